Source: an optimization exercise on an open RTL-to-GDS flow (aim: small area). Production flows keep margins and buffers that such runs may drop.
Only simulation tests tie the RTL to the original design; equivalence was not proved.
Runs are listed by start time; runs that overlapped did not see each other's results, and the first one shown may already differ from the original design.
Not every run is shown, and edits may drop behaviour that the tests do not exercise.

==> flow/config.mk <==
export PLATFORM = sky130hd
export DESIGN_NAME = tbacc
export DESIGN_NICKNAME = tbacc
export VERILOG_FILES = /design/flow/design.v
export SDC_FILE = /design/flow/constraint.sdc
export NUM_CORES = 4
export LEC_CHECK = 0
export CAP_MARGIN = 20
export CORE_MARGIN = 2
export CORE_UTILIZATION = 40
export PLACE_DENSITY = 0.6
export SLEW_MARGIN = 20
==> flow/constraint.sdc <==
create_clock -name core_clock -period 12.5 [get_ports {clk}]
set_input_delay 2.5000 -clock core_clock [delete_from_list [all_inputs] [get_ports {clk}]]
set_output_delay 2.5000 -clock core_clock [all_outputs]
set_load 0.01 [all_outputs]
==> flow/design.v <==
module tbacc (
    input  wire         clk,
    input  wire         rst,
    input  wire         cmd_valid,
    output wire         cmd_ready,
    input  wire [7:0]   cmd_op,
    input  wire [63:0]  cmd_a,
    input  wire [63:0]  cmd_b,
    output wire         rsp_valid,
    output wire [7:0]   rsp_status,
    output wire [63:0]  rsp_data,
    output wire         mem_req,
    output wire         mem_wide,
    output wire [31:0]  mem_addr,
    input  wire         mem_ack,
    input  wire [63:0]  mem_rdata,
    input  wire         mem_err,
    output wire [63:0]  value_o,
    output wire [15:0]  status_o
);
    localparam [63:0] K0 = 64'h736f6d6570736575;
    localparam [63:0] K1 = 64'h646f72616e646f6d;
    localparam [63:0] K2 = 64'h6c7967656e657261;
    localparam [63:0] K3 = 64'h7465646279746573;
    localparam [3:0] S_IDLE   = 4'd0,
                     S_PREP   = 4'd1,
                     S_RESP   = 4'd2,
                     S_VCLR   = 4'd3,
                     S_APP    = 4'd4,
                     S_VPASS  = 4'd5,
                     S_ROUND  = 4'd6,
                     S_DIGEST = 4'd7,
                     S_WZERO  = 4'd8,
                     S_GSEL   = 4'd9,
                     S_RSUB   = 4'd10,
                     S_RDROT  = 4'd11,
                     S_RDREQ  = 4'd12,
                     S_CW     = 4'd13,
                     S_CINC   = 4'd14;
    reg [3:0]  st;
    reg [4:0]  ph;
    reg [3:0]  t4;          
    reg [63:0] v0, v1, v2, v3;
    reg [63:0] val;
    reg [63:0] w;
    reg [31:0] cur;
    reg [31:0] rem;
    reg [1:0]  f;           
    reg        is_fin;      
    reg [4:0]  wph;         
    reg [2:0]  q;           
    reg [1:0]  rnd;         
    reg        fin;         
    reg        bytes;       
    reg        wide;        
    reg [2:0]  cr;          
    reg [3:0]  nr;          
    reg [2:0]  j;           
    reg [2:0]  rlo;         
    reg        rhinz;       
    reg        c0, c2;      
    reg        cv;          
    reg        cc;          
    reg        snz;         
    reg [1:0]  h0, h2;      
    reg [1:0]  h3a, h3b, h3c;
    reg        h3d;         
    wire at31 = (ph == 5'd31);
    wire at15 = (t4 == 4'd15);
    wire op_init  = (cmd_op == 8'h01);
    wire op_c8    = (cmd_op == 8'h10);
    wire op_c16   = (cmd_op == 8'h11);
    wire op_c32   = (cmd_op == 8'h12);
    wire op_c64   = (cmd_op == 8'h13) || (cmd_op == 8'h14);
    wire op_comb  = op_c8 | op_c16 | op_c32 | op_c64;
    wire op_bytes = (cmd_op == 8'h18);
    wire op_final = (cmd_op == 8'h20);
    wire op_legal = op_init | op_comb | op_bytes | op_final;
    wire [3:0] op_n = op_c8 ? 4'd1 : op_c16 ? 4'd2 : op_c32 ? 4'd4 : 4'd8;
    wire [1:0] sa = cmd_a[{ph, 1'b0} +: 2];
    wire [1:0] sb = cmd_b[{ph, 1'b0} +: 2];
    wire in_round = (st == S_ROUND);
    wire q0 = (q == 3'd0), q1 = (q == 3'd1), q2 = (q == 3'd2),
         q3 = (q == 3'd3), q4 = (q == 3'd4);
    wire ph0 = (ph == 5'd0);
    wire ph_ge4  = (ph >= 5'd4);
    wire ph_ge17 = (ph >= 5'd17);
    wire rA = in_round & q0;                                    
    wire rB = in_round & ((q0 & !ph0) | (q1 & ph0));            
    wire rC = in_round & ((q1 & !ph0) | (q2 & ph0));            
    wire rD = in_round & ((q1 & ph_ge4) | (q2 & !ph_ge4));      
    wire rE = in_round & ((q2 & !ph0) | (q3 & ph0));            
    wire rF = in_round & ((q2 & ph_ge17) | (q3 & !ph_ge17));    
    wire rG = in_round & ((q3 & !ph0) | (q4 & ph0));            
    wire rH = in_round & ((q3 & ph_ge17) | (q4 & !ph_ge17));    
    wire round_end = in_round & q4 & (ph == 5'd16);
    wire m_en = !fin | (rnd == 2'd0);
    wire mfin = fin & (rnd == 2'd0);
    wire ffin = fin & (rnd == 2'd1);
    wire [1:0] ve = val[1:0];
    wire [1:0] we = w[1:0];
    wire [4:0] kk = rH ? (ph + 5'd15) : ph;     
    wire [3:0] csum = {1'b0, cr} + nr;
    wire       ov = csum[3];
    wire [2:0] c2n = csum[2:0];
    wire [1:0] mdig = (mfin | (kk[4:2] < cr)) ? ve : we;
    reg  [1:0] vnew;
    reg        cv_n;
    always @(*) begin
        cv_n = cv;
        if (st == S_VCLR) begin
            vnew = 2'b00;
        end else if (mfin) begin
            vnew = {1'b0, (kk == 5'd0)};
        end else if (kk < 5'd28) begin
            if ((kk[4:2] < cr) && !ov)
                vnew = ve;
            else if (kk[4:2] < c2n)
                vnew = we;
            else
                vnew = 2'b00;
        end else begin
            {cv_n, vnew} = {1'b0, ve}
                         + {1'b0, (kk == 5'd28) ? nr[1:0] : (kk == 5'd29) ? nr[3:2] : 2'b00}
                         + {2'b00, (kk == 5'd28) ? 1'b0 : cv};
        end
    end
    wire [1:0] ma = (rA & m_en) ? mdig : 2'b00;
    wire [1:0] a0 = rB ? h0 : v0[1:0];
    wire [1:0] b0 = rB ? v1[63:62] : v3[22:21];
    wire       c0i = ((q0 & (ph == 5'd1)) | (q2 & (ph == 5'd17))) ? 1'b0 : c0;
    wire [2:0] s0 = {1'b0, a0} + {1'b0, b0} + {2'b00, c0i};
    wire [1:0] ffd = (ffin & (ph < 5'd4)) ? 2'b11 : 2'b00;
    wire [1:0] a2 = rA ? (v2[1:0] ^ ffd) : h2;
    wire [1:0] b2 = rA ? (v3[1:0] ^ ma) : v1[50:49];
    wire       c2i = ((q0 & ph0) | (q2 & (ph == 5'd1))) ? 1'b0 : c2;
    wire [2:0] s2 = {1'b0, a2} + {1'b0, b2} + {2'b00, c2i};
    wire init_load = (st == S_PREP) & op_init;
    wire [1:0] k0d = K0[{ph, 1'b0} +: 2];
    wire [1:0] k1d = K1[{ph, 1'b0} +: 2];
    wire [1:0] k2d = K2[{ph, 1'b0} +: 2];
    wire [1:0] k3d = K3[{ph, 1'b0} +: 2];
    wire [1:0] v0in = init_load ? (sa ^ k0d) :
                      (rB | rF) ? s0[1:0] :
                      (rH & m_en) ? (v0[1:0] ^ mdig) : v0[1:0];
    wire [1:0] v1in = init_load ? (sb ^ k1d) :
                      rC ? (v1[1:0] ^ v0[16:15]) :
                      rG ? (v1[1:0] ^ v2[33:32]) : v1[1:0];
    wire [1:0] v2in = init_load ? (sa ^ k2d) :
                      (rA | rE) ? s2[1:0] : v2[1:0];
    wire [1:0] v3in = init_load ? (sb ^ k3d) :
                      rA ? (v3[1:0] ^ ma) :
                      rD ? ({h3c[0], h3d} ^ v2[10:9]) :
                      rH ? (v3[1:0] ^ v0[1:0]) : v3[1:0];
    always @(posedge clk) begin
        v0 <= {v0in, v0[63:2]};
        v1 <= {v1in, v1[63:2]};
        v2 <= {v2in, v2[63:2]};
        v3 <= {v3in, v3[63:2]};
        h0 <= v0[1:0];
        h2 <= v2[1:0];
        h3a <= v3[1:0];
        h3b <= h3a;
        h3c <= h3b;
        h3d <= h3c[1];
        c0 <= s0[2];
        c2 <= s2[2];
    end
    wire val_rot  = (in_round & m_en & (rA | rH)) | (st == S_VPASS) | (st == S_VCLR);
    wire val_wr   = (in_round & rH) | (st == S_VPASS) | (st == S_VCLR);
    wire [1:0] vin = val_wr ? vnew : ve;
    always @(posedge clk) begin
        if (rst)
            val <= 64'd1;
        else if (val_rot)
            val <= {vin, val[63:2]};
        if (val_rot) cv <= cv_n;
    end
    wire load_a = (f == 2'd0) & op_comb & !is_fin;
    wire [4:0] wtgt_app = {3'd0 - cr, 2'b00};
    wire [4:0] wtgt_rd  = {j, 2'b00};
    wire w_rot = (st == S_PREP) |
                 (in_round & m_en & !mfin & (rA | rH)) |
                 (st == S_VPASS) | (st == S_DIGEST) | (st == S_WZERO) |
                 ((st == S_APP) & (wph != wtgt_app)) |
                 ((st == S_RDROT) & !wide & (wph != wtgt_rd));
    wire [1:0] win = (st == S_PREP) ? (load_a ? sa : 2'b00) :
                     (st == S_DIGEST) ? (v0[1:0] ^ v1[1:0] ^ v2[1:0] ^ v3[1:0]) :
                     (rH | (st == S_VPASS) | (st == S_WZERO)) ? 2'b00 : we;
    wire w_ld  = (st == S_RDREQ) & mem_ack & !mem_err;
    wire w_ldw = w_ld & wide;
    integer i;
    always @(posedge clk) begin
        for (i = 0; i < 8; i = i + 1)
            if (w_ld) w[i] <= mem_rdata[i];
            else if (w_rot) w[i] <= w[i+2];
        for (i = 8; i < 62; i = i + 1)
            if (w_ldw) w[i] <= mem_rdata[i];
            else if (w_rot) w[i] <= w[i+2];
        if (w_ldw) w[63:62] <= mem_rdata[63:62];
        else if (w_rot) w[63:62] <= win;
    end
    wire [3:0] k16 = t4;
    wire cur_rot = ((st == S_PREP) & !ph[4]) | (st == S_CINC);
    wire [1:0] incd = (k16 == 4'd0) ? {1'b0, !wide} : (k16 == 4'd1) ? {wide, 1'b0} : 2'b00;
    wire       cci  = (k16 == 4'd0) ? 1'b0 : cc;
    wire [2:0] cinc = {1'b0, cur[1:0]} + {1'b0, incd} + {2'b00, cci};
    wire [1:0] cin  = (st == S_PREP) ? sa : cinc[1:0];
    wire [1:0] gd   = (k16 == 4'd0) ? nr[1:0] : (k16 == 4'd1) ? nr[3:2] : 2'b00;
    wire [2:0] rsub = {1'b0, rem[1:0]} - {1'b0, gd} - {2'b00, cci};
    wire [2:0] rsum = {1'b0, sa} + {1'b0, sb} + {2'b00, cci};
    wire rem_wr = ((st == S_PREP) & !ph[4]) | (st == S_RSUB);
    wire [1:0] rin  = (st == S_PREP) ? sb : rsub[1:0];
    always @(posedge clk) begin
        if (cur_rot) cur <= {cin, cur[31:2]};
        rem <= {rem_wr ? rin : rem[1:0], rem[31:2]};
        if (rem_wr) begin
            if (k16 == 4'd0) rlo[1:0] <= rin;
            if (k16 == 4'd1) begin rlo[2] <= rin[0]; rhinz <= rin[1]; end
            else if (k16 != 4'd0) rhinz <= rhinz | (rin != 2'b00);
        end
        if ((st == S_PREP) & !ph[4]) begin
            cc  <= rsum[2];
            snz <= (k16 == 4'd0) ? (rsum[1:0] != 2'b00) : (snz | (rsum[1:0] != 2'b00));
        end else if (st == S_CINC) begin
            cc <= cinc[2];
        end else if (st == S_RSUB) begin
            cc <= rsub[2];
        end
    end
    wire [2:0] clo = cur[2:0];
    wire [3:0] k8  = 4'd8 - {1'b0, clo};
    wire       g_wide = (clo == 3'd0) & rhinz;
    wire [3:0] g_n = g_wide ? 4'd8 :
                     (rhinz | ({1'b0, rlo} >= k8)) ? k8 : {1'b0, rlo};
    wire       g_done = !rhinz & (rlo == 3'd0);
    always @(posedge clk) begin
        if (rst) begin
            st     <= S_IDLE;
            ph     <= 5'd0;
            t4     <= 4'd0;
            f      <= 2'd0;
            is_fin <= 1'b1;
        end else begin
            ph <= ph + (round_end ? 5'd16 : 5'd1);
            t4 <= (st == S_IDLE) ? 4'd0 : t4 + 4'd1;
            case (st)
                S_IDLE: if (cmd_valid && at31) st <= S_PREP;
                S_PREP: if (at31) begin
                    fin   <= 1'b0;
                    bytes <= 1'b0;
                    if (f != 2'd0) begin
                        st <= S_RESP;
                    end else if (!op_legal) begin
                        f  <= 2'd2;
                        st <= S_RESP;
                    end else if (op_init) begin
                        is_fin <= 1'b0;
                        st     <= S_VCLR;
                    end else if (is_fin) begin
                        f  <= 2'd1;
                        st <= S_RESP;
                    end else if (op_bytes) begin
                        if (cc & snz) begin
                            f  <= 2'd2;
                            st <= S_RESP;
                        end else begin
                            bytes <= 1'b1;
                            st    <= S_GSEL;
                        end
                    end else if (op_final) begin
                        is_fin <= 1'b1;
                        fin    <= 1'b1;
                        rnd    <= 2'd0;
                        q      <= 3'd0;
                        st     <= S_ROUND;
                    end else begin
                        cr <= val[58:56];
                        nr <= op_n;
                        st <= S_APP;
                    end
                end
                S_RESP: st <= S_IDLE;
                S_VCLR: if (at31) st <= S_RESP;
                S_APP: if ((wph == wtgt_app) && at31) begin
                    q  <= 3'd0;
                    st <= ov ? S_ROUND : S_VPASS;
                end
                S_VPASS: if (at31) st <= bytes ? S_GSEL : S_RESP;
                S_ROUND: begin
                    if (at31) q <= q + 3'd1;
                    if (round_end) begin
                        q <= 3'd0;
                        if (fin) begin
                            if (rnd == 2'd3) st <= S_DIGEST;
                            rnd <= rnd + 2'd1;
                        end else begin
                            st <= bytes ? S_GSEL : S_RESP;
                        end
                    end
                end
                S_DIGEST: if (at31) st <= S_RESP;
                S_WZERO: if (wph == 5'd31) st <= S_RESP;
                S_GSEL: begin
                    if (g_done) begin
                        st <= S_RESP;
                    end else if (at15) begin
                        nr   <= g_n;
                        wide <= g_wide;
                        j    <= 3'd0;
                        st   <= S_RSUB;
                    end
                end
                S_RSUB: if (at15) st <= S_RDROT;
                S_RDROT: if (wide || (wph == wtgt_rd)) st <= S_RDREQ;
                S_RDREQ: if (mem_ack) begin
                    if (mem_err) begin
                        f  <= 2'd3;
                        st <= S_WZERO;
                    end else begin
                        st <= S_CW;
                    end
                end
                S_CW: if (at15) st <= S_CINC;
                S_CINC: if (at15) begin
                    if (wide || ({1'b0, j} == nr - 4'd1)) begin
                        cr <= val[58:56];
                        st <= S_APP;
                    end else begin
                        j  <= j + 3'd1;
                        st <= S_RDROT;
                    end
                end
                default: st <= S_IDLE;
            endcase
        end
    end
    always @(posedge clk) begin
        if ((st == S_PREP) || ((st == S_RDREQ) && mem_ack && (mem_err || wide)))
            wph <= 5'd0;
        else if (w_rot)
            wph <= wph + 5'd1;
    end
    wire [7:0] fcode = {5'd0, f == 2'd3, f == 2'd2, f[0] ^ f[1]};
    assign cmd_ready  = (st == S_PREP) & at31;
    assign rsp_valid  = (st == S_RESP);
    assign rsp_status = fcode;
    assign rsp_data   = w;
    assign mem_req    = (st == S_RDREQ);
    assign mem_wide   = wide;
    assign mem_addr   = cur;
    assign value_o    = val;
    assign status_o   = {fcode, 6'd0, (f != 2'd0), is_fin};
endmodule
==> flow/run.sh <==
#!/bin/bash
# synth_recipe.tcl (not shown) runs the flow's synth.tcl, then flattens the netlist and writes it again
# the make line also repeats each setting of config.mk as NAME=value (left out here)
make -C /OpenROAD-flow-scripts/flow DESIGN_CONFIG=/design/flow/config.mk WORK_HOME=/design/flow/orfs CLKGATE_MAP_FILE= SYNTH_SCRIPT=/design/flow/synth_recipe.tcl finish
==> results.txt, run 1 <==
Yosys:
- For this run, the leading register cell type out of synthesis is dfxtp_1.
- Yosys mapped a number of flops with a built-in enable equal to approximately 120.
- The number of warnings issued by yosys is 1.
- The mean post-synth cell area is ~12 um^2.
- The synthesized design contains 507 register bits.
- After synthesis, the netlist uses 85 different library cells.
- The cell count after synthesis is between 1500 and 2000.
- The post-synthesis instance area is between 15000 and 20000 um^2.
- The share of async-settable or async-resettable flops after synthesis is 0%.
- Summing the sequential cell areas from Yosys gives 61.1% of the chip area.

Routing:
- The first-iteration detailed-routing DRC count is roughly 1000.
- The average vias per placed instance is a little over 5.
- The final routed wirelength across all metal layers is between 40000 and 50000 um.
- The average wire per cell in the routed design is 19.3 um.
- The iteration count of the initial detailed-routing pass is 5.
- The number of vias in the routed layout is 13000.
- For this run, design rule violations remaining after detail routing come to 0.
- The count of antenna-violating nets left after detailed routing is 0.

Place:
- The HPWL after detailed placement is 35300 um.
- The final RePlAce weighted congestion is 0.937.
- OpenSTA, run right after detailed placement, puts the worst setup slack at roughly 6.5 ns.
- The number of port buffers is 376.

Timing:
- The clock period minus worst slack is 5.63 ns.
- Setup slack closes at a little under 7 ns.
- Setup repair after global routing left no endpoint under its margin.
- The count of final hold-check violations is 0.
- The number of slew-limit violations in the final report is 0.
- Setup violations remaining at the end of the flow were counted as 0.
- The final critical path takes up 45.0% of the cycle.
- For the pin with the worst max-slew slack, the measured transition is approximately 1.0 ns.
- The peak clock frequency supported by timing is roughly 180 MHz.
- The worst clock skew is between 0.03 and 0.04 ns.
- After routing, the total negative slack on setup checks comes to 0 ns.
- Headroom to the max-slew limit came out at ~32%.
- The final hold slack is ~0.3 ns.

GRT:
- The via count of the first global-routing pass is roughly 13000.
- The overall global routing resource usage is 20.6%.
- The initial antenna violation count is 3.
- Entering global routing, the biggest net connects 68 pins.
- The first global-routing pass estimated around 77000 um of wire.
- The total overflow reported by the global router is 0.

Die:
- From bottom edge to top edge, the die measures about 220 um.
- The die covers approximately 48000 um^2.
- Pin placement for this block handled approximately 400 I/O pins.
- The number of placement rows is a little under 80.
- The total area inside the core boundary comes to between 40000 and 50000 um^2.
- Once the floorplan was initialized, standard cells occupied roughly two fifths of the core.
- The die span in x is around 220 um.

Clock network:
- The number of hold buffers added after CTS was 0.
- No sink is reached through more buffers than the 3 on the longest clock path.
- The post-cts resize count is 0.
- Clock tree synthesis found a total of 507 sinks.
- After clock tree synthesis, the clock-pin slew on the worst setup and hold paths is about 0.07 ns.
- Once the clock tree was built, the setup fixing pass inserted 0 buffers.
- The cell at the root of the clock tree is clkbuf_16.
- The number of H-tree levels is 2.
- The clock tree from TritonCTS is done.
- The number of CTS-inserted buffers is 50.
- The clock latency at the later pin of the worst-skew pair is a little over 0.6 ns.

Setup path:
- The data required time at the worst endpoint is 10.00 ns.
- The maximum fanout count along the critical path is 22.
- The setup path with the least slack is of type register to output pin.
- The kind of launch point of the worst setup path is a register.
- The startpoint of the worst register-to-register path is ph[1]$_SDFF_PP0_.
- For this run, the slowest stage of the critical path takes just over 0.6 ns.
- Across all register-to-register paths, the minimum setup slack is about 7 ns.
- The slowest stage cell on the critical path is clkdlybuf4s50_1.
- Traced cell by cell, the critical path runs through nor2_1, nand2_1, nor2_1, clkdlybuf4s50_1.
- In this run the worst setup path begins at st[1]$_SDFFE_PP0P_.
- The kind of end point of the critical path is an output pin.
- The data arrival time of the worst path is ~3.1 ns.
- The cell that appears most often on the critical path is nor2_1.

Min path:
- In this run the most critical hold path is launched from v1[36]$_DFF_P_.
- The worst hold-check path type is register to register.

Layout:
- Relative to the synthesized area, the layout overhead comes to 32.7%.
- The library cell used most frequently in the layout, excluding fill and tap cells, is dfxtp_1.
- In the final layout, the share of cells above drive strength 1 is about an eighth.
- The filler cells instantiated in the layout total just under 4000.
- The final layout contains ~2200 nets.
- In the layout the commonest cells are 384 x dfxtp_1, 375 x clkdlybuf4s50_1, 216 x nand2_1.

Status:
- The run finished with no timing, DRC or antenna violations.

Flow run:
- The max capacitance violation total is 0.
## cell type report
| type | count | area (um^2) | area share [%] |
|---|---|---|---|
| sequential | 507 | 11400 | 46.1 |
| multi-input combinational | 927 | 6630 | 26.9 |
| timing repair buffer | 390 | 3860 | 15.7 |
| clock buffer | 67 | 1520 | 6.17 |
| tap | 600 | 751 | 3.04 |
| clock inverter | 24 | 345 | 1.40 |
| inverter | 52 | 195 | 0.791 |
| antenna | 1 | 2.50 | 0.0101 |
## registers in the layout, indices dropped and copies added (netlist names), 3 cells and up
signal	cells
wph	5
nr	4
rlo	3
v1	64
v2	64
cur	32
j	3
w	64
cr	3
ph	5
v3	64
q	3
rem	32
val	64
v0	64
st	4
t4	4
## worst max-delay path, delay by kind of cell (launching register included)
family	cells	cell delay [ns]
buffers and inverters	1	0.61
flip-flops	1	0.54
AND/OR/NAND/NOR	3	1.37
## routing by layer
metal | vias to the layer above | part of all wire (%) | GRT usage, % | wire length, um
met5 | - | 0.085 | 0 | 42
met1 | 6279 | 44 | 27.6 | 21700
met3 | 91 | 8.8 | 7.08 | 4340
li1 | 6159 | - | - | -
met2 | 422 | 45 | 32.0 | 22400
met4 | 6 | 2.1 | 5.08 | 1030
## path summary, 6_finish.rpt
kind | endpoint | cells after the start
worst max-delay path | cmd_ready | 4
worst min-delay path | v1[34]$_DFF_P_ | 0
worst max register to register | v2[63]$_DFF_P_ | 20
worst min register to register | v1[34]$_DFF_P_ | 0
## synth_stat cells (all sizes together), types with 5 or more instances
| cell | count | area (um^2) |
|---|---|---|
| a211oi | 14 | 105 |
| a21oi | 109 | 553 |
| a22oi | 11 | 82.6 |
| a31oi | 14 | 87.6 |
| and2 | 10 | 63.8 |
| and3 | 5 | 32.5 |
| buf | 55 | 335 |
| clkbuf | 37 | 140 |
| dfxtp | 386 | 7730 |
| edfxtp | 121 | 3630 |
| fa | 13 | 260 |
| ha | 41 | 513 |
| inv | 51 | 191 |
| mux2 | 60 | 676 |
| mux2i | 29 | 315 |
| mux4 | 36 | 811 |
| nand2 | 219 | 822 |
| nand2b | 17 | 106 |
| nand3 | 30 | 150 |
| nor2 | 75 | 284 |
| nor2b | 15 | 93.8 |
| nor3 | 22 | 121 |
| o21a | 6 | 45.0 |
| o21ai | 48 | 244 |
| or2 | 7 | 43.8 |
| or3 | 7 | 43.8 |
| xnor2 | 26 | 228 |
| xor2 | 21 | 184 |
## logic make-up after synthesis
family,share of synthesized area [%]
DFF,61.1
muxes,9.69
AOI/OAI and AO/OA,8.33
buffers and inverters,3.61
xor gates and xnor gates,2.34
adders and majority gates,4.21
other,0.0202
and+or+nand+nor,10.7
## metrics by stage
stage          utilization [%]  std cells  area [um^2]
6_report                  54.0       2568        24700
5_1_grt                   54.0       2567        24700
4_1_cts                   54.0       2567        24700
3_5_place_dp              49.9       2476        22800
3_3_place_gp              49.9       2476        22800
2_1_floorplan                -       1578        18600
Power of run 1 is not shown: the default activity estimate is doubtful for this run.
==> run 2: changes to the inputs <==
--- a/flow/config.mk
+++ b/flow/config.mk
@@ -6,7 +6,9 @@
 export NUM_CORES = 4
 export LEC_CHECK = 0
+export ABC_AREA = 1
 export CAP_MARGIN = 20
 export CORE_MARGIN = 2
 export CORE_UTILIZATION = 40
+export CTS_BUF_LIST = sky130_fd_sc_hd__clkbuf_4
 export PLACE_DENSITY = 0.6
 export SLEW_MARGIN = 20
==> run 2 against run 1 <==
- first-iteration DRC count grew 3.9%
- flip-flop and latch count unchanged
- setup slack got worse by 0.35 ns
- synthesized cell count grew 15%
- sequential share of layout area grew 0.41 points
- area after synthesis shrank 0.62%
- highest routed layer is now met4
==> results.txt, run 2 <==
Status:
- The flow ran to the end and the layout has no timing, DRC or antenna violations.

GRT:
- The total overflow reported by the global router is 0 (unchanged).
- The largest net degree at the start of global routing was 72 (+5.9%).
- The initial antenna violation count was 2 (-1).
- The via count of the first global-routing pass came to 14200 (+7.2%).
- The wire length of the first global-routing pass came to 78200 um (+1.9%).
- The overall global routing resource usage is 21.3% (+0.65 points).

Clock network:
- The clock sink total came to 507 (unchanged).
- The total of hold buffers inserted after clock tree synthesis came to 0 (unchanged).
- TritonCTS built the clock tree.
- The number of CTS-inserted buffers is 131 (+160%).
- The clock slew seen by the registers of the worst setup and hold paths is 0.07 ns (about the same).
- Clock tree synthesis selected as its root buffer the cell clkbuf_4.
- The post-cts resize count is 0 (unchanged).
- The number of H-tree levels was 4 (+2).
- The clock latency at the later pin of the worst-skew pair came to 0.92 ns (+0.31 ns).
- The number of setup buffers added after CTS is 0 (unchanged).
- The maximum clock path buffer count came to 3 (unchanged).

Timing:
- Setup repair after global routing left no endpoint under its margin.
- The clock period minus worst slack came to 5.98 ns (+0.352 ns).
- The number of endpoints failing setup at the final stage is 0 (unchanged).
- The number of slew-limit violations in the final report is 0 (unchanged).
- The slew at the pin closest to its max-slew limit is 0.994 ns (-0.0141 ns).
- The worst clock skew is 0.0489 ns (+0.0179 ns).
- The relative max-transition margin is 33.1% (+0.84 points).
- The final clock period utilization by the worst path is 47.9% (+2.8 points).
- The count of final hold-check violations is 0 (unchanged).
- The peak clock frequency supported by timing is 167 MHz (-5.9%).
- The sum of negative setup slack came to 0 ns (unchanged).

Yosys:
- By count the netlist is led by 386 x dfxtp_1, 232 x nand2_1, 221 x nor2_1.
- The largest area contributor in the netlist is dfxtp_1.
- The number of flops mapped to enable cells by yosys is 121 (unchanged).
- The share of async-settable or async-resettable flops after synthesis is 0% (unchanged).
- The top cell type's share of synthesized area came to 41.8% (+0.26 points).
- The flip-flop and latch count after synthesis is 507 (unchanged).
- The sequential element share of the synthesized area is 61.5% (+0.38 points).
- After synthesis, the cell types taking the most area are dfxtp_1 42%, edfxtp_1 20%, nand2_1 4.7%.
- The predominant post-synthesis flop cell is dfxtp_1.
- The post-synthesis instance area was 18500 um^2 (-0.62%).
- The most common cell in the synthesized netlist is dfxtp_1.
- The mean post-synth cell area was 10.3 um^2 (-13%).
- The cell count after synthesis is 1791 (+15%).
- The number of warnings issued by yosys is 1 (unchanged).
- The count of cell types in the netlist is 57 (-33%).

Setup path:
- The buffering stage count on the worst path with inverters included is 3 (+2).
- The data required time at the worst endpoint is 10.00 ns (about the same).
- Grouping stages by cell kind, the critical path spends the most delay in buffers and inverters.
- The critical path goes through ha_1, nand2_1, inv_1, nand2_1, nor2_1, inv_1, nor2_1, clkdlybuf4s50_1.
- The flop-to-flop setup slack is 7.56 ns (+0.68 ns).
- The maximum fanout count along the critical path is 18 (-18%).
- The category of the critical setup timing path is register to output pin.
- The data arrival time of the worst path was 3.48 ns (+0.35 ns).
- The slowest stage cell on the critical path is dfxtp_1.
- The maximum cell stage delay along the critical path is 0.75 ns (+0.14 ns).
- The worst setup path is captured at an output pin.
- The kind of launch point of the worst setup path is a register.

Layout:
- The area used by sequential logic in the layout is 11400 um^2 (about the same).
- The post-layout instance count excluding filler cells is 2958 (+15%).
- The multi-input combinational cell area is 6140 um^2 (-7.5%).
- The ratio of cells with drive above 1 in the final layout is 14.2% (+2.3 points).
- The share of the core filled with cells in the final layout is 53.8% (-0.26 points).
- The most common library cell in the layout ignoring fill and taps is dfxtp_1.
- The filler cell count in the final layout is 4188 (+6.1%).
- Relative to the synthesized area, the layout overhead comes to 32.3%.
- The top cell types in the final layout, fill and taps aside, are 386 x dfxtp_1, 376 x clkdlybuf4s50_1, 231 x nand2_1.
- The final-stage net count came to 2512 (+15%).

Die:
- The die span in y is 219 um (-0.30%).
- The number of placement rows was 78 (unchanged).
- The die span in x is 219 um (-0.30%).
- The die footprint was 47900 um^2 (-0.60%).
- The starting density of the core is 40.6% (-0.078 points).
- The core box area is 45500 um^2 (-0.43%).
- The number of ports placed on the die boundary was 393 (unchanged).

Routing:
- The detailed-route DRC error count is 0 (unchanged).
- The number of vias in the routed layout is 14500 (+12%).
- The average wire per cell in the routed design was 17.3 um (-10%).
- The final routed wirelength across all metal layers is 51200 um (+3.4%).
- The iteration count of the initial detailed-routing pass is 5 (unchanged).
- The count of antenna-violating nets left after detailed routing is 0 (unchanged).
- The average vias per placed instance came to 4.90 (-3.0%).
- The first-iteration detailed-routing DRC count is 1070 (+3.9%).

Place:
- The post-detailed-placement half-perimeter wirelength is 36700 um (+3.8%).
- The final RePlAce weighted congestion is 0.931 (-0.62%).
- The number of port buffers is 376 (unchanged).
- The post-placement cell count is 2720 (+9.9%).

Min path:
- The worst hold-check path type is register to register.

Flow run:
- The max capacitance violation total came to 0 (unchanged).
-- run 2: through the flow --
stage	setup slack, ns	area [um^2]	hold slack (ns)
after global routing	6.22	24500	0.256
after detailed placement	7.09	22700	0.312
final	6.52	24500	0.279
after global placement	7.34	22700	0.310
after floorplan	7.69	18500	0.310
after CTS	6.45	24400	0.274
-- run 2: cells by family (layout without fill, tap and decap cells) --
| family | after synthesis | after routing | share of synthesized area, % |
|---|---|---|---|
| muxes | 63 | 63 | 3.83 |
| adders and majority gates | 54 | 54 | 4.18 |
| other | 1 | 19 | 0.0203 |
| DFF | 507 | 507 | 61.5 |
| AOI/OAI and AO/OA | 275 | 275 | 8.57 |
| and+or+nand+nor | 630 | 630 | 14.9 |
| xor gates and xnor gates | 29 | 29 | 1.37 |
| buffers and inverters | 232 | 781 | 5.62 |
-- run 2: worst paths after layout --
check,from,endpoint,cells past startpoint
max,ph[0]$_SDFF_PP0_,cmd_ready,8
min,v1[44]$_DFF_P_,v1[42]$_DFF_P_,0
max reg2reg,ph[1]$_SDFF_PP0_,v2[63]$_DFF_P_,23
min reg2reg,v1[44]$_DFF_P_,v1[42]$_DFF_P_,0
-- run 2: layout make-up --
type,instances,share of cell area [%]
diodes,3,0.0307
clock buffers,191,5.86
clock inverters,44,1.27
inverters,158,2.45
multi-input cells,1067,25.1
flip-flops and latches,507,46.5
well taps,600,3.07
repair buffers,388,15.8
-- run 2: per-layer routing --
| metal | wire (um) | global-route usage, % | part of all wire, % |
|---|---|---|---|
| met5 | 0 | 0 | 0 |
| met4 | 1110 | 8.18 | 2.2 |
| met3 | 4170 | 7.30 | 8.2 |
| met2 | 23500 | 33.7 | 46 |
| met1 | 22400 | 26.7 | 44 |
Power of run 2 is not shown: the default activity estimate is doubtful for this run.
==> run 3: changes to the inputs <==
--- a/flow/config.mk
+++ b/flow/config.mk
@@ -10,5 +10,4 @@
 export CORE_MARGIN = 2
 export CORE_UTILIZATION = 40
-export CTS_BUF_LIST = sky130_fd_sc_hd__clkbuf_4
 export PLACE_DENSITY = 0.6
 export SLEW_MARGIN = 20
==> run 3 against run 2 <==
- critical path depth unchanged
- first-iteration DRC count is 10% lower
- clock-buffer cell count fell by 124
- critical path type unchanged
- largest cell class unchanged
==> results.txt, run 3 <==
Status:
- The flow ran to the end and the layout has no timing, DRC or antenna violations.

Layout:
- The final-stage net count is 2431 (-3.2%).
- The most common library cell in the layout ignoring fill and taps is dfxtp_1.
- The filler cell count in the final layout is 4099 (-2.1%).
- In the layout the commonest cells are 386 x dfxtp_1, 376 x clkdlybuf4s50_1, 231 x nand2_1.
- The ratio of cells with drive above 1 in the final layout is 9.35% (-4.8 points).
- The final non-filler cell area came to 24500 um^2 (about the same).
- The area used by sequential logic in the layout is 11400 um^2 (unchanged).
- The antenna diode instance count is 0 (-3).
- The multi-input combinational cell area is 6140 um^2 (unchanged).
- The layout overhead on the synthesized area is 32.4% (about the same).

Setup path:
- The data arrival time of the worst path is 3.18 ns (-0.30 ns).
- The maximum fanout count along the critical path is 18 (unchanged).
- The largest individual stage delay along the critical path comes from the cell dfxtp_1.
- The kind of end point of the critical path is an output pin.
- The critical path goes through ha_1, nand2_1, inv_1, nand2_1, nor2_1, inv_1, nor2_1, clkdlybuf4s50_1.
- The maximum cell stage delay along the critical path is 0.75 ns (about the same).
- The worst setup path is launched from a register.
- The data required time at the worst endpoint came to 10.00 ns (about the same).
- The category of the critical setup timing path is register to output pin.

GRT:
- The total overflow reported by the global router is 0 (unchanged).
- The largest net degree at the start of global routing is 72 (unchanged).
- The initial antenna violation count came to 0 (-2).
- The wire length of the first global-routing pass is 76200 um (-2.5%).
- The met2 global-route usage came to 33.0% (-0.73 points).
- The overall global routing resource usage came to 20.5% (-0.80 points).
- The layer flagged by global routing as most heavily used is met2.
- The global routing usage on met3 is 5.32% (-2.0 points).
- The routing usage on met1 is 26.8% (+0.16 points).
- The via count of the first global-routing pass is 13500 (-5.1%).

Die:
- The die span in x came to 219 um (unchanged).
- The die span in y is 219 um (unchanged).
- The number of ports placed on the die boundary is 393 (unchanged).
- The core box area was 45500 um^2 (unchanged).
- The number of placement rows is 78 (unchanged).
- The die footprint came to 47900 um^2 (unchanged).
- The starting density of the core came to 40.6% (unchanged).

Clock network:
- The clock slew seen by the registers of the worst setup and hold paths is 0.06 ns (about the same).
- The number of H-tree levels is 2 (-2).
- The total of hold buffers inserted after clock tree synthesis is 0 (unchanged).
- The clock latency at the later pin of the worst-skew pair is 0.61 ns (-0.31 ns).
- The number of setup buffers added after CTS came to 0 (unchanged).
- TritonCTS built the clock tree.
- The post-cts resize count is 0 (unchanged).
- The number of CTS-inserted buffers is 50 (-62%).
- The maximum clock path buffer count was 3 (unchanged).
- The cell at the root of the clock tree is clkbuf_16.
- The clock sink total came to 507 (unchanged).

Yosys:
- The cell count after synthesis is 1791 (unchanged).
- The share of async-settable or async-resettable flops after synthesis came to 0% (unchanged).
- In the post-synthesis netlist, the biggest area contributors are dfxtp_1 42%, edfxtp_1 20%, nand2_1 4.7%.
- The post-synthesis instance area is 18500 um^2 (unchanged).
- The flip-flop and latch count after synthesis was 507 (unchanged).
- The number of flops mapped to enable cells by yosys is 121 (unchanged).
- The top cell type's share of synthesized area is 41.8% (unchanged).
- The sequential element share of the synthesized area is 61.5% (unchanged).
- The number of warnings issued by yosys is 1 (unchanged).
- The most instantiated library cell after synthesis is dfxtp_1.
- After synthesis, the most frequently instantiated cells are 386 x dfxtp_1, 232 x nand2_1, 221 x nor2_1.
- The predominant post-synthesis flop cell is dfxtp_1.
- The mean post-synth cell area came to 10.3 um^2 (unchanged).
- The count of cell types in the netlist is 57 (unchanged).
- dfxtp_1 takes more of the synthesized area than any other cell.

Timing:
- The slew at the pin closest to its max-slew limit is 0.994 ns (-0.000101 ns).
- Setup repair after global routing left no endpoint under its margin.
- The final setup slack of the worst path came to 6.82 ns (+0.306 ns).
- The number of endpoints failing setup at the final stage is 0 (unchanged).
- The peak clock frequency supported by timing is 176 MHz (+5.4%).
- The count of final hold-check violations is 0 (unchanged).
- The worst clock skew was 0.0358 ns (-0.0131 ns).
- The clock period minus worst slack is 5.68 ns (-0.306 ns).
- The final clock period utilization by the worst path came to 45.4% (-2.5 points).
- The sum of negative setup slack is 0 ns (unchanged).
- The relative max-transition margin is 33.1% (about the same).
- The number of slew-limit violations in the final report is 0 (unchanged).

Routing:
- The average wire per cell in the routed design is 17.8 um (+3.0%).
- The detailed-route DRC error count came to 0 (unchanged).
- The average vias per placed instance is 4.94 (+0.90%).
- The count of antenna-violating nets left after detailed routing is 0 (unchanged).
- The number of vias in the routed layout is 13900 (-4.0%).
- The final routed wirelength across all metal layers is 50100 um (-2.1%).
- The first-iteration detailed-routing DRC count came to 962 (-10%).
- The iteration count of the initial detailed-routing pass is 7 (+2).

Place:
- The post-placement setup slack is 7.09 ns (unchanged).
- The post-place instance area is 22700 um^2 (unchanged).
- The post-detailed-placement half-perimeter wirelength is 36700 um (unchanged).
- The final RePlAce weighted congestion came to 0.931 (unchanged).
- The number of port buffers is 376 (unchanged).

Flow run:
- The max capacitance violation total came to 0 (unchanged).

Min path:
- The worst hold-check path type is register to register.
==> run 3: worst paths after layout <==
| check | startpoint | to | slack, ns | depth (start not counted) |
|---|---|---|---|---|
| worst min-delay path | v3[36]$_DFF_P_ | v3[34]$_DFF_P_ | 0.31 | 0 |
| worst max-delay path | ph[0]$_SDFF_PP0_ | cmd_ready | 6.82 | 8 |
| worst max register to register | ph[1]$_SDFF_PP0_ | v2[63]$_DFF_P_ | 7.52 | 23 |
| worst min register to register | v3[36]$_DFF_P_ | v3[34]$_DFF_P_ | 0.31 | 0 |
==> run 3: worst max-delay path: cells and delay by family, from the launching register on <==
| family | cells | cell delay, ns |
|---|---|---|
| buf+inv | 3 | 0.88 |
| flops | 1 | 0.75 |
| fa+ha+maj | 1 | 0.28 |
| simple gates | 4 | 0.67 |
==> run 3: layout make-up <==
| type | count | area share (%) |
|---|---|---|
| clock buffers | 67 | 5.92 |
| inverters | 158 | 2.45 |
| well taps | 600 | 3.07 |
| multi-input cells | 1067 | 25.1 |
| flip-flops and latches | 507 | 46.4 |
| clock inverters | 26 | 1.27 |
| repair buffers | 388 | 15.8 |
==> run 3: cell families (layout without fill, tap and decap cells) <==
| group | count (synthesis) | after routing | share of synthesized area (%) |
|---|---|---|---|
| fa+ha+maj | 54 | 54 | 4.18 |
| xor+xnor | 29 | 29 | 1.37 |
| compound gates | 275 | 275 | 8.57 |
| buf+inv | 232 | 639 | 5.62 |
| mux | 63 | 63 | 3.83 |
| other cells | 1 | 16 | 0.0203 |
| simple gates | 630 | 630 | 14.9 |
| flops | 507 | 507 | 61.5 |
==> run 3: stage by stage <==
step	hold slack (ns)	cells	util [%]
after floorplan	0.310	1806	-
after global placement	0.310	2720	49.9
after detailed placement	0.312	2720	49.9
after CTS	0.322	2813	53.8
after global routing	0.323	2813	53.8
final	0.314	2813	53.8
==> run 3: routing by layer <==
| metal | wire length [um] | vias to the layer above |
|---|---|---|
| met5 | 0 | - |
| met3 | 4250 | 83 |
| met1 | 22000 | 6591 |
| met2 | 22600 | 506 |
| li1 | - | 6715 |
| met4 | 1240 | 0 |
Power of run 3 is not shown: the default activity estimate is doubtful for this run.
==> run 4: changes to the inputs <==
==> flow/flow/run.sh (new file) <==
#!/bin/bash
# Standard ORFS layout with the smallest port buffer and a leaner clock tree.
set -euo pipefail
export BUFFER_PORTS_ARGS="-buffer_cell sky130_fd_sc_hd__buf_1"
export CTS_ARGS="-sink_clustering_enable -repair_clock_nets -dont_use_dummy_load -buf_list sky130_fd_sc_hd__clkbuf_4"
bash standard.sh > standard.log 2>&1
==> flow/standard.sh (new file) <==
#!/bin/bash
# synth_recipe.tcl (not shown) runs the flow's synth.tcl, then flattens the netlist and writes it again
# the make line also repeats each setting of config.mk as NAME=value (left out here)
make -C /OpenROAD-flow-scripts/flow DESIGN_CONFIG=/design/flow/config.mk WORK_HOME=/design/flow/orfs CLKGATE_MAP_FILE= SYNTH_SCRIPT=/design/flow/synth_recipe.tcl "${@:-finish}"
removed: flow/run.sh
==> run 4 against run 3 <==
- non-clock buffer count down 1
- global-route usage down 0.85 points
- still clean on timing, DRC and antenna
- flip-flop and latch count unchanged
- clock skew up 0.063 ns
==> results.txt, run 4 <==
Status:
- The run finished with no timing, DRC or antenna violations.

Die:
- The number of placement rows is 78 (unchanged).
- The core box area is 45500 um^2 (unchanged).
- The number of ports placed on the die boundary came to 393 (unchanged).
- The die footprint came to 47900 um^2 (unchanged).
- The starting density of the core was 40.6% (unchanged).
- The die span in y came to 219 um (unchanged).
- The die span in x is 219 um (unchanged).

Timing:
- The count of final hold-check violations is 0 (unchanged).
- The slew at the pin closest to its max-slew limit is 0.902 ns (-0.0913 ns).
- The sum of negative setup slack came to 0 ns (unchanged).
- The clock period minus worst slack is 5.45 ns (-0.230 ns).
- The final clock period utilization by the worst path is 43.6% (-1.8 points).
- The number of endpoints failing setup at the final stage was 0 (unchanged).
- The relative max-transition margin is 39.3% (+6.1 points).
- The worst clock skew is 0.0988 ns (+0.0630 ns).
- The peak clock frequency supported by timing came to 184 MHz (+4.2%).
- The number of slew-limit violations in the final report came to 0 (unchanged).
- Setup repair after global routing left no endpoint under its margin.

Setup path:
- The kind of end point of the critical path is an output pin.
- The flop-to-flop setup slack was 7.53 ns (about the same).
- The category of the critical setup timing path is register to output pin.
- The maximum fanout count along the critical path is 18 (unchanged).
- The startpoint of the worst register-to-register path is ph[0]$_SDFF_PP0_.
- The slowest stage of the critical path is the dfxtp_1 cell.
- The signal on the critical path passes through ha_1, nand2_1, inv_1, nand2_1, nor2_1, inv_1, nor2_1, buf_1.
- The data required time at the worst endpoint is 10.00 ns (about the same).
- The length in cells of the worst reg-to-reg path is 22 (-4.3%).
- The critical register-to-register path endpoint is v2[63]$_DFF_P_.
- The data arrival time of the worst path came to 2.95 ns (-0.23 ns).
- The worst setup path is launched from a register.
- The maximum cell stage delay along the critical path is 0.81 ns (+0.06 ns).

Routing:
- The detailed-route DRC error count is 0 (unchanged).
- The count of antenna-violating nets left after detailed routing is 0 (unchanged).
- The number of vias in the routed layout was 14100 (+1.8%).
- The final routed wirelength across all metal layers was 47600 um (-5.0%).
- The highest signal layer in the routed design is met4.
- The average wire per cell in the routed design was 16.8 um (-5.9%).
- The average vias per placed instance was 4.98 (+0.86%).
- The first-iteration detailed-routing DRC count is 1159 (+20%).
- The met1 wire length is 20900 um (-5.1%).
- The detailed-routed wire length on met2 is 21400 um (-5.2%).
- The total met3 wirelength after detailed routing was 4160 um (-2.2%).
- The iteration count of the initial detailed-routing pass is 9 (+2).

Layout:
- The ratio of cells with drive above 1 in the final layout is 10.7% (+1.4 points).
- The final-stage net count is 2500 (+2.8%).
- Leaving out fill and tap cells, the most frequent cell in the layout is dfxtp_1.
- The layout overhead on the synthesized area is 15.0%.
- The top cell types in the final layout, fill and taps aside, are 386 x dfxtp_1, 376 x buf_1, 231 x nand2_1.
- The share of the core filled with cells in the final layout came to 46.7% (-7.1 points).

Yosys:
- The number of flops mapped to enable cells by yosys is 121 (unchanged).
- The cell count after synthesis is 1791 (unchanged).
- The area fraction in compound gates after synthesis is 8.57% (unchanged).
- The share of synthesized area spent on multiplexers is 3.83% (unchanged).
- The flip-flop and latch count after synthesis is 507 (unchanged).
- Ranked by instance count, the synthesized netlist is headed by 386 x dfxtp_1, 232 x nand2_1, 221 x nor2_1.
- The dominant combinational cell family by area after synthesis is simple AND/OR/NAND/NOR gates.
- The predominant post-synthesis flop cell is dfxtp_1.
- The fraction of the mapped netlist area in simple logic gates is 14.9% (unchanged).
- The post-synthesis instance area is 18500 um^2 (unchanged).
- The mean post-synth cell area is 10.3 um^2 (unchanged).
- Ranked by total cell area, the synthesized netlist is headed by dfxtp_1 42%, edfxtp_1 20%, nand2_1 4.7%.
- dfxtp_1 takes more of the synthesized area than any other cell.
- The post-synthesis share of cell area spent on xor and xnor gates is 1.37% (unchanged).
- Among all cell types in the netlist, the one instantiated most often is dfxtp_1.
- The share of async-settable or async-resettable flops after synthesis is 0% (unchanged).
- The number of warnings issued by yosys is 1 (unchanged).
- The post-synthesis share of cell area spent on full adders, half adders and majority gates is 4.18% (unchanged).
- The sequential element share of the synthesized area is 61.5% (unchanged).
- The count of cell types in the netlist is 57 (unchanged).
- The top cell type's share of synthesized area is 41.8% (unchanged).

Clock network:
- The total of hold buffers inserted after clock tree synthesis is 0 (unchanged).
- The clock sink total is 507 (unchanged).
- The number of setup buffers added after CTS is 0 (unchanged).
- The maximum clock path buffer count is 3 (unchanged).
- The clock latency at the later pin of the worst-skew pair is 0.83 ns (+0.22 ns).
- The clock tree from TritonCTS is done.
- The number of CTS-inserted buffers came to 120 (+140%).
- In this run the clock root is driven by a clkbuf_4.
- The number of H-tree levels is 3 (+1).
- The post-cts resize count is 0 (unchanged).
- The clock slew seen by the registers of the worst setup and hold paths is 0.07 ns (about the same).

GRT:
- The initial antenna violation count came to 1 (+1).
- The via count of the first global-routing pass is 13700 (+1.8%).
- The total overflow reported by the global router is 0 (unchanged).
- The largest net degree at the start of global routing is 72 (unchanged).
- The wire length of the first global-routing pass is 73100 um (-4.1%).
- The overall global routing resource usage came to 19.6% (-0.85 points).

Place:
- The final RePlAce weighted congestion came to 0.899 (-3.5%).
- The number of port buffers is 376 (unchanged).
- The post-detailed-placement half-perimeter wirelength is 35200 um (-4.1%).

Min path:
- The worst min-delay path startpoint is v3[40]$_DFF_P_.
- The count of cells along the worst hold path is 0 (unchanged).
- The end point of the most critical hold path is v3[38]$_DFF_P_.
- The path class of the tightest hold or removal check is register to register.

Flow run:
- The max capacitance violation total is 0 (unchanged).
## run 4: cell counts after synthesis
No cell type changed its count.
## run 4: layer usage
metal / vias up / global-route usage, %
li1: 6852 / -
met5: - / 0
met1: 6590 / 25.7
met3: 99 / 5.45
met2: 608 / 30.9
met4: 0 / 7.23
## run 4: cell type report
class | instances | area (um^2)
inverter | 158 | 598
clock buffer | 120 | 901
fill | 4463 | 24200
multi-input combinational | 1067 | 6140
antenna | 1 | 2.50
timing repair buffer | 387 | 1490
sequential | 507 | 11400
tap | 600 | 751
## run 4: cells by family (layout without fill, tap and decap cells)
family / Yosys count / count (layout)
compound gates: 275 / 275
xor+xnor: 29 / 29
fa+ha+maj: 54 / 54
buf+inv: 232 / 665
flops: 507 / 507
mux: 63 / 63
other cells: 1 / 17
simple gates: 630 / 630
## run 4: stage by stage
step | cells | instance area [um^2] | setup WS (ns) | hold slack [ns]
3_5_place_dp | 2719 | 20300 | 7.47 | 0.312
6_report | 2840 | 21200 | 7.05 | 0.272
4_1_cts | 2839 | 21200 | 6.97 | 0.264
3_3_place_gp | 2719 | 20300 | 7.65 | 0.310
2_1_floorplan | 1806 | 18500 | 7.69 | 0.310
5_1_grt | 2840 | 21200 | 6.85 | 0.249
## run 4: how the worst max path moves through the flow
| stage | from | to | cells past startpoint |
|---|---|---|---|
| after detailed placement | cmd_op[7] | nr[2]$_DFFE_PP_ | 10 |
| after global routing | ph[0]$_SDFF_PP0_ | cmd_ready | 8 |
| after CTS | ph[0]$_SDFF_PP0_ | cmd_ready | 8 |
| after floorplan | mem_err | w[10]$_DFFE_PP_ | 7 |
| final | ph[0]$_SDFF_PP0_ | cmd_ready | 8 |
| after global placement | cmd_op[7] | nr[2]$_DFFE_PP_ | 10 |
## run 4: worst max-delay path: cells and delay by family, from the launching register on
family,cells,cell delay (ns)
DFF,1,0.81
and+or+nand+nor,4,0.65
buffers and inverters,3,0.46
adders and majority gates,1,0.28
Power of run 4 is not shown: the default activity estimate is doubtful for this run.
==> run 5: changes to the inputs <==
==> flow/flow/run.sh (replaced) <==
#!/bin/bash
# Standard ORFS layout with the smallest port buffer and a leaner clock tree.
set -euo pipefail
export BUFFER_PORTS_ARGS="-buffer_cell sky130_fd_sc_hd__buf_1"
export CTS_ARGS="-sink_clustering_enable -repair_clock_nets -dont_use_dummy_load -buf_list sky130_fd_sc_hd__clkbuf_8 -sink_clustering_size 24"
bash standard.sh > standard.log 2>&1
==> run 5 against run 4 <==
- flip-flop and latch count unchanged
- non-clock buffer count unchanged
- routed wire length down 0.58%
- cell area up 1.0%
- die area unchanged
- critical endpoint unchanged
- largest cell class unchanged
==> results.txt, run 5 <==
Status:
- The run finished with no timing, DRC or antenna violations.

Setup path:
- The slowest stage of the critical path belongs to the cell dfxtp_1.
- The startpoint of the worst register-to-register path is ph[0]$_SDFF_PP0_.
- The critical path goes through ha_1, nand2_1, inv_1, nand2_1, nor2_1, inv_1, nor2_1, buf_1.
- The buffering stage count on the worst path with inverters included is 3 (unchanged).
- The capture point of the worst path is cmd_ready.
- By startpoint and endpoint, the worst setup path is classified as register to output pin.
- The maximum fanout count along the critical path is 18 (unchanged).
- The endpoint identified for the worst register-to-register timing path is v2[63]$_DFF_P_.
- The maximum cell stage delay along the critical path came to 0.80 ns (about the same).
- The launching instance or port of the critical path is ph[0]$_SDFF_PP0_.
- The kind of end point of the critical path is an output pin.
- The data required time at the worst endpoint is 10.00 ns (about the same).
- The length in cells of the worst reg-to-reg path is 22 (unchanged).
- The kind of cell with the highest combined delay along the critical path is flip-flops.
- The flop-to-flop setup slack is 7.52 ns (about the same).
- STA classifies the critical path startpoint as a register.
- The critical path depth was 8 (unchanged).
- The data arrival time of the worst path came to 2.80 ns (-0.15 ns).

Routing:
- The first-iteration detailed-routing DRC count came to 1194 (+3.0%).
- The iteration count of the initial detailed-routing pass is 5 (-4).
- The detailed-route DRC error count is 0 (unchanged).
- The average vias per placed instance was 4.97 (-0.23%).
- The average wire per cell in the routed design is 16.9 um (+0.84%).
- The final routed wirelength across all metal layers was 47300 um (-0.58%).
- The number of vias in the routed layout came to 13900 (-1.6%).
- The count of antenna-violating nets left after detailed routing came to 0 (unchanged).

Yosys:
- In the post-synthesis netlist, the biggest area contributors are dfxtp_1 42%, edfxtp_1 20%, nand2_1 4.7%.
- In the synthesized netlist the dominant register cell turns out to be dfxtp_1.
- The post-synthesis instance area is 18500 um^2 (unchanged).
- By count the netlist is led by 386 x dfxtp_1, 232 x nand2_1, 221 x nor2_1.
- The sequential element share of the synthesized area is 61.5% (unchanged).
- The top cell type's share of synthesized area is 41.8% (unchanged).
- The share of async-settable or async-resettable flops after synthesis is 0% (unchanged).
- The largest total area in the synthesized netlist belongs to dfxtp_1.
- The count of cell types in the netlist is 57 (unchanged).
- The number of warnings issued by yosys is 1 (unchanged).
- The cell count after synthesis is 1791 (unchanged).
- The flip-flop and latch count after synthesis was 507 (unchanged).
- The mean post-synth cell area is 10.3 um^2 (unchanged).
- The number of flops mapped to enable cells by yosys was 121 (unchanged).
- The most instantiated library cell after synthesis is dfxtp_1.

GRT:
- The initial antenna violation count was 0 (-1).
- The via count of the first global-routing pass was 13400 (-2.1%).
- The overall global routing resource usage is 19.5% (-0.087 points).
- The largest net degree at the start of global routing was 72 (unchanged).
- The wire length of the first global-routing pass is 72600 um (-0.61%).
- The total overflow reported by the global router was 0 (unchanged).

Die:
- The die span in x is 219 um (unchanged).
- The starting density of the core is 40.6% (unchanged).
- The core box area is 45500 um^2 (unchanged).
- The die footprint came to 47900 um^2 (unchanged).
- The number of ports placed on the die boundary is 393 (unchanged).
- The number of placement rows came to 78 (unchanged).
- The die span in y is 219 um (unchanged).

Layout:
- The ratio of cells with drive above 1 in the final layout is 9.14% (-1.6 points).
- The final-stage net count is 2461 (-1.6%).
- The antenna diode instance count is 0 (-1).
- In the layout the commonest cells are 386 x dfxtp_1, 376 x buf_1, 231 x nand2_1.
- The most common library cell in the layout ignoring fill and taps is dfxtp_1.
- The layout overhead on the synthesized area is 16.1%.
- The share of the core filled with cells in the final layout is 47.2% (+0.46 points).

Clock network:
- The maximum clock path buffer count is 3 (unchanged).
- The post-cts resize count is 0 (unchanged).
- The clock tree from TritonCTS is done.
- The number of setup buffers added after CTS is 0 (unchanged).
- The clock sink total came to 507 (unchanged).
- The number of CTS-inserted buffers came to 81 (-33%).
- The cell at the root of the clock tree is clkbuf_8.
- The number of H-tree levels came to 3 (unchanged).
- The clock slew seen by the registers of the worst setup and hold paths is 0.05 ns (-0.02 ns).
- The clock latency at the later pin of the worst-skew pair is 0.62 ns (-0.21 ns).
- The total of hold buffers inserted after clock tree synthesis is 0 (unchanged).

Timing:
- The worst clock skew is 0.0379 ns (-0.0609 ns).
- The sum of negative setup slack was 0 ns (unchanged).
- The slew at the pin closest to its max-slew limit came to 0.905 ns (+0.00232 ns).
- The peak clock frequency supported by timing came to 189 MHz (+2.8%).
- The count of final hold-check violations is 0 (unchanged).
- The final clock period utilization by the worst path is 42.4% (-1.2 points).
- The number of endpoints failing setup at the final stage is 0 (unchanged).
- The number of slew-limit violations in the final report is 0 (unchanged).
- The clock period minus worst slack is 5.30 ns (-0.149 ns).
- Setup repair after global routing left no endpoint under its margin.
- The relative max-transition margin was 39.1% (-0.16 points).

Place:
- The post-detailed-placement half-perimeter wirelength is 35200 um (unchanged).
- The final RePlAce weighted congestion is 0.899 (unchanged).
- The number of port buffers came to 376 (unchanged).

Flow run:
- The max capacitance violation total is 0 (unchanged).

Min path:
- The tightest min-delay check is of the register to register type.
## run 5: cell counts after synthesis
No cell type changed its count.
## run 5: kinds of logic after synthesis
group	count (synthesis)	share of synthesized area, %
xor+xnor	29	1.37
other cells	1	0.0203
simple gates	630	14.9
buf+inv	232	5.62
flops	507	61.5
mux	63	3.83
fa+ha+maj	54	4.18
compound gates	275	8.57
## run 5: area by class of cell
cell class / count / area (um^2)
Clock buffer: 81 / 1110
Fill cell: 4400 / 24000
Inverter: 158 / 598
Multi-Input combinational cell: 1067 / 6140
Sequential cell: 507 / 11400
Tap cell: 600 / 751
Timing Repair Buffer: 387 / 1490
## run 5: metrics by stage
stage / hold WS, ns / std cells / area (um^2) / worst slack (ns)
finish: 0.294 / 2800 / 21500 / 7.20
global route: 0.301 / 2800 / 21500 / 7.01
CTS: 0.294 / 2800 / 21500 / 7.15
detailed placement: 0.312 / 2719 / 20300 / 7.47
global placement: 0.310 / 2719 / 20300 / 7.65
floorplan: 0.310 / 1806 / 18500 / 7.69
## run 5: metal layers
layer | part of all wire, % | GRT usage [%] | routed length, um
met3 | 8.7 | 5.57 | 4120
met5 | 0 | 0 | 0
met2 | 45 | 30.8 | 21300
met4 | 2.3 | 6.15 | 1070
met1 | 44 | 25.9 | 20800
## run 5: worst min path at each step
stage | from | endpoint | slack [ns] | cells past startpoint
finish | v2[14]$_DFF_P_ | v2[12]$_DFF_P_ | 0.29 | 0
global route | v2[6]$_DFF_P_ | v2[4]$_DFF_P_ | 0.30 | 0
CTS | v2[14]$_DFF_P_ | v2[12]$_DFF_P_ | 0.29 | 0
detailed placement | rem[29]$_DFF_P_ | rem[27]$_DFF_P_ | 0.31 | 0
global placement | v2[36]$_DFF_P_ | v2[34]$_DFF_P_ | 0.31 | 0
floorplan | h3a[0]$_DFF_P_ | h3b[0]$_DFF_P_ | 0.31 | 0
## run 5: worst register-to-register path: stages, from the launching register on
cell	delay (ns)
dfxtp_1	0.80
clkinv_1	0.62
ha_1	0.43
nand2_1	0.17
nor2_1	0.08
nor2_1	0.09
o21ai_1	0.07
o21ai_1	0.13
inv_1	0.14
ha_1	0.31
a21oi_1	0.22
nand2_1	0.13
nand2_1	0.09
nand2_1	0.10
nand3_1	0.08
nand2_1	0.05
nand3_1	0.08
o21ai_0	0.12
fa_1	0.42
fa_1	0.49
a21oi_1	0.06
o21ai_0	0.08
o21ai_0	0.10
Power of run 5 is not shown: the default activity estimate is doubtful for this run.
==> run 6: changes to the inputs <==
--- a/flow/design.v
+++ b/flow/design.v
@@ -63,4 +63,5 @@
     reg        cc;          
     reg        snz;         
+    reg        bi;          
     reg [1:0]  h0, h2;      
     reg [1:0]  h3a, h3b, h3c;
@@ -78,5 +79,4 @@
     wire op_legal = op_init | op_comb | op_bytes | op_final;
     wire [3:0] op_n = op_c8 ? 4'd1 : op_c16 ? 4'd2 : op_c32 ? 4'd4 : 4'd8;
-    wire [1:0] sa = cmd_a[{ph, 1'b0} +: 2];
     wire [1:0] sb = cmd_b[{ph, 1'b0} +: 2];
     wire in_round = (st == S_ROUND);
@@ -136,18 +136,19 @@
     wire       c2i = ((q0 & ph0) | (q2 & (ph == 5'd1))) ? 1'b0 : c2;
     wire [2:0] s2 = {1'b0, a2} + {1'b0, b2} + {2'b00, c2i};
-    wire init_load = (st == S_PREP) & op_init;
+    wire init_b = (st == S_PREP) & op_init;      
+    wire init_a = (st == S_VCLR);                
     wire [1:0] k0d = K0[{ph, 1'b0} +: 2];
     wire [1:0] k1d = K1[{ph, 1'b0} +: 2];
     wire [1:0] k2d = K2[{ph, 1'b0} +: 2];
     wire [1:0] k3d = K3[{ph, 1'b0} +: 2];
-    wire [1:0] v0in = init_load ? (sa ^ k0d) :
+    wire [1:0] v0in = init_a ? (we ^ k0d) :
                       (rB | rF) ? s0[1:0] :
                       (rH & m_en) ? (v0[1:0] ^ mdig) : v0[1:0];
-    wire [1:0] v1in = init_load ? (sb ^ k1d) :
+    wire [1:0] v1in = init_b ? (sb ^ k1d) :
                       rC ? (v1[1:0] ^ v0[16:15]) :
                       rG ? (v1[1:0] ^ v2[33:32]) : v1[1:0];
-    wire [1:0] v2in = init_load ? (sa ^ k2d) :
+    wire [1:0] v2in = init_a ? (we ^ k2d) :
                       (rA | rE) ? s2[1:0] : v2[1:0];
-    wire [1:0] v3in = init_load ? (sb ^ k3d) :
+    wire [1:0] v3in = init_b ? (sb ^ k3d) :
                       rA ? (v3[1:0] ^ ma) :
                       rD ? ({h3c[0], h3d} ^ v2[10:9]) :
@@ -177,37 +178,32 @@
         if (val_rot) cv <= cv_n;
     end
-    wire load_a = (f == 2'd0) & op_comb & !is_fin;
+    wire w_lda = (st == S_PREP) & at31 & (f == 2'd0) &
+                 (op_init | (!is_fin & (op_comb | op_bytes)));
+    wire w_ld  = (st == S_RDREQ) & mem_ack & !mem_err;
+    wire w_ldw = w_ld & wide;
     wire [4:0] wtgt_app = {3'd0 - cr, 2'b00};
-    wire [4:0] wtgt_rd  = {j, 2'b00};
-    wire w_rot = (st == S_PREP) |
+    wire [4:0] wtgt_rd  = {j, 2'b00} - 5'd1;
+    wire w_rot = (st == S_PREP) | (st == S_VCLR) | ((st == S_CINC) & bi) |
                  (in_round & m_en & !mfin & (rA | rH)) |
                  (st == S_VPASS) | (st == S_DIGEST) | (st == S_WZERO) |
                  ((st == S_APP) & (wph != wtgt_app)) |
                  ((st == S_RDROT) & !wide & (wph != wtgt_rd));
-    wire [1:0] win = (st == S_PREP) ? (load_a ? sa : 2'b00) :
-                     (st == S_DIGEST) ? (v0[1:0] ^ v1[1:0] ^ v2[1:0] ^ v3[1:0]) :
-                     (rH | (st == S_VPASS) | (st == S_WZERO)) ? 2'b00 : we;
-    wire w_ld  = (st == S_RDREQ) & mem_ack & !mem_err;
-    wire w_ldw = w_ld & wide;
-    integer i;
+    wire [1:0] win = (st == S_DIGEST) ? (v0[1:0] ^ v1[1:0] ^ v2[1:0] ^ v3[1:0]) :
+                     (rH | (st == S_PREP) | (st == S_VCLR) | (st == S_VPASS) |
+                      (st == S_WZERO) | (st == S_CINC) | w_ldw) ? 2'b00 : we;
+    wire [63:0] wld = ({{56{w_ldw}}, {8{w_ld}}} & mem_rdata) | ({64{w_lda}} & cmd_a);
     always @(posedge clk) begin
-        for (i = 0; i < 8; i = i + 1)
-            if (w_ld) w[i] <= mem_rdata[i];
-            else if (w_rot) w[i] <= w[i+2];
-        for (i = 8; i < 62; i = i + 1)
-            if (w_ldw) w[i] <= mem_rdata[i];
-            else if (w_rot) w[i] <= w[i+2];
-        if (w_ldw) w[63:62] <= mem_rdata[63:62];
-        else if (w_rot) w[63:62] <= win;
+        if (w_rot | w_ld | w_lda)
+            w <= {win, w[63:2]} | wld;
     end
     wire [3:0] k16 = t4;
-    wire cur_rot = ((st == S_PREP) & !ph[4]) | (st == S_CINC);
+    wire cur_rot = (st == S_CINC);
     wire [1:0] incd = (k16 == 4'd0) ? {1'b0, !wide} : (k16 == 4'd1) ? {wide, 1'b0} : 2'b00;
     wire       cci  = (k16 == 4'd0) ? 1'b0 : cc;
     wire [2:0] cinc = {1'b0, cur[1:0]} + {1'b0, incd} + {2'b00, cci};
-    wire [1:0] cin  = (st == S_PREP) ? sa : cinc[1:0];
+    wire [1:0] cin  = bi ? we : cinc[1:0];
     wire [1:0] gd   = (k16 == 4'd0) ? nr[1:0] : (k16 == 4'd1) ? nr[3:2] : 2'b00;
     wire [2:0] rsub = {1'b0, rem[1:0]} - {1'b0, gd} - {2'b00, cci};
-    wire [2:0] rsum = {1'b0, sa} + {1'b0, sb} + {2'b00, cci};
+    wire [2:0] rsum = {1'b0, we} + {1'b0, rem[1:0]} + {2'b00, cci};
     wire rem_wr = ((st == S_PREP) & !ph[4]) | (st == S_RSUB);
     wire [1:0] rin  = (st == S_PREP) ? sb : rsub[1:0];
@@ -220,9 +216,7 @@
             else if (k16 != 4'd0) rhinz <= rhinz | (rin != 2'b00);
         end
-        if ((st == S_PREP) & !ph[4]) begin
-            cc  <= rsum[2];
+        if (st == S_CINC) begin
+            cc  <= bi ? rsum[2] : cinc[2];
             snz <= (k16 == 4'd0) ? (rsum[1:0] != 2'b00) : (snz | (rsum[1:0] != 2'b00));
-        end else if (st == S_CINC) begin
-            cc <= cinc[2];
         end else if (st == S_RSUB) begin
             cc <= rsub[2];
@@ -250,4 +244,5 @@
                     fin   <= 1'b0;
                     bytes <= 1'b0;
+                    bi    <= 1'b0;
                     if (f != 2'd0) begin
                         st <= S_RESP;
@@ -262,11 +257,7 @@
                         st <= S_RESP;
                     end else if (op_bytes) begin
-                        if (cc & snz) begin
-                            f  <= 2'd2;
-                            st <= S_RESP;
-                        end else begin
-                            bytes <= 1'b1;
-                            st    <= S_GSEL;
-                        end
+                        bytes <= 1'b1;
+                        bi    <= 1'b1;
+                        st    <= S_CW;
                     end else if (op_final) begin
                         is_fin <= 1'b1;
@@ -301,5 +292,13 @@
                 end
                 S_DIGEST: if (at31) st <= S_RESP;
-                S_WZERO: if (wph == 5'd31) st <= S_RESP;
+                S_WZERO: if (wph == 5'd31) begin
+                    bi <= 1'b0;
+                    if (bi & !(cc & snz)) begin
+                        st <= S_GSEL;
+                    end else begin
+                        if (bi) f <= 2'd2;
+                        st <= S_RESP;
+                    end
+                end
                 S_GSEL: begin
                     if (g_done) begin
@@ -324,5 +323,7 @@
                 S_CW: if (at15) st <= S_CINC;
                 S_CINC: if (at15) begin
-                    if (wide || ({1'b0, j} == nr - 4'd1)) begin
+                    if (bi) begin
+                        st <= S_WZERO;
+                    end else if (wide || ({1'b0, j} == nr - 4'd1)) begin
                         cr <= val[58:56];
                         st <= S_APP;
@@ -339,5 +340,5 @@
         if ((st == S_PREP) || ((st == S_RDREQ) && mem_ack && (mem_err || wide)))
             wph <= 5'd0;
-        else if (w_rot)
+        else if (w_rot | w_ld)
             wph <= wph + 5'd1;
     end
==> flow/flow/run.sh (replaced) <==
#!/bin/bash
# Standard ORFS layout with the smallest port buffer and a leaner clock tree.
set -euo pipefail
export BUFFER_PORTS_ARGS="-buffer_cell sky130_fd_sc_hd__buf_1"
export CTS_ARGS="-sink_clustering_enable -repair_clock_nets -dont_use_dummy_load -buf_list sky130_fd_sc_hd__clkbuf_8 -sink_clustering_size 16 -sink_clustering_max_diameter 80"
bash standard.sh > standard.log 2>&1
==> run 6 against run 5 <==
- still clean on timing, DRC and antenna
- global-route usage is 0.43 points higher
- clock-buffer cell count decreased by 41
- final cell count about the same
==> results.txt, run 6 <==
Setup path:
- The length in cells of the worst reg-to-reg path is 22 (unchanged).
- For this design, the slowest cell found on the critical path is dfxtp_1.
- In this run the critical register-to-register path is captured at v2[63]$_DFF_P_.
- The category of the critical setup timing path is register to output pin.
- The data arrival time of the worst path came to 3.00 ns (+0.20 ns).
- The kind of launch point of the worst setup path is a register.
- Traced cell by cell, the critical path runs through ha_1, inv_1, nor3_2, nand2_1, nor2_1, buf_1.
- The buffering stage count on the worst path with inverters included is 2 (-1).
- The maximum cell stage delay along the critical path is 0.95 ns (+0.15 ns).
- The worst setup path is captured at an output pin.
- The data required time at the worst endpoint is 10.00 ns (about the same).
- The critical path's top delay family is flip-flops.
- The startpoint of the worst register-to-register path is ph[1]$_SDFF_PP0_.
- The flop-to-flop setup slack is 7.19 ns (-0.33 ns).
- The maximum fanout count along the critical path is 29 (+11).

Clock network:
- The number of setup buffers added after CTS is 0 (unchanged).
- The post-cts resize count came to 0 (unchanged).
- The number of H-tree levels is 2 (-1).
- The clock tree from TritonCTS is done.
- The number of CTS-inserted buffers is 40 (-51%).
- The clock slew seen by the registers of the worst setup and hold paths is 0.09 ns (+0.04 ns).
- The cell at the root of the clock tree is clkbuf_8.
- The clock latency at the later pin of the worst-skew pair is 0.63 ns (about the same).
- The maximum clock path buffer count is 3 (unchanged).
- The clock sink total is 508 (+0.20%).
- The total of hold buffers inserted after clock tree synthesis came to 0 (unchanged).

Timing:
- The relative max-transition margin was 29.2% (-9.9 points).
- The final clock period utilization by the worst path is 44.0% (+1.6 points).
- The worst clock skew is 0.0909 ns (+0.0530 ns).
- The peak clock frequency supported by timing was 182 MHz (-3.7%).
- Setup repair after global routing left no endpoint under its margin.
- The number of slew-limit violations in the final report was 0 (unchanged).
- The sum of negative setup slack is 0 ns (unchanged).
- The slew at the pin closest to its max-slew limit is 1.06 ns (+0.157 ns).
- The clock period minus worst slack is 5.50 ns (+0.204 ns).
- The number of endpoints failing setup at the final stage is 0 (unchanged).
- The count of final hold-check violations is 0 (unchanged).

Routing:
- The average wire per cell in the routed design is 17.4 um (+3.0%).
- The iteration count of the initial detailed-routing pass is 5 (unchanged).
- The number of vias in the routed layout came to 13800 (-0.96%).
- The detailed-route DRC error count is 0 (unchanged).
- The final routed wirelength across all metal layers is 48800 um (+3.0%).
- The average vias per placed instance is 4.92 (-0.99%).
- The count of antenna-violating nets left after detailed routing is 0 (unchanged).
- The first-iteration detailed-routing DRC count is 1027 (-14%).

Min path:
- The startpoint identified for the worst hold timing path is v1[48]$_DFF_P_.
- The count of cells along the worst hold path is 0 (unchanged).
- The worst hold path belongs to the class register to register.
- The end point of the most critical hold path is v1[46]$_DFF_P_.

Yosys:
- The commonest cells after synthesis are 386 x dfxtp_1, 282 x nor2_1, 199 x nand2_1.
- The largest area contributor in the netlist is dfxtp_1.
- The flip-flop and latch count after synthesis is 508 (+0.20%).
- The post-synthesis instance area is 18400 um^2 (-0.27%).
- The number of flops mapped to enable cells by yosys is 122 (+0.83%).
- The count of cell types in the netlist came to 58 (+1.8%).
- The top cell type's share of synthesized area is 41.9% (+0.11 points).
- The number of warnings issued by yosys is 1 (unchanged).
- Yosys instantiated no cell more often than dfxtp_1.
- The share of async-settable or async-resettable flops after synthesis is 0% (unchanged).
- The sequential element share of the synthesized area is 61.8% (+0.33 points).
- The cell count after synthesis is 1836 (+2.5%).
- For this run, the leading register cell type out of synthesis is dfxtp_1.
- The mean post-synth cell area was 10.0 um^2 (-2.7%).
- In the post-synthesis netlist, the biggest area contributors are dfxtp_1 42%, edfxtp_1 20%, nor2_1 5.7%.

GRT:
- The largest net degree at the start of global routing is 69 (-4.2%).
- The via count of the first global-routing pass was 13300 (-0.65%).
- The overall global routing resource usage is 19.9% (+0.43 points).
- The total overflow reported by the global router is 0 (unchanged).
- The wire length of the first global-routing pass is 73600 um (+1.3%).
- The initial antenna violation count was 1 (+1).

Layout:
- The multi-input combinational cell area is 5840 um^2 (-4.8%).
- The library cells used most frequently in the layout, excluding fill and tap cells, are 386 x dfxtp_1, 376 x buf_1, 282 x nor2_1.
- The antenna diode instance count is 0 (unchanged).
- The final-stage net count is 2462 (+0.041%).
- The area used by sequential logic in the layout is 11400 um^2 (+0.26%).
- The filler cell count in the final layout came to 4391 (-0.20%).
- The most common library cell in the layout ignoring fill and taps is dfxtp_1.
- Relative to the synthesized area, the layout overhead comes to 12.9%.
- The ratio of cells with drive above 1 in the final layout is 4.73% (-4.4 points).

Die:
- The core box area is 45400 um^2 (-0.21%).
- The number of ports placed on the die boundary came to 393 (unchanged).
- The die span in y is 219 um (-0.13%).
- The starting density of the core is 40.6% (about the same).
- The die span in x is 219 um (-0.13%).
- The number of placement rows is 78 (unchanged).
- The die footprint was 47800 um^2 (-0.27%).

Flow run:
- The max capacitance violation total was 0 (unchanged).

Place:
- The post-detailed-placement half-perimeter wirelength came to 36600 um (+4.0%).
- The final RePlAce weighted congestion was 0.973 (+8.2%).
- The number of port buffers is 376 (unchanged).

Status:
- The run finished with no timing, DRC or antenna violations.
## run 6: routing by layer
metal | wire (um) | global-route usage, % | vias up
li1 | - | - | 6716
met1 | 21400 | 25.7 | 6457
met5 | 13 | 0 | -
met3 | 3530 | 4.43 | 87
met4 | 1400 | 6.73 | 2
met2 | 22400 | 33.1 | 522
## run 6: stage by stage
| step | instance area [um^2] | hold WS, ns | utilization (%) | std cells | setup WS [ns] |
|---|---|---|---|---|---|
| 6_report | 20800 | 0.283 | 45.9 | 2801 | 7.00 |
| 5_1_grt | 20800 | 0.281 | 45.9 | 2801 | 6.62 |
| 4_1_cts | 20800 | 0.282 | 45.9 | 2801 | 7.01 |
| 3_5_place_dp | 20300 | 0.312 | 44.6 | 2761 | 7.23 |
| 3_3_place_gp | 20300 | 0.310 | 44.6 | 2761 | 7.37 |
| 2_1_floorplan | 18500 | 0.310 | - | 1851 | 8.20 |
## run 6: worst max path at each step
stage / from / to / slack [ns] / depth (start not counted)
floorplan: mem_ack / wph[3]$_SDFFE_PP0P_ / 8.20 / 9
global placement: ph[1]$_SDFF_PP0_ / v2[63]$_DFF_P_ / 7.37 / 22
detailed placement: ph[1]$_SDFF_PP0_ / v2[63]$_DFF_P_ / 7.23 / 22
CTS: ph[1]$_SDFF_PP0_ / cmd_ready / 7.01 / 6
global route: ph[1]$_SDFF_PP0_ / v2[63]$_DFF_P_ / 6.62 / 22
finish: ph[1]$_SDFF_PP0_ / cmd_ready / 7.00 / 6
## run 6: cell families (layout without fill, tap and decap cells)
| family | after synthesis | count (layout) | share of synthesized area (%) |
|---|---|---|---|
| other cells | 1 | 16 | 0.0203 |
| xor+xnor | 27 | 27 | 1.28 |
| flops | 508 | 508 | 61.8 |
| simple gates | 631 | 631 | 14.9 |
| buf+inv | 287 | 637 | 6.87 |
| compound gates | 327 | 327 | 10.9 |
| fa+ha+maj | 54 | 54 | 4.20 |
| mux | 1 | 1 | 0.0543 |
## run 6: final cells by class
type / count / area share [%]
tap: 600 / 3.61
multi-input combinational: 1056 / 28.1
clock buffer: 40 / 2.65
inverter: 213 / 3.85
timing repair buffer: 384 / 7.07
sequential: 508 / 54.7
Power of run 6 is not shown: the default activity estimate is doubtful for this run.
==> run 7: changes to the inputs <==
==> flow/flow/run.sh (replaced) <==
#!/bin/bash
# Standard ORFS layout with the smallest port buffer and a leaner clock tree.
set -euo pipefail
export BUFFER_PORTS_ARGS="-buffer_cell sky130_fd_sc_hd__buf_1"
export CTS_ARGS="-sink_clustering_enable -repair_clock_nets -dont_use_dummy_load -buf_list sky130_fd_sc_hd__clkbuf_4 -sink_clustering_size 10 -sink_clustering_max_diameter 60"
bash standard.sh > standard.log 2>&1
==> run 7 against run 6 <==
- worst hold slack improved by 0.0060 ns
- final cell count increased by 0.68%
- clock skew decreased by 0.012 ns
- non-clock buffer count unchanged
- routed wire length increased by 0.49%
- still clean
- setup slack got worse by 0.16 ns
- first-iteration DRC count decreased by 5.6%
- die area unchanged
- critical endpoint unchanged
- sequential share of layout area increased by 0.30 points
- fmax decreased by 2.9%
- global-route usage increased by 0.15 points
==> results.txt, run 7 <==
Place:
- The post-placement setup slack came to 7.23 ns (unchanged).
- The post-detailed-placement half-perimeter wirelength is 36600 um (unchanged).
- The post-placement cell count is 2761 (unchanged).
- The final RePlAce weighted congestion came to 0.973 (unchanged).
- The number of port buffers came to 376 (unchanged).

GRT:
- The initial antenna violation count is 2 (+1).
- The wire length of the first global-routing pass was 74200 um (+0.89%).
- The overall global routing resource usage is 20.1% (+0.15 points).
- The largest net degree at the start of global routing was 69 (unchanged).
- The via count of the first global-routing pass is 13500 (+1.4%).
- The total overflow reported by the global router is 0 (unchanged).

Timing:
- The worst clock skew is 0.0791 ns (-0.0118 ns).
- The final setup slack of the worst path is 6.84 ns (-0.163 ns).
- The number of slew-limit violations in the final report was 0 (unchanged).
- The relative max-transition margin is 30.1% (+0.86 points).
- Setup repair after global routing left no endpoint under its margin.
- The peak clock frequency supported by timing came to 177 MHz (-2.9%).
- The count of final hold-check violations is 0 (unchanged).
- The sum of negative setup slack came to 0 ns (unchanged).
- The slew at the pin closest to its max-slew limit is 1.05 ns (-0.0130 ns).
- The clock period minus worst slack was 5.66 ns (+0.163 ns).
- The number of endpoints failing setup at the final stage came to 0 (unchanged).
- The final clock period utilization by the worst path was 45.3% (+1.3 points).

Yosys:
- The number of warnings issued by yosys is 1 (unchanged).
- The share of async-settable or async-resettable flops after synthesis is 0% (unchanged).
- The number of flops mapped to enable cells by yosys came to 122 (unchanged).
- dfxtp_1 is the most common cell in the netlist.
- The count of cell types in the netlist is 58 (unchanged).
- The post-synthesis instance area was 18400 um^2 (unchanged).
- The flip-flop and latch count after synthesis is 508 (unchanged).
- The largest area contributor in the netlist is dfxtp_1.
- The cell count after synthesis is 1836 (unchanged).
- The top cell type's share of synthesized area is 41.9% (unchanged).
- The sequential element share of the synthesized area was 61.8% (unchanged).
- By area the synthesized netlist is led by dfxtp_1 42%, edfxtp_1 20%, nor2_1 5.7%.
- Ranked by instance count, the synthesized netlist is headed by 386 x dfxtp_1, 282 x nor2_1, 199 x nand2_1.
- The most used flip-flop cell after synthesis is dfxtp_1.
- The mean post-synth cell area came to 10.0 um^2 (unchanged).

Setup path:
- For this design, the slowest cell found on the critical path is dfxtp_1.
- STA classifies the critical path startpoint as a register.
- The maximum fanout count along the critical path is 29 (unchanged).
- The data arrival time of the worst path is 3.16 ns (+0.16 ns).
- STA classifies the critical path endpoint as an output pin.
- The category of the critical setup timing path is register to output pin.
- The maximum cell stage delay along the critical path is 0.94 ns (about the same).
- The data required time at the worst endpoint came to 10.00 ns (about the same).
- The critical path goes through ha_1, inv_1, nor3_2, nand2_1, nor2_1, buf_1.

Routing:
- The number of vias in the routed layout is 14000 (+1.3%).
- The average vias per placed instance is 4.95 (+0.60%).
- The final routed wirelength across all metal layers is 49000 um (+0.49%).
- The detailed-route DRC error count was 0 (unchanged).
- The first-iteration detailed-routing DRC count is 970 (-5.6%).
- The average wire per cell in the routed design is 17.4 um (-0.19%).
- The count of antenna-violating nets left after detailed routing came to 0 (unchanged).
- The iteration count of the initial detailed-routing pass is 5 (unchanged).

Clock network:
- The clock latency at the later pin of the worst-skew pair is 0.80 ns (+0.17 ns).
- TritonCTS built the clock tree.
- The clock slew seen by the registers of the worst setup and hold paths came to 0.11 ns (+0.02 ns).
- The number of CTS-inserted buffers is 58 (+45%).
- The clock sink total is 508 (unchanged).
- The number of H-tree levels is 2 (unchanged).
- The number of setup buffers added after CTS is 0 (unchanged).
- The post-cts resize count is 0 (unchanged).
- The tree is rooted in a clkbuf_4.
- The total of hold buffers inserted after clock tree synthesis came to 0 (unchanged).
- The maximum clock path buffer count is 3 (unchanged).

Die:
- The die footprint came to 47800 um^2 (unchanged).
- The number of ports placed on the die boundary is 393 (unchanged).
- The die span in y is 219 um (unchanged).
- The core box area is 45400 um^2 (unchanged).
- The die span in x came to 219 um (unchanged).
- The starting density of the core is 40.6% (unchanged).
- The number of placement rows is 78 (unchanged).

Layout:
- The post-layout instance count excluding filler cells is 2820 (+0.68%).
- The ratio of cells with drive above 1 in the final layout came to 5.50% (+0.77 points).
- The most common library cell in the layout ignoring fill and taps is dfxtp_1.
- In the layout the commonest cells are 386 x dfxtp_1, 376 x buf_1, 282 x nor2_1.
- The share of the core filled with cells in the final layout is 45.6% (-0.25 points).
- Compared with the post-synthesis result, the final layout area differs by 12.3%.
- The final-stage net count is 2480 (+0.73%).

Min path:
- In this run the worst hold path is classified as register to register.

Flow run:
- The max capacitance violation total came to 0 (unchanged).

Status:
- The flow ran to the end and the layout has no timing, DRC or antenna violations.
==> run 7: final cells by class <==
type                            count  area, um^2
Clock buffer                       58         435
Fill cell                        4417       24700
Inverter                          213         802
Multi-Input combinational cell   1056        5840
Timing Repair Buffer              384        1470
Antenna cell                        1        2.50
Sequential cell                   508       11400
Tap cell                          600         751
==> run 7: logic make-up (layout without fill, tap and decap cells) <==
| logic type | Yosys count | after routing | synth area share, % |
|---|---|---|---|
| compound gates | 327 | 327 | 10.9 |
| simple gates | 631 | 631 | 14.9 |
| fa+ha+maj | 54 | 54 | 4.20 |
| xor+xnor | 27 | 27 | 1.28 |
| mux | 1 | 1 | 0.0543 |
| flops | 508 | 508 | 61.8 |
| buf+inv | 287 | 655 | 6.87 |
| other cells | 1 | 17 | 0.0203 |
==> run 7: path summary, 6_finish.rpt <==
check | slack, ns | endpoint | startpoint | cells after the start
worst min-delay path | 0.29 | v1[19]$_DFF_P_ | v1[21]$_DFF_P_ | 0
worst max register to register | 7.19 | v2[63]$_DFF_P_ | ph[1]$_SDFF_PP0_ | 22
worst min register to register | 0.29 | v1[19]$_DFF_P_ | v1[21]$_DFF_P_ | 0
worst max-delay path | 6.84 | cmd_ready | ph[1]$_SDFF_PP0_ | 6
==> run 7: metrics by stage <==
stage,cell area (um^2),hold slack [ns]
finish,20700,0.289
global route,20700,0.288
CTS,20700,0.298
detailed placement,20300,0.312
global placement,20300,0.310
floorplan,18500,0.310
==> run 7: worst max-delay path, delay by kind of cell (launching register included) <==
family / cells / cell delay (ns)
flops: 1 / 0.94
simple gates: 3 / 0.76
buf+inv: 2 / 0.38
fa+ha+maj: 1 / 0.30
==> run 7: metal layers <==
metal | share of wire [%] | vias up | track usage (%) | wire (um)
met2 | 46 | 567 | 33.2 | 22500
met4 | 3.1 | 2 | 7.76 | 1520
met5 | 0.027 | - | 0 | 13
li1 | - | 6777 | - | -
met1 | 43 | 6514 | 25.7 | 21300
met3 | 7.6 | 101 | 4.36 | 3710
Power of run 7 is not shown: the default activity estimate is doubtful for this run.
==> run 8: changes to the inputs <==
==> flow/flow/run.sh (replaced) <==
#!/bin/bash
# Standard ORFS layout, with three changes that only affect area:
#  - the combinational logic of the standard synthesis is re-mapped for area
#    (flow/remap.tcl; flip-flops, their cells and names are kept),
#  - ports get the smallest buffer (buf_1),
#  - the clock tree uses clkbuf_4 without dummy loads.
set -euo pipefail
export BUFFER_PORTS_ARGS="-buffer_cell sky130_fd_sc_hd__buf_1"
export CTS_ARGS="-sink_clustering_enable -repair_clock_nets -dont_use_dummy_load -buf_list sky130_fd_sc_hd__clkbuf_4 -sink_clustering_size 10 -sink_clustering_max_diameter 60"
RES="$PWD/orfs/results/$FLOW_PLATFORM/tbacc/base"
bash standard.sh synth > synth.log 2>&1
cp "$RES/1_2_yosys.v" 1_2_yosys.standard.v
REMAP_LIB="$FLOW_HOME/platforms/$FLOW_PLATFORM/lib/sky130_fd_sc_hd__tt_025C_1v80.lib" \
REMAP_NET="$RES/1_2_yosys.v" yosys -c flow/remap.tcl > remap.log 2>&1
rm -f "$RES/1_synth.odb"
bash standard.sh > standard.log 2>&1
==> flow/flow/remap.tcl (new file) <==
# Re-map the combinational logic of the standard synthesis for area.
# The flip-flops (their cells and instance names) are kept as they are.
set lib $::env(REMAP_LIB)
set net $::env(REMAP_NET)
yosys read_verilog $net
yosys read_liberty -ignore_miss_func $lib
yosys hierarchy -top tbacc
set ffs [list]
foreach c [split [string trim [exec grep -o {sky130_fd_sc_hd__[a-z0-9_]*} $net | sort -u]] "\n"] {
  if {[regexp {__(df|edf|sdf|dl)} $c]} { lappend ffs $c }
}
yosys setattr -mod -set blackbox 1 {*}$ffs
yosys flatten
yosys rename -hide w:*.*
yosys opt_clean
yosys opt -full
yosys abc -liberty $lib -dont_use *lpflow* -dont_use *probe*
yosys opt_clean -purge
yosys hilomap -singleton -hicell sky130_fd_sc_hd__conb_1 HI -locell sky130_fd_sc_hd__conb_1 LO
yosys insbuf -buf sky130_fd_sc_hd__buf_4 A X
yosys splitnets
yosys opt_clean -purge
yosys read_liberty -lib $lib
yosys tee -o remap_stat.txt stat -liberty $lib
yosys check -assert -mapped
yosys write_verilog -noattr -nohex -nodec $net
==> run 8 against run 7 <==
- still clean on timing, DRC and antenna
- flip-flop and latch count did not move
- clock skew is 0.023 ns higher
- via count fell by 8.8%
- register-to-register slack improved by 0.53 ns
- final cell count is 15% lower
- fmax up 5.7%
- cell area decreased by 6.6%
==> results.txt, run 8 <==
Status:
- The run finished with no timing, DRC or antenna violations.

Min path:
- The worst min-delay path startpoint is v1[17]$_DFF_P_.
- The min-delay analysis places its worst path in the category register to register.
- The count of cells along the worst hold path is 0 (unchanged).

Routing:
- The final routed wirelength across all metal layers is 45600 um (-6.9%).
- The detailed-route DRC error count was 0 (unchanged).
- The first-iteration detailed-routing DRC count was 1055 (+8.8%).
- The number of vias in the routed layout is 12700 (-8.8%).
- The average wire per cell in the routed design is 18.9 um (+9.0%).
- The count of antenna-violating nets left after detailed routing is 0 (unchanged).
- The iteration count of the initial detailed-routing pass came to 6 (+1).
- The average vias per placed instance is 5.29 (+6.8%).

Yosys:
- The cell count after synthesis is 1432 (-22%).
- The number of warnings issued by yosys was 1 (unchanged).
- The mean post-synth cell area is 11.7 um^2 (+17%).
- The post-synthesis instance area is 16700 um^2 (-9.1%).

Clock network:
- The number of H-tree levels was 2 (unchanged).
- The clock latency at the later pin of the worst-skew pair is 0.80 ns (about the same).
- The number of CTS-inserted buffers was 60 (+3.4%).
- The maximum clock path buffer count is 3 (unchanged).
- The number of setup buffers added after CTS was 0 (unchanged).
- The clock slew seen by the registers of the worst setup and hold paths came to 0.10 ns (about the same).
- The clock sink total was 508 (unchanged).
- The total of hold buffers inserted after clock tree synthesis was 0 (unchanged).
- The post-cts resize count is 0 (unchanged).
- TritonCTS built the clock tree.
- The cell at the root of the clock tree is clkbuf_4.

GRT:
- The initial antenna violation count was 2 (unchanged).
- The via count of the first global-routing pass is 12200 (-10%).
- The wire length of the first global-routing pass came to 69400 um (-6.5%).
- The overall global routing resource usage was 20.4% (+0.28 points).
- The largest net degree at the start of global routing came to 67 (-2.9%).
- The total overflow reported by the global router was 0 (unchanged).

Layout:
- The share of the core filled with cells in the final layout is 47.0% (+1.4 points).
- The ratio of cells with drive above 1 in the final layout came to 4.43% (-1.1 points).
- Relative to the synthesized area, the layout overhead comes to 15.4%.
- The top cell types in the final layout, fill and taps aside, are 386 x dfxtp_1, 375 x buf_1, 213 x nand2_1.
- Leaving out fill and tap cells, the most frequent cell in the layout is dfxtp_1.
- The post-layout instance count excluding filler cells came to 2409 (-15%).
- The final-stage net count is 2082 (-16%).

Die:
- The number of placement rows is 74 (-5.1%).
- The number of ports placed on the die boundary is 393 (unchanged).
- The die span in y is 209 um (-4.6%).
- The core box area is 41100 um^2 (-9.4%).
- The die footprint is 43500 um^2 (-8.9%).
- The die span in x is 209 um (-4.6%).
- The starting density of the core is 40.7% (+0.14 points).

Place:
- The post-detailed-placement half-perimeter wirelength came to 32800 um (-10%).
- The post-placement cell count is 2347 (-15%).
- The number of port buffers came to 376 (unchanged).
- The final RePlAce weighted congestion is 0.900 (-7.5%).

Setup path:
- The length in cells of the worst reg-to-reg path is 13 (-41%).
- Tracing the worst setup path back leads to its startpoint at ph[4]$_SDFF_PP0_.
- The maximum fanout count along the critical path is 25 (-14%).
- The data required time at the worst endpoint was 10.00 ns (about the same).
- STA classifies the critical path startpoint as a register.
- STA classifies the critical path endpoint as an output pin.
- The category of the critical setup timing path is register to output pin.
- The startpoint of the worst register-to-register path is st[2]$_SDFFE_PP0P_.
- The data arrival time of the worst path is 2.86 ns (-0.30 ns).

Timing:
- The relative max-transition margin was 28.0% (-2.1 points).
- Setup repair after global routing left no endpoint under its margin.
- The sum of negative setup slack is 0 ns (unchanged).
- The final clock period utilization by the worst path is 42.9% (-2.5 points).
- The number of endpoints failing setup at the final stage is 0 (unchanged).
- The slew at the pin closest to its max-slew limit came to 1.07 ns (+0.0235 ns).
- The worst clock skew was 0.103 ns (+0.0235 ns).
- The clock period minus worst slack was 5.36 ns (-0.306 ns).
- The peak clock frequency supported by timing is 187 MHz (+5.7%).
- The final hold slack is 0.276 ns (-0.0130 ns).
- The count of final hold-check violations was 0 (unchanged).
- The number of slew-limit violations in the final report came to 0 (unchanged).

Flow run:
- The max capacitance violation total is 0 (unchanged).
-- run 8: path summary, 6_finish.rpt --
check	endpoint	slack [ns]
setup / recovery	cmd_ready	7.14
hold / removal	v1[15]$_DFF_P_	0.28
setup reg to reg	v2[63]$_DFF_P_	7.72
hold reg to reg	v1[15]$_DFF_P_	0.28
-- run 8: cell type report --
type	count	area, um^2
tap	532	666
antenna	2	5.00
sequential	508	11400
fill	3880	21800
clock buffer	60	450
inverter	15	56.3
timing repair buffer	388	1500
multi-input combinational	904	5260
-- run 8: routing by layer --
metal  share of wire, %  vias up  wire length, um  GRT usage [%]
li1                   -     6061                -              -
met2                 46      553            21100           32.8
met1                 43     6042            19700           26.9
met3                8.1       80             3690           5.15
met5                  0        -                0              0
met4                2.5        0             1150           6.82
-- run 8: critical path: stages, from the launching register on --
cell,delay (ns)
dfxtp_1,0.98
nand2_1,0.25
nor3_1,0.20
buf_4,0.19
nand2_1,0.17
clkinv_1,0.14
buf_1,0.16
-- run 8: metrics by stage --
stage / worst slack [ns] / cell area, um^2
6_report: 7.14 / 19300
3_3_place_gp: 7.55 / 18900
4_1_cts: 7.09 / 19300
2_1_floorplan: 5.27 / 16800
5_1_grt: 6.88 / 19300
3_5_place_dp: 7.43 / 18900
Power of run 8 is not shown: the default activity estimate is doubtful for this run.
==> run 9: changes to the inputs <==
--- a/flow/design.v
+++ b/flow/design.v
@@ -34,5 +34,4 @@
                      S_GSEL   = 4'd9,
                      S_RSUB   = 4'd10,
-                     S_RDROT  = 4'd11,
                      S_RDREQ  = 4'd12,
                      S_CW     = 4'd13,
@@ -56,7 +55,4 @@
     reg [2:0]  cr;          
     reg [3:0]  nr;          
-    reg [2:0]  j;           
-    reg [2:0]  rlo;         
-    reg        rhinz;       
     reg        c0, c2;      
     reg        cv;          
@@ -183,13 +179,12 @@
     wire w_ldw = w_ld & wide;
     wire [4:0] wtgt_app = {3'd0 - cr, 2'b00};
-    wire [4:0] wtgt_rd  = {j, 2'b00} - 5'd1;
     wire w_rot = (st == S_PREP) | (st == S_VCLR) | ((st == S_CINC) & bi) |
                  (in_round & m_en & !mfin & (rA | rH)) |
                  (st == S_VPASS) | (st == S_DIGEST) | (st == S_WZERO) |
                  ((st == S_APP) & (wph != wtgt_app)) |
-                 ((st == S_RDROT) & !wide & (wph != wtgt_rd));
+                 ((st == S_CINC) & !wide & (k16 < 4'd3));
     wire [1:0] win = (st == S_DIGEST) ? (v0[1:0] ^ v1[1:0] ^ v2[1:0] ^ v3[1:0]) :
                      (rH | (st == S_PREP) | (st == S_VCLR) | (st == S_VPASS) |
-                      (st == S_WZERO) | (st == S_CINC) | w_ldw) ? 2'b00 : we;
+                      (st == S_WZERO) | ((st == S_CINC) & bi) | w_ldw) ? 2'b00 : we;
     wire [63:0] wld = ({{56{w_ldw}}, {8{w_ld}}} & mem_rdata) | ({64{w_lda}} & cmd_a);
     always @(posedge clk) begin
@@ -203,24 +198,22 @@
     wire [2:0] cinc = {1'b0, cur[1:0]} + {1'b0, incd} + {2'b00, cci};
     wire [1:0] cin  = bi ? we : cinc[1:0];
-    wire [1:0] gd   = (k16 == 4'd0) ? nr[1:0] : (k16 == 4'd1) ? nr[3:2] : 2'b00;
+    wire [1:0] gd   = (k16 == 4'd0) ? g_n[1:0] : (k16 == 4'd1) ? nr[3:2] : 2'b00;
     wire [2:0] rsub = {1'b0, rem[1:0]} - {1'b0, gd} - {2'b00, cci};
     wire [2:0] rsum = {1'b0, we} + {1'b0, rem[1:0]} + {2'b00, cci};
-    wire rem_wr = ((st == S_PREP) & !ph[4]) | (st == S_RSUB);
+    wire rem_wr = ((st == S_PREP) & !ph[4]) | (st == S_RSUB) |
+                  ((st == S_GSEL) & (k16 == 4'd0) & !g_done);
     wire [1:0] rin  = (st == S_PREP) ? sb : rsub[1:0];
     always @(posedge clk) begin
         if (cur_rot) cur <= {cin, cur[31:2]};
         rem <= {rem_wr ? rin : rem[1:0], rem[31:2]};
-        if (rem_wr) begin
-            if (k16 == 4'd0) rlo[1:0] <= rin;
-            if (k16 == 4'd1) begin rlo[2] <= rin[0]; rhinz <= rin[1]; end
-            else if (k16 != 4'd0) rhinz <= rhinz | (rin != 2'b00);
-        end
         if (st == S_CINC) begin
             cc  <= bi ? rsum[2] : cinc[2];
             snz <= (k16 == 4'd0) ? (rsum[1:0] != 2'b00) : (snz | (rsum[1:0] != 2'b00));
-        end else if (st == S_RSUB) begin
+        end else if ((st == S_GSEL) | (st == S_RSUB)) begin
             cc <= rsub[2];
         end
     end
+    wire [2:0] rlo   = rem[2:0];
+    wire       rhinz = (rem[31:3] != 29'd0);
     wire [2:0] clo = cur[2:0];
     wire [3:0] k8  = 4'd8 - {1'b0, clo};
@@ -301,16 +294,14 @@
                     end
                 end
-                S_GSEL: begin
+                S_GSEL: if (k16 == 4'd0) begin
                     if (g_done) begin
                         st <= S_RESP;
-                    end else if (at15) begin
+                    end else begin
                         nr   <= g_n;
                         wide <= g_wide;
-                        j    <= 3'd0;
                         st   <= S_RSUB;
                     end
                 end
-                S_RSUB: if (at15) st <= S_RDROT;
-                S_RDROT: if (wide || (wph == wtgt_rd)) st <= S_RDREQ;
+                S_RSUB: if (at15) st <= S_RDREQ;
                 S_RDREQ: if (mem_ack) begin
                     if (mem_err) begin
@@ -325,10 +316,9 @@
                     if (bi) begin
                         st <= S_WZERO;
-                    end else if (wide || ({1'b0, j} == nr - 4'd1)) begin
+                    end else if (wide || (wph[4:2] == nr[2:0] - 3'd1)) begin
                         cr <= val[58:56];
                         st <= S_APP;
                     end else begin
-                        j  <= j + 3'd1;
-                        st <= S_RDROT;
+                        st <= S_RDREQ;
                     end
                 end
@@ -340,4 +330,6 @@
         if ((st == S_PREP) || ((st == S_RDREQ) && mem_ack && (mem_err || wide)))
             wph <= 5'd0;
+        else if (st == S_GSEL)
+            wph <= 5'd31;       
         else if (w_rot | w_ld)
             wph <= wph + 5'd1;
--- a/flow/flow/remap.tcl
+++ b/flow/flow/remap.tcl
@@ -18,5 +18,5 @@
 yosys opt_clean -purge
 yosys hilomap -singleton -hicell sky130_fd_sc_hd__conb_1 HI -locell sky130_fd_sc_hd__conb_1 LO
-yosys insbuf -buf sky130_fd_sc_hd__buf_4 A X
+yosys insbuf -buf sky130_fd_sc_hd__buf_1 A X
 yosys splitnets
 yosys opt_clean -purge
==> run 9 against run 8 <==
- still clean on timing, DRC and antenna
- worst hold slack gained 0.017 ns
- fmax shrank 6.3%
- non-clock buffer count grew 1
- area after synthesis shrank 2.2%
- final cell count shrank 0.79%
- cell area shrank 1.7%
==> results.txt, run 9 <==
Setup path:
- The maximum cell stage delay along the critical path was 0.74 ns (-0.24 ns).
- The launching instance or port of the critical path is ph[0]$_SDFF_PP0_.
- The maximum fanout count along the critical path is 21 (-16%).
- The data arrival time of the worst path came to 3.22 ns (+0.36 ns).
- The critical path's top delay family is simple AND/OR/NAND/NOR gates.
- The data required time at the worst endpoint is 10.00 ns (about the same).
- The slowest stage cell on the critical path is dfxtp_1.
- Walking the worst path, the cells encountered are and3_1, nand3_1, nor2_1, buf_1.
- The buffering stage count on the worst path with inverters included is 1 (-2).
- In this run the critical register-to-register path is launched from st[2]$_SDFFE_PP0P_.
- The kind of end point of the critical path is an output pin.
- The category of the critical setup timing path is register to output pin.
- The worst setup path is launched from a register.

Routing:
- The iteration count of the initial detailed-routing pass is 6 (unchanged).
- The detailed-route DRC error count was 0 (unchanged).
- The final routed wirelength across all metal layers was 44900 um (-1.7%).
- The number of vias in the routed layout was 12700 (-0.039%).
- The first-iteration detailed-routing DRC count is 1039 (-1.5%).
- The count of antenna-violating nets left after detailed routing came to 0 (unchanged).
- The average vias per placed instance is 5.33 (+0.76%).
- The average wire per cell in the routed design was 18.8 um (-0.88%).

GRT:
- The largest net degree at the start of global routing is 81 (+21%).
- The total overflow reported by the global router is 0 (unchanged).
- The layer with the highest usage after global routing is met2.
- The overall global routing resource usage is 19.9% (-0.49 points).
- The global routing usage on met3 is 4.90% (-0.25 points).
- The initial antenna violation count is 4 (+2).
- The via count of the first global-routing pass is 11500 (-5.7%).
- The routing usage on met1 is 26.1% (-0.77 points).
- The met2 global-route usage came to 31.2% (-1.5 points).
- The wire length of the first global-routing pass is 65100 um (-6.3%).

Min path:
- The worst hold-check path type is register to register.
- The worst min-delay path startpoint is v2[36]$_DFF_P_.

Clock network:
- The number of setup buffers added after CTS came to 0 (unchanged).
- The clock sink total is 501 (-1.4%).
- The total of hold buffers inserted after clock tree synthesis is 0 (unchanged).
- The cell at the root of the clock tree is clkbuf_4.
- The clock slew seen by the registers of the worst setup and hold paths is 0.09 ns (about the same).
- The post-cts resize count is 0 (unchanged).
- The maximum clock path buffer count was 3 (unchanged).
- The clock latency at the later pin of the worst-skew pair came to 0.81 ns (about the same).
- The number of H-tree levels came to 2 (unchanged).
- The number of CTS-inserted buffers is 60 (unchanged).
- The clock tree from TritonCTS is done.

Timing:
- The count of final hold-check violations is 0 (unchanged).
- The slew at the pin closest to its max-slew limit came to 1.04 ns (-0.0308 ns).
- The peak clock frequency supported by timing is 175 MHz (-6.3%).
- The clock period minus worst slack was 5.72 ns (+0.359 ns).
- The sum of negative setup slack is 0 ns (unchanged).
- The final clock period utilization by the worst path is 45.7% (+2.9 points).
- The relative max-transition margin came to 29.7% (+1.7 points).
- The final hold slack was 0.293 ns (+0.0167 ns).
- The worst clock skew is 0.0762 ns (-0.0264 ns).
- The number of endpoints failing setup at the final stage was 0 (unchanged).
- The number of slew-limit violations in the final report is 0 (unchanged).
- The final setup slack of the worst path is 6.78 ns (-0.359 ns).
- Setup repair after global routing left no endpoint under its margin.

Place:
- The final RePlAce weighted congestion was 0.943 (+4.8%).
- The number of port buffers came to 376 (unchanged).
- The post-placement setup slack is 7.26 ns (-0.168 ns).
- The post-detailed-placement half-perimeter wirelength was 31800 um (-3.1%).

Flow run:
- The max capacitance violation total is 0 (unchanged).

Die:
- The number of placement rows was 74 (unchanged).
- The starting density of the core came to 40.3% (-0.44 points).
- The die footprint was 42600 um^2 (-2.1%).
- The die span in x is 206 um (-1.1%).
- The die span in y was 206 um (-1.1%).
- The number of ports placed on the die boundary is 393 (unchanged).
- The core box area is 40600 um^2 (-1.1%).

Yosys:
- The mean post-synth cell area is 11.6 um^2 (-0.87%).
- The post-synthesis instance area is 16400 um^2 (-2.2%).
- The number of warnings issued by yosys is 1 (unchanged).
- The cell count after synthesis is 1413 (-1.3%).

Layout:
- Leaving out fill and tap cells, the most frequent cells in the layout are 386 x dfxtp_1, 375 x buf_1, 209 x nand2_1.
- Compared with the post-synthesis result, the final layout area differs by 16.1%.
- The share of the core filled with cells in the final layout is 46.8% (-0.25 points).
- The final-stage net count was 2064 (-0.86%).
- The library cell used most frequently in the layout, excluding fill and tap cells, is dfxtp_1.
- The ratio of cells with drive above 1 in the final layout is 4.31% (-0.12 points).

Status:
- The flow ran to the end and the layout has no timing, DRC or antenna violations.
## run 9: area by class of cell
class                   instances  area [um^2]
fillers                      3817        21600
flip-flops and latches        501        11200
multi-input cells             895         5160
repair buffers                389         1510
well taps                     532          666
clock buffers                  60          450
inverters                      12         45.0
diodes                          1         2.50
## run 9: worst paths after layout
check                                       to  depth (start not counted)  slack [ns]
worst max-delay path                 cmd_ready                          4        6.78
worst min-delay path            v2[34]$_DFF_P_                          0        0.29
worst max register to register  v2[63]$_DFF_P_                         13        7.77
worst min register to register  v2[34]$_DFF_P_                          0        0.29
## run 9: worst register-to-register path, delay by kind of cell, from the launching register on
family / cells / cell delay [ns]
AO/OA/AOI/OAI: 5 / 1.09
XOR/XNOR: 2 / 0.72
flip-flops: 1 / 0.77
multiplexers: 1 / 0.48
AND/OR/NAND/NOR: 5 / 1.56
## run 9: through the flow
stage | instances | instance area [um^2]
2_1_floorplan | 1428 | 16400
5_1_grt | 2390 | 19000
3_5_place_dp | 2329 | 18600
4_1_cts | 2389 | 19000
3_3_place_gp | 2329 | 18600
6_report | 2390 | 19000
## run 9: layer usage
metal	routed length [um]	vias to the layer above
met5	44	-
met4	1380	6
met3	3890	86
met2	20400	589
met1	19100	6012
li1	-	6038
Power of run 9 is not shown: the default activity estimate is doubtful for this run.
==> run 10: changes to the inputs <==
--- a/flow/flow/run.sh
+++ b/flow/flow/run.sh
@@ -12,5 +12,5 @@
 cp "$RES/1_2_yosys.v" 1_2_yosys.standard.v
 REMAP_LIB="$FLOW_HOME/platforms/$FLOW_PLATFORM/lib/sky130_fd_sc_hd__tt_025C_1v80.lib" \
-REMAP_NET="$RES/1_2_yosys.v" yosys -c flow/remap.tcl > remap.log 2>&1
+REMAP_ABC="$PWD/flow/area.abc" REMAP_NET="$RES/1_2_yosys.v" yosys -c flow/remap.tcl > remap.log 2>&1
 rm -f "$RES/1_synth.odb"
 bash standard.sh > standard.log 2>&1
==> flow/flow/area.abc (new file) <==
strash
&get -n
&deepsyn -T 120
&put
dch -f
map -a
topo
--- a/flow/flow/remap.tcl
+++ b/flow/flow/remap.tcl
@@ -15,5 +15,5 @@
 yosys opt_clean
 yosys opt -full
-yosys abc -liberty $lib -dont_use *lpflow* -dont_use *probe*
+yosys abc -script $::env(REMAP_ABC) -liberty $lib -dont_use *lpflow* -dont_use *probe*
 yosys opt_clean -purge
 yosys hilomap -singleton -hicell sky130_fd_sc_hd__conb_1 HI -locell sky130_fd_sc_hd__conb_1 LO
==> run 10 against run 9 <==
- clock-buffer cell count decreased by 2
- synthesized cell count increased by 2.9%
- final cell count increased by 1.3%
- worst hold slack got worse by 0.0095 ns
- highest routed layer unchanged
==> results.txt, run 10 <==
Timing:
- The final clock period utilization by the worst path came to 46.6% (+0.91 points).
- The sum of negative setup slack is 0 ns (unchanged).
- The slew at the pin closest to its max-slew limit was 1.01 ns (-0.0343 ns).
- The number of endpoints failing setup at the final stage was 0 (unchanged).
- The number of slew-limit violations in the final report came to 0 (unchanged).
- Setup repair after global routing left no endpoint under its margin.
- The peak clock frequency supported by timing was 172 MHz (-2.0%).
- The worst clock skew came to 0.0546 ns (-0.0216 ns).
- The count of final hold-check violations is 0 (unchanged).
- The relative max-transition margin is 32.9% (+3.2 points).
- The clock period minus worst slack was 5.83 ns (+0.114 ns).

Setup path:
- STA classifies the critical path startpoint as a register.
- In this run the critical register-to-register path is launched from st[2]$_SDFFE_PP0P_.
- The buffering stage count on the worst path with inverters included is 3 (+2).
- The flop-to-flop setup slack is 6.80 ns (-0.97 ns).
- The critical path goes through clkinv_1, nor2_2, clkinv_1, nor2_1, nand2_1, nor2_1, buf_1.
- The critical path depth came to 7 (+3).
- The worst setup path is of the register to output pin kind.
- The endpoint identified for the worst register-to-register timing path is v2[63]$_DFF_P_.
- The kind of end point of the critical path is an output pin.
- The data arrival time of the worst path is 3.33 ns (+0.11 ns).
- The maximum cell stage delay along the critical path is 0.59 ns (-0.15 ns).
- The length in cells of the worst reg-to-reg path was 23 (+10).
- The data required time at the worst endpoint was 10.00 ns (about the same).
- The capture point of the worst path is cmd_ready.
- In this design, the largest share of critical-path delay is due to simple AND/OR/NAND/NOR gates.
- The most critical setup path has its startpoint at ph[1]$_SDFF_PP0_.
- The largest individual stage delay along the critical path comes from the cell nor2_2.
- The maximum fanout count along the critical path is 15 (-29%).

Routing:
- The total met3 wirelength after detailed routing was 3360 um (-14%).
- The detailed-routed wire length on met2 is 22100 um (+8.1%).
- The average vias per placed instance is 5.15 (-3.4%).
- The count of antenna-violating nets left after detailed routing is 0 (unchanged).
- The average wire per cell in the routed design is 19.2 um (+2.3%).
- The met1 wire length is 19200 um (+0.25%).
- The first-iteration detailed-routing DRC count came to 915 (-12%).
- The highest signal layer in the routed design is met5.
- The final routed wirelength across all metal layers is 46500 um (+3.6%).
- The detailed-route DRC error count came to 0 (unchanged).
- The iteration count of the initial detailed-routing pass is 5 (-1).
- The number of vias in the routed layout is 12500 (-2.1%).

GRT:
- The total overflow reported by the global router came to 0 (unchanged).
- The via count of the first global-routing pass is 12100 (+5.0%).
- The overall global routing resource usage came to 21.6% (+1.7 points).
- The initial antenna violation count is 7 (+3).
- The largest net degree at the start of global routing came to 67 (-17%).
- The wire length of the first global-routing pass is 68900 um (+5.9%).

Die:
- The number of placement rows is 73 (-1.4%).
- The starting density of the core is 40.6% (+0.31 points).
- The die footprint came to 42200 um^2 (-1.0%).
- The die span in y is 205 um (-0.51%).
- The die span in x is 205 um (-0.51%).
- The number of ports placed on the die boundary came to 393 (unchanged).
- The core box area is 39900 um^2 (-1.8%).

Clock network:
- The number of CTS-inserted buffers came to 58 (-3.3%).
- The clock latency at the later pin of the worst-skew pair was 0.80 ns (about the same).
- The post-cts resize count was 0 (unchanged).
- The number of H-tree levels is 2 (unchanged).
- TritonCTS built the clock tree.
- The cell at the root of the clock tree is clkbuf_4.
- The total of hold buffers inserted after clock tree synthesis is 0 (unchanged).
- The clock slew seen by the registers of the worst setup and hold paths is 0.09 ns (about the same).
- The maximum clock path buffer count is 3 (unchanged).
- The clock sink total came to 501 (unchanged).
- The number of setup buffers added after CTS is 0 (unchanged).

Flow run:
- The max capacitance violation total is 0 (unchanged).

Layout:
- The final non-filler cell area is 18800 um^2 (-1.1%).
- The layout overhead on the synthesized area is 16.0% (about the same).
- The filler cell count in the final layout was 3841 (+0.63%).
- The post-layout instance count excluding filler cells is 2422 (+1.3%).
- Leaving out fill and tap cells, the most frequent cells in the layout are 386 x dfxtp_1, 376 x buf_1, 193 x clkinv_1.
- The ratio of cells with drive above 1 in the final layout is 7.72% (+3.4 points).
- The library cell used most frequently in the layout, excluding fill and tap cells, is dfxtp_1.
- The final-stage net count was 2099 (+1.7%).

Status:
- The flow ran to the end and the layout has no timing, DRC or antenna violations.

Place:
- The post-placement cell count is 2359 (+1.3%).
- The post-detailed-placement half-perimeter wirelength came to 35300 um (+11%).
- The final RePlAce weighted congestion is 0.909 (-3.6%).
- The post-place instance area came to 18400 um^2 (-1.1%).
- The number of port buffers is 376 (unchanged).

Yosys:
- The mean post-synth cell area is 11.1 um^2 (-3.8%).
- The post-synthesis instance area is 16200 um^2 (-1.0%).
- The number of warnings issued by yosys is 1 (unchanged).
- The cell count after synthesis is 1454 (+2.9%).

Min path:
- The worst hold-check path type is register to register.
==> run 10: stage by stage <==
stage | utilization [%] | hold WS (ns) | setup WS (ns)
after global routing | 47.1 | 0.273 | 6.26
after global placement | 46.0 | 0.310 | 6.98
after floorplan | - | 0.310 | 6.86
final | 47.1 | 0.284 | 6.67
after detailed placement | 46.0 | 0.312 | 6.92
after CTS | 47.1 | 0.290 | 6.20
==> run 10: layout make-up <==
cell class              count  area (um^2)  area share, %
repair buffers            385         1480           7.86
multi-input cells         754         4320           22.9
clock buffers              58          435           2.31
diodes                      5         12.5         0.0665
well taps                 525          657           3.49
flip-flops and latches    501        11200           59.4
inverters                 194          728           3.87
==> run 10: how the worst min path moves through the flow <==
stage,cells past startpoint,endpoint,start,slack (ns)
floorplan,0,h3b[0]$_DFF_P_,h3a[0]$_DFF_P_,0.31
global placement,0,v0[52]$_DFF_P_,v0[54]$_DFF_P_,0.31
detailed placement,0,v0[27]$_DFF_P_,v0[29]$_DFF_P_,0.31
CTS,0,v0[15]$_DFF_P_,v0[17]$_DFF_P_,0.29
global route,0,v0[15]$_DFF_P_,v0[17]$_DFF_P_,0.27
finish,0,v0[15]$_DFF_P_,v0[17]$_DFF_P_,0.28
==> run 10: metal layers <==
layer | vias to the layer above | track usage (%)
li1 | 5990 | -
met1 | 5872 | 27.2
met2 | 503 | 35.5
met3 | 101 | 4.81
met4 | 2 | 10.2
met5 | - | 0
Power of run 10 is not shown: the default activity estimate is doubtful for this run.
==> run 11: changes to the inputs <==
--- a/flow/flow/run.sh
+++ b/flow/flow/run.sh
@@ -7,5 +7,5 @@
 set -euo pipefail
 export BUFFER_PORTS_ARGS="-buffer_cell sky130_fd_sc_hd__buf_1"
-export CTS_ARGS="-sink_clustering_enable -repair_clock_nets -dont_use_dummy_load -buf_list sky130_fd_sc_hd__clkbuf_4 -sink_clustering_size 10 -sink_clustering_max_diameter 60"
+export CTS_ARGS="-sink_clustering_enable -repair_clock_nets -dont_use_dummy_load -buf_list sky130_fd_sc_hd__clkbuf_4 -sink_clustering_size 8 -sink_clustering_max_diameter 60"
 RES="$PWD/orfs/results/$FLOW_PLATFORM/tbacc/base"
 bash standard.sh synth > synth.log 2>&1
==> flow/flow/area.abc (replaced) <==
strash
&get -n
&deepsyn -T 90
&put
dch
amap -A 10 -F 2
topo
==> run 11 against run 10 <==
- final cell count fell by 3.3%
- critical path depth is 4 higher
- non-clock buffer count down 3
- routed wire length decreased by 3.8%
- via count rose by 0.52%
- cell area down 0.90%
- fmax down 13%
==> results.txt, run 11 <==
Status:
- The run finished with no timing, DRC or antenna violations.

Setup path:
- The data required time at the worst endpoint is 10.00 ns (about the same).
- The length in cells of the worst reg-to-reg path was 23 (unchanged).
- The kind of launch point of the worst setup path is a register.
- The data arrival time of the worst path was 4.21 ns (+0.88 ns).
- The worst setup path is captured at an output pin.
- The maximum fanout count along the critical path is 10 (-5).
- The category of the critical setup timing path is register to output pin.
- The worst register-to-register path ends at v2[63]$_DFF_P_.
- The flop-to-flop setup slack is 6.55 ns (-0.25 ns).
- The startpoint of the worst register-to-register path is ph[0]$_SDFF_PP0_.

Yosys:
- The cell count after synthesis came to 1365 (-6.1%).
- The post-synthesis instance area was 15900 um^2 (-1.7%).
- The mean post-synth cell area is 11.7 um^2 (+4.7%).
- The number of warnings issued by yosys is 1 (unchanged).

Timing:
- The number of endpoints failing setup at the final stage is 0 (unchanged).
- The number of slew-limit violations in the final report is 0 (unchanged).
- The clock period minus worst slack is 6.71 ns (+0.881 ns).
- The slew at the pin closest to its max-slew limit is 0.944 ns (-0.0632 ns).
- Setup repair after global routing left no endpoint under its margin.
- The peak clock frequency supported by timing is 149 MHz (-13%).
- The sum of negative setup slack is 0 ns (unchanged).
- The worst clock skew is 0.0841 ns (+0.0296 ns).
- The count of final hold-check violations is 0 (unchanged).
- The final clock period utilization by the worst path came to 53.7% (+7.0 points).
- The relative max-transition margin is 35.5% (+2.6 points).

Layout:
- The share of the core filled with cells in the final layout came to 47.1% (about the same).
- In the layout the commonest cells are 386 x dfxtp_1, 376 x buf_1, 183 x clkinv_1.
- The final non-filler cell area came to 18600 um^2 (-0.90%).
- The final-stage net count is 2023 (-3.6%).
- The most common library cell in the layout ignoring fill and taps is dfxtp_1.
- The ratio of cells with drive above 1 in the final layout is 4.79% (-2.9 points).
- The area growth from synthesis to layout is 17.0%.
- The filler cell count in the final layout is 3833 (-0.21%).

Routing:
- The detailed-route DRC error count is 0 (unchanged).
- The met1 wire length is 19500 um (+1.7%).
- The detailed-routed wire length on met2 came to 19300 um (-13%).
- The highest signal layer in the routed design is met4.
- The number of vias in the routed layout is 12500 (+0.52%).
- The iteration count of the initial detailed-routing pass was 6 (+1).
- The final routed wirelength across all metal layers is 44700 um (-3.8%).
- The count of antenna-violating nets left after detailed routing is 0 (unchanged).
- The average wire per cell in the routed design is 19.1 um (-0.55%).
- The total met3 wirelength after detailed routing came to 4690 um (+40%).
- The first-iteration detailed-routing DRC count was 1189 (+30%).
- The average vias per placed instance is 5.35 (+3.9%).

GRT:
- The via count of the first global-routing pass is 11700 (-3.0%).
- The largest net degree at the start of global routing is 68 (+1.5%).
- The wire length of the first global-routing pass came to 66000 um (-4.3%).
- The initial antenna violation count is 2 (-5).
- The total overflow reported by the global router is 0 (unchanged).
- The overall global routing resource usage is 20.8% (-0.83 points).

Min path:
- The count of cells along the worst hold path is 0 (unchanged).
- The worst min-delay path startpoint is v2[63]$_DFF_P_.
- The path with the worst hold slack has its endpoint at v2[61]$_DFF_P_.
- The worst hold-check path type is register to register.

Die:
- The die span in y came to 204 um (-0.85%).
- The starting density of the core was 40.3% (-0.33 points).
- The number of ports placed on the die boundary is 393 (unchanged).
- The die footprint is 41400 um^2 (-1.7%).
- The die span in x is 204 um (-0.85%).
- The core box area is 39500 um^2 (-0.92%).
- The number of placement rows is 73 (unchanged).

Clock network:
- The maximum clock path buffer count is 3 (unchanged).
- The number of H-tree levels came to 3 (+1).
- TritonCTS built the clock tree.
- In this run the clock root is driven by a clkbuf_4.
- The clock sink total is 501 (unchanged).
- The number of CTS-inserted buffers came to 74 (+28%).
- The clock slew seen by the registers of the worst setup and hold paths is 0.08 ns (about the same).
- The clock latency at the later pin of the worst-skew pair came to 0.74 ns (-0.06 ns).
- The post-cts resize count was 0 (unchanged).
- The total of hold buffers inserted after clock tree synthesis came to 0 (unchanged).
- The number of setup buffers added after CTS is 0 (unchanged).

Place:
- The final RePlAce weighted congestion is 0.929 (+2.1%).
- The post-place instance area is 18100 um^2 (-1.5%).
- The number of port buffers is 376 (unchanged).
- The post-detailed-placement half-perimeter wirelength is 33300 um (-5.8%).

Flow run:
- The max capacitance violation total is 0 (unchanged).
run 11: worst max path at each step:
| stage | from | end | slack, ns | depth (start not counted) |
|---|---|---|---|---|
| floorplan | cmd_op[0] | w[0]$_DFFE_PP_ | 4.72 | 10 |
| global placement | ph[1]$_SDFF_PP0_ | cmd_ready | 6.80 | 11 |
| detailed placement | ph[1]$_SDFF_PP0_ | cmd_ready | 6.62 | 11 |
| CTS | ph[1]$_SDFF_PP0_ | cmd_ready | 5.81 | 11 |
| global route | ph[1]$_SDFF_PP0_ | cmd_ready | 5.37 | 11 |
| finish | ph[1]$_SDFF_PP0_ | cmd_ready | 5.79 | 11 |
run 11: per-layer routing:
layer,GRT usage (%),up-vias
met3,6.68,91
met4,7.82,0
met5,0,-
li1,-,5893
met1,29.3,5879
met2,29.8,670
run 11: final cells by class:
type,instances,area (um^2),area share [%]
Sequential cell,501,11200,60.0
Inverter,183,687,3.69
Tap cell,525,657,3.52
Antenna cell,2,5.00,0.0268
Multi-Input combinational cell,676,4100,22.0
Timing Repair Buffer,382,1460,7.81
Clock buffer,74,556,2.98
run 11: per-stage QoR:
step / setup WS, ns / cells / hold WS [ns]
6_report: 5.79 / 2343 / 0.304
5_1_grt: 5.37 / 2342 / 0.304
4_1_cts: 5.81 / 2341 / 0.315
3_5_place_dp: 6.62 / 2267 / 0.312
3_3_place_gp: 6.80 / 2267 / 0.310
2_1_floorplan: 4.72 / 1380 / 0.310
run 11: worst max-delay path, stage by stage (launching register included):
cell and delay (ns):
dfxtp_1 0.46, clkinv_1 0.25, nor2_1 0.57, clkinv_1 0.34
nor2_1 0.38, clkinv_1 0.25, nor2_1 0.19, clkinv_1 0.13
nor2_1 0.23, clkinv_1 0.17, nor2_1 0.25, buf_1 0.30
Power of run 11 is not shown: the default activity estimate is doubtful for this run.
==> run 12: changes to the inputs <==
--- a/flow/design.v
+++ b/flow/design.v
@@ -56,9 +56,8 @@
     reg [3:0]  nr;          
     reg        c0, c2;      
-    reg        cv;          
     reg        cc;          
     reg        snz;         
     reg        bi;          
-    reg [1:0]  h0, h2;      
+    reg [1:0]  hx;          
     reg [1:0]  h3a, h3b, h3c;
     reg        h3d;         
@@ -104,5 +103,5 @@
     reg        cv_n;
     always @(*) begin
-        cv_n = cv;
+        cv_n = cc;
         if (st == S_VCLR) begin
             vnew = 2'b00;
@@ -119,14 +118,14 @@
             {cv_n, vnew} = {1'b0, ve}
                          + {1'b0, (kk == 5'd28) ? nr[1:0] : (kk == 5'd29) ? nr[3:2] : 2'b00}
-                         + {2'b00, (kk == 5'd28) ? 1'b0 : cv};
+                         + {2'b00, (kk == 5'd28) ? 1'b0 : cc};
         end
     end
     wire [1:0] ma = (rA & m_en) ? mdig : 2'b00;
-    wire [1:0] a0 = rB ? h0 : v0[1:0];
+    wire [1:0] a0 = rB ? hx : v0[1:0];
     wire [1:0] b0 = rB ? v1[63:62] : v3[22:21];
     wire       c0i = ((q0 & (ph == 5'd1)) | (q2 & (ph == 5'd17))) ? 1'b0 : c0;
     wire [2:0] s0 = {1'b0, a0} + {1'b0, b0} + {2'b00, c0i};
     wire [1:0] ffd = (ffin & (ph < 5'd4)) ? 2'b11 : 2'b00;
-    wire [1:0] a2 = rA ? (v2[1:0] ^ ffd) : h2;
+    wire [1:0] a2 = rA ? (v2[1:0] ^ ffd) : hx;
     wire [1:0] b2 = rA ? (v3[1:0] ^ ma) : v1[50:49];
     wire       c2i = ((q0 & ph0) | (q2 & (ph == 5'd1))) ? 1'b0 : c2;
@@ -155,6 +154,5 @@
         v2 <= {v2in, v2[63:2]};
         v3 <= {v3in, v3[63:2]};
-        h0 <= v0[1:0];
-        h2 <= v2[1:0];
+        hx <= q[1] ? v2[1:0] : v0[1:0];
         h3a <= v3[1:0];
         h3b <= h3a;
@@ -172,5 +170,4 @@
         else if (val_rot)
             val <= {vin, val[63:2]};
-        if (val_rot) cv <= cv_n;
     end
     wire w_lda = (st == S_PREP) & at31 & (f == 2'd0) &
@@ -207,5 +204,7 @@
         if (cur_rot) cur <= {cin, cur[31:2]};
         rem <= {rem_wr ? rin : rem[1:0], rem[31:2]};
-        if (st == S_CINC) begin
+        if (val_rot) begin
+            cc  <= cv_n;
+        end else if (st == S_CINC) begin
             cc  <= bi ? rsum[2] : cinc[2];
             snz <= (k16 == 4'd0) ? (rsum[1:0] != 2'b00) : (snz | (rsum[1:0] != 2'b00));
==> run 12 against run 11 <==
- still clean on timing, DRC and antenna
- via count is 1.1% lower
- worst hold slack got worse by 0.0047 ns
- fmax grew 15%
==> results.txt, run 12 <==
Status:
- The flow ran to the end and the layout has no timing, DRC or antenna violations.

Layout:
- In the layout the commonest cells are 384 x dfxtp_1, 376 x buf_1, 166 x clkinv_1.
- The final-stage net count is 2026 (+0.15%).
- The final non-filler cell area is 18500 um^2 (-0.65%).
- The layout overhead on the synthesized area is 17.1% (about the same).
- The most common library cell in the layout ignoring fill and taps is dfxtp_1.
- The ratio of cells with drive above 1 in the final layout is 4.89% (+0.10 points).

Clock network:
- The maximum clock path buffer count is 3 (unchanged).
- The number of H-tree levels was 3 (unchanged).
- The clock slew seen by the registers of the worst setup and hold paths was 0.09 ns (about the same).
- The number of setup buffers added after CTS is 0 (unchanged).
- The total of hold buffers inserted after clock tree synthesis is 0 (unchanged).
- The clock sink total was 498 (-0.60%).
- The post-cts resize count came to 0 (unchanged).
- TritonCTS built the clock tree.
- The cell at the root of the clock tree is clkbuf_4.
- The clock latency at the later pin of the worst-skew pair is 0.75 ns (about the same).
- The number of CTS-inserted buffers is 73 (-1.4%).

Timing:
- The final setup slack of the worst path was 6.69 ns (+0.897 ns).
- The slew at the pin closest to its max-slew limit came to 0.951 ns (+0.00724 ns).
- The peak clock frequency supported by timing was 172 MHz (+15%).
- The clock period minus worst slack is 5.81 ns (-0.897 ns).
- The count of final hold-check violations came to 0 (unchanged).
- The number of endpoints failing setup at the final stage was 0 (unchanged).
- The number of slew-limit violations in the final report is 0 (unchanged).
- The final clock period utilization by the worst path was 46.5% (-7.2 points).
- The worst clock skew is 0.0660 ns (-0.0181 ns).
- The relative max-transition margin is 36.0% (+0.56 points).
- The final hold slack is 0.299 ns (-0.00473 ns).
- The sum of negative setup slack is 0 ns (unchanged).
- Setup repair after global routing left no endpoint under its margin.

Yosys:
- The post-synthesis instance area was 15800 um^2 (-0.71%).
- The mean post-synth cell area is 11.6 um^2 (-0.71%).
- The number of warnings issued by yosys is 1 (unchanged).
- The cell count after synthesis is 1365 (unchanged).

Die:
- The die span in x is 203 um (-0.35%).
- The starting density of the core is 40.7% (+0.46 points).
- The core box area is 38800 um^2 (-1.8%).
- The number of ports placed on the die boundary is 393 (unchanged).
- The die span in y came to 203 um (-0.35%).
- The number of placement rows is 72 (-1.4%).
- The die footprint came to 41200 um^2 (-0.70%).

Routing:
- The average vias per placed instance is 5.29 (-1.1%).
- The number of vias in the routed layout was 12400 (-1.1%).
- The count of antenna-violating nets left after detailed routing came to 0 (unchanged).
- The iteration count of the initial detailed-routing pass came to 6 (unchanged).
- The first-iteration detailed-routing DRC count is 888 (-25%).
- The detailed-route DRC error count is 0 (unchanged).
- The average wire per cell in the routed design is 19.8 um (+3.7%).
- The final routed wirelength across all metal layers is 46300 um (+3.6%).

Min path:
- The min-delay analysis places its worst path in the category register to register.

Place:
- The post-detailed-placement half-perimeter wirelength is 34800 um (+4.6%).
- The final RePlAce weighted congestion is 0.936 (+0.75%).
- The number of port buffers is 376 (unchanged).
- The post-place instance area is 17900 um^2 (-0.72%).
- The post-placement setup slack is 6.80 ns (+0.180 ns).

GRT:
- The total overflow reported by the global router came to 0 (unchanged).
- The largest net degree at the start of global routing came to 65 (-4.4%).
- The initial antenna violation count came to 3 (+1).
- The wire length of the first global-routing pass is 69500 um (+5.3%).
- The via count of the first global-routing pass is 12000 (+2.8%).
- The overall global routing resource usage is 22.0% (+1.2 points).

Flow run:
- The max capacitance violation total was 0 (unchanged).

Setup path:
- The data arrival time of the worst path is 3.31 ns (-0.90 ns).
- The critical path is of the register to output pin type.
- The data required time at the worst endpoint is 10.00 ns (about the same).
- The kind of launch point of the worst setup path is a register.
- The maximum fanout count along the critical path is 8 (-2).
- STA classifies the critical path endpoint as an output pin.
[run 12: area by class of cell]
type	instances	area (um^2)
Fill cell	3650	20300
Sequential cell	498	11100
Multi-Input combinational cell	694	4080
Timing Repair Buffer	386	1490
Tap cell	518	648
Inverter	168	632
Clock buffer	73	548
Antenna cell	5	12.5
[run 12: metrics by stage]
stage	util (%)	std cells
after floorplan	-	1380
after global placement	46.2	2264
after detailed placement	46.2	2264
after CTS	47.6	2337
after global routing	47.7	2342
final	47.7	2342
[run 12: critical path: stages, from the launching register on]
cell and delay (ns):
dfxtp_1 0.47, clkinv_1 0.28, nor2_1 0.47, nand2_1 0.19, nor2_1 0.39, clkinv_1 0.23, nor2_1 0.28, buf_1 0.27
[run 12: path summary, 6_finish.rpt]
path / from / endpoint / slack, ns / depth (start not counted)
max reg2reg: st[1]$_SDFFE_PP0P_ / v2[63]$_DFF_P_ / 6.76 / 25
min reg2reg: v1[22]$_DFF_P_ / v1[20]$_DFF_P_ / 0.30 / 0
max: ph[3]$_SDFF_PP0_ / cmd_ready / 6.69 / 7
min: v1[22]$_DFF_P_ / v1[20]$_DFF_P_ / 0.30 / 0
[run 12: layer usage]
layer  track usage (%)  vias to the layer above  wire (um)
met5                 0                        -          0
met4              9.12                        0       1690
met3              5.12                      101       3670
met2              36.2                      573      21600
met1              28.0                     5822      19400
li1                  -                     5896          -
Power of run 12 is not shown: the default activity estimate is doubtful for this run.
==> run 13: changes to the inputs <==
--- a/flow/flow/run.sh
+++ b/flow/flow/run.sh
@@ -7,5 +7,5 @@
 set -euo pipefail
 export BUFFER_PORTS_ARGS="-buffer_cell sky130_fd_sc_hd__buf_1"
-export CTS_ARGS="-sink_clustering_enable -repair_clock_nets -dont_use_dummy_load -buf_list sky130_fd_sc_hd__clkbuf_4 -sink_clustering_size 8 -sink_clustering_max_diameter 60"
+export CTS_ARGS="-sink_clustering_enable -repair_clock_nets -dont_use_dummy_load -buf_list sky130_fd_sc_hd__clkbuf_4 -sink_clustering_size 10 -sink_clustering_max_diameter 40"
 RES="$PWD/orfs/results/$FLOW_PLATFORM/tbacc/base"
 bash standard.sh synth > synth.log 2>&1
==> run 13 against run 12 <==
- setup slack better by 0.052 ns
- worst hold slack got worse by 0.017 ns
- critical endpoint unchanged
- first-iteration DRC count grew 4.1%
- clock skew down 0.0047 ns
==> results.txt, run 13 <==
Die:
- The starting density of the core came to 40.7% (unchanged).
- The die span in y came to 203 um (unchanged).
- The core box area is 38800 um^2 (unchanged).
- The die span in x is 203 um (unchanged).
- The number of placement rows is 72 (unchanged).
- The number of ports placed on the die boundary came to 393 (unchanged).
- The die footprint is 41200 um^2 (unchanged).

Clock network:
- The maximum clock path buffer count is 3 (unchanged).
- The number of setup buffers added after CTS is 0 (unchanged).
- The post-cts resize count is 0 (unchanged).
- The number of H-tree levels is 3 (unchanged).
- The clock sink total is 498 (unchanged).
- TritonCTS built the clock tree.
- The total of hold buffers inserted after clock tree synthesis is 0 (unchanged).
- The tree is rooted in a clkbuf_4.
- The number of CTS-inserted buffers is 73 (unchanged).
- The clock latency at the later pin of the worst-skew pair is 0.74 ns (about the same).
- The clock slew seen by the registers of the worst setup and hold paths came to 0.09 ns (about the same).

Layout:
- Leaving out fill and tap cells, the most frequent cell in the layout is dfxtp_1.
- In the layout the commonest cells are 384 x dfxtp_1, 376 x buf_1, 166 x clkinv_1.
- The post-layout instance count excluding filler cells is 2339 (-0.13%).
- The ratio of cells with drive above 1 in the final layout was 4.89% (unchanged).
- The final-stage net count is 2026 (unchanged).
- The layout overhead on the synthesized area came to 17.0% (about the same).
- The share of the core filled with cells in the final layout is 47.7% (about the same).

Timing:
- The count of final hold-check violations is 0 (unchanged).
- The final clock period utilization by the worst path is 46.1% (-0.41 points).
- The relative max-transition margin is 35.6% (-0.48 points).
- The worst clock skew is 0.0613 ns (-0.00469 ns).
- The clock period minus worst slack is 5.76 ns (-0.0518 ns).
- The number of endpoints failing setup at the final stage came to 0 (unchanged).
- The sum of negative setup slack is 0 ns (unchanged).
- Setup repair after global routing left no endpoint under its margin.
- The slew at the pin closest to its max-slew limit is 0.958 ns (+0.00707 ns).
- The peak clock frequency supported by timing is 174 MHz (+0.90%).
- The number of slew-limit violations in the final report is 0 (unchanged).

Min path:
- The count of cells along the worst hold path is 0 (unchanged).
- The worst hold-check path type is register to register.
- The path with the worst hold slack has its endpoint at v0[25]$_DFF_P_.
- The startpoint identified for the worst hold timing path is v0[27]$_DFF_P_.

Routing:
- The final routed wirelength across all metal layers is 46200 um (-0.37%).
- The first-iteration detailed-routing DRC count is 924 (+4.1%).
- The number of vias in the routed layout was 12400 (+0.18%).
- The average vias per placed instance is 5.31 (+0.31%).
- The count of antenna-violating nets left after detailed routing is 0 (unchanged).
- The iteration count of the initial detailed-routing pass is 7 (+1).
- The detailed-route DRC error count is 0 (unchanged).
- The average wire per cell in the routed design came to 19.7 um (-0.24%).

Place:
- The post-placement cell count was 2264 (unchanged).
- The number of port buffers is 376 (unchanged).
- The post-detailed-placement half-perimeter wirelength came to 34800 um (unchanged).
- The final RePlAce weighted congestion was 0.936 (unchanged).

GRT:
- The total overflow reported by the global router is 0 (unchanged).
- The largest net degree at the start of global routing is 65 (unchanged).
- The overall global routing resource usage is 21.9% (-0.12 points).
- The via count of the first global-routing pass is 12000 (-0.71%).
- The initial antenna violation count is 2 (-1).
- The wire length of the first global-routing pass is 69000 um (-0.72%).

Setup path:
- The data required time at the worst endpoint came to 10.00 ns (about the same).
- The kind of end point of the critical path is an output pin.
- The startpoint of the worst register-to-register path is st[1]$_SDFFE_PP0P_.
- The data arrival time of the worst path is 3.26 ns (-0.05 ns).
- The maximum fanout count along the critical path is 8 (unchanged).
- The critical register-to-register path endpoint is v2[63]$_DFF_P_.
- The flop-to-flop setup slack is 6.80 ns (+0.04 ns).
- STA classifies the critical path startpoint as a register.
- The category of the critical setup timing path is register to output pin.
- The length in cells of the worst reg-to-reg path is 25 (unchanged).

Flow run:
- The max capacitance violation total is 0 (unchanged).

Yosys:
- The number of warnings issued by yosys is 1 (unchanged).
- The mean post-synth cell area is 11.6 um^2 (unchanged).
- The post-synthesis instance area is 15800 um^2 (unchanged).
- The cell count after synthesis is 1365 (unchanged).

Status:
- The run finished with no timing, DRC or antenna violations.
## run 13: how the worst max path moves through the flow
stage	start	to	slack, ns	cells past startpoint
after detailed placement	cmd_op[6]	w[27]$_DFFE_PP_	6.80	10
final	ph[3]$_SDFF_PP0_	cmd_ready	6.74	7
after global routing	st[1]$_SDFFE_PP0P_	v2[63]$_DFF_P_	6.14	25
after global placement	cmd_op[6]	w[51]$_DFFE_PP_	6.98	10
after CTS	ph[3]$_SDFF_PP0_	cmd_ready	6.71	7
after floorplan	mem_ack	w[62]$_DFFE_PP_	5.97	5
## run 13: layer usage
metal	global-route usage, %	vias up	wire (um)
li1	-	5872	-
met1	28.1	5843	19300
met2	35.8	611	21600
met3	5.04	88	3680
met4	9.07	0	1630
met5	0	-	0
## run 13: layout make-up
| class | instances | area (um^2) |
|---|---|---|
| multi-input combinational | 694 | 4080 |
| fill | 3673 | 20300 |
| clock buffer | 73 | 548 |
| timing repair buffer | 386 | 1490 |
| tap | 518 | 648 |
| inverter | 168 | 632 |
| sequential | 498 | 11100 |
| antenna | 2 | 5.00 |
## run 13: metrics by stage
step / worst slack [ns] / hold WS [ns] / cell area (um^2)
2_1_floorplan: 5.97 / 0.310 / 15900
3_3_place_gp: 6.98 / 0.310 / 17900
3_5_place_dp: 6.80 / 0.312 / 17900
4_1_cts: 6.71 / 0.278 / 18500
5_1_grt: 6.14 / 0.291 / 18500
6_report: 6.74 / 0.283 / 18500
## run 13: worst max-delay path, stage by stage (launching register included)
cell and delay [ns]:
dfxtp_1 0.45, clkinv_1 0.28, nor2_1 0.47, nand2_1 0.19, nor2_1 0.39, clkinv_1 0.22, nor2_1 0.28, buf_1 0.28
Power of run 13 is not shown: the default activity estimate is doubtful for this run.
==> run 14: changes to the inputs <==
--- a/flow/flow/run.sh
+++ b/flow/flow/run.sh
@@ -7,5 +7,5 @@
 set -euo pipefail
 export BUFFER_PORTS_ARGS="-buffer_cell sky130_fd_sc_hd__buf_1"
-export CTS_ARGS="-sink_clustering_enable -repair_clock_nets -dont_use_dummy_load -buf_list sky130_fd_sc_hd__clkbuf_4 -sink_clustering_size 10 -sink_clustering_max_diameter 40"
+export CTS_ARGS="-sink_clustering_enable -repair_clock_nets -dont_use_dummy_load -buf_list sky130_fd_sc_hd__clkbuf_4 -sink_clustering_size 10 -sink_clustering_max_diameter 60"
 RES="$PWD/orfs/results/$FLOW_PLATFORM/tbacc/base"
 bash standard.sh synth > synth.log 2>&1
--- a/flow/config.mk
+++ b/flow/config.mk
@@ -9,5 +9,5 @@
 export CAP_MARGIN = 20
 export CORE_MARGIN = 2
-export CORE_UTILIZATION = 40
-export PLACE_DENSITY = 0.6
+export CORE_UTILIZATION = 65
+export PLACE_DENSITY = 0.8
 export SLEW_MARGIN = 20
==> run 14 against run 13 <==
- sequential share of layout area is 1.3 points higher
- synthesized cell count stayed put
- setup slack worse by 0.089 ns
- first-iteration DRC count is 66% higher
- final cell count is 9.0% lower
- register-to-register slack worse by 0.15 ns
- core utilization is 28 points higher
==> results.txt, run 14 <==
Status:
- The flow ran to the end and the layout has no timing, DRC or antenna violations.

Routing:
- The number of vias in the routed layout is 12700 (+2.7%).
- The iteration count of the initial detailed-routing pass is 6 (-1).
- The average vias per placed instance is 5.99 (+13%).
- The first-iteration detailed-routing DRC count is 1534 (+66%).
- The detailed-route DRC error count is 0 (unchanged).
- The count of antenna-violating nets left after detailed routing is 0 (unchanged).
- The average wire per cell in the routed design is 21.6 um (+9.4%).
- The final routed wirelength across all metal layers was 46000 um (-0.38%).

Die:
- The number of placement rows came to 57 (-21%).
- The number of ports placed on the die boundary is 393 (unchanged).
- The die footprint is 25600 um^2 (-38%).
- The core box area is 24100 um^2 (-38%).
- The die span in x is 160 um (-21%).
- The die span in y is 160 um (-21%).
- The starting density of the core is 65.6% (+25 points).

Clock network:
- The total of hold buffers inserted after clock tree synthesis was 0 (unchanged).
- The number of CTS-inserted buffers is 56 (-23%).
- The clock slew seen by the registers of the worst setup and hold paths came to 0.11 ns (+0.02 ns).
- The clock latency at the later pin of the worst-skew pair is 0.73 ns (about the same).
- The clock tree from TritonCTS is done.
- The cell at the root of the clock tree is clkbuf_4.
- The post-cts resize count was 0 (unchanged).
- The clock sink total came to 498 (unchanged).
- The number of H-tree levels is 2 (-1).
- The maximum clock path buffer count came to 3 (unchanged).
- The number of setup buffers added after CTS is 0 (unchanged).

Yosys:
- The post-synthesis instance area was 15800 um^2 (unchanged).
- The cell count after synthesis is 1365 (unchanged).
- The mean post-synth cell area came to 11.6 um^2 (unchanged).
- The number of warnings issued by yosys is 1 (unchanged).

Setup path:
- The category of the critical setup timing path is register to register.
- The kind of launch point of the worst setup path is a register.
- The kind of end point of the critical path is a register.
- The data arrival time of the worst path is 6.52 ns (+3.26 ns).
- The maximum fanout count along the critical path is 9 (+1).
- The data required time at the worst endpoint is 13.17 ns (+3.17 ns).

Layout:
- The filler cell count in the final layout is 1650 (-55%).
- The top cell types in the final layout, fill and taps aside, are 384 x dfxtp_1, 376 x buf_1, 166 x clkinv_1.
- The library cell used most frequently in the layout, excluding fill and tap cells, is dfxtp_1.
- The ratio of cells with drive above 1 in the final layout is 3.78% (-1.1 points).
- Compared with the post-synthesis result, the final layout area differs by 14.6%.
- The final-stage net count came to 2006 (-0.99%).

GRT:
- The overall global routing resource usage came to 35.1% (+13 points).
- The via count of the first global-routing pass is 12100 (+1.6%).
- The largest net degree at the start of global routing was 65 (unchanged).
- The total overflow reported by the global router came to 0 (unchanged).
- The wire length of the first global-routing pass was 68500 um (-0.72%).
- The initial antenna violation count is 7 (+5).

Timing:
- The final clock period utilization by the worst path is 46.8% (+0.71 points).
- The slew at the pin closest to its max-slew limit was 1.11 ns (+0.155 ns).
- The relative max-transition margin is 25.7% (-9.8 points).
- The clock period minus worst slack is 5.85 ns (+0.0888 ns).
- The sum of negative setup slack is 0 ns (unchanged).
- The number of endpoints failing setup at the final stage is 0 (unchanged).
- The count of final hold-check violations is 0 (unchanged).
- The final setup slack of the worst path is 6.65 ns (-0.0888 ns).
- The peak clock frequency supported by timing is 171 MHz (-1.5%).
- Setup repair after global routing left no endpoint under its margin.
- The number of slew-limit violations in the final report is 0 (unchanged).
- The worst clock skew is 0.0795 ns (+0.0181 ns).

Place:
- The number of port buffers came to 376 (unchanged).
- The post-placement setup slack is 6.96 ns (+0.166 ns).
- The post-detailed-placement half-perimeter wirelength is 34500 um (-0.75%).
- The final RePlAce weighted congestion is 0.976 (+4.3%).

Min path:
- The worst hold path belongs to the class register to register.

Flow run:
- The max capacitance violation total is 0 (unchanged).
-- run 14: through the flow --
step                      util (%)  hold WS, ns  instances  instance area, um^2
after floorplan                  -        0.310       1380                15900
after global placement        73.3        0.310       2066                17700
after detailed placement      73.4        0.312       2067                17700
after CTS                     75.1        0.297       2123                18100
after global routing          75.2        0.296       2129                18100
final                         75.2        0.315       2129                18100
-- run 14: worst paths after layout --
check	cells past startpoint	endpoint	slack (ns)	startpoint
max	25	v2[63]$_DFF_P_	6.65	st[1]$_SDFFE_PP0P_
min	0	v3[11]$_DFF_P_	0.32	v3[13]$_DFF_P_
max reg2reg	25	v2[63]$_DFF_P_	6.65	st[1]$_SDFFE_PP0P_
min reg2reg	0	v3[11]$_DFF_P_	0.32	v3[13]$_DFF_P_
-- run 14: area by class of cell --
type	instances	area [um^2]	share of cell area (%)
Sequential cell	498	11100	61.3
Tap cell	324	405	2.24
Antenna cell	6	15.0	0.0828
Inverter	168	631	3.48
Timing Repair Buffer	383	1470	8.11
Clock buffer	56	420	2.32
Multi-Input combinational cell	694	4080	22.5
-- run 14: worst max-delay path, cell delays in order (launching register included) --
cell and delay (ns):
dfxtp_1 0.48, clkinv_1 0.19, nor2_1 0.18, clkinv_1 0.13
nor2_1 0.52, clkinv_1 0.39, nor3_1 0.38, o22ai_1 0.32
nor2_1 0.29, nor2_1 0.07, a21oi_1 0.20, o21ai_0 0.14
o22ai_1 0.17, a21oi_1 0.06, a21oi_1 0.16, or2_0 0.20
o21ai_0 0.14, o22ai_1 0.28, clkinv_1 0.14, o221ai_1 0.26
o21ai_0 0.23, o21ai_0 0.38, nor2_1 0.09, a21oi_1 0.12
o21ai_0 0.10, a31oi_1 0.16
-- run 14: metal layers --
layer	GRT usage, %	vias up	wire length [um]
li1	-	5848	-
met1	44.6	5932	17400
met2	56.2	832	21400
met3	8.44	131	4850
met4	19.0	2	2280
met5	0	-	17
Power of run 14 is not shown: the default activity estimate is doubtful for this run.
==> run 15: changes to the inputs <==
--- a/flow/design.v
+++ b/flow/design.v
@@ -60,6 +60,5 @@
     reg        bi;          
     reg [1:0]  hx;          
-    reg [1:0]  h3a, h3b, h3c;
-    reg        h3d;         
+    reg [1:0]  h3a, h3b;    
     wire at31 = (ph == 5'd31);
     wire at15 = (t4 == 4'd15);
@@ -79,10 +78,10 @@
          q3 = (q == 3'd3), q4 = (q == 3'd4);
     wire ph0 = (ph == 5'd0);
-    wire ph_ge4  = (ph >= 5'd4);
+    wire ph_ge2  = (ph >= 5'd2);
     wire ph_ge17 = (ph >= 5'd17);
     wire rA = in_round & q0;                                    
     wire rB = in_round & ((q0 & !ph0) | (q1 & ph0));            
     wire rC = in_round & ((q1 & !ph0) | (q2 & ph0));            
-    wire rD = in_round & ((q1 & ph_ge4) | (q2 & !ph_ge4));      
+    wire rD = in_round & ((q1 & ph_ge2) | (q2 & !ph_ge2));      
     wire rE = in_round & ((q2 & !ph0) | (q3 & ph0));            
     wire rF = in_round & ((q2 & ph_ge17) | (q3 & !ph_ge17));    
@@ -123,5 +122,5 @@
     wire [1:0] ma = (rA & m_en) ? mdig : 2'b00;
     wire [1:0] a0 = rB ? hx : v0[1:0];
-    wire [1:0] b0 = rB ? v1[63:62] : v3[22:21];
+    wire [1:0] b0 = rB ? v1[63:62] : v3[18:17];
     wire       c0i = ((q0 & (ph == 5'd1)) | (q2 & (ph == 5'd17))) ? 1'b0 : c0;
     wire [2:0] s0 = {1'b0, a0} + {1'b0, b0} + {2'b00, c0i};
@@ -147,6 +146,6 @@
     wire [1:0] v3in = init_b ? (sb ^ k3d) :
                       rA ? (v3[1:0] ^ ma) :
-                      rD ? ({h3c[0], h3d} ^ v2[10:9]) :
-                      rH ? (v3[1:0] ^ v0[1:0]) : v3[1:0];
+                      rD ? ({h3a[0], h3b[1]} ^ v2[14:13]) :
+                      rH ? (h3b ^ v0[1:0]) : v3[1:0];
     always @(posedge clk) begin
         v0 <= {v0in, v0[63:2]};
@@ -157,6 +156,4 @@
         h3a <= v3[1:0];
         h3b <= h3a;
-        h3c <= h3b;
-        h3d <= h3c[1];
         c0 <= s0[2];
         c2 <= s2[2];
==> run 15 against run 14 <==
- still clean on timing, DRC and antenna
- core utilization hardly changed
- non-clock buffer count is 1 lower
- clock-buffer cell count is 1 lower
- worst hold slack better by 0.00051 ns
- routed wire length is 0.66% higher
- flip-flop and latch count is 3 lower
- first-iteration DRC count is 5.9% higher
- global-route usage hardly changed
- fmax is 4.1% higher
==> results.txt, run 15 <==
Status:
- The flow ran to the end and the layout has no timing, DRC or antenna violations.

Setup path:
- The maximum fanout count along the critical path is 14 (+5).
- The data arrival time of the worst path is 3.12 ns (-3.40 ns).
- STA classifies the critical path endpoint as an output pin.
- The buffering stage count on the worst path with inverters included is 3 (-1).
- The critical register-to-register path endpoint is v2[63]$_DFF_P_.
- On the critical path the largest part of the delay comes from buffers and inverters.
- The setup path with the least slack is of type register to output pin.
- The length in cells of the worst reg-to-reg path is 23 (-8.0%).
- STA classifies the critical path startpoint as a register.
- The maximum cell stage delay along the critical path is 0.55 ns (+0.03 ns).
- The startpoint of the worst register-to-register path is st[2]$_SDFFE_PP0P_.
- Walking the worst path, the cells encountered are clkinv_1, nor2_1, clkinv_1, nor2_1, buf_1.
- The slowest stage cell on the critical path is dfxtp_1.
- The flop-to-flop setup slack was 7.16 ns (+0.51 ns).
- The data required time at the worst endpoint is 10.00 ns (-3.17 ns).

Place:
- The post-placement setup slack is 6.85 ns (-0.111 ns).
- The post-detailed-placement half-perimeter wirelength came to 34800 um (+0.73%).
- The post-placement cell count came to 2084 (+0.82%).
- The post-place instance area is 17700 um^2 (+0.14%).
- The final RePlAce weighted congestion came to 0.990 (+1.4%).
- The number of port buffers is 376 (unchanged).

Clock network:
- The maximum clock path buffer count is 3 (unchanged).
- The cell at the root of the clock tree is clkbuf_4.
- The clock latency at the later pin of the worst-skew pair is 0.73 ns (about the same).
- The number of setup buffers added after CTS came to 0 (unchanged).
- The post-cts resize count is 0 (unchanged).
- TritonCTS built the clock tree.
- The number of H-tree levels is 2 (unchanged).
- The clock sink total is 495 (-0.60%).
- The total of hold buffers inserted after clock tree synthesis is 0 (unchanged).
- The number of CTS-inserted buffers is 55 (-1.8%).
- The clock slew seen by the registers of the worst setup and hold paths is 0.12 ns (about the same).

Yosys:
- The cell count after synthesis is 1384 (+1.4%).
- The mean post-synth cell area is 11.4 um^2 (-1.2%).
- The number of warnings issued by yosys is 1 (unchanged).
- The post-synthesis instance area is 15800 um^2 (+0.16%).

Layout:
- The layout overhead on the synthesized area is 14.5%.
- In the layout the commonest cells are 381 x dfxtp_1, 376 x buf_1, 162 x clkinv_1.
- The final-stage net count was 2022 (+0.80%).
- The post-layout instance count excluding filler cells came to 2141 (+0.56%).
- The final non-filler cell area is 18100 um^2 (about the same).
- The library cell used most frequently in the layout, excluding fill and tap cells, is dfxtp_1.
- The ratio of cells with drive above 1 in the final layout is 3.64% (-0.14 points).

Die:
- The die span in y is 160 um (about the same).
- The number of placement rows came to 57 (unchanged).
- The die span in x came to 160 um (about the same).
- The number of ports placed on the die boundary is 393 (unchanged).
- The die footprint is 25600 um^2 (+0.15%).
- The core box area is 24100 um^2 (unchanged).
- The starting density of the core is 65.7% (+0.10 points).

GRT:
- The initial antenna violation count came to 2 (-5).
- The wire length of the first global-routing pass is 69400 um (+1.3%).
- The overall global routing resource usage is 35.2% (about the same).
- The total overflow reported by the global router is 0 (unchanged).
- The via count of the first global-routing pass is 12300 (+1.3%).
- The largest net degree at the start of global routing is 68 (+4.6%).

Min path:
- The worst hold-check path type is register to register.
- The end point of the most critical hold path is v3[55]$_DFF_P_.
- The count of cells along the worst hold path is 0 (unchanged).
- In this run the most critical hold path is launched from v3[57]$_DFF_P_.

Timing:
- The count of final hold-check violations was 0 (unchanged).
- The number of slew-limit violations in the final report is 0 (unchanged).
- The final clock period utilization by the worst path is 44.9% (-1.9 points).
- The sum of negative setup slack is 0 ns (unchanged).
- The relative max-transition margin is 32.1% (+6.4 points).
- The number of endpoints failing setup at the final stage is 0 (unchanged).
- The final setup slack of the worst path is 6.88 ns (+0.233 ns).
- Setup repair after global routing left no endpoint under its margin.
- The peak clock frequency supported by timing is 178 MHz (+4.1%).
- The worst clock skew is 0.0446 ns (-0.0349 ns).
- The clock period minus worst slack is 5.62 ns (-0.233 ns).
- The slew at the pin closest to its max-slew limit was 1.01 ns (-0.107 ns).

Routing:
- The average vias per placed instance came to 6.07 (+1.3%).
- The count of antenna-violating nets left after detailed routing is 0 (unchanged).
- The first-iteration detailed-routing DRC count is 1624 (+5.9%).
- The average wire per cell in the routed design was 21.6 um (about the same).
- The iteration count of the initial detailed-routing pass is 8 (+2).
- The number of vias in the routed layout is 13000 (+1.9%).
- The detailed-route DRC error count is 0 (unchanged).
- The final routed wirelength across all metal layers is 46300 um (+0.66%).

Flow run:
- The max capacitance violation total was 0 (unchanged).
run 15: worst register-to-register path: stages, from the launching register on:
cell	delay, ns
dfxtp_1	0.68
clkinv_1	0.50
nor2_1	0.41
nand4_1	0.19
or2_0	0.33
nor2_1	0.15
o21ai_0	0.10
buf_4	0.18
clkinv_1	0.10
nand2_1	0.09
o22ai_1	0.28
clkinv_1	0.11
a22oi_1	0.17
o22ai_1	0.12
nor2_1	0.21
clkinv_1	0.12
o221ai_1	0.32
clkinv_1	0.18
nor2_1	0.13
nor2_1	0.06
o32ai_1	0.47
nand2_1	0.10
o211ai_1	0.09
o311a_1	0.17
run 15: worst max-delay path by stage:
stage / from / to / slack (ns) / cells after the start
2_1_floorplan: st[2]$_SDFFE_PP0P_ / wph[4]$_SDFFE_PP0P_ / 4.74 / 14
3_3_place_gp: cmd_op[6] / w[46]$_DFFE_PP_ / 6.99 / 10
3_5_place_dp: cmd_op[6] / w[59]$_DFFE_PP_ / 6.85 / 10
4_1_cts: st[0]$_SDFFE_PP0P_ / cmd_ready / 6.91 / 5
5_1_grt: st[2]$_SDFFE_PP0P_ / v2[63]$_DFF_P_ / 6.73 / 23
6_report: st[0]$_SDFFE_PP0P_ / cmd_ready / 6.88 / 5
run 15: metal layers:
| layer | GRT usage [%] | vias to the layer above | share of wire (%) | wire length (um) |
|---|---|---|---|---|
| li1 | - | 5896 | - | - |
| met1 | 46.3 | 6127 | 39 | 18100 |
| met2 | 56.2 | 851 | 46 | 21400 |
| met3 | 8.52 | 114 | 11 | 5030 |
| met4 | 15.0 | 0 | 3.9 | 1800 |
| met5 | 0 | - | 0 | 0 |
run 15: final cells by class:
type	instances	area, um^2
Antenna cell	2	5.00
Clock buffer	55	413
Fill cell	1700	5970
Inverter	163	612
Multi-Input combinational cell	720	4190
Sequential cell	495	11100
Tap cell	324	405
Timing Repair Buffer	382	1460
run 15: per-stage QoR:
stage	util (%)	hold slack, ns
after floorplan	-	0.310
after global placement	73.5	0.311
after detailed placement	73.5	0.312
after CTS	75.2	0.325
after global routing	75.2	0.322
final	75.2	0.316
Power of run 15 is not shown: the default activity estimate is doubtful for this run.
==> run 16: changes to the inputs <==
--- a/flow/design.v
+++ b/flow/design.v
@@ -105,6 +105,4 @@
         if (st == S_VCLR) begin
             vnew = 2'b00;
-        end else if (mfin) begin
-            vnew = {1'b0, (kk == 5'd0)};
         end else if (kk < 5'd28) begin
             if ((kk[4:2] < cr) && !ov)
@@ -159,9 +157,10 @@
         c2 <= s2[2];
     end
+    wire val_one  = (st == S_DIGEST) & at31;
     wire val_rot  = (in_round & m_en & (rA | rH)) | (st == S_VPASS) | (st == S_VCLR);
-    wire val_wr   = (in_round & rH) | (st == S_VPASS) | (st == S_VCLR);
+    wire val_wr   = (in_round & rH & !mfin) | (st == S_VPASS) | (st == S_VCLR);
     wire [1:0] vin = val_wr ? vnew : ve;
     always @(posedge clk) begin
-        if (rst)
+        if (rst | val_one)
             val <= 64'd1;
         else if (val_rot)
--- a/flow/flow/run.sh
+++ b/flow/flow/run.sh
@@ -7,5 +7,5 @@
 set -euo pipefail
 export BUFFER_PORTS_ARGS="-buffer_cell sky130_fd_sc_hd__buf_1"
-export CTS_ARGS="-sink_clustering_enable -repair_clock_nets -dont_use_dummy_load -buf_list sky130_fd_sc_hd__clkbuf_4 -sink_clustering_size 10 -sink_clustering_max_diameter 60"
+export CTS_ARGS="-sink_clustering_enable -repair_clock_nets -dont_use_dummy_load -buf_list sky130_fd_sc_hd__clkbuf_4 -sink_clustering_size 10 -sink_clustering_max_diameter 40"
 RES="$PWD/orfs/results/$FLOW_PLATFORM/tbacc/base"
 bash standard.sh synth > synth.log 2>&1
--- a/flow/config.mk
+++ b/flow/config.mk
@@ -9,5 +9,5 @@
 export CAP_MARGIN = 20
 export CORE_MARGIN = 2
-export CORE_UTILIZATION = 65
-export PLACE_DENSITY = 0.8
+export CORE_UTILIZATION = 55
+export PLACE_DENSITY = 0.75
 export SLEW_MARGIN = 20
==> run 16 against run 15 <==
- clock-buffer cell count up 11
- first-iteration DRC count is 30% lower
- via count fell by 4.6%
- setup slack lost 0.22 ns
- worst hold slack lost 0.049 ns
- final cell count up 2.0%
- synthesized cell count down 2.0%
- non-clock buffer count grew 5
- routed wire length shrank 11%
- flip-flop and latch count unchanged
- die area increased by 17%
- critical endpoint unchanged
- highest routed layer unchanged
==> results.txt, run 16 <==
Status:
- The run finished with no timing, DRC or antenna violations.

Routing:
- The count of antenna-violating nets left after detailed routing is 0 (unchanged).
- The average wire per cell in the routed design is 19.0 um (-12%).
- The final routed wirelength across all metal layers is 41400 um (-11%).
- The number of vias in the routed layout is 12400 (-4.6%).
- The detailed-route DRC error count is 0 (unchanged).
- The average vias per placed instance is 5.68 (-6.4%).
- The iteration count of the initial detailed-routing pass came to 6 (-2).
- The first-iteration detailed-routing DRC count was 1131 (-30%).

Setup path:
- The category of the critical setup timing path is register to output pin.
- The maximum cell stage delay along the critical path was 0.61 ns (+0.06 ns).
- Broken down by cell family, the worst path's largest delay share belongs to simple AND/OR/NAND/NOR gates.
- The slowest stage cell on the critical path is dfxtp_1.
- The buffering stage count on the worst path with inverters included is 4 (+1).
- The data arrival time of the worst path is 3.34 ns (+0.22 ns).
- The maximum fanout count along the critical path is 13 (-1).
- The kind of launch point of the worst setup path is a register.
- The critical path goes through clkinv_1, nor2_1, clkinv_1, nor2_1, nand2_1, nor2_1, clkinv_1, nor2_1, buf_1.
- The data required time at the worst endpoint is 10.00 ns (about the same).
- In this design, the critical path's most frequently occurring cell is nor2_1.
- The worst setup path is captured at an output pin.

Yosys:
- The post-synthesis instance area is 15800 um^2 (-0.51%).
- The number of warnings issued by yosys was 1 (unchanged).
- The mean post-synth cell area is 11.6 um^2 (+1.5%).
- The cell count after synthesis was 1356 (-2.0%).

Timing:
- The slew at the pin closest to its max-slew limit is 1.10 ns (+0.0955 ns).
- The worst clock skew is 0.0766 ns (+0.0320 ns).
- The final clock period utilization by the worst path came to 46.7% (+1.8 points).
- Setup repair after global routing left no endpoint under its margin.
- The peak clock frequency supported by timing is 171 MHz (-3.8%).
- The final hold slack is 0.267 ns (-0.0488 ns).
- The number of endpoints failing setup at the final stage is 0 (unchanged).
- The number of slew-limit violations in the final report is 0 (unchanged).
- The relative max-transition margin came to 26.0% (-6.1 points).
- The count of final hold-check violations came to 0 (unchanged).
- The clock period minus worst slack came to 5.84 ns (+0.220 ns).
- The sum of negative setup slack is 0 ns (unchanged).

GRT:
- The initial antenna violation count came to 1 (-1).
- The overall global routing resource usage came to 26.9% (-8.2 points).
- The via count of the first global-routing pass is 11900 (-2.9%).
- The total overflow reported by the global router came to 0 (unchanged).
- The wire length of the first global-routing pass is 64300 um (-7.4%).
- The largest net degree at the start of global routing was 67 (-1.5%).

Clock network:
- The number of CTS-inserted buffers is 66 (+20%).
- The maximum clock path buffer count was 3 (unchanged).
- The clock tree from TritonCTS is done.
- The cell at the root of the clock tree is clkbuf_4.
- The clock latency at the later pin of the worst-skew pair is 0.69 ns (-0.04 ns).
- The number of H-tree levels is 3 (+1).
- The clock sink total is 495 (unchanged).
- The total of hold buffers inserted after clock tree synthesis is 0 (unchanged).
- The number of setup buffers added after CTS is 0 (unchanged).
- The post-cts resize count is 0 (unchanged).
- The clock slew seen by the registers of the worst setup and hold paths was 0.09 ns (-0.03 ns).

Place:
- The post-detailed-placement half-perimeter wirelength is 30300 um (-13%).
- The final RePlAce weighted congestion is 0.979 (-1.1%).
- The post-placement cell count is 2115 (+1.5%).
- The number of port buffers is 376 (unchanged).

Layout:
- The library cells used most frequently in the layout, excluding fill and tap cells, are 381 x dfxtp_1, 376 x buf_1, 172 x clkinv_1.
- The ratio of cells with drive above 1 in the final layout is 4.60% (+0.96 points).
- The most common library cell in the layout ignoring fill and taps is dfxtp_1.
- The area used by sequential logic in the layout is 11100 um^2 (unchanged).
- The final-stage net count is 2011 (-0.54%).
- The multi-input combinational cell area is 4090 um^2 (-2.5%).
- The share of the core filled with cells in the final layout was 65.2% (-10 points).
- The layout overhead on the synthesized area is 15.9%.
- The filler cell count in the final layout was 2289 (+35%).
- The post-layout instance count excluding filler cells came to 2183 (+2.0%).

Die:
- The number of placement rows is 61 (+7.0%).
- The core box area is 28000 um^2 (+16%).
- The die span in y was 173 um (+8.2%).
- The die span in x came to 173 um (+8.2%).
- The number of ports placed on the die boundary is 393 (unchanged).
- The die footprint is 30000 um^2 (+17%).
- The starting density of the core came to 56.3% (-9.5 points).

Min path:
- The worst hold-check path type is register to register.

Flow run:
- The max capacitance violation total is 0 (unchanged).
## run 16: worst paths after layout
check / start / to / slack [ns] / cells after the start
worst max-delay path: ph[0]$_SDFF_PP0_ / cmd_ready / 6.66 / 9
worst min-delay path: v2[63]$_DFF_P_ / v2[61]$_DFF_P_ / 0.27 / 0
worst max register to register: st[2]$_SDFFE_PP0P_ / v2[63]$_DFF_P_ / 6.90 / 23
worst min register to register: v2[63]$_DFF_P_ / v2[61]$_DFF_P_ / 0.27 / 0
## run 16: stage by stage
| stage | setup WS, ns | instance area [um^2] |
|---|---|---|
| finish | 6.66 | 18300 |
| global route | 6.34 | 18300 |
| CTS | 6.72 | 18200 |
| detailed placement | 7.14 | 17700 |
| global placement | 7.26 | 17700 |
| floorplan | 4.81 | 15800 |
## run 16: final cells by class
cell class              instances  share of cell area (%)
clock buffers                  66                    2.71
well taps                     378                    2.59
repair buffers                387                    8.25
inverters                     172                    3.53
flip-flops and latches        495                    60.5
diodes                          1                  0.0137
multi-input cells             684                    22.4
## run 16: per-layer routing
| metal | wire length [um] | global-route usage, % | vias up |
|---|---|---|---|
| li1 | - | - | 5843 |
| met1 | 17300 | 36.2 | 5787 |
| met4 | 1200 | 8.90 | 0 |
| met2 | 19100 | 43.4 | 651 |
| met3 | 3740 | 6.18 | 113 |
| met5 | 0 | 0 | - |
Power of run 16 is not shown: the default activity estimate is doubtful for this run.
==> run 17: changes to the inputs <==
--- a/flow/flow/run.sh
+++ b/flow/flow/run.sh
@@ -7,5 +7,5 @@
 set -euo pipefail
 export BUFFER_PORTS_ARGS="-buffer_cell sky130_fd_sc_hd__buf_1"
-export CTS_ARGS="-sink_clustering_enable -repair_clock_nets -dont_use_dummy_load -buf_list sky130_fd_sc_hd__clkbuf_4 -sink_clustering_size 10 -sink_clustering_max_diameter 40"
+export CTS_ARGS="-sink_clustering_enable -repair_clock_nets -dont_use_dummy_load -buf_list sky130_fd_sc_hd__clkbuf_4 -sink_clustering_size 10 -sink_clustering_max_diameter 35"
 RES="$PWD/orfs/results/$FLOW_PLATFORM/tbacc/base"
 bash standard.sh synth > synth.log 2>&1
--- a/flow/config.mk
+++ b/flow/config.mk
@@ -9,5 +9,5 @@
 export CAP_MARGIN = 20
 export CORE_MARGIN = 2
-export CORE_UTILIZATION = 55
-export PLACE_DENSITY = 0.75
+export CORE_UTILIZATION = 65
+export PLACE_DENSITY = 0.8
 export SLEW_MARGIN = 20
==> run 17 against run 16 <==
- sequential share of layout area is 0.37 points higher
- global-route usage is 6.2 points higher
- register-to-register slack worse by 0.27 ns
==> results.txt, run 17 <==
Setup path:
- The launching instance or port of the critical path is ph[0]$_SDFF_PP0_.
- The flop-to-flop setup slack is 6.63 ns (-0.27 ns).
- The data required time at the worst endpoint is 10.00 ns (about the same).
- The length in cells of the worst reg-to-reg path came to 23 (unchanged).
- The critical register-to-register path endpoint is v2[63]$_DFF_P_.
- The maximum fanout count along the critical path is 13 (unchanged).
- The worst setup path is of the register to output pin kind.
- The data arrival time of the worst path is 3.80 ns (+0.46 ns).
- The worst setup path is captured at an output pin.
- The startpoint of the worst register-to-register path is ph[1]$_SDFF_PP0_.
- The kind of launch point of the worst setup path is a register.

Die:
- The die span in y is 160 um (-7.8%).
- The number of placement rows is 56 (-8.2%).
- The starting density of the core is 66.8% (+10 points).
- The die span in x was 160 um (-7.8%).
- The number of ports placed on the die boundary was 393 (unchanged).
- The die footprint is 25500 um^2 (-15%).
- The core box area is 23600 um^2 (-16%).

Timing:
- The final clock period utilization by the worst path is 50.4% (+3.7 points).
- The sum of negative setup slack was 0 ns (unchanged).
- The number of slew-limit violations in the final report is 0 (unchanged).
- The count of final hold-check violations is 0 (unchanged).
- The number of endpoints failing setup at the final stage came to 0 (unchanged).
- The relative max-transition margin came to 26.5% (+0.51 points).
- The clock period minus worst slack is 6.30 ns (+0.459 ns).
- The slew at the pin closest to its max-slew limit was 1.10 ns (+0.000880 ns).
- The worst clock skew is 0.0849 ns (+0.00833 ns).
- Setup repair after global routing left no endpoint under its margin.
- The peak clock frequency supported by timing is 159 MHz (-7.3%).

Layout:
- Relative to the synthesized area, the layout overhead comes to 15.2%.
- The filler cell count in the final layout came to 1540 (-33%).
- The ratio of cells with drive above 1 in the final layout is 4.39% (-0.21 points).
- The top cell types in the final layout, fill and taps aside, are 381 x dfxtp_1, 376 x buf_1, 172 x clkinv_1.
- The most common library cell in the layout ignoring fill and taps is dfxtp_1.
- The multi-input combinational cell area is 4090 um^2 (unchanged).
- The final-stage net count came to 2007 (-0.20%).
- The post-layout instance count excluding filler cells came to 2122 (-2.8%).
- The area used by sequential logic in the layout came to 11100 um^2 (unchanged).

Routing:
- The final routed wirelength across all metal layers came to 43500 um (+5.0%).
- The first-iteration detailed-routing DRC count is 1612 (+43%).
- The average vias per placed instance is 6.00 (+5.7%).
- The average wire per cell in the routed design was 20.5 um (+8.0%).
- The number of vias in the routed layout is 12700 (+2.8%).
- The detailed-route DRC error count came to 0 (unchanged).
- The count of antenna-violating nets left after detailed routing is 0 (unchanged).
- The iteration count of the initial detailed-routing pass is 6 (unchanged).

GRT:
- The total overflow reported by the global router was 0 (unchanged).
- The overall global routing resource usage is 33.2% (+6.2 points).
- The largest net degree at the start of global routing is 67 (unchanged).
- The via count of the first global-routing pass is 12400 (+3.7%).
- The initial antenna violation count came to 2 (+1).
- The wire length of the first global-routing pass was 66500 um (+3.5%).

Yosys:
- The post-synthesis instance area came to 15800 um^2 (unchanged).
- The mean post-synth cell area is 11.6 um^2 (unchanged).
- The number of warnings issued by yosys is 1 (unchanged).
- The cell count after synthesis is 1356 (unchanged).

Clock network:
- The post-cts resize count came to 0 (unchanged).
- The cell at the root of the clock tree is clkbuf_4.
- The clock slew seen by the registers of the worst setup and hold paths is 0.10 ns (about the same).
- The number of H-tree levels is 3 (unchanged).
- The clock tree from TritonCTS is done.
- The number of CTS-inserted buffers came to 67 (+1.5%).
- The total of hold buffers inserted after clock tree synthesis was 0 (unchanged).
- The maximum clock path buffer count came to 3 (unchanged).
- The clock latency at the later pin of the worst-skew pair is 0.70 ns (about the same).
- The number of setup buffers added after CTS is 0 (unchanged).
- The clock sink total is 495 (unchanged).

Min path:
- The worst hold path begins at rem[15]$_DFF_P_.
- The count of cells along the worst hold path came to 0 (unchanged).
- The worst hold-check path type is register to register.
- The worst hold path terminates at rem[13]$_DFF_P_.

Place:
- The post-detailed-placement half-perimeter wirelength came to 32100 um (+6.1%).
- The post-placement cell count is 2052 (-3.0%).
- The number of port buffers is 376 (unchanged).
- The final RePlAce weighted congestion is 1.00 (+2.2%).

Flow run:
- The max capacitance violation total is 0 (unchanged).

Status:
- The flow ran to the end and the layout has no timing, DRC or antenna violations.
==> run 17: changes by cell type in the layout (fill, tap and decap cells not counted) <==
| cell | change |
|---|---|
| clkbuf_4 | +1 |
| diode_2 | +2 |
| buf_4 | -4 |
| buf_12 | -1 |
==> run 17: metal layers <==
layer / part of all wire, % / global-route usage [%]
met1: 39 / 42.0
met3: 9.3 / 7.17
met2: 48 / 54.9
met4: 4.2 / 15.2
met5: 0 / 0
==> run 17: worst max-delay path by stage <==
stage | endpoint | slack [ns]
floorplan | w[0]$_DFFE_PP_ | 4.81
global placement | cmd_ready | 7.11
detailed placement | v2[63]$_DFF_P_ | 6.90
CTS | cmd_ready | 6.27
global route | cmd_ready | 5.86
finish | cmd_ready | 6.20
==> run 17: critical path, cell delays in order, from the launching register on <==
cell and delay [ns]:
dfxtp_1 0.60, clkinv_1 0.33, nor2_1 0.21, clkinv_1 0.11, nor2_1 0.66, nand2_1 0.16, nor2_1 0.38, clkinv_1 0.28
nor2_1 0.20, buf_1 0.22
==> run 17: layout make-up <==
class / count / share of cell area (%)
Timing Repair Buffer: 382 / 8.02
Antenna cell: 3 / 0.0414
Sequential cell: 495 / 60.9
Inverter: 172 / 3.56
Clock buffer: 67 / 2.77
Multi-Input combinational cell: 684 / 22.5
Tap cell: 319 / 2.20
==> run 17: per-stage QoR <==
| stage | area (um^2) | worst slack [ns] | hold slack, ns | utilization (%) |
|---|---|---|---|---|
| floorplan | 15800 | 4.81 | 0.310 | - |
| global placement | 17600 | 7.11 | 0.311 | 74.7 |
| detailed placement | 17600 | 6.90 | 0.312 | 74.7 |
| CTS | 18100 | 6.27 | 0.273 | 76.8 |
| global route | 18100 | 5.86 | 0.286 | 76.9 |
| finish | 18200 | 6.20 | 0.283 | 76.9 |
Power of run 17 is not shown: the default activity estimate is doubtful for this run.
==> run 18: changes to the inputs <==
--- a/flow/flow/run.sh
+++ b/flow/flow/run.sh
@@ -7,5 +7,5 @@
 set -euo pipefail
 export BUFFER_PORTS_ARGS="-buffer_cell sky130_fd_sc_hd__buf_1"
-export CTS_ARGS="-sink_clustering_enable -repair_clock_nets -dont_use_dummy_load -buf_list sky130_fd_sc_hd__clkbuf_4 -sink_clustering_size 10 -sink_clustering_max_diameter 35"
+export CTS_ARGS="-sink_clustering_enable -repair_clock_nets -dont_use_dummy_load -buf_list sky130_fd_sc_hd__clkbuf_4 -sink_clustering_size 10 -sink_clustering_max_diameter 45"
 RES="$PWD/orfs/results/$FLOW_PLATFORM/tbacc/base"
 bash standard.sh synth > synth.log 2>&1
==> run 18 against run 17 <==
- clock-buffer cell count fell by 9
- global-route usage fell by 0.12 points
- area after synthesis did not move
- synthesized cell count did not move
- largest cell class unchanged
==> results.txt, run 18 <==
Status:
- The run finished with no timing, DRC or antenna violations.

Timing:
- Setup repair after global routing left no endpoint under its margin.
- The number of endpoints failing setup at the final stage was 0 (unchanged).
- The slew at the pin closest to its max-slew limit is 1.03 ns (-0.0717 ns).
- The worst clock skew is 0.123 ns (+0.0379 ns).
- The count of final hold-check violations was 0 (unchanged).
- The relative max-transition margin is 30.8% (+4.3 points).
- The peak clock frequency supported by timing is 158 MHz (-0.77%).
- The sum of negative setup slack was 0 ns (unchanged).
- The clock period minus worst slack is 6.35 ns (+0.0487 ns).
- The number of slew-limit violations in the final report was 0 (unchanged).
- The final clock period utilization by the worst path is 50.8% (+0.39 points).

Setup path:
- On the critical path, the stage with the largest delay is an instance of nor2_1.
- The data required time at the worst endpoint was 10.00 ns (about the same).
- The maximum cell stage delay along the critical path came to 0.66 ns (about the same).
- The critical path's top delay family is simple AND/OR/NAND/NOR gates.
- The length in cells of the worst reg-to-reg path is 23 (unchanged).
- STA classifies the critical path endpoint as an output pin.
- The startpoint of the worst register-to-register path is ph[1]$_SDFF_PP0_.
- The category of the critical setup timing path is register to output pin.
- The kind of launch point of the worst setup path is a register.
- The signal on the critical path passes through clkinv_1, nor2_1, clkinv_1, nor2_1, nand2_1, nor2_1, clkinv_1, nor2_1, buf_1.
- The buffering stage count on the worst path with inverters included is 4 (unchanged).
- The data arrival time of the worst path is 3.85 ns (+0.05 ns).
- The maximum fanout count along the critical path is 13 (unchanged).
- The cell repeated most along the worst path is nor2_1.
- The endpoint identified for the worst register-to-register timing path is v2[63]$_DFF_P_.
- The flop-to-flop setup slack is 6.63 ns (about the same).

Layout:
- The final-stage net count is 1999 (-0.40%).
- The post-layout instance count excluding filler cells came to 2114 (-0.38%).
- The layout overhead on the synthesized area is 14.9%.
- The top cell types in the final layout, fill and taps aside, are 381 x dfxtp_1, 376 x buf_1, 172 x clkinv_1.
- The filler cell count in the final layout is 1547 (+0.45%).
- Leaving out fill and tap cells, the most frequent cell in the layout is dfxtp_1.
- The ratio of cells with drive above 1 in the final layout came to 3.96% (-0.43 points).

Routing:
- The first-iteration detailed-routing DRC count came to 1538 (-4.6%).
- The detailed-route DRC error count is 0 (unchanged).
- The average vias per placed instance came to 5.97 (-0.52%).
- The final routed wirelength across all metal layers is 43400 um (about the same).
- The iteration count of the initial detailed-routing pass is 6 (unchanged).
- The number of vias in the routed layout came to 12600 (-0.89%).
- The count of antenna-violating nets left after detailed routing is 0 (unchanged).
- The average wire per cell in the routed design is 20.6 um (+0.35%).

Clock network:
- The cell at the root of the clock tree is clkbuf_4.
- The clock sink total is 495 (unchanged).
- The maximum clock path buffer count is 3 (unchanged).
- The clock tree from TritonCTS is done.
- The number of CTS-inserted buffers is 58 (-13%).
- The clock latency at the later pin of the worst-skew pair was 0.75 ns (+0.05 ns).
- The post-cts resize count is 0 (unchanged).
- The total of hold buffers inserted after clock tree synthesis is 0 (unchanged).
- The number of setup buffers added after CTS is 0 (unchanged).
- The number of H-tree levels was 2 (-1).
- The clock slew seen by the registers of the worst setup and hold paths is 0.10 ns (about the same).

Place:
- The final RePlAce weighted congestion is 1.00 (unchanged).
- The number of port buffers came to 376 (unchanged).
- The post-placement cell count came to 2052 (unchanged).
- The post-detailed-placement half-perimeter wirelength is 32100 um (unchanged).

Yosys:
- The number of warnings issued by yosys is 1 (unchanged).
- The mean post-synth cell area is 11.6 um^2 (unchanged).
- The post-synthesis instance area is 15800 um^2 (unchanged).
- The cell count after synthesis was 1356 (unchanged).

GRT:
- The initial antenna violation count is 2 (unchanged).
- The via count of the first global-routing pass is 12300 (-0.46%).
- The wire length of the first global-routing pass is 66400 um (-0.24%).
- The overall global routing resource usage was 33.1% (-0.12 points).
- The largest net degree at the start of global routing is 67 (unchanged).
- The total overflow reported by the global router is 0 (unchanged).

Min path:
- The worst hold path belongs to the class register to register.
- The worst min-delay path startpoint is v2[48]$_DFF_P_.
- The count of cells along the worst hold path came to 0 (unchanged).
- The end point of the most critical hold path is v2[46]$_DFF_P_.

Die:
- The die footprint came to 25500 um^2 (unchanged).
- The starting density of the core was 66.8% (unchanged).
- The number of placement rows is 56 (unchanged).
- The core box area came to 23600 um^2 (unchanged).
- The die span in y is 160 um (unchanged).
- The number of ports placed on the die boundary is 393 (unchanged).
- The die span in x was 160 um (unchanged).

Flow run:
- The max capacitance violation total is 0 (unchanged).
## run 18: routing by layer
metal	share of wire, %	vias up	GRT usage [%]
met5	0	-	0
met4	3.8	0	13.6
met3	9.5	134	7.22
met2	48	761	55.2
met1	39	5908	42.1
li1	-	5823	-
## run 18: how the worst max path moves through the flow
stage | startpoint | to | slack [ns] | cells after the start
2_1_floorplan | cmd_op[7] | w[0]$_DFFE_PP_ | 4.81 | 10
5_1_grt | ph[0]$_SDFF_PP0_ | cmd_ready | 5.82 | 9
3_5_place_dp | ph[1]$_SDFF_PP0_ | v2[63]$_DFF_P_ | 6.90 | 23
4_1_cts | ph[0]$_SDFF_PP0_ | cmd_ready | 6.23 | 9
3_3_place_gp | ph[0]$_SDFF_PP0_ | cmd_ready | 7.11 | 9
6_report | ph[0]$_SDFF_PP0_ | cmd_ready | 6.15 | 9
## run 18: cell type report
class | count | area, um^2 | share of cell area, %
timing repair buffer | 383 | 1480 | 8.15
multi-input combinational | 684 | 4090 | 22.6
tap | 319 | 399 | 2.20
clock buffer | 58 | 435 | 2.40
sequential | 495 | 11100 | 61.0
antenna | 3 | 7.51 | 0.0415
inverter | 172 | 646 | 3.57
## run 18: metrics by stage
stage	util, %	area, um^2	setup WS [ns]	hold WS, ns
3_3_place_gp	74.7	17600	7.11	0.311
5_1_grt	76.7	18100	5.82	0.246
3_5_place_dp	74.7	17600	6.90	0.312
6_report	76.7	18100	6.15	0.247
2_1_floorplan	-	15800	4.81	0.310
4_1_cts	76.5	18100	6.23	0.230
## run 18: worst register-to-register path, cell delays in order, from the launching register on
cell,delay [ns]
dfxtp_1,0.38
clkinv_1,0.15
nand2_1,0.15
nor2_1,0.62
clkinv_1,0.32
o21ai_0,0.42
clkinv_1,0.16
o22ai_1,0.59
nor2_1,0.21
a21oi_1,0.30
clkinv_1,0.14
a221oi_1,0.28
a21oi_1,0.08
or2_0,0.24
o22ai_1,0.24
clkinv_1,0.12
o221ai_1,0.25
a21boi_0,0.27
nor2_1,0.09
nor2_1,0.19
nor2_1,0.06
a21oi_1,0.13
nor2_1,0.05
a2111oi_0,0.30
Power of run 18 is not shown: the default activity estimate is doubtful for this run.
==> run 19: changes to the inputs <==
--- a/flow/flow/run.sh
+++ b/flow/flow/run.sh
@@ -7,5 +7,5 @@
 set -euo pipefail
 export BUFFER_PORTS_ARGS="-buffer_cell sky130_fd_sc_hd__buf_1"
-export CTS_ARGS="-sink_clustering_enable -repair_clock_nets -dont_use_dummy_load -buf_list sky130_fd_sc_hd__clkbuf_4 -sink_clustering_size 10 -sink_clustering_max_diameter 45"
+export CTS_ARGS="-sink_clustering_enable -repair_clock_nets -dont_use_dummy_load -buf_list sky130_fd_sc_hd__clkbuf_4 -sink_clustering_size 12 -sink_clustering_max_diameter 35"
 RES="$PWD/orfs/results/$FLOW_PLATFORM/tbacc/base"
 bash standard.sh synth > synth.log 2>&1
==> run 19 against run 18 <==
- still clean on timing, DRC and antenna
- critical path type unchanged
- worst hold slack improved by 0.0062 ns
- die area is the same
- first-iteration DRC count increased by 4.6%
- cell area down 0.12%
- fmax decreased by 0.45%
- final cell count shrank 0.14%
- largest cell class unchanged
- setup slack worse by 0.029 ns
- register-to-register slack improved by 0.06 ns
- critical path depth unchanged
- flip-flop and latch count stayed put
==> results.txt, run 19 <==
Yosys:
- The number of warnings issued by yosys came to 1 (unchanged).
- The post-synthesis instance area is 15800 um^2 (unchanged).
- The mean post-synth cell area is 11.6 um^2 (unchanged).
- The cell count after synthesis is 1356 (unchanged).

Flow run:
- The max capacitance violation total is 0 (unchanged).

Clock network:
- The clock latency at the later pin of the worst-skew pair was 0.76 ns (about the same).
- The number of H-tree levels is 2 (unchanged).
- The clock sink total is 495 (unchanged).
- The number of setup buffers added after CTS is 0 (unchanged).
- The post-cts resize count was 0 (unchanged).
- The clock slew seen by the registers of the worst setup and hold paths is 0.12 ns (+0.02 ns).
- The number of CTS-inserted buffers came to 55 (-5.2%).
- TritonCTS built the clock tree.
- The cell at the root of the clock tree is clkbuf_4.
- The total of hold buffers inserted after clock tree synthesis is 0 (unchanged).
- The maximum clock path buffer count is 3 (unchanged).

Routing:
- The number of vias in the routed layout came to 12700 (+0.52%).
- The iteration count of the initial detailed-routing pass came to 8 (+2).
- The first-iteration detailed-routing DRC count is 1608 (+4.6%).
- The final routed wirelength across all metal layers came to 43600 um (+0.32%).
- The average wire per cell in the routed design came to 20.6 um (+0.46%).
- The average vias per placed instance is 6.01 (+0.67%).
- The count of antenna-violating nets left after detailed routing is 0 (unchanged).
- The detailed-route DRC error count is 0 (unchanged).

GRT:
- The total overflow reported by the global router is 0 (unchanged).
- The via count of the first global-routing pass is 12300 (+0.049%).
- The wire length of the first global-routing pass is 66400 um (+0.10%).
- The overall global routing resource usage is 33.1% (about the same).
- The initial antenna violation count came to 2 (unchanged).
- The largest net degree at the start of global routing is 67 (unchanged).

Min path:
- The tightest min-delay check is of the register to register type.

Setup path:
- The kind of end point of the critical path is an output pin.
- The data arrival time of the worst path came to 3.87 ns (+0.02 ns).
- STA classifies the critical path startpoint as a register.
- The worst register-to-register path ends at val[63]$_SDFFE_PP0P_.
- The worst register-to-register path begins at ph[1]$_SDFF_PP0_.
- The launching instance or port of the critical path is ph[0]$_SDFF_PP0_.
- The length in cells of the worst reg-to-reg path is 22 (-4.3%).
- The data required time at the worst endpoint is 10.00 ns (about the same).
- By startpoint and endpoint, the worst setup path is classified as register to output pin.
- In this run the worst setup path terminates at cmd_ready.
- The maximum fanout count along the critical path is 13 (unchanged).
- The flop-to-flop setup slack is 6.69 ns (+0.06 ns).

Place:
- The final RePlAce weighted congestion came to 1.00 (unchanged).
- The post-placement setup slack is 6.90 ns (unchanged).
- The number of port buffers is 376 (unchanged).
- The post-detailed-placement half-perimeter wirelength came to 32100 um (unchanged).
- The post-placement cell count is 2052 (unchanged).

Timing:
- The relative max-transition margin is 29.7% (-1.1 points).
- The sum of negative setup slack is 0 ns (unchanged).
- The final hold slack is 0.253 ns (+0.00615 ns).
- The worst clock skew came to 0.152 ns (+0.0291 ns).
- The final setup slack of the worst path is 6.13 ns (-0.0287 ns).
- The final clock period utilization by the worst path is 51.0% (+0.23 points).
- The peak clock frequency supported by timing is 157 MHz (-0.45%).
- The count of final hold-check violations came to 0 (unchanged).
- The number of endpoints failing setup at the final stage is 0 (unchanged).
- The clock period minus worst slack was 6.37 ns (+0.0287 ns).
- The number of slew-limit violations in the final report is 0 (unchanged).
- The slew at the pin closest to its max-slew limit is 1.05 ns (+0.0169 ns).
- Setup repair after global routing left no endpoint under its margin.

Layout:
- Relative to the synthesized area, the layout overhead comes to 14.7%.
- The post-layout instance count excluding filler cells was 2111 (-0.14%).
- The filler cell count in the final layout came to 1531 (-1.0%).
- The multi-input combinational cell area is 4090 um^2 (unchanged).
- The top cell types in the final layout, fill and taps aside, are 381 x dfxtp_1, 376 x buf_1, 172 x clkinv_1.
- The most common library cell in the layout ignoring fill and taps is dfxtp_1.
- The ratio of cells with drive above 1 in the final layout was 3.80% (-0.16 points).
- The final-stage net count was 1996 (-0.15%).
- The area used by sequential logic in the layout is 11100 um^2 (unchanged).

Die:
- The starting density of the core is 66.8% (unchanged).
- The number of placement rows is 56 (unchanged).
- The die footprint came to 25500 um^2 (unchanged).
- The die span in y came to 160 um (unchanged).
- The die span in x is 160 um (unchanged).
- The core box area is 23600 um^2 (unchanged).
- The number of ports placed on the die boundary came to 393 (unchanged).

Status:
- The flow ran to the end and the layout has no timing, DRC or antenna violations.
run 19: per-stage QoR:
step,util [%],area (um^2)
floorplan,-,15800
global placement,74.7,17600
detailed placement,74.7,17600
CTS,76.4,18000
global route,76.6,18100
finish,76.6,18100
run 19: worst min-delay path by stage:
stage,from,cells past startpoint,end,slack [ns]
floorplan,h3a[1]$_DFF_P_,0,h3b[1]$_DFF_P_,0.31
global placement,v2[30]$_DFF_P_,0,v2[28]$_DFF_P_,0.31
detailed placement,v0[47]$_DFF_P_,0,v0[45]$_DFF_P_,0.31
CTS,v2[48]$_DFF_P_,0,v2[46]$_DFF_P_,0.24
global route,v2[48]$_DFF_P_,0,v2[46]$_DFF_P_,0.23
finish,v2[48]$_DFF_P_,0,v2[46]$_DFF_P_,0.25
run 19: worst max-delay path, stage by stage (launching register included):
cell	delay, ns
dfxtp_1	0.61
clkinv_1	0.33
nor2_1	0.21
clkinv_1	0.11
nor2_1	0.66
nand2_1	0.16
nor2_1	0.37
clkinv_1	0.28
nor2_1	0.20
buf_1	0.21
run 19: area by class of cell:
type	count	share of cell area, %
antenna	3	0.0415
clock buffer	55	2.28
inverter	172	3.57
multi-input combinational	684	22.6
sequential	495	61.1
tap	319	2.21
timing repair buffer	383	8.17
run 19: metal layers:
metal	share of wire, %	global-route usage (%)	routed length [um]
met1	39	41.6	16900
met5	0	0	0
met3	9.1	6.94	3990
met4	3.9	14.6	1710
met2	48	55.5	20900
Power of run 19 is not shown: the default activity estimate is doubtful for this run.
==> run 20: changes to the inputs <==
--- a/flow/flow/run.sh
+++ b/flow/flow/run.sh
@@ -7,5 +7,5 @@
 set -euo pipefail
 export BUFFER_PORTS_ARGS="-buffer_cell sky130_fd_sc_hd__buf_1"
-export CTS_ARGS="-sink_clustering_enable -repair_clock_nets -dont_use_dummy_load -buf_list sky130_fd_sc_hd__clkbuf_4 -sink_clustering_size 12 -sink_clustering_max_diameter 35"
+export CTS_ARGS="-sink_clustering_enable -repair_clock_nets -dont_use_dummy_load -buf_list sky130_fd_sc_hd__clkbuf_4 -sink_clustering_size 10 -sink_clustering_max_diameter 45"
 RES="$PWD/orfs/results/$FLOW_PLATFORM/tbacc/base"
 bash standard.sh synth > synth.log 2>&1
==> flow/flow/area.abc (replaced) <==
strash
&get -n
&deepsyn -T 120
&put
dch
amap -A 10 -F 2
topo
==> run 20 against run 19 <==
- die area stayed put
- core utilization is 0.095 points higher
- first-iteration DRC count is 4.4% lower
- register-to-register slack worse by 0.06 ns
- setup slack better by 0.029 ns
- critical path depth stayed put
- cell area is 0.12% higher
==> results.txt, run 20 <==
Die:
- The die span in x is 160 um (unchanged).
- The number of placement rows is 56 (unchanged).
- The number of ports placed on the die boundary is 393 (unchanged).
- The die span in y is 160 um (unchanged).
- The die footprint is 25500 um^2 (unchanged).
- The core box area is 23600 um^2 (unchanged).
- The starting density of the core was 66.8% (unchanged).

Clock network:
- The total of hold buffers inserted after clock tree synthesis is 0 (unchanged).
- The clock sink total is 495 (unchanged).
- The clock latency at the later pin of the worst-skew pair is 0.75 ns (about the same).
- The clock slew seen by the registers of the worst setup and hold paths was 0.10 ns (-0.02 ns).
- The post-cts resize count was 0 (unchanged).
- The maximum clock path buffer count is 3 (unchanged).
- The tree is rooted in a clkbuf_4.
- The clock tree from TritonCTS is done.
- The number of setup buffers added after CTS is 0 (unchanged).
- The number of CTS-inserted buffers is 58 (+5.5%).
- The number of H-tree levels came to 2 (unchanged).

Layout:
- Leaving out fill and tap cells, the most frequent cell in the layout is dfxtp_1.
- The final-stage net count is 1999 (+0.15%).
- The final non-filler cell area came to 18100 um^2 (+0.12%).
- The share of the core filled with cells in the final layout is 76.7% (+0.095 points).
- The ratio of cells with drive above 1 in the final layout is 3.96% (+0.16 points).
- The filler cell count in the final layout is 1547 (+1.0%).
- The layout overhead on the synthesized area is 14.9%.
- The post-layout instance count excluding filler cells is 2114 (+0.14%).
- Leaving out fill and tap cells, the most frequent cells in the layout are 381 x dfxtp_1, 376 x buf_1, 172 x clkinv_1.

Routing:
- The count of antenna-violating nets left after detailed routing is 0 (unchanged).
- The iteration count of the initial detailed-routing pass is 6 (-2).
- The first-iteration detailed-routing DRC count is 1538 (-4.4%).
- The average wire per cell in the routed design is 20.6 um (-0.46%).
- The final routed wirelength across all metal layers was 43400 um (-0.32%).
- The detailed-route DRC error count was 0 (unchanged).
- The average vias per placed instance is 5.97 (-0.66%).
- The number of vias in the routed layout was 12600 (-0.52%).

Setup path:
- The kind of end point of the critical path is an output pin.
- The data arrival time of the worst path is 3.85 ns (-0.02 ns).
- The flop-to-flop setup slack was 6.63 ns (-0.06 ns).
- The slowest stage cell on the critical path is nor2_1.
- The maximum fanout count along the critical path is 13 (unchanged).
- The signal on the critical path passes through clkinv_1, nor2_1, clkinv_1, nor2_1, nand2_1, nor2_1, clkinv_1, nor2_1, buf_1.
- Among cell families on the critical path, the largest total delay comes from simple AND/OR/NAND/NOR gates.
- The length in cells of the worst reg-to-reg path came to 23 (+4.5%).
- The worst register-to-register path begins at ph[1]$_SDFF_PP0_.
- The data required time at the worst endpoint is 10.00 ns (about the same).
- The category of the critical setup timing path is register to output pin.
- The critical register-to-register path endpoint is v2[63]$_DFF_P_.
- The most numerous cell type found on the critical path is nor2_1.
- The buffering stage count on the worst path with inverters included is 4 (unchanged).
- The kind of launch point of the worst setup path is a register.
- The maximum cell stage delay along the critical path came to 0.66 ns (about the same).

Timing:
- The slew at the pin closest to its max-slew limit came to 1.03 ns (-0.0169 ns).
- The final clock period utilization by the worst path is 50.8% (-0.23 points).
- The worst clock skew is 0.123 ns (-0.0291 ns).
- The relative max-transition margin is 30.8% (+1.1 points).
- The sum of negative setup slack came to 0 ns (unchanged).
- The number of endpoints failing setup at the final stage is 0 (unchanged).
- The number of slew-limit violations in the final report was 0 (unchanged).
- The clock period minus worst slack came to 6.35 ns (-0.0287 ns).
- Setup repair after global routing left no endpoint under its margin.
- The count of final hold-check violations is 0 (unchanged).
- The peak clock frequency supported by timing was 158 MHz (+0.45%).

Place:
- The post-place instance area came to 17600 um^2 (unchanged).
- The number of port buffers came to 376 (unchanged).
- The post-placement cell count is 2052 (unchanged).
- The post-detailed-placement half-perimeter wirelength is 32100 um (unchanged).
- The final RePlAce weighted congestion came to 1.00 (unchanged).

Min path:
- The end point of the most critical hold path is v2[46]$_DFF_P_.
- The worst min-delay path startpoint is v2[48]$_DFF_P_.
- The worst hold path belongs to the class register to register.
- The count of cells along the worst hold path came to 0 (unchanged).

GRT:
- The wire length of the first global-routing pass came to 66400 um (-0.10%).
- The overall global routing resource usage is 33.1% (about the same).
- The initial antenna violation count is 2 (unchanged).
- The total overflow reported by the global router was 0 (unchanged).
- The largest net degree at the start of global routing is 67 (unchanged).
- The via count of the first global-routing pass came to 12300 (-0.049%).

Yosys:
- The number of warnings issued by yosys was 1 (unchanged).
- The mean post-synth cell area is 11.6 um^2 (unchanged).
- The post-synthesis instance area is 15800 um^2 (unchanged).
- The cell count after synthesis is 1356 (unchanged).

Flow run:
- The max capacitance violation total is 0 (unchanged).

Status:
- The flow ran to the end and the layout has no timing, DRC or antenna violations.
[run 20: final cells by class]
| class | instances | area, um^2 | share of cell area (%) |
|---|---|---|---|
| flip-flops and latches | 495 | 11100 | 61.0 |
| multi-input cells | 684 | 4090 | 22.6 |
| repair buffers | 383 | 1480 | 8.15 |
| inverters | 172 | 646 | 3.57 |
| clock buffers | 58 | 435 | 2.40 |
| well taps | 319 | 399 | 2.20 |
| diodes | 3 | 7.51 | 0.0415 |
[run 20: per-stage QoR]
stage	worst slack (ns)	hold slack [ns]
after detailed placement	6.90	0.312
after global routing	5.82	0.246
after CTS	6.23	0.230
after floorplan	4.81	0.310
after global placement	7.11	0.311
final	6.15	0.247
[run 20: worst max-delay path by stage]
stage / startpoint / endpoint / cells past startpoint
floorplan: cmd_op[7] / w[0]$_DFFE_PP_ / 10
global placement: ph[0]$_SDFF_PP0_ / cmd_ready / 9
detailed placement: ph[1]$_SDFF_PP0_ / v2[63]$_DFF_P_ / 23
CTS: ph[0]$_SDFF_PP0_ / cmd_ready / 9
global route: ph[0]$_SDFF_PP0_ / cmd_ready / 9
finish: ph[0]$_SDFF_PP0_ / cmd_ready / 9
[run 20: routing by layer]
metal  track usage [%]  vias up  part of all wire [%]
met4              13.6        0                   3.8
li1                  -     5823                     -
met1              42.1     5908                    39
met5                 0        -                     0
met3              7.22      134                   9.5
met2              55.2      761                    48
Power of run 20 is not shown: the default activity estimate is doubtful for this run.
==> run 21: changes to the inputs <==
--- a/flow/config.mk
+++ b/flow/config.mk
@@ -9,5 +9,5 @@
 export CAP_MARGIN = 20
 export CORE_MARGIN = 2
-export CORE_UTILIZATION = 65
-export PLACE_DENSITY = 0.8
+export CORE_UTILIZATION = 70
+export PLACE_DENSITY = 0.85
 export SLEW_MARGIN = 20
==> run 21 against run 20 <==
- die area decreased by 7.0%
- final cell count is 1.8% lower
- worst hold slack improved by 0.026 ns
- first-iteration DRC count increased by 13%
- area after synthesis unchanged
- clock-buffer cell count shrank 1
- non-clock buffer count unchanged
- sequential share of layout area grew 0.21 points
- register-to-register slack is essentially flat
- setup slack better by 0.014 ns
- still clean on timing, DRC and antenna
- core utilization is 5.5 points higher
- critical path type unchanged
==> results.txt, run 21 <==
Flow run:
- The max capacitance violation total is 0 (unchanged).

Clock network:
- The maximum clock path buffer count is 3 (unchanged).
- The number of CTS-inserted buffers is 57 (-1.7%).
- The clock slew seen by the registers of the worst setup and hold paths was 0.11 ns (about the same).
- The clock latency at the later pin of the worst-skew pair came to 0.74 ns (about the same).
- The clock tree from TritonCTS is done.
- The number of setup buffers added after CTS is 0 (unchanged).
- The clock sink total was 495 (unchanged).
- The tree is rooted in a clkbuf_4.
- The total of hold buffers inserted after clock tree synthesis came to 0 (unchanged).
- The post-cts resize count came to 0 (unchanged).
- The number of H-tree levels came to 2 (unchanged).

Setup path:
- The category of the critical setup timing path is register to output pin.
- The critical path depth is 9 (unchanged).
- Among all stages on the critical path, the largest delay is contributed by nor2_1.
- The maximum cell stage delay along the critical path is 0.71 ns (+0.05 ns).
- Traced cell by cell, the critical path runs through clkinv_1, nor2_1, clkinv_1, nor2_1, nand2_1, nor2_1, clkinv_1, nor2_1, buf_1.
- The data arrival time of the worst path is 3.83 ns (-0.02 ns).
- The buffering stage count on the worst path with inverters included is 4 (unchanged).
- The capture point of the worst path is cmd_ready.
- The length in cells of the worst reg-to-reg path is 22 (-4.3%).
- The worst setup path is captured at an output pin.
- STA classifies the critical path startpoint as a register.
- The flop-to-flop setup slack is 6.64 ns (about the same).
- Counting stages on the worst path, the most repeated cell is nor2_1.
- The maximum fanout count along the critical path is 13 (unchanged).
- The data required time at the worst endpoint is 10.00 ns (about the same).
- The critical path's top delay family is simple AND/OR/NAND/NOR gates.
- The worst register-to-register path ends at v2[63]$_DFF_P_.
- The startpoint identified for the worst register-to-register timing path is ph[1]$_SDFF_PP0_.
- The launching instance or port of the critical path is ph[0]$_SDFF_PP0_.

Timing:
- The number of endpoints failing setup at the final stage is 0 (unchanged).
- The count of final hold-check violations is 0 (unchanged).
- The clock period minus worst slack is 6.33 ns (-0.0143 ns).
- The sum of negative setup slack is 0 ns (unchanged).
- The relative max-transition margin is 28.1% (-2.7 points).
- The slew at the pin closest to its max-slew limit is 1.08 ns (+0.0478 ns).
- The worst clock skew is 0.0903 ns (-0.0325 ns).
- Setup repair after global routing left no endpoint under its margin.
- The peak clock frequency supported by timing is 158 MHz (+0.23%).
- The final clock period utilization by the worst path is 50.7% (-0.11 points).
- The number of slew-limit violations in the final report is 0 (unchanged).

Routing:
- The average vias per placed instance is 6.30 (+5.5%).
- The number of vias in the routed layout is 13100 (+3.6%).
- The detailed-route DRC error count is 0 (unchanged).
- The first-iteration detailed-routing DRC count was 1734 (+13%).
- The iteration count of the initial detailed-routing pass is 7 (+1).
- The average wire per cell in the routed design is 23.1 um (+13%).
- The count of antenna-violating nets left after detailed routing was 0 (unchanged).
- The final routed wirelength across all metal layers is 48000 um (+11%).

Layout:
- The ratio of cells with drive above 1 in the final layout came to 3.91% (-0.054 points).
- The filler cell count in the final layout was 1201 (-22%).
- The final-stage net count is 1998 (-0.050%).
- The area growth from synthesis to layout is 14.5%.
- The share of the core filled with cells in the final layout is 82.2% (+5.5 points).
- Leaving out fill and tap cells, the most frequent cell in the layout is dfxtp_1.
- The top cell types in the final layout, fill and taps aside, are 381 x dfxtp_1, 376 x buf_1, 172 x clkinv_1.

Die:
- The number of placement rows is 54 (-3.6%).
- The starting density of the core came to 71.8% (+5.0 points).
- The number of ports placed on the die boundary came to 393 (unchanged).
- The die span in y was 154 um (-3.5%).
- The core box area came to 22000 um^2 (-7.0%).
- The die footprint came to 23700 um^2 (-7.0%).
- The die span in x is 154 um (-3.5%).

Min path:
- The worst hold-check path type is register to register.
- The count of cells along the worst hold path was 0 (unchanged).

Place:
- The number of port buffers is 376 (unchanged).
- The post-detailed-placement half-perimeter wirelength was 33200 um (+3.2%).
- The final RePlAce weighted congestion is 0.960 (-4.1%).

Yosys:
- The cell count after synthesis came to 1356 (unchanged).
- The post-synthesis instance area is 15800 um^2 (unchanged).
- The number of warnings issued by yosys is 1 (unchanged).
- The mean post-synth cell area came to 11.6 um^2 (unchanged).

GRT:
- The overall global routing resource usage is 40.0% (+6.9 points).
- The largest net degree at the start of global routing is 67 (unchanged).
- The wire length of the first global-routing pass was 72600 um (+9.4%).
- The initial antenna violation count is 3 (+1).
- The total overflow reported by the global router is 0 (unchanged).
- The via count of the first global-routing pass is 13000 (+5.3%).

Status:
- The flow ran to the end and the layout has no timing, DRC or antenna violations.
run 21: final cells by class:
cell class | count | area, um^2 | area share [%]
sequential | 495 | 11100 | 61.2
antenna | 6 | 15.0 | 0.0832
inverter | 172 | 646 | 3.58
timing repair buffer | 383 | 1460 | 8.11
multi-input combinational | 684 | 4090 | 22.7
tap | 280 | 350 | 1.94
clock buffer | 57 | 428 | 2.37
run 21: routing by layer:
layer	part of all wire [%]	GRT usage (%)	up-vias
li1	-	-	5794
met1	36	46.6	6074
met2	47	64.2	956
met3	11	14.2	261
met4	6.4	23.4	0
met5	0	0	-
run 21: worst reg2reg max path, stage by stage, from the launching register on:
cell and delay, ns:
dfxtp_1 0.39, clkinv_1 0.17, nand2_1 0.14, nor2_1 0.67, clkinv_1 0.30, o21ai_0 0.40
clkinv_1 0.15, o22ai_1 0.62, nor2_1 0.19, a2111oi_0 0.45, a221oi_1 0.09, a21oi_1 0.18
or2_0 0.20, nand2_1 0.10, o22ai_1 0.23, clkinv_1 0.12, o221ai_1 0.26, o21ai_0 0.20
o21ai_0 0.35, nor2_1 0.09, a21oi_1 0.12, nor2_1 0.05, a2111oi_0 0.26
run 21: worst min path at each step:
stage	startpoint	to	slack, ns
after detailed placement	v3[44]$_DFF_P_	v3[42]$_DFF_P_	0.31
after CTS	v2[63]$_DFF_P_	v2[61]$_DFF_P_	0.26
final	v2[63]$_DFF_P_	v2[61]$_DFF_P_	0.27
after global routing	v2[63]$_DFF_P_	v2[61]$_DFF_P_	0.24
after floorplan	h3a[1]$_DFF_P_	h3b[1]$_DFF_P_	0.31
after global placement	v3[53]$_DFF_P_	v3[51]$_DFF_P_	0.31
run 21: per-stage QoR:
step / cells / hold slack, ns / setup slack (ns) / instance area, um^2
floorplan: 1371 / 0.310 / 4.81 / 15800
global placement: 2014 / 0.310 / 7.06 / 17600
detailed placement: 2014 / 0.312 / 6.89 / 17600
CTS: 2071 / 0.257 / 6.24 / 18000
global route: 2073 / 0.236 / 5.87 / 18000
finish: 2077 / 0.273 / 6.17 / 18000
Power of run 21 is not shown: the default activity estimate is doubtful for this run.
==> run 22: changes to the inputs <==
--- a/flow/config.mk
+++ b/flow/config.mk
@@ -9,5 +9,5 @@
 export CAP_MARGIN = 20
 export CORE_MARGIN = 2
-export CORE_UTILIZATION = 70
-export PLACE_DENSITY = 0.85
+export CORE_UTILIZATION = 60
+export PLACE_DENSITY = 0.8
 export SLEW_MARGIN = 20
==> run 22 against run 21 <==
- fmax barely moved
- largest cell class unchanged
- worst hold slack improved by 0.040 ns
- routed wire length fell by 15%
- synthesized cell count did not move
- highest routed layer unchanged
- still clean on timing, DRC and antenna
- global-route usage fell by 11 points
==> results.txt, run 22 <==
Routing:
- The count of antenna-violating nets left after detailed routing is 0 (unchanged).
- The average wire per cell in the routed design was 19.3 um (-17%).
- The final routed wirelength across all metal layers is 41000 um (-15%).
- The iteration count of the initial detailed-routing pass came to 10 (+3).
- The average vias per placed instance is 5.85 (-7.2%).
- The detailed-route DRC error count was 0 (unchanged).
- The first-iteration detailed-routing DRC count is 1384 (-20%).
- The number of vias in the routed layout is 12400 (-4.9%).

GRT:
- The met2 global-route usage is 46.7% (-17 points).
- met2 is the most crowded layer.
- The wire length of the first global-routing pass is 63900 um (-12%).
- The via count of the first global-routing pass is 12000 (-7.8%).
- The initial antenna violation count is 2 (-1).
- The largest net degree at the start of global routing is 67 (unchanged).
- The total overflow reported by the global router came to 0 (unchanged).
- The overall global routing resource usage is 29.0% (-11 points).
- The global routing usage on met3 is 7.22% (-7.0 points).
- The routing usage on met1 is 38.1% (-8.5 points).

Timing:
- The sum of negative setup slack is 0 ns (unchanged).
- The count of final hold-check violations was 0 (unchanged).
- The peak clock frequency supported by timing is 158 MHz (about the same).
- The worst clock skew is 0.0765 ns (-0.0138 ns).
- The clock period minus worst slack is 6.33 ns (-0.00611 ns).
- The number of endpoints failing setup at the final stage is 0 (unchanged).
- The slew at the pin closest to its max-slew limit came to 1.08 ns (+0.00288 ns).
- The relative max-transition margin is 27.9% (-0.19 points).
- Setup repair after global routing left no endpoint under its margin.
- The number of slew-limit violations in the final report was 0 (unchanged).
- The final hold slack is 0.313 ns (+0.0404 ns).
- The final clock period utilization by the worst path came to 50.6% (about the same).

Setup path:
- The flop-to-flop setup slack is 6.56 ns (-0.08 ns).
- The setup path with the least slack is of type register to output pin.
- The endpoint identified for the worst register-to-register timing path is v2[63]$_DFF_P_.
- The length in cells of the worst reg-to-reg path is 22 (unchanged).
- The data arrival time of the worst path is 3.83 ns (about the same).
- The data required time at the worst endpoint is 10.00 ns (about the same).
- STA classifies the critical path startpoint as a register.
- The worst setup path is captured at an output pin.
- The maximum fanout count along the critical path is 13 (unchanged).
- The startpoint of the worst register-to-register path is ph[1]$_SDFF_PP0_.

Min path:
- The worst min-delay path startpoint is v3[60]$_DFF_P_.
- The worst hold-check path type is register to register.
- The end point of the most critical hold path is v3[58]$_DFF_P_.
- The count of cells along the worst hold path is 0 (unchanged).

Clock network:
- The number of setup buffers added after CTS is 0 (unchanged).
- The clock tree from TritonCTS is done.
- The clock slew seen by the registers of the worst setup and hold paths is 0.10 ns (about the same).
- The number of H-tree levels is 2 (unchanged).
- The clock sink total is 495 (unchanged).
- The number of CTS-inserted buffers is 59 (+3.5%).
- The post-cts resize count came to 0 (unchanged).
- The root buffer cell chosen for the clock tree is clkbuf_4.
- The maximum clock path buffer count is 3 (unchanged).
- The total of hold buffers inserted after clock tree synthesis came to 0 (unchanged).
- The clock latency at the later pin of the worst-skew pair came to 0.73 ns (about the same).

Die:
- The number of ports placed on the die boundary is 393 (unchanged).
- The die footprint is 27600 um^2 (+16%).
- The number of placement rows is 59 (+9.3%).
- The die span in x is 166 um (+7.8%).
- The core box area is 25900 um^2 (+18%).
- The starting density of the core is 60.8% (-11 points).
- The die span in y is 166 um (+7.8%).

Layout:
- From synthesis to final layout, the design area changed by 14.8%.
- The ratio of cells with drive above 1 in the final layout is 3.91% (unchanged).
- The final-stage net count is 1998 (unchanged).
- Leaving out fill and tap cells, the most frequent cell in the layout is dfxtp_1.
- The top cell types in the final layout, fill and taps aside, are 381 x dfxtp_1, 376 x buf_1, 172 x clkinv_1.

Yosys:
- The mean post-synth cell area came to 11.6 um^2 (unchanged).
- The cell count after synthesis is 1356 (unchanged).
- The post-synthesis instance area is 15800 um^2 (unchanged).
- The number of warnings issued by yosys is 1 (unchanged).

Place:
- The final RePlAce weighted congestion is 0.979 (+2.0%).
- The post-detailed-placement half-perimeter wirelength came to 29800 um (-10%).
- The number of port buffers is 376 (unchanged).

Flow run:
- The max capacitance violation total is 0 (unchanged).

Status:
- The run finished with no timing, DRC or antenna violations.
## run 22: how the worst max path moves through the flow
stage / from / cells after the start / slack (ns) / endpoint
after detailed placement: ph[1]$_SDFF_PP0_ / 23 / 6.76 / v2[63]$_DFF_P_
after global routing: ph[0]$_SDFF_PP0_ / 9 / 5.91 / cmd_ready
final: ph[0]$_SDFF_PP0_ / 9 / 6.17 / cmd_ready
after global placement: ph[0]$_SDFF_PP0_ / 9 / 7.02 / cmd_ready
after floorplan: cmd_op[7] / 10 / 4.81 / w[0]$_DFFE_PP_
after CTS: ph[0]$_SDFF_PP0_ / 9 / 6.20 / cmd_ready
## run 22: area by class of cell
type | instances | area, um^2
Antenna cell | 2 | 5.00
Clock buffer | 59 | 443
Fill cell | 1969 | 7810
Inverter | 172 | 646
Multi-Input combinational cell | 684 | 4090
Sequential cell | 495 | 11100
Tap cell | 335 | 419
Timing Repair Buffer | 381 | 1450
## run 22: stage by stage
step                cells  util [%]  area [um^2]  setup WS [ns]
floorplan            1371         -        15800           4.81
global placement     2067      68.1        17600           7.02
detailed placement   2067      68.1        17600           6.76
CTS                  2126      69.8        18100           6.20
global route         2128      69.9        18100           5.91
finish               2128      69.9        18100           6.17
## run 22: critical path, cell delays in order (launching register included)
cell	delay (ns)
dfxtp_1	0.60
clkinv_1	0.34
nor2_1	0.22
clkinv_1	0.10
nor2_1	0.65
nand2_1	0.16
nor2_1	0.35
clkinv_1	0.28
nor2_1	0.22
buf_1	0.21
## run 22: per-layer routing
layer	vias to the layer above	share of wire, %
li1	5819	-
met5	-	0
met3	145	9.8
met4	0	3.9
met1	5772	40
met2	705	46
Power of run 22 is not shown: the default activity estimate is doubtful for this run.

## afterwards: timing with drivers on the ports
In the flow no input, the clock included, has a driving cell. The finished layouts below were timed again as built, in two steps. Step 1 (the two cells are an assumption about what drives the block):
set clk [get_ports {clk}]
set_driving_cell -lib_cell sky130_fd_sc_hd__clkbuf_16 $clk
set_driving_cell -lib_cell sky130_fd_sc_hd__buf_2 [delete_from_list [all_inputs] $clk]
Step 2 also shifts input and output timing later by t, the mid clock arrival at the registers, as if the neighbouring blocks saw the same clock. a / b / c = ideal ports / drivers / drivers and shift; a / b = the first two.
| run | t (ns) | setup slack, ns | worst hold slack (ns) | worst slew at a driven data input, ns |
|---|---|---|---|---|
| run 1 | 0.651 | 6.869 / 6.814 / 6.623 | 0.307 / 0.307 / 0.307 | 0.09 |
| run 2 | 0.962 | 6.518 / 6.465 / 7.021 | 0.279 / 0.279 / 0.279 | 0.08 |
| run 3 | 0.647 | 6.824 / 6.771 / 7.010 | 0.314 / 0.314 / 0.314 | 0.08 |
| run 4 | 0.833 | 7.054 / 7.004 / 7.394 | 0.272 / 0.272 / 0.272 | 0.07 |
| run 5 | 0.653 | 7.203 / 7.155 / 7.385 | 0.294 / 0.294 / 0.294 | 0.06 |
| run 6 | 0.633 | 6.999 / 6.950 / 7.190 | 0.283 / 0.283 / 0.283 | 0.09 |
| run 7 | 0.812 | 6.836 / 6.782 / 7.188 | 0.289 / 0.289 / 0.289 | 0.09 |
| run 8 | 0.799 | 7.143 / 7.096 / 7.285 | 0.276 / 0.276 / 0.276 | 0.10 |
| run 9 | 0.813 | 6.784 / 6.739 / 7.152 | 0.293 / 0.293 / 0.293 | 0.09 |
| run 10 | 0.801 | 6.670 / 6.629 / 6.797 | 0.284 / 0.284 / 0.284 | 0.14 |
| run 11 | 0.750 | 5.789 / 5.736 / 6.486 | 0.304 / 0.304 / 0.304 | 0.12 |
| run 12 | 0.768 | 6.686 / 6.638 / 6.576 | 0.299 / 0.299 / 0.299 | 0.12 |
| run 13 | 0.746 | 6.737 / 6.692 / 6.632 | 0.283 / 0.283 / 0.283 | 0.12 |
| run 14 | 0.740 | 6.648 / 6.648 / 6.648 | 0.315 / 0.315 / 0.315 | 0.16 |
| run 15 | 0.744 | 6.882 / 6.840 / 6.731 | 0.316 / 0.316 / 0.316 | 0.10 |
| run 16 | 0.697 | 6.662 / 6.615 / 6.900 | 0.267 / 0.267 / 0.267 | 0.08 |
| run 17 | 0.703 | 6.202 / 6.155 / 6.627 | 0.283 / 0.283 / 0.283 | 0.08 |
| run 18 | 0.739 | 6.154 / 6.106 / 6.633 | 0.247 / 0.247 / 0.247 | 0.08 |
| run 19 | 0.732 | 6.125 / 6.077 / 6.687 | 0.253 / 0.253 / 0.253 | 0.08 |
| run 20 | 0.739 | 6.154 / 6.106 / 6.633 | 0.247 / 0.247 / 0.247 | 0.08 |
| run 21 | 0.750 | 6.168 / 6.118 / 6.635 | 0.273 / 0.273 / 0.273 | 0.14 |
| run 22 | 0.740 | 6.174 / 6.127 / 6.563 | 0.313 / 0.313 / 0.313 | 0.09 |
After both steps every run listed still meets setup and hold. For run 1, which loses most, drivers alone change the setup slack by -0.055 ns; drivers and shift together by -0.246 ns.
